What follows belongs to an exercise in optimizing a design on an open flow for small area, a short achievable clock period and few clock cycles per item; a production flow would make more cautious choices.
Where RTL was checked, it was by simulation tests only, not by an equivalence proof against the original.
Order is by start time. A run may have started before the one above it ended, and the first run may already hold edits.
Some runs may be left out. An edit can pass the tests and still lose a function that they never use.
Function not checked in runs 8 to 12 and 19: the RTL went through the layout flow alone.

File: flow/config.mk
export PLATFORM = sky130hd
export DESIGN_NAME = fdec
export DESIGN_NICKNAME = fdec
export VERILOG_FILES = /design/flow/design.v
export SDC_FILE = /design/flow/constraint.sdc
export NUM_CORES = 4
export LEC_CHECK = 0
export CAP_MARGIN = 20
export CORE_MARGIN = 2
export CORE_UTILIZATION = 40
export SLEW_MARGIN = 20
File: flow/run.sh
#!/bin/bash
# synth_recipe.tcl (not shown) runs the flow's synth.tcl, then flattens the netlist and writes it again
# the make line also repeats each setting of config.mk as NAME=value (left out here)
make -C /OpenROAD-flow-scripts/flow DESIGN_CONFIG=/design/flow/config.mk WORK_HOME=/design/flow/orfs CLKGATE_MAP_FILE= SYNTH_SCRIPT=/design/flow/synth_recipe.tcl finish
File: flow/design.v
module fdec (
    input  wire        clk,
    input  wire        rst,         
    input  wire        rx_valid,
    input  wire [7:0]  rx_data,
    input  wire        rx_eos,
    output wire        rx_ready,
    output wire        fo_valid,
    input  wire        fo_ready,
    output wire [31:0] fo_seq,
    output wire [6:0]  fo_len,
    output wire [7:0]  fo_data,
    output wire        fo_last,
    output wire        done         
);
    localparam MAXP     = 64;                
    localparam AW       = 7;                 
    localparam SYNC     = 8'hAA;
    localparam S_SEARCH  = 3'd0;
    localparam S_HEADER  = 3'd1;
    localparam S_PAYLOAD = 3'd2;
    localparam S_DCHECK  = 3'd3;
    localparam S_EMIT    = 3'd4;
    localparam S_DONE    = 3'd5;
    reg  [2:0]    state;
    reg  [AW-1:0] base;      
    reg  [6:0]    wlen;      
    reg  [6:0]    qlen;      
    reg  [6:0]    ecnt;      
    reg  [7:0]    buf_mem [0:(1<<AW)-1];
    reg  [31:0]   la, lb, sq;
    reg  [7:0]    dg  [0:15];
    reg  [7:0]    acc [0:15];
    wire scanning  = (state == S_SEARCH) || (state == S_HEADER) || (state == S_PAYLOAD);
    wire from_q    = scanning && (qlen != 7'd0);
    wire from_rx   = scanning && (qlen == 7'd0) && rx_valid && !rx_eos;
    wire take_eos  = scanning && (qlen == 7'd0) && rx_valid &&  rx_eos;
    wire step      = from_q || from_rx;
    wire [AW-1:0] cur_addr = base + wlen;                   
    wire [AW-1:0] rd_addr  = (state == S_EMIT) ? (base + 7'd44 + ecnt) : cur_addr;
    wire [7:0]    rd_data  = buf_mem[rd_addr];
    wire [7:0]    b        = from_q ? rd_data : rx_data;
    assign rx_ready = scanning && (qlen == 7'd0);
    wire len_ok    = (la == lb) && (la <= MAXP);
    wire dg_zero   = (dg[0]  == 8'd0) && (dg[1]  == 8'd0) && (dg[2]  == 8'd0) && (dg[3]  == 8'd0) &&
                     (dg[4]  == 8'd0) && (dg[5]  == 8'd0) && (dg[6]  == 8'd0) && (dg[7]  == 8'd0) &&
                     (dg[8]  == 8'd0) && (dg[9]  == 8'd0) && (dg[10] == 8'd0) && (dg[11] == 8'd0) &&
                     (dg[12] == 8'd0) && (dg[13] == 8'd0) && (dg[14] == 8'd0) && (dg[15] == 8'd0);
    reg dg_match;
    integer k;
    always @(*) begin
        dg_match = 1'b1;
        for (k = 0; k < 16; k = k + 1)
            if (acc[k] + la[7:0] != dg[k])
                dg_match = 1'b0;
    end
    wire [3:0] lane = wlen[3:0] + 4'd4;        
    assign fo_valid = (state == S_EMIT);
    assign fo_seq   = sq;
    assign fo_len   = la[6:0];
    assign fo_data  = rd_data;
    assign fo_last  = (la[6:0] == 7'd0) || (ecnt == la[6:0] - 7'd1);
    assign done     = (state == S_DONE);
    always @(posedge clk) begin
        if (!rst && from_rx)
            buf_mem[cur_addr] <= rx_data;
    end
    integer i;
    always @(posedge clk) begin
        if (!rst && step) begin
            if (state == S_SEARCH) begin
                for (i = 0; i < 16; i = i + 1)
                    acc[i] <= 8'd0;
            end
            if (state == S_HEADER) begin
                case (wlen)
                    7'd16: la[7:0]   <= b;
                    7'd17: la[15:8]  <= b;
                    7'd18: la[23:16] <= b;
                    7'd19: la[31:24] <= b;
                    7'd20: lb[7:0]   <= b;
                    7'd21: lb[15:8]  <= b;
                    7'd22: lb[23:16] <= b;
                    7'd23: lb[31:24] <= b;
                    7'd40: sq[7:0]   <= b;
                    7'd41: sq[15:8]  <= b;
                    7'd42: sq[23:16] <= b;
                    7'd43: sq[31:24] <= b;
                    default: ;
                endcase
                if (wlen >= 7'd24 && wlen < 7'd40)
                    dg[wlen[3:0] - 4'd8] <= b;       
            end
            if (state == S_PAYLOAD)
                acc[lane] <= acc[lane] + b;
        end
    end
    always @(posedge clk) begin
        if (rst) begin
            state <= S_SEARCH;
            base  <= {AW{1'b0}};
            wlen  <= 7'd0;
            qlen  <= 7'd0;
            ecnt  <= 7'd0;
        end else begin
            if (take_eos) begin
                state <= S_DONE;
                base  <= base + wlen;
                wlen  <= 7'd0;
            end else if (step) begin
                if (from_q)
                    qlen <= qlen - 7'd1;
                case (state)
                    S_SEARCH: begin
                        if (b == SYNC) begin
                            wlen <= wlen + 7'd1;
                            if (wlen == 7'd15)
                                state <= S_HEADER;
                        end else begin
                            base <= base + wlen + 7'd1;
                            wlen <= 7'd0;
                        end
                    end
                    S_HEADER: begin
                        if (wlen == 7'd43) begin
                            if (!len_ok) begin
                                base  <= base + 7'd1;
                                wlen  <= 7'd0;
                                qlen  <= qlen - (from_q ? 7'd1 : 7'd0) + 7'd43;
                                state <= S_SEARCH;
                            end else if (la[6:0] == 7'd0) begin
                                wlen <= wlen + 7'd1;
                                if (dg_zero) begin
                                    ecnt  <= 7'd0;
                                    state <= S_EMIT;
                                end else begin
                                    base  <= base + 7'd1;
                                    wlen  <= 7'd0;
                                    qlen  <= qlen - (from_q ? 7'd1 : 7'd0) + 7'd43;
                                    state <= S_SEARCH;
                                end
                            end else begin
                                wlen  <= wlen + 7'd1;
                                state <= S_PAYLOAD;
                            end
                        end else begin
                            wlen <= wlen + 7'd1;
                        end
                    end
                    S_PAYLOAD: begin
                        wlen <= wlen + 7'd1;
                        if (wlen == 7'd43 + la[6:0])
                            state <= S_DCHECK;
                    end
                    default: ;
                endcase
            end else if (state == S_DCHECK) begin
                if (dg_match) begin
                    ecnt  <= 7'd0;
                    state <= S_EMIT;
                end else begin
                    base  <= base + 7'd1;
                    wlen  <= 7'd0;
                    qlen  <= qlen + wlen - 7'd1;
                    state <= S_SEARCH;
                end
            end else if (state == S_EMIT) begin
                if (fo_ready) begin
                    if (fo_last) begin
                        base  <= base + wlen;
                        wlen  <= 7'd0;
                        state <= S_SEARCH;
                    end else begin
                        ecnt <= ecnt + 7'd1;
                    end
                end
            end
        end
    end
endmodule
File: flow/constraint.sdc
create_clock -name core_clock -period 10.0 [get_ports {clk}]
set_input_delay 2.0000 -clock core_clock [delete_from_list [all_inputs] [get_ports {clk}]]
set_output_delay 2.0000 -clock core_clock [all_outputs]
set_load 0.01 [all_outputs]
==> results.tsv, run 1 <==
metric	value	unit
PortBufs	63	
setup violators final	0	
row count	149	
HPWL Detailed	148000	um
storage element area	41940	um2
Synth top area share	62.13	%
Seq/Total Area, Yosys	63.06	%
Tmin final	9.234	ns
largest net degree at the start of global routing	101	
most frequent CP cell	a311oi_1	
Post-synth EDFFs	1376	
CTS resizes	0	
area of the mapped netlist	66500	um2
DIE WIDTH	411.8	um
Worst setup EP type	primary output	
via/cell ratio	6.189	
nets	5196	
Bufs and invs on worst path	3	
CP Launch Type	flop	
Unique masters post-synth	98	
most area-hungry cell type in the Yosys netlist	edfxtp_1	
share of cells above drive strength 1	11.98	%
TritonCTS clock tree	done	
CTS root buffer	clkbuf_16	
clk slew on worst S/H paths	0.07	ns
crit path max fanout	38	
sum of negative setup slack	0	ns
Peak Freq	108.3	MHz
slowest CP cell	a311oi_1	
#FFs+latches synth	1407	
post-synthesis cell count	4910	
Yosys warnings	1	
Starting Density	40.31	%
GR Overflow Total	0	
CTS Hold Bufs	0	
initial antenna violation count	4	
Die ar.	169500	um2
DRC Markers	0	
maximum clock path buffer count	3	
WL/cell	30.58	um
worst slew pin tran	1.245	ns
WP data required	8.00	ns
Max Cap Violations	0	
via count	45172	
CTS Sinks	1407	
Max-Slew Margin vs Limit	16.38	%
Post-Route WL	223200	um
Post-CTS Setup Inserts	0	
TritonCTS Buffers	150	
Arrival @ worst endpoint	7.23	ns
Total GRT Usage	25.93	%
max-slew violations	0	
htree depth	4	
HP Class	reg2reg	
Routability Congestion	0.9751	
predominant post-synthesis flop cell	edfxtp_1	
drt initial violations	6808	
RSZ-0062 raised after global routing	no	
global-route wire length before repair	315600	um
Avg Synthesized Cell Area	13.54	um2
FILL cells	14589	
Core Area	165000	um2
clock skew	0.06676	ns
Multi-input gate area	22980	um2
crit-path leading delay family	compound AO/OA/AOI/OAI gates	
syn_nets	5114	
most frequent cells in the layout	edfxtp_1 (1,376), nand2_1 (614), nor2_1 (359)	
kind of critical path	reg2out	
ys async rst share	0	%
Tcrit/Tclk final	92.34	%
CP max stage delay	0.87	ns
TritonRoute pass-1 iters	6	
largest cells by area after synthesis	edfxtp_1 (62%), mux4_2 (5.2%), nand2_1 (3.5%)	
vias in the first global route	42769	
clk latency of the worst-skew pair	0.83	ns
commonest non-fill, non-tap cell in the layout	edfxtp_1	
Die Height	411.8	um
status	no timing/DRC/antenna violations	
Area Growth Syn to Fin	12.38	%
antenna viol nets, final	0	
worst path cell trace	ha_1 -> ha_4 -> and4bb_2 -> buf_4 -> a21oi_4 -> buf_4 -> nand2_1 -> a311oi_1 -> a311oi_1 -> a311oi_1 -> o21ai_0 -> a31oi_1 -> clkdlybuf4s50_1	
final number of hold-violating endpoints	0	
# IOs	64	
## stage by stage
step	util (%)	area, um2	hold WS, ns	std cells	setup slack, ns
after floorplan	-	66500	0.4919	4910	3.857
after CTS	45.27	74700	0.5351	7295	0.9526
after detailed placement	42.30	69800	0.5274	7027	1.849
final	45.30	74740	0.5353	7299	0.7662
after global placement	42.28	69750	0.5236	7025	1.696
after global routing	45.29	74730	0.5470	7297	0.6185
## metal layers
| metal | global-route usage [%] | vias up | wire length, um | share of wire, % |
|---|---|---|---|---|
| li1 | - | 18906 | - | - |
| met1 | 37.02 | 22789 | 89770 | 40 |
| met2 | 37.60 | 2985 | 96220 | 43 |
| met3 | 6.984 | 488 | 28050 | 13 |
| met4 | 9.928 | 4 | 9163 | 4.1 |
| met5 | 0 | - | 21 | 0.0094 |
## logic make-up (layout without fill, tap and decap cells)
kind of cell,Yosys count,in the layout,share of synthesized area [%]
compound gates,729,729,7.718
other cells,0,2,0
buf+inv,374,572,2.745
simple gates,1581,1581,10.81
xor+xnor,291,291,3.832
fa+ha+maj,191,191,3.831
mux,337,337,7.998
flops,1407,1407,63.06
## cell type report
| type | count | share of cell area (%) |
|---|---|---|
| flip-flops and latches | 1407 | 56.12 |
| multi-input cells | 3129 | 30.75 |
| clock buffers | 181 | 5.207 |
| well taps | 2189 | 3.665 |
| repair buffers | 201 | 2.387 |
| clock inverters | 87 | 1.349 |
| inverters | 103 | 0.5173 |
| diodes | 2 | 0.006697 |
## flip-flops by register name (all words and copies together) (netlist names)
signal and cells:
acc 128, base 7, buf_mem 1024, dg 128, ecnt 7, la 32
lb 32, qlen 7, sq 32, state 3, wlen 7
## cell usage after synthesis, drive strengths merged (36+ instances only)
master and n:
nor3 53, nand2 616, mux2i 159, and3 36
o21ai 83, a22oi 39, a211oi 37, inv 103
nand3 219, xnor2 215, a21o 67, mux4 153
clkbuf 105, nor2b 53, a31oi 60, a21oi 164
nor4 80, nand4 46, a221oi 46, a32oi 36
xor2 76, nor2 380, edfxtp 1376, ha 170
buf 166
## path summary, 6_finish.rpt
| kind | from | end | slack [ns] | cells after the start |
|---|---|---|---|---|
| hold / removal | ecnt[5] | ecnt[5] | 0.54 | 1 |
| setup / recovery | base[1] | fo_data[6] | 0.77 | 13 |
| hold reg to reg | ecnt[5] | ecnt[5] | 0.54 | 1 |
| setup reg to reg | base[0] | acc[13][7] | 1.82 | 28 |
Testbench counts, summed over its fixed seeds: cycles 109,421, bytes 74,262.
Power of run 1 is not shown: the default activity estimate is doubtful for this run.
==> run 2: changes to the inputs <==
==> flow/design.v (replaced) <==
module fdec (
    input  wire        clk,
    input  wire        rst,         
    input  wire        rx_valid,
    input  wire [7:0]  rx_data,
    input  wire        rx_eos,
    output wire        rx_ready,
    output wire        fo_valid,
    input  wire        fo_ready,
    output wire [31:0] fo_seq,
    output wire [6:0]  fo_len,
    output wire [7:0]  fo_data,
    output wire        fo_last,
    output wire        done         
);
    localparam MAXP = 64;                
    localparam NB   = 68;                
    localparam SYNC = 8'hAA;
    localparam S_SEARCH  = 2'd0;
    localparam S_HEADER  = 2'd1;
    localparam S_PAYLOAD = 2'd2;
    reg  [7:0]    mem [0:NB-1];
    reg           m_v, s_v, done_r;
    reg  [7:0]    m_d, s_d;
    assign rx_ready = !s_v && !done_r;
    assign done     = done_r;
    reg  [6:0]    rp, wp;
    reg           qv;
    reg  [7:0]    qd;
    reg  [1:0]    st;
    reg  [5:0]    wlen;      
    reg  [6:0]    prem;      
    reg  [6:0]    la7;       
    reg           lok;       
    reg  [7:0]    r [0:15];  
    reg  [31:0]   sq;
    reg  [3:0]    trk;       
    reg           fnd;       
    reg  [6:0]    nslot;     
    reg  [6:0]    pslot;     
    reg  [6:0]    em_rem;    
    reg           em_zero;   
    reg  [6:0]    ep;        
    reg           fo_v, fo_l;
    reg  [7:0]    fo_d;
    reg  [31:0]   o_seq;
    reg  [6:0]    o_len;
    assign fo_valid = fo_v;
    assign fo_seq   = o_seq;
    assign fo_len   = o_len;
    assign fo_data  = fo_d;
    assign fo_last  = fo_l;
    wire em_act  = (em_rem != 7'd0) || em_zero;
    wire em_busy = em_act || fo_v;
    wire       src_q  = (rp != wp);
    wire       have   = src_q ? qv : m_v;
    wire [7:0] b      = src_q ? qd : m_d;
    wire       is_aa  = (b == SYNC);
    wire in_hdr  = (st == S_HEADER);
    wire in_pay  = (st == S_PAYLOAD);
    wire hlast   = in_hdr && (wlen == 6'd43);
    wire plast   = in_pay && (prem == 7'd1);
    wire hdr_pay = lok && (la7 != 7'd0);    
    wire store   = !src_q && (in_pay || (in_hdr && fnd));
    wire full    = (em_rem != 7'd0) && (wp == ep);
    wire stall   = (((hlast && !hdr_pay) || plast) && em_busy) || (store && full);
    wire step    = have && !stall;
    wire [6:0] rp_inc  = (rp == NB-1) ? 7'd0 : rp + 7'd1;
    wire [6:0] rp_next = (src_q || store) ? rp_inc : rp;
    wire [6:0] ep_inc  = (ep == NB-1) ? 7'd0 : ep + 7'd1;
    wire       fnd_now   = fnd || ((trk == 4'd15) && is_aa);
    wire [6:0] nslot_now = fnd ? nslot : rp_next;
    wire [3:0] trk_now   = is_aa ? trk + 4'd1 : 4'd0;
    wire [7:0] lab = {1'b0, la7};
    wire rest_zero = ~|{r[1], r[2], r[3], r[4], r[5], r[6], r[7], r[8],
                        r[9], r[10], r[11], r[12], r[13], r[14], r[15]};
    wire hdr_emp   = lok && (la7 == 7'd0) && rest_zero && (r[0] == 8'd0);
    wire pay_ok    = rest_zero && (r[0] == b);
    wire accept    = hlast ? hdr_emp : pay_ok;
    wire complete  = hlast ? !hdr_pay : plast;    
    wire ok_fire   = step && complete && accept;
    wire rej_fire  = step && complete && !accept;
    wire [6:0] raddr = em_act ? ep : rp;
    wire [7:0] rdata = mem[raddr];
    always @(posedge clk) begin
        if (!rst && step && store)
            mem[wp] <= b;
    end
    integer i;
    always @(posedge clk) begin
        if (step) begin
            if (in_hdr) begin
                case (wlen)
                    6'd16: la7       <= b[6:0];
                    6'd40: sq[7:0]   <= b;
                    6'd41: sq[15:8]  <= b;
                    6'd42: sq[23:16] <= b;
                    6'd43: sq[31:24] <= b;
                    default: ;
                endcase
            end
            if ((in_hdr && wlen >= 6'd24 && wlen < 6'd40) || in_pay) begin
                for (i = 0; i < 15; i = i + 1)
                    r[i] <= r[i+1];
                r[15] <= in_pay ? (r[0] - b) : (b - lab);
            end
            if (in_hdr || in_pay) begin
                nslot <= nslot_now;
                if (hlast)
                    pslot <= rp_next;
            end
        end
        if (ok_fire) begin
            o_seq <= in_hdr ? {b, sq[23:0]} : sq;
            o_len <= la7;
            ep    <= pslot;
        end else if (em_act && !em_zero && (!fo_v || fo_ready)) begin
            ep    <= ep_inc;
        end
        if (em_act && (!fo_v || fo_ready)) begin
            fo_d <= rdata;
            fo_l <= em_zero || (em_rem == 7'd1);
        end
        if (!em_act && src_q && !qv)
            qd <= rdata;
        if (!s_v && (!m_v || (step && !src_q)))
            m_d <= rx_data;
        else if (s_v && (!m_v || (step && !src_q)))
            m_d <= s_d;
        if (!s_v)
            s_d <= rx_data;
    end
    always @(posedge clk) begin
        if (rst) begin
            m_v     <= 1'b0;
            s_v     <= 1'b0;
            done_r  <= 1'b0;
            rp      <= 7'd0;
            wp      <= 7'd0;
            qv      <= 1'b0;
            st      <= S_SEARCH;
            wlen    <= 6'd0;
            prem    <= 7'd0;
            lok     <= 1'b0;
            trk     <= 4'd0;
            fnd     <= 1'b0;
            em_rem  <= 7'd0;
            em_zero <= 1'b0;
            fo_v    <= 1'b0;
        end else begin
            if (rx_valid && rx_ready && rx_eos)
                done_r <= 1'b1;
            if (!m_v || (step && !src_q)) begin
                if (s_v) begin
                    m_v <= 1'b1;
                    s_v <= 1'b0;
                end else begin
                    m_v <= rx_valid && rx_ready && !rx_eos;
                end
            end else if (rx_valid && rx_ready && !rx_eos) begin
                s_v <= 1'b1;
            end
            if (step && src_q)
                qv <= 1'b0;
            else if (!em_act && src_q && !qv)
                qv <= 1'b1;
            if (step) begin
                rp <= rp_next;
                if (store)
                    wp <= rp_inc;
                case (st)
                    S_SEARCH: begin
                        if (is_aa) begin
                            wlen <= wlen + 6'd1;
                            if (wlen == 6'd15) begin
                                st  <= S_HEADER;
                                trk <= 4'd15;
                                fnd <= 1'b0;
                                lok <= 1'b1;
                            end
                        end else begin
                            wlen <= 6'd0;
                        end
                    end
                    S_HEADER: begin
                        wlen <= wlen + 6'd1;
                        trk  <= trk_now;
                        fnd  <= fnd_now;
                        case (wlen)
                            6'd16: lok <= lok && (b <= MAXP);
                            6'd17, 6'd18, 6'd19,
                            6'd21, 6'd22, 6'd23: lok <= lok && (b == 8'd0);
                            6'd20: lok <= lok && (b == lab);
                            default: ;
                        endcase
                        if (hlast && hdr_pay) begin
                            st   <= S_PAYLOAD;
                            prem <= la7;
                        end
                    end
                    S_PAYLOAD: begin
                        prem <= prem - 7'd1;
                        trk  <= trk_now;
                        fnd  <= fnd_now;
                    end
                    default: ;
                endcase
                if (ok_fire) begin
                    st   <= S_SEARCH;
                    wlen <= 6'd0;
                    fnd  <= 1'b0;
                end else if (rej_fire) begin
                    fnd <= 1'b0;
                    if (fnd_now) begin
                        st   <= S_HEADER;
                        wlen <= 6'd16;
                        trk  <= 4'd15;
                        lok  <= 1'b1;
                        rp   <= nslot_now;
                    end else begin
                        st   <= S_SEARCH;
                        wlen <= {2'b00, trk_now};
                    end
                end
            end
            if (ok_fire) begin
                em_rem  <= la7;
                em_zero <= (la7 == 7'd0);
            end else if (em_act && (!fo_v || fo_ready)) begin
                fo_v <= 1'b1;
                if (em_zero)
                    em_zero <= 1'b0;
                else
                    em_rem <= em_rem - 7'd1;
            end else if (fo_ready) begin
                fo_v <= 1'b0;
            end
        end
    end
endmodule
==> run 2 against run 1 <==
- still clean
- die area down 48%
- utilization up 0.72 points
- critical path depth down 1
- setup slack better by 3.6 ns
- count of clock-buffer cells in the layout down 80
==> results.tsv, run 2 <==
metric	value	unit	change
status	no timing/DRC/antenna violations		unchanged
Worst setup EP type	flop		was primary output
Hold WS	0.4146	ns	was 0.5353 ns
Peak Freq	177.7	MHz	was 108.3 MHz
Arrival @ worst endpoint	6.00	ns	was 7.23 ns
Post-synth EDFFs	804		was 1,376
#FFs+latches synth	852		was 1,407
GR Overflow Total	0		unchanged
CTS Hold Bufs	0		unchanged
Seq/Total Area, Yosys	72.94	%	was 63.06%
htree depth	3		was 4
Routability Congestion	0.8653		was 0.9751
DRC Markers	0		unchanged
worst slew pin tran	1.062	ns	was 1.245 ns
clock skew	0.02749	ns	was 0.06676 ns
antenna viol nets, final	0		unchanged
TritonRoute pass-1 iters	5		was 6
share of cells above drive strength 1	11.30	%	was 11.98%
commonest non-fill, non-tap cell in the layout	edfxtp_1		unchanged
cells on worst reg2reg path	12		was 28
largest register by flop count	mem		was buf_mem
largest net degree at the start of global routing	84		was 101
via/cell ratio	5.645		was 6.189
CTS resizes	0		unchanged
WHS Path Cells	0		was 1
HPWL Detailed	53970	um	was 148,000 um
most frequent CP cell	buf_4		was a311oi_1
Core Area	85280	um2	was 165,000 um2
# IOs	64		unchanged
PortBufs	63		unchanged
Post-CTS Setup Inserts	0		unchanged
WL/cell	23.65	um	was 30.58 um
area of the mapped netlist	34420	um2	was 66,500 um2
CTS Sinks	852		was 1,407
HP Class	reg2reg		unchanged
Starting Density	40.36	%	was 40.31%
Ant. Diodes	0		was 2
largest cells by area after synthesis	edfxtp_1 (70%), nand2_1 (3.6%), dfxtp_1 (2.8%)		was edfxtp_1 (62%), mux4_2 (5.2%), nand2_1 (3.5%)
Max-Slew Margin vs Limit	28.93	%	was 16.38%
maximum clock path buffer count	3		unchanged
Avg Synthesized Cell Area	14.70	um2	was 13.54 um2
ys async rst share	0	%	unchanged
Yosys warnings	2		was 1
FF-to-FF End	qd[6]		was acc[13][7]
top post-synthesis cells by count	edfxtp_1 (804), nand2_1 (330), nor2_1 (146)		was edfxtp_1 (1,376), nand2_1 (616), nor2_1 (377)
Post-Route WL	85840	um	was 223,200 um
most area-hungry cell type in the Yosys netlist	edfxtp_1		unchanged
CP max stage delay	0.89	ns	was 0.87 ns
setup violators final	0		unchanged
Tmin final	5.627	ns	was 9.234 ns
TritonCTS Buffers	88		was 150
syn_nets	2385		was 5,114
Unique masters post-synth	82		was 98
kind of critical path	reg2reg		was reg2out
CTS root buffer	clkbuf_16		unchanged
row count	107		was 149
DIE WIDTH	297.3	um	was 411.8 um
final number of hold-violating endpoints	0		unchanged
sum of negative setup slack	0	ns	unchanged
Cell Area, Placed	36240	um2	was 69,800 um2
initial antenna violation count	2		was 4
CP Launch Type	flop		unchanged
crit path max fanout	80		was 38
WP data required	10.37	ns	was 8.00 ns
Total GRT Usage	19.06	%	was 25.93%
Synth top area share	70.14	%	was 62.13%
vias in the first global route	20013		was 42,769
Critical R2R Launch	em_rem[0]		was base[0]
Die Height	297.3	um	was 411.8 um
Area Growth Syn to Fin	14.02	%	was 12.38%
WHS Endpoint	o_seq[16]		was ecnt[5]
TritonCTS clock tree	done		unchanged
Tcrit/Tclk final	56.27	%	was 92.34%
RSZ-0062 raised after global routing	no		unchanged
max-slew violations	0		unchanged
worst path cell trace	inv_1 -> ha_1 -> or3b_2 -> o21ai_2 -> and2_4 -> buf_4 -> buf_4 -> mux4_2 -> and2_0 -> a221oi_1 -> nand4b_1 -> a211o_1		was ha_1 -> ha_4 -> and4bb_2 -> buf_4 -> a21oi_4 -> buf_4 -> nand2_1 -> a311oi_1 -> a311oi_1 -> a311oi_1 -> o21ai_0 -> a31oi_1 -> clkdlybuf4s50_1
Largest register FFs	544		was 1,024
post-synthesis cell count	2341		was 4,910
Hold Crit Start	sq[16]		was ecnt[5]
Die ar.	88410	um2	was 169,500 um2
most frequent cells in the layout	edfxtp_1 (804), nand2_1 (327), nor2_1 (143)		was edfxtp_1 (1,376), nand2_1 (614), nor2_1 (359)
top-count cell post-synth	edfxtp_1		unchanged
nets	2456		was 5,196
pre-CTS setup slack	4.289	ns	was 1.849 ns
global-route wire length before repair	128500	um	was 315,600 um
setup slack, reg-to-reg	4.37	ns	was 1.82 ns
Worst Slack Setup Final	4.373	ns	was 0.7662 ns
drt initial violations	2168		was 6,808
clk latency of the worst-skew pair	0.64	ns	was 0.83 ns
slowest CP cell	buf_4		was a311oi_1
clk slew on worst S/H paths	0.06	ns	was 0.07 ns
Max Cap Violations	0		unchanged
Finished Cell Area	39250	um2	was 74,740 um2
predominant post-synthesis flop cell	edfxtp_1		unchanged
via count	20490		was 45,172
run 2: metal layers:
metal  global-route usage, %  part of all wire [%]  vias up
li1                        -                     -     9191
met1                   26.85                    43    10353
met2                   30.45                    47      825
met3                   3.097                   7.1      119
met4                   5.832                   2.4        2
met5                       0                 0.013        -
run 2: worst max path at each step:
| stage | cells after the start | endpoint | startpoint | slack (ns) |
|---|---|---|---|---|
| 6_report | 12 | qd[6] | em_rem[0] | 4.37 |
| 5_1_grt | 12 | qd[6] | em_rem[0] | 3.96 |
| 4_1_cts | 12 | fo_d[0] | em_rem[0] | 4.27 |
| 3_5_place_dp | 12 | qd[0] | em_rem[0] | 4.29 |
| 3_3_place_gp | 12 | fo_d[0] | em_rem[0] | 4.49 |
| 2_1_floorplan | 9 | r[0][0] | rp[3] | 2.08 |
run 2: critical path: cells and delay by family, from the launching register on:
kind            cells  cell delay [ns]
fa+ha+maj           1             0.20
compound gates      3             1.08
simple gates        4             1.37
buf+inv             3             1.67
flops               1             0.36
mux                 1             0.60
run 2: area by class of cell:
class / count / area (um2)
fillers: 7406 / 46030
flip-flops and latches: 852 / 25100
multi-input cells: 1340 / 8727
clock buffers: 101 / 2293
well taps: 1144 / 1431
repair buffers: 92 / 863.3
clock inverters: 63 / 684.4
inverters: 38 / 142.6
run 2: cell families (layout without fill, tap and decap cells):
| family | count (synthesis) | count (layout) | synth area share, % |
|---|---|---|---|
| compound gates | 354 | 354 | 7.063 |
| fa+ha+maj | 31 | 31 | 1.171 |
| flops | 852 | 852 | 72.94 |
| mux | 125 | 125 | 5.097 |
| buf+inv | 149 | 294 | 1.861 |
| simple gates | 786 | 786 | 10.75 |
| xor+xnor | 44 | 44 | 1.120 |
run 2: stage by stage:
| stage | cells | utilization, % |
|---|---|---|
| 4_1_cts | 3629 | 45.99 |
| 6_report | 3630 | 46.02 |
| 3_5_place_dp | 3465 | 42.50 |
| 3_3_place_gp | 3465 | 42.49 |
| 5_1_grt | 3630 | 46.02 |
| 2_1_floorplan | 2341 | - |
Testbench counts for the RTL of run 2, summed over its fixed seeds: cycles 75,724, bytes 74,262.
Power of run 2 is not shown: the default activity estimate is doubtful for this run.
==> run 3: changes to the inputs <==
==> flow/design.v (replaced) <==
module fdec (
    input  wire        clk,
    input  wire        rst,         
    input  wire        rx_valid,
    input  wire [7:0]  rx_data,
    input  wire        rx_eos,
    output wire        rx_ready,
    output wire        fo_valid,
    input  wire        fo_ready,
    output wire [31:0] fo_seq,
    output wire [6:0]  fo_len,
    output wire [7:0]  fo_data,
    output wire        fo_last,
    output wire        done         
);
    localparam MAXP = 64;                
    localparam NB   = 68;                
    localparam SYNC = 8'hAA;
    localparam S_SEARCH  = 2'd0;
    localparam S_HEADER  = 2'd1;
    localparam S_PAYLOAD = 2'd2;
    reg  [7:0]    mem [0:NB-1];
    reg           m_v, s_v, done_r;
    reg  [7:0]    m_d, s_d;
    assign rx_ready = !s_v && !done_r;
    assign done     = done_r;
    reg  [6:0]    rp, wp;
    reg           qpend;     
    reg           qv;
    reg  [7:0]    qd;
    reg  [1:0]    st;
    reg  [5:0]    wlen;      
    reg  [6:0]    prem;      
    reg           hl_r;      
    reg           pl_r;      
    reg  [6:0]    la7;       
    reg  [7:0]    r [0:15];  
    reg  [31:0]   sq;
    reg  [3:0]    trk;       
    reg           fnd;       
    reg  [6:0]    nslot;     
    reg  [6:0]    pslot;     
    reg           em_act;    
    reg  [6:0]    em_rem;    
    reg           em_zero;   
    reg  [6:0]    ra;        
    reg           ra_ok;     
    reg  [6:0]    fre;       
    reg           fre_unk;   
    reg           fo_v, fo_l, sk_v, sk_l;
    reg  [7:0]    fo_d, sk_d;
    reg  [31:0]   o_seq;
    reg  [6:0]    o_len;
    assign fo_valid = fo_v;
    assign fo_seq   = o_seq;
    assign fo_len   = o_len;
    assign fo_data  = fo_d;
    assign fo_last  = fo_l;
    wire em_busy = em_act || fo_v || sk_v;
    wire       src_q  = qpend;
    wire       have   = src_q ? qv : m_v;
    wire [7:0] b      = src_q ? qd : m_d;
    wire       is_aa  = (b == SYNC);
    wire in_hdr  = (st == S_HEADER);
    wire in_pay  = (st == S_PAYLOAD);
    wire hdr_pay = (la7 != 7'd0);             
    wire store   = !src_q && (in_pay || (in_hdr && fnd));
    wire full    = em_act && ((fre == 7'd0) || fre_unk);
    wire stall   = (((hl_r && !hdr_pay) || pl_r) && em_busy) || (store && full);
    wire step    = have && !stall;
    wire [6:0] rp_inc  = (rp == NB-1) ? 7'd0 : rp + 7'd1;
    wire [6:0] rp_next = (src_q || store) ? rp_inc : rp;
    wire [6:0] ra_inc  = (ra == NB-1) ? 7'd0 : ra + 7'd1;
    wire       fnd_now   = fnd || ((trk == 4'd15) && is_aa);
    wire [6:0] nslot_now = fnd ? nslot : rp_next;
    wire [3:0] trk_now   = is_aa ? trk + 4'd1 : 4'd0;
    wire [7:0] lab = {1'b0, la7};
    wire lchk = (wlen == 6'd16) ? (b <= MAXP) :
                (wlen == 6'd20) ? (b == lab) : (b == 8'd0);
    wire early_rej = in_hdr && (wlen[5:3] == 3'b010) && !lchk;    
    wire rest_zero = ~|{r[1], r[2], r[3], r[4], r[5], r[6], r[7], r[8],
                        r[9], r[10], r[11], r[12], r[13], r[14], r[15]};
    wire hdr_ok    = rest_zero && (r[0] == 8'd0);
    wire pay_ok    = rest_zero && (r[0] == b);
    wire ok_fire   = step && ((hl_r && !hdr_pay && hdr_ok) || (pl_r && pay_ok));
    wire rej_fire  = step && ((hl_r && !hdr_pay && !hdr_ok) || (pl_r && !pay_ok) || early_rej);
    wire rej_q     = rej_fire && fnd_now;
    wire rp_chg    = step && (src_q || store || rej_q);
    wire [7:0] rdata   = mem[ra];
    wire       fetch   = em_act && !sk_v;
    wire       b_last  = em_zero || (em_rem == 7'd1);
    wire       qfetch  = !em_act && qpend && !qv && ra_ok;
    always @(posedge clk) begin
        if (!rst && step && store)
            mem[wp] <= b;
    end
    integer i;
    always @(posedge clk) begin
        if (step) begin
            if (in_hdr) begin
                case (wlen)
                    6'd16: la7       <= b[6:0];
                    6'd40: sq[7:0]   <= b;
                    6'd41: sq[15:8]  <= b;
                    6'd42: sq[23:16] <= b;
                    6'd43: sq[31:24] <= b;
                    default: ;
                endcase
            end
            if ((in_hdr && wlen >= 6'd24 && wlen < 6'd40) || in_pay) begin
                for (i = 0; i < 15; i = i + 1)
                    r[i] <= r[i+1];
                r[15] <= in_pay ? (r[0] - b) : (b - lab);
            end
            if (in_hdr || in_pay)
                nslot <= nslot_now;
            if (hl_r)
                pslot <= rp_next;
            if (hl_r)
                prem <= la7;
            else
                prem <= prem - 7'd1;
        end
        if (ok_fire) begin
            o_seq <= in_hdr ? {b, sq[23:0]} : sq;
            o_len <= la7;
        end
        if (qfetch)
            qd <= rdata;
        if (!m_v || (step && !src_q))
            m_d <= s_v ? s_d : rx_data;
        if (!s_v)
            s_d <= rx_data;
        if (!fo_v || fo_ready) begin
            fo_d <= sk_v ? sk_d : rdata;
            fo_l <= sk_v ? sk_l : b_last;
        end
        if (!sk_v) begin
            sk_d <= rdata;
            sk_l <= b_last;
        end
    end
    always @(posedge clk) begin
        if (rst) begin
            m_v     <= 1'b0;
            s_v     <= 1'b0;
            done_r  <= 1'b0;
            rp      <= 7'd0;
            wp      <= 7'd0;
            qpend   <= 1'b0;
            qv      <= 1'b0;
            st      <= S_SEARCH;
            wlen    <= 6'd0;
            hl_r    <= 1'b0;
            pl_r    <= 1'b0;
            trk     <= 4'd0;
            fnd     <= 1'b0;
            em_act  <= 1'b0;
            em_rem  <= 7'd0;
            em_zero <= 1'b0;
            ra      <= 7'd0;
            ra_ok   <= 1'b0;
            fre     <= 7'd0;
            fre_unk <= 1'b0;
            fo_v    <= 1'b0;
            sk_v    <= 1'b0;
        end else begin
            if (rx_valid && rx_ready && rx_eos)
                done_r <= 1'b1;
            if (!m_v || (step && !src_q)) begin
                if (s_v) begin
                    m_v <= 1'b1;
                    s_v <= 1'b0;
                end else begin
                    m_v <= rx_valid && rx_ready && !rx_eos;
                end
            end else if (rx_valid && rx_ready && !rx_eos) begin
                s_v <= 1'b1;
            end
            if (step && src_q)
                qv <= 1'b0;
            else if (qfetch)
                qv <= 1'b1;
            if (step) begin
                rp   <= rp_next;
                hl_r <= in_hdr && (wlen == 6'd42);
                pl_r <= hl_r ? (la7 == 7'd1) : (in_pay && (prem == 7'd2));
                if (src_q)
                    qpend <= (rp_inc != wp);
                if (store)
                    wp <= rp_inc;
                case (st)
                    S_SEARCH: begin
                        if (is_aa) begin
                            wlen <= wlen + 6'd1;
                            if (wlen == 6'd15) begin
                                st  <= S_HEADER;
                                trk <= 4'd15;
                                fnd <= 1'b0;
                            end
                        end else begin
                            wlen <= 6'd0;
                        end
                    end
                    S_HEADER: begin
                        wlen <= wlen + 6'd1;
                        trk  <= trk_now;
                        fnd  <= fnd_now;
                        if (hl_r && hdr_pay)
                            st <= S_PAYLOAD;
                    end
                    S_PAYLOAD: begin
                        trk  <= trk_now;
                        fnd  <= fnd_now;
                    end
                    default: ;
                endcase
                if (ok_fire) begin
                    st   <= S_SEARCH;
                    wlen <= 6'd0;
                    fnd  <= 1'b0;
                end else if (rej_fire) begin
                    fnd <= 1'b0;
                    if (fnd_now) begin
                        st    <= S_HEADER;
                        wlen  <= 6'd16;
                        trk   <= 4'd15;
                        rp    <= nslot_now;
                        qpend <= (nslot_now != (store ? rp_inc : wp));
                    end else begin
                        st    <= S_SEARCH;
                        wlen  <= {2'b00, trk_now};
                    end
                end
            end
            if (ok_fire) begin
                em_act  <= 1'b1;
                em_rem  <= la7;
                em_zero <= !hdr_pay;
                ra      <= pslot;
                ra_ok   <= 1'b0;
                fre     <= NB - la7;
                fre_unk <= src_q && (rp_inc != wp);
            end else if (em_act) begin
                ra_ok <= 1'b0;
                if (fetch) begin
                    if (b_last)
                        em_act <= 1'b0;
                    if (em_zero) begin
                        em_zero <= 1'b0;
                    end else begin
                        em_rem <= em_rem - 7'd1;
                        ra     <= ra_inc;
                    end
                end
                if ((fetch && !em_zero) && !(step && store))
                    fre <= fre + 7'd1;
                else if (!(fetch && !em_zero) && (step && store))
                    fre <= fre - 7'd1;
            end else begin
                ra    <= rp;
                ra_ok <= !rp_chg;
            end
            if (fetch) begin
                if (!fo_v || fo_ready)
                    fo_v <= 1'b1;
                else
                    sk_v <= 1'b1;
            end else if (sk_v) begin
                if (fo_ready)
                    sk_v <= 1'b0;
            end else if (fo_ready) begin
                fo_v <= 1'b0;
            end
        end
    end
endmodule
==> run 3 against run 2 <==
- still clean on timing, DRC and antenna
- flip-flop and latch count is 29 higher
- setup slack improved by 0.72 ns
- sequential share of layout area barely moved
- register-to-register slack gained 0.72 ns
- non-clock buffer count decreased by 4
- critical endpoint is now fre[6]
==> results.tsv, run 3 <==
metric	value	unit	change
row count	108		was 107
kind of critical path	reg2reg		unchanged
syn_nets	1995		was 2,385
post-synthesis cell count	1943		was 2,341
Cell Area, Placed	36860	um2	was 36,240 um2
Post-Route WL	80420	um	was 85,840 um
antenna viol nets, final	0		unchanged
Worst setup EP type	flop		unchanged
TritonCTS Buffers	90		was 88
Post-CTS Setup Inserts	0		unchanged
DRC Markers	0		unchanged
Synth top area share	68.36	%	was 70.14%
maximum clock path buffer count	3		unchanged
Max Cap Violations	0		unchanged
via count	18280		was 20,490
Tcrit/Tclk final	49.05	%	was 56.27%
setup violators final	0		unchanged
commonest non-fill, non-tap cell in the layout	edfxtp_1		unchanged
worst slew pin tran	1.061	ns	was 1.062 ns
Core Area	86750	um2	was 85,280 um2
worst path cell trace	inv_1 -> ha_1 -> nand4bb_1 -> o41ai_1 -> a2111o_1 -> nand2_1 -> fa_1 -> a21o_1 -> a21oi_1 -> o21bai_1 -> a21oi_1 -> xnor2_1 -> nand2_1 -> xor2_1 -> a211oi_1		was inv_1 -> ha_1 -> or3b_2 -> o21ai_2 -> and2_4 -> buf_4 -> buf_4 -> mux4_2 -> and2_0 -> a221oi_1 -> nand4b_1 -> a211o_1
CTS Sinks	881		was 852
TritonCTS clock tree	done		unchanged
CTS Hold Bufs	0		unchanged
CTS resizes	0		unchanged
PortBufs	63		unchanged
RSZ-0062 raised after global routing	no		unchanged
largest net degree at the start of global routing	77		was 84
share of cells above drive strength 1	19.26	%	was 11.30%
Starting Density	40.31	%	was 40.36%
pre-CTS setup slack	5.132	ns	was 4.289 ns
HPWL Detailed	50240	um	was 53,970 um
#FFs+latches synth	881		was 852
largest register by flop count	mem		unchanged
largest cells by area after synthesis	edfxtp_1 (68%), mux4_2 (11%), dfxtp_1 (4.9%)		was edfxtp_1 (70%), nand2_1 (3.6%), dfxtp_1 (2.8%)
Area Growth Syn to Fin	14.54	%	was 14.02%
Arrival @ worst endpoint	5.48	ns	was 6.00 ns
Seq/Total Area, Yosys	73.22	%	was 72.94%
TritonRoute pass-1 iters	5		unchanged
CP Launch Type	flop		unchanged
status	no timing/DRC/antenna violations		unchanged
max-slew violations	0		unchanged
sum of negative setup slack	0	ns	unchanged
predominant post-synthesis flop cell	edfxtp_1		unchanged
ys async rst share	0	%	unchanged
Avg Synthesized Cell Area	18.00	um2	was 14.70 um2
HP Class	reg2reg		unchanged
WL/cell	24.60	um	was 23.65 um
most frequent cells in the layout	edfxtp_1 (796), mux4_2 (176), nor2_1 (150)		was edfxtp_1 (804), nand2_1 (327), nor2_1 (143)
CP max stage delay	0.81	ns	was 0.89 ns
DIE WIDTH	299.7	um	was 297.3 um
global-route wire length before repair	120700	um	was 128,500 um
top post-synthesis cells by count	edfxtp_1 (796), mux4_2 (176), nor2_1 (151)		was edfxtp_1 (804), nand2_1 (330), nor2_1 (146)
Yosys warnings	2		unchanged
Largest register FFs	544		unchanged
Total GRT Usage	17.90	%	was 19.06%
final number of hold-violating endpoints	0		unchanged
via/cell ratio	5.592		was 5.645
WP data required	10.58	ns	was 10.37 ns
Routability Congestion	0.8607		was 0.8653
worst setup path start	la7[1]		was em_rem[0]
Unique masters post-synth	64		was 82
Finished Cell Area	40050	um2	was 39,250 um2
clock skew	0.05074	ns	was 0.02749 ns
utilization after layout	46.17	%	was 46.02%
clk latency of the worst-skew pair	0.68	ns	was 0.64 ns
Worst Slack Setup Final	5.095	ns	was 4.373 ns
most area-hungry cell type in the Yosys netlist	edfxtp_1		unchanged
Hold Crit Start	sq[13]		was sq[16]
Peak Freq	203.9	MHz	was 177.7 MHz
clk slew on worst S/H paths	0.06	ns	about the same
Critical R2R Launch	la7[1]		was em_rem[0]
crit path max fanout	11		was 80
nets	2090		was 2,456
vias in the first global route	18252		was 20,013
# IOs	64		unchanged
slowest CP cell	o41ai_1		was buf_4
htree depth	3		unchanged
drt initial violations	1906		was 2,168
Post-synth EDFFs	796		was 804
Tmin final	4.905	ns	was 5.627 ns
Max-Slew Margin vs Limit	29.17	%	was 28.93%
CTS root buffer	clkbuf_16		unchanged
Die Height	299.7	um	was 297.3 um
area of the mapped netlist	34970	um2	was 34,420 um2
Die ar.	89800	um2	was 88,410 um2
top-count cell post-synth	edfxtp_1		unchanged
initial antenna violation count	2		unchanged
GR Overflow Total	0		unchanged
-- run 3: cell types whose count changed in the layout (fill, tap and decap cells not counted), moves of 14 or more --
cell	delta
nand3_1	-56
and3_1	-26
mux2i_1	-35
a21oi_1	-41
nand2_1	-258
xnor2_1	+16
nand4_1	-20
mux4_2	+138
a31oi_1	-30
o31ai_1	-14
dfxtp_1	+34
a221o_1	-14
-- run 3: layout make-up --
type / count / area (um2)
fill: 7226 / 46700
timing repair buffer: 88 / 830.8
antenna: 1 / 2.502
clock inverter: 57 / 734.5
sequential: 881 / 25610
clock buffer: 110 / 2424
multi-input combinational: 925 / 8806
tap: 1155 / 1445
inverter: 52 / 195.2
-- run 3: path summary, 6_finish.rpt --
kind	to	cells past startpoint	slack (ns)
worst max-delay path	fre[6]	15	5.09
worst min-delay path	o_seq[13]	0	0.42
worst max register to register	fre[6]	15	5.09
worst min register to register	o_seq[13]	0	0.42
-- run 3: cells by family after synthesis --
logic type	synth area share, %
AOI/OAI and AO/OA	3.607
xor gates and xnor gates	1.453
adders and majority gates	1.460
buffers and inverters	1.632
DFF	73.22
muxes	13.26
and+or+nand+nor	5.364
-- run 3: per-stage QoR --
step / instances / hold WS, ns
2_1_floorplan: 1943 / 0.4003
3_3_place_gp: 3099 / 0.4022
3_5_place_dp: 3099 / 0.4045
4_1_cts: 3266 / 0.4195
5_1_grt: 3268 / 0.4249
6_report: 3269 / 0.4174
-- run 3: per-layer routing --
layer | up-vias | wire, um | GRT usage [%]
met4 | 2 | 1615 | 4.429
met2 | 653 | 38630 | 28.80
met3 | 121 | 4699 | 2.950
met5 | - | 13 | 0
li1 | 7955 | - | -
met1 | 9549 | 35460 | 25.57
-- run 3: critical path, delay by kind of cell, from the launching register on --
family / cells / cell delay (ns)
AO/OA/AOI/OAI: 7 / 2.32
XOR/XNOR: 2 / 0.33
adder cells (fa/ha/maj): 2 / 0.80
buffers and inverters: 1 / 0.19
flip-flops: 1 / 0.53
AND/OR/NAND/NOR: 3 / 0.63
Testbench counts for the RTL of run 3, summed over its fixed seeds: cycles 75,164, bytes 74,262.
Power of run 3 is not shown: the default activity estimate is doubtful for this run.
==> run 4: changes to the inputs <==
--- a/flow/design.v
+++ b/flow/design.v
@@ -22,25 +22,28 @@
     reg  [7:0]    mem [0:NB-1];
     reg           m_v, s_v, done_r;
     reg  [7:0]    m_d, s_d;
+    reg           m_aa, s_aa, m_z, s_z, m_le, s_le;
     assign rx_ready = !s_v && !done_r;
     assign done     = done_r;
     reg  [6:0]    rp, wp;
     reg           qpend;     
     reg           qv;
     reg  [7:0]    qd;
+    reg           q_aa, q_z, q_le;
     reg  [1:0]    st;
     reg  [5:0]    wlen;      
     reg  [6:0]    prem;      
     reg           hl_r;      
     reg           pl_r;      
     reg  [6:0]    la7;       
+    reg           hdr_pay;   
     reg  [7:0]    r [0:15];  
-    reg  [31:0]   sq;
     reg  [3:0]    trk;       
     reg           fnd;       
     reg  [6:0]    nslot;     
-    reg  [6:0]    pslot;     
+    reg  [6:0]    sslot;     
     reg           em_act;    
+    reg  [2:0]    em_sqc;    
     reg  [6:0]    em_rem;    
     reg           em_zero;   
     reg  [6:0]    ra;        
@@ -59,53 +62,57 @@
     wire em_busy = em_act || fo_v || sk_v;
     wire       src_q  = qpend;
     wire       have   = src_q ? qv : m_v;
-    wire [7:0] b      = src_q ? qd : m_d;
-    wire       is_aa  = (b == SYNC);
+    wire [7:0] b      = qv ? qd : m_d;        
+    wire       is_aa  = qv ? q_aa : m_aa;
+    wire       is_z   = qv ? q_z : m_z;
+    wire       is_le  = qv ? q_le : m_le;
     wire in_hdr  = (st == S_HEADER);
     wire in_pay  = (st == S_PAYLOAD);
-    wire hdr_pay = (la7 != 7'd0);             
-    wire store   = !src_q && (in_pay || (in_hdr && fnd));
+    wire store   = !src_q && (in_pay || (in_hdr && (fnd || (wlen[5:3] == 3'b101))));    
     wire full    = em_act && ((fre == 7'd0) || fre_unk);
     wire stall   = (((hl_r && !hdr_pay) || pl_r) && em_busy) || (store && full);
     wire step    = have && !stall;
     wire [6:0] rp_inc  = (rp == NB-1) ? 7'd0 : rp + 7'd1;
     wire [6:0] rp_next = (src_q || store) ? rp_inc : rp;
     wire [6:0] ra_inc  = (ra == NB-1) ? 7'd0 : ra + 7'd1;
+    wire [6:0] fre_p1  = fre + 7'd1;
+    wire [6:0] fre_m1  = fre - 7'd1;
+    wire       wr      = step && store;
     wire       fnd_now   = fnd || ((trk == 4'd15) && is_aa);
     wire [6:0] nslot_now = fnd ? nslot : rp_next;
     wire [3:0] trk_now   = is_aa ? trk + 4'd1 : 4'd0;
     wire [7:0] lab = {1'b0, la7};
-    wire lchk = (wlen == 6'd16) ? (b <= MAXP) :
-                (wlen == 6'd20) ? (b == lab) : (b == 8'd0);
+    wire lchk = (wlen == 6'd16) ? is_le :
+                (wlen == 6'd20) ? (b == lab) : is_z;
     wire early_rej = in_hdr && (wlen[5:3] == 3'b010) && !lchk;    
     wire rest_zero = ~|{r[1], r[2], r[3], r[4], r[5], r[6], r[7], r[8],
                         r[9], r[10], r[11], r[12], r[13], r[14], r[15]};
     wire hdr_ok    = rest_zero && (r[0] == 8'd0);
-    wire pay_ok    = rest_zero && (r[0] == b);
+    wire pay_ok    = rest_zero && (qv ? (r[0] == qd) : (r[0] == m_d));
     wire ok_fire   = step && ((hl_r && !hdr_pay && hdr_ok) || (pl_r && pay_ok));
     wire rej_fire  = step && ((hl_r && !hdr_pay && !hdr_ok) || (pl_r && !pay_ok) || early_rej);
     wire rej_q     = rej_fire && fnd_now;
     wire rp_chg    = step && (src_q || store || rej_q);
     wire [7:0] rdata   = mem[ra];
-    wire       fetch   = em_act && !sk_v;
+    wire       sfetch  = em_act && (em_sqc != 3'd0);
+    wire       fetch   = em_act && (em_sqc == 3'd0) && !sk_v;
+    wire       radv    = sfetch || (fetch && !em_zero);
     wire       b_last  = em_zero || (em_rem == 7'd1);
     wire       qfetch  = !em_act && qpend && !qv && ra_ok;
     always @(posedge clk) begin
-        if (!rst && step && store)
+        if (!rst && wr)
             mem[wp] <= b;
     end
     integer i;
     always @(posedge clk) begin
         if (step) begin
             if (in_hdr) begin
-                case (wlen)
-                    6'd16: la7       <= b[6:0];
-                    6'd40: sq[7:0]   <= b;
-                    6'd41: sq[15:8]  <= b;
-                    6'd42: sq[23:16] <= b;
-                    6'd43: sq[31:24] <= b;
-                    default: ;
-                endcase
+                if (wlen == 6'd16) begin
+                    la7     <= b[6:0];
+                    hdr_pay <= (b[6:0] != 7'd0);
+                end
+                if (wlen == 6'd40)
+                    sslot <= rp;
             end
             if ((in_hdr && wlen >= 6'd24 && wlen < 6'd40) || in_pay) begin
                 for (i = 0; i < 15; i = i + 1)
@@ -115,22 +122,38 @@
             if (in_hdr || in_pay)
                 nslot <= nslot_now;
             if (hl_r)
-                pslot <= rp_next;
-            if (hl_r)
                 prem <= la7;
             else
                 prem <= prem - 7'd1;
         end
-        if (ok_fire) begin
-            o_seq <= in_hdr ? {b, sq[23:0]} : sq;
+        if (ok_fire)
             o_len <= la7;
-        end
-        if (qfetch)
-            qd <= rdata;
-        if (!m_v || (step && !src_q))
-            m_d <= s_v ? s_d : rx_data;
-        if (!s_v)
-            s_d <= rx_data;
+        if (sfetch) begin
+            case (em_sqc)
+                3'd4: o_seq[7:0]   <= rdata;
+                3'd3: o_seq[15:8]  <= rdata;
+                3'd2: o_seq[23:16] <= rdata;
+                default: o_seq[31:24] <= rdata;
+            endcase
+        end
+        if (qfetch) begin
+            qd   <= rdata;
+            q_aa <= (rdata == SYNC);
+            q_z  <= (rdata == 8'd0);
+            q_le <= (rdata <= MAXP);
+        end
+        if (!m_v || (step && !src_q)) begin
+            m_d  <= s_v ? s_d : rx_data;
+            m_aa <= s_v ? s_aa : (rx_data == SYNC);
+            m_z  <= s_v ? s_z : (rx_data == 8'd0);
+            m_le <= s_v ? s_le : (rx_data <= MAXP);
+        end
+        if (!s_v) begin
+            s_d  <= rx_data;
+            s_aa <= (rx_data == SYNC);
+            s_z  <= (rx_data == 8'd0);
+            s_le <= (rx_data <= MAXP);
+        end
         if (!fo_v || fo_ready) begin
             fo_d <= sk_v ? sk_d : rdata;
             fo_l <= sk_v ? sk_l : b_last;
@@ -156,6 +179,7 @@
             trk     <= 4'd0;
             fnd     <= 1'b0;
             em_act  <= 1'b0;
+            em_sqc  <= 3'd0;
             em_rem  <= 7'd0;
             em_zero <= 1'b0;
             ra      <= 7'd0;
@@ -235,28 +259,28 @@
             end
             if (ok_fire) begin
                 em_act  <= 1'b1;
+                em_sqc  <= 3'd4;
                 em_rem  <= la7;
                 em_zero <= !hdr_pay;
-                ra      <= pslot;
+                ra      <= sslot;
                 ra_ok   <= 1'b0;
-                fre     <= NB - la7;
+                fre     <= NB - 4 - la7;
                 fre_unk <= src_q && (rp_inc != wp);
             end else if (em_act) begin
                 ra_ok <= 1'b0;
+                if (radv)
+                    ra <= ra_inc;
+                if (sfetch)
+                    em_sqc <= em_sqc - 3'd1;
                 if (fetch) begin
                     if (b_last)
                         em_act <= 1'b0;
-                    if (em_zero) begin
+                    if (em_zero)
                         em_zero <= 1'b0;
-                    end else begin
+                    else
                         em_rem <= em_rem - 7'd1;
-                        ra     <= ra_inc;
-                    end
                 end
-                if ((fetch && !em_zero) && !(step && store))
-                    fre <= fre + 7'd1;
-                else if (!(fetch && !em_zero) && (step && store))
-                    fre <= fre - 7'd1;
+                fre <= (radv && !wr) ? fre_p1 : (!radv && wr) ? fre_m1 : fre;
             end else begin
                 ra    <= rp;
                 ra_ok <= !rp_chg;
==> run 4 against run 3 <==
- utilization fell by 0.17 points
- die area fell by 1.1%
- count of clock-buffer cells in the layout fell by 2
- final area fell by 1.9%
- hold slack improved by 0.031 ns
- register-to-register slack got worse by 0.20 ns
- sequential share of layout area fell by 0.35 points
- setup slack got worse by 0.20 ns
==> results.tsv, run 4 <==
metric	value	unit	change
initial antenna violation count	0		was 2
CTS resizes	0		unchanged
crit path max fanout	72		was 11
GR Overflow Total	0		unchanged
Unique masters post-synth	69		was 64
WP data required	10.47	ns	was 10.58 ns
row count	107		was 108
CTS Hold Bufs	0		unchanged
Largest register FFs	544		unchanged
met1 wire length	34800	um	was 35,460 um
utilization after layout	45.99	%	was 46.17%
Peak Freq	195.8	MHz	was 203.9 MHz
setup slack, reg-to-reg	4.89	ns	was 5.09 ns
Total GRT Usage	17.97	%	was 17.90%
TritonRoute pass-1 iters	8		was 5
clk slew on worst S/H paths	0.06	ns	about the same
antenna viol nets, final	0		unchanged
pre-CTS setup slack	4.937	ns	was 5.132 ns
PortBufs	63		unchanged
Top Layer Used	met4		was met5
clk latency of the worst-skew pair	0.63	ns	was 0.68 ns
maximum clock path buffer count	3		unchanged
syn_nets	2104		was 1,995
Die Height	298.0	um	was 299.7 um
Tmin final	5.107	ns	was 4.905 ns
CTS Sinks	862		was 881
Hold Crit Start	r[10][2]		was sq[13]
slowest CP cell	dfxtp_1		was o41ai_1
Post-Route WL	79940	um	was 80,420 um
kind of critical path	reg2reg		unchanged
Max Cap Violations	0		unchanged
HP Class	reg2reg		unchanged
Worst setup EP type	flop		unchanged
setup violators final	0		unchanged
Avg Synthesized Cell Area	16.88	um2	was 18.00 um2
Arrival @ worst endpoint	5.58	ns	was 5.48 ns
Area Growth Syn to Fin	13.61	%	was 14.54%
Routed met3 length	5037	um	was 4699 um
most frequent CP cell	nand3_1		
most area-hungry cell type in the Yosys netlist	edfxtp_1		unchanged
largest net degree at the start of global routing	73		was 77
max-slew violations	0		unchanged
worst setup path start	qv		was la7[1]
sum of negative setup slack	0	ns	unchanged
commonest non-fill, non-tap cell in the layout	edfxtp_1		unchanged
#FFs+latches synth	862		was 881
post-synthesis cell count	2049		was 1,943
Post-synth EDFFs	771		was 796
top post-synthesis cells by count	edfxtp_1 (771), nor2_1 (166), mux4_2 (144)		was edfxtp_1 (796), mux4_2 (176), nor2_1 (151)
via/cell ratio	5.596		was 5.592
htree depth	3		unchanged
largest cells by area after synthesis	edfxtp_1 (67%), mux4_2 (9.4%), dfxtp_1 (5.3%)		was edfxtp_1 (68%), mux4_2 (11%), dfxtp_1 (4.9%)
WL/cell	23.92	um	was 24.60 um
DRC Markers	0		unchanged
global-route wire length before repair	121100	um	was 120,700 um
Worst Slack Setup Final	4.893	ns	was 5.095 ns
Seq/Total Area, Yosys	72.22	%	was 73.22%
Core Area	85410	um2	was 86,750 um2
RSZ-0062 raised after global routing	no		unchanged
Starting Density	40.48	%	was 40.31%
Max-Slew Margin vs Limit	26.18	%	was 29.17%
Tcrit/Tclk final	51.07	%	was 49.05%
wire length on met2	38100	um	was 38,630 um
Yosys warnings	2		unchanged
Ant. Diodes	0		was 1
vias in the first global route	18982		was 18,252
FILL cells	7322		was 7,226
clock skew	0.02223	ns	was 0.05074 ns
CP Launch Type	flop		unchanged
worst path cell trace	mux2_2 -> buf_4 -> inv_1 -> ha_1 -> and4_1 -> nand4_1 -> o31ai_1 -> nand3_1 -> nand2b_1 -> nand3_1 -> o21ai_0 -> a22oi_1 -> nor2_1		was inv_1 -> ha_1 -> nand4bb_1 -> o41ai_1 -> a2111o_1 -> nand2_1 -> fa_1 -> a21o_1 -> a21oi_1 -> o21bai_1 -> a21oi_1 -> xnor2_1 -> nand2_1 -> xor2_1 -> a211oi_1
TritonCTS Buffers	85		was 90
Critical R2R Launch	qv		was la7[1]
via count	18702		was 18,280
most frequent cells in the layout	edfxtp_1 (771), nor2_1 (165), mux4_2 (144)		was edfxtp_1 (796), mux4_2 (176), nor2_1 (150)
top-count cell post-synth	edfxtp_1		unchanged
HPWL Detailed	50880	um	was 50,240 um
final number of hold-violating endpoints	0		unchanged
drt initial violations	1744		was 1,906
CP max stage delay	0.80	ns	was 0.81 ns
share of cells above drive strength 1	15.88	%	was 19.26%
area of the mapped netlist	34580	um2	was 34,970 um2
Die ar.	88820	um2	was 89,800 um2
Post-CTS Setup Inserts	0		unchanged
predominant post-synthesis flop cell	edfxtp_1		unchanged
# IOs	64		unchanged
status	no timing/DRC/antenna violations		unchanged
CTS root buffer	clkbuf_16		unchanged
Routability Congestion	0.8820		was 0.8607
largest register by flop count	mem		unchanged
Synth top area share	66.95	%	was 68.36%
DIE WIDTH	298.0	um	was 299.7 um
worst slew pin tran	1.079	ns	was 1.061 ns
TritonCTS clock tree	done		unchanged
nets	2184		was 2,090
ys async rst share	0	%	unchanged
run 4: final cells by class:
cell class                 instances  area, um2  share of cell area (%)
sequential                       862      24990                   63.60
inverter                          42      157.7                  0.4013
multi-input combinational       1048       9041                   23.01
clock buffer                     108       2359                   6.004
tap                             1144       1431                   3.644
timing repair buffer              90      828.3                   2.108
clock inverter                    48      481.7                   1.226
run 4: cell families (layout without fill, tap and decap cells):
group                    after synthesis  after routing  synth area share [%]
flip-flops                           862            862                 72.22
buffers and inverters                139            288                 1.737
AND/OR/NAND/NOR                      483            483                 6.886
XOR/XNOR                              57             57                 1.444
AO/OA/AOI/OAI                        266            266                 5.019
adder cells (fa/ha/maj)               42             42                 1.585
multiplexers                         200            200                 11.11
run 4: final timing paths:
path	end	cells after the start
setup / recovery	flop	13
hold / removal	r[9][2]	0
setup reg to reg	flop	13
hold reg to reg	r[9][2]	0
run 4: through the flow:
step / instance area, um2 / hold WS, ns / cells
floorplan: 34580 / 0.4029 / 2049
global placement: 36440 / 0.4304 / 3186
detailed placement: 36440 / 0.4350 / 3186
CTS: 39280 / 0.4486 / 3342
global route: 39290 / 0.4598 / 3342
finish: 39290 / 0.4480 / 3342
run 4: layer usage:
layer | vias up | track usage, %
li1 | 8269 | -
met1 | 9623 | 25.07
met5 | - | 0
met3 | 134 | 3.085
met4 | 0 | 5.348
met2 | 676 | 29.00
run 4: critical path: cells and delay by family (launching register included):
kind	cells	cell delay (ns)
mux	1	0.29
compound gates	3	0.63
fa+ha+maj	1	0.39
simple gates	6	2.12
flops	1	0.80
buf+inv	2	0.67
Testbench counts for the RTL of run 4, summed over its fixed seeds: cycles 75,530, bytes 74,262.
Power of run 4 is not shown: the default activity estimate is doubtful for this run.
==> run 5: changes to the inputs <==
--- a/flow/config.mk
+++ b/flow/config.mk
@@ -8,4 +8,5 @@
 export CAP_MARGIN = 20
 export CORE_MARGIN = 2
 export CORE_UTILIZATION = 40
+export SETUP_SLACK_MARGIN = 5
 export SLEW_MARGIN = 20
==> run 5 against run 4 <==
- still clean
- hold slack got worse by 0.0073 ns
- flip-flop and latch count did not move
- final cell count fell by 0.12%
- clock skew rose by 0.0094 ns
- synthesized cell count did not move
==> results.tsv, run 5 <==
metric	value	unit	change
status	no timing/DRC/antenna violations		unchanged
area of the mapped netlist	34580	um2	unchanged
max-slew violations	0		unchanged
PortBufs	63		unchanged
WL/cell	23.71	um	was 23.92 um
Worst Slack Setup Final	5.293	ns	was 4.893 ns
drt initial violations	1839		was 1,744
Peak Freq	212.5	MHz	was 195.8 MHz
FF-to-FF End	q_le		
Unique masters post-synth	69		unchanged
global-route wire length before repair	118800	um	was 121,100 um
Core Area	85410	um2	unchanged
Hold Crit Start	r[6][7]		was r[10][2]
Tcrit/Tclk final	47.07	%	was 51.07%
top post-synthesis cells by count	edfxtp_1 (771), nor2_1 (166), mux4_2 (144)		unchanged
Seq/Total Area, Yosys	72.22	%	unchanged
Multi-input gate area	9074	um2	was 9041 um2
DRC Markers	0		unchanged
setup violators final	0		unchanged
vias in the first global route	18529		was 18,982
sum of negative setup slack	0	ns	unchanged
predominant post-synthesis flop cell	edfxtp_1		unchanged
crit-path leading delay family	buffers and inverters		was simple AND/OR/NAND/NOR gates
setup slack, reg-to-reg	5.29	ns	was 4.89 ns
HP Class	reg2reg		unchanged
Avg Synthesized Cell Area	16.88	um2	unchanged
slowest CP cell	buf_4		was dfxtp_1
row count	107		unchanged
CP Depth	8		was 13
clk slew on worst S/H paths	0.06	ns	about the same
Routed met3 length	4603	um	was 5037 um
TritonCTS clock tree	done		unchanged
post-synthesis cell count	2049		unchanged
pre-CTS setup slack	4.951	ns	was 4.937 ns
Yosys warnings	2		unchanged
Tmin final	4.707	ns	was 5.107 ns
antenna viol nets, final	0		unchanged
CP Launch Type	flop		unchanged
final number of hold-violating endpoints	0		unchanged
Routability Congestion	0.8459		was 0.8820
Arrival @ worst endpoint	5.16	ns	was 5.58 ns
most area-hungry cell type in the Yosys netlist	edfxtp_1		unchanged
share of cells above drive strength 1	16.10	%	was 15.88%
worst slew pin tran	1.132	ns	was 1.079 ns
CTS Sinks	862		unchanged
storage element area	24980	um2	was 24,990 um2
GR Overflow Total	0		unchanged
WHS Path Cells	0		unchanged
top-count cell post-synth	edfxtp_1		unchanged
via/cell ratio	5.549		was 5.596
commonest non-fill, non-tap cell in the layout	edfxtp_1		unchanged
CTS Hold Bufs	0		unchanged
Post-Route WL	79150	um	was 79,940 um
maximum clock path buffer count	3		unchanged
Top Layer Used	met4		unchanged
clk latency of the worst-skew pair	0.64	ns	was 0.63 ns
cells on worst reg2reg path	8		was 13
met1 wire length	34960	um	was 34,800 um
nets	2182		was 2,184
Area Growth Syn to Fin	13.29	%	was 13.61%
Bufs and invs on worst path	2		unchanged
Max Cap Violations	0		unchanged
Die ar.	88820	um2	unchanged
clock skew	0.03163	ns	was 0.02223 ns
HPWL Detailed	50500	um	was 50,880 um
# IOs	64		unchanged
via count	18522		was 18,702
worst path cell trace	buf_4 -> buf_4 -> mux4_2 -> mux4_2 -> a21oi_1 -> o211ai_1 -> or4_1 -> o22ai_1		was mux2_2 -> buf_4 -> inv_1 -> ha_1 -> and4_1 -> nand4_1 -> o31ai_1 -> nand3_1 -> nand2b_1 -> nand3_1 -> o21ai_0 -> a22oi_1 -> nor2_1
Worst setup EP type	flop		unchanged
wire length on met2	38320	um	was 38,100 um
Synth top area share	66.95	%	unchanged
Post-CTS Setup Inserts	0		unchanged
DIE WIDTH	298.0	um	unchanged
Starting Density	40.48	%	unchanged
Total GRT Usage	17.74	%	was 17.97%
most frequent cells in the layout	edfxtp_1 (771), nor2_1 (164), mux4_2 (144)		was edfxtp_1 (771), nor2_1 (165), mux4_2 (144)
syn_nets	2104		unchanged
largest cells by area after synthesis	edfxtp_1 (67%), mux4_2 (9.4%), dfxtp_1 (5.3%)		unchanged
WHS Endpoint	r[5][7]		was r[9][2]
FILL cells	7300		was 7,322
initial antenna violation count	2		was 0
Max-Slew Margin vs Limit	24.24	%	was 26.18%
CP max stage delay	0.74	ns	was 0.80 ns
Die Height	298.0	um	unchanged
Post-synth EDFFs	771		unchanged
crit path max fanout	50		was 72
largest register by flop count	mem		unchanged
kind of critical path	reg2reg		unchanged
ys async rst share	0	%	unchanged
TritonCTS Buffers	84		was 85
RSZ-0062 raised after global routing	no		unchanged
htree depth	3		unchanged
#FFs+latches synth	862		unchanged
WP data required	10.45	ns	was 10.47 ns
CTS root buffer	clkbuf_16		unchanged
largest net degree at the start of global routing	73		unchanged
TritonRoute pass-1 iters	5		was 8
Largest register FFs	544		unchanged
run 5: per-stage QoR:
step	hold WS [ns]	std cells	cell area (um2)	utilization, %
after floorplan	0.4029	2049	34590	-
after global placement	0.4314	3184	36430	42.65
after detailed placement	0.4349	3184	36440	42.66
after CTS	0.4377	3336	39140	45.82
after global routing	0.4397	3337	39170	45.86
final	0.4408	3338	39180	45.86
run 5: worst max path at each step:
| stage | start | endpoint | slack (ns) |
|---|---|---|---|
| CTS | qv | flop | 5.19 |
| global route | st[0] | flop | 5.01 |
| finish | flop | q_le | 5.29 |
| global placement | qv | flop | 5.00 |
| detailed placement | qv | flop | 4.95 |
| floorplan | qv | rp[1] | 5.90 |
run 5: cells by family after synthesis:
logic type | count (synthesis) | share of synthesized area (%)
buf+inv | 139 | 1.737
xor+xnor | 57 | 1.444
compound gates | 266 | 5.019
simple gates | 483 | 6.886
fa+ha+maj | 42 | 1.585
flops | 862 | 72.22
mux | 200 | 11.11
run 5: worst reg2reg max path, cell delays in order (launching register included):
cell	delay, ns
dfxtp_4	0.54
buf_4	0.68
buf_4	0.74
mux4_2	0.50
mux4_2	0.54
a21oi_1	0.41
o211ai_1	0.39
or4_1	0.63
o22ai_1	0.13
run 5: metal layers:
layer	vias to the layer above	GRT usage, %
met4	0	4.594
met5	-	0
li1	8274	-
met3	80	2.851
met2	582	28.65
met1	9586	25.13
run 5: cell type report:
cell class                 count  area share, %
antenna                        1       0.006388
tap                         1144          3.654
multi-input combinational   1048          23.16
timing repair buffer          88          2.086
clock buffer                 113          5.985
timing repair inverter         1        0.01278
sequential                   862          63.78
inverter                      42         0.4184
clock inverter                39         0.9007
run 5: timing repair:
item,CTS,global route
gates resized for setup,1,4
hold endpoints to repair,0,0
endpoints found under the setup margin,6,38
gates cloned,0,1
Power of run 5 is not shown: the default activity estimate is doubtful for this run.
==> run 6: changes to the inputs <==
--- a/flow/design.v
+++ b/flow/design.v
@@ -19,6 +19,7 @@
     localparam S_SEARCH  = 2'd0;
     localparam S_HEADER  = 2'd1;
     localparam S_PAYLOAD = 2'd2;
+    localparam S_END     = 2'd3;         
     reg  [7:0]    mem [0:NB-1];
     reg           m_v, s_v, done_r;
     reg  [7:0]    m_d, s_d;
@@ -35,6 +36,8 @@
     reg  [6:0]    prem;      
     reg           hl_r;      
     reg           pl_r;      
+    reg           lbad;      
+    reg           vok;       
     reg  [6:0]    la7;       
     reg           hdr_pay;   
     reg  [7:0]    r [0:15];  
@@ -68,31 +71,32 @@
     wire       is_le  = qv ? q_le : m_le;
     wire in_hdr  = (st == S_HEADER);
     wire in_pay  = (st == S_PAYLOAD);
+    wire in_end  = (st == S_END);
+    wire ok_fire = in_end && vok;
+    wire end_q   = in_end && !vok && fnd;    
+    wire lrej    = in_hdr && lbad;           
     wire store   = !src_q && (in_pay || (in_hdr && (fnd || (wlen[5:3] == 3'b101))));    
     wire full    = em_act && ((fre == 7'd0) || fre_unk);
-    wire stall   = (((hl_r && !hdr_pay) || pl_r) && em_busy) || (store && full);
+    wire stall   = (((hl_r && !hdr_pay) || pl_r) && em_busy) || (store && full) || end_q || lrej;
     wire step    = have && !stall;
+    wire wr      = step && store;
     wire [6:0] rp_inc  = (rp == NB-1) ? 7'd0 : rp + 7'd1;
     wire [6:0] rp_next = (src_q || store) ? rp_inc : rp;
     wire [6:0] ra_inc  = (ra == NB-1) ? 7'd0 : ra + 7'd1;
     wire [6:0] fre_p1  = fre + 7'd1;
     wire [6:0] fre_m1  = fre - 7'd1;
-    wire       wr      = step && store;
     wire       fnd_now   = fnd || ((trk == 4'd15) && is_aa);
     wire [6:0] nslot_now = fnd ? nslot : rp_next;
     wire [3:0] trk_now   = is_aa ? trk + 4'd1 : 4'd0;
+    wire [5:0] wl = (in_end && vok) ? 6'd0 : wlen;
     wire [7:0] lab = {1'b0, la7};
     wire lchk = (wlen == 6'd16) ? is_le :
                 (wlen == 6'd20) ? (b == lab) : is_z;
-    wire early_rej = in_hdr && (wlen[5:3] == 3'b010) && !lchk;    
     wire rest_zero = ~|{r[1], r[2], r[3], r[4], r[5], r[6], r[7], r[8],
                         r[9], r[10], r[11], r[12], r[13], r[14], r[15]};
     wire hdr_ok    = rest_zero && (r[0] == 8'd0);
     wire pay_ok    = rest_zero && (qv ? (r[0] == qd) : (r[0] == m_d));
-    wire ok_fire   = step && ((hl_r && !hdr_pay && hdr_ok) || (pl_r && pay_ok));
-    wire rej_fire  = step && ((hl_r && !hdr_pay && !hdr_ok) || (pl_r && !pay_ok) || early_rej);
-    wire rej_q     = rej_fire && fnd_now;
-    wire rp_chg    = step && (src_q || store || rej_q);
+    wire rp_chg    = (step && (src_q || store)) || ((end_q || lrej) && fnd);
     wire [7:0] rdata   = mem[ra];
     wire       sfetch  = em_act && (em_sqc != 3'd0);
     wire       fetch   = em_act && (em_sqc == 3'd0) && !sk_v;
@@ -106,14 +110,12 @@
     integer i;
     always @(posedge clk) begin
         if (step) begin
-            if (in_hdr) begin
-                if (wlen == 6'd16) begin
-                    la7     <= b[6:0];
-                    hdr_pay <= (b[6:0] != 7'd0);
-                end
-                if (wlen == 6'd40)
-                    sslot <= rp;
+            if (in_hdr && wlen == 6'd16) begin
+                la7     <= b[6:0];
+                hdr_pay <= (b[6:0] != 7'd0);
             end
+            if (in_hdr && wlen == 6'd40)
+                sslot <= rp;
             if ((in_hdr && wlen >= 6'd24 && wlen < 6'd40) || in_pay) begin
                 for (i = 0; i < 15; i = i + 1)
                     r[i] <= r[i+1];
@@ -125,6 +127,7 @@
                 prem <= la7;
             else
                 prem <= prem - 7'd1;
+            vok <= hl_r ? hdr_ok : pay_ok;
         end
         if (ok_fire)
             o_len <= la7;
@@ -176,6 +179,7 @@
             wlen    <= 6'd0;
             hl_r    <= 1'b0;
             pl_r    <= 1'b0;
+            lbad    <= 1'b0;
             trk     <= 4'd0;
             fnd     <= 1'b0;
             em_act  <= 1'b0;
@@ -205,57 +209,66 @@
                 qv <= 1'b0;
             else if (qfetch)
                 qv <= 1'b1;
+            if (end_q || (lrej && fnd)) begin
+                st    <= S_HEADER;
+                wlen  <= 6'd16;
+                trk   <= 4'd15;
+                fnd   <= 1'b0;
+                lbad  <= 1'b0;
+                rp    <= nslot;
+                qpend <= (nslot != wp);
+            end else if (lrej) begin
+                st    <= S_SEARCH;
+                wlen  <= {2'b00, trk};
+                lbad  <= 1'b0;
+            end else if (in_end && !step) begin
+                st    <= S_SEARCH;
+                wlen  <= wl;
+                fnd   <= 1'b0;
+            end
             if (step) begin
                 rp   <= rp_next;
                 hl_r <= in_hdr && (wlen == 6'd42);
                 pl_r <= hl_r ? (la7 == 7'd1) : (in_pay && (prem == 7'd2));
+                lbad <= in_hdr && (wlen[5:3] == 3'b010) && !lchk;    
                 if (src_q)
                     qpend <= (rp_inc != wp);
                 if (store)
                     wp <= rp_inc;
                 case (st)
-                    S_SEARCH: begin
-                        if (is_aa) begin
-                            wlen <= wlen + 6'd1;
-                            if (wlen == 6'd15) begin
-                                st  <= S_HEADER;
-                                trk <= 4'd15;
-                                fnd <= 1'b0;
-                            end
-                        end else begin
-                            wlen <= 6'd0;
-                        end
-                    end
                     S_HEADER: begin
                         wlen <= wlen + 6'd1;
                         trk  <= trk_now;
                         fnd  <= fnd_now;
-                        if (hl_r && hdr_pay)
-                            st <= S_PAYLOAD;
+                        if (hl_r) begin
+                            st   <= hdr_pay ? S_PAYLOAD : S_END;
+                            wlen <= {2'b00, trk_now};
+                        end
                     end
                     S_PAYLOAD: begin
                         trk  <= trk_now;
                         fnd  <= fnd_now;
+                        if (pl_r) begin
+                            st   <= S_END;
+                            wlen <= {2'b00, trk_now};
+                        end
                     end
-                    default: ;
-                endcase
-                if (ok_fire) begin
-                    st   <= S_SEARCH;
-                    wlen <= 6'd0;
-                    fnd  <= 1'b0;
-                end else if (rej_fire) begin
-                    fnd <= 1'b0;
-                    if (fnd_now) begin
-                        st    <= S_HEADER;
-                        wlen  <= 6'd16;
-                        trk   <= 4'd15;
-                        rp    <= nslot_now;
-                        qpend <= (nslot_now != (store ? rp_inc : wp));
-                    end else begin
-                        st    <= S_SEARCH;
-                        wlen  <= {2'b00, trk_now};
+                    default: begin       
+                        fnd <= 1'b0;
+                        if (is_aa) begin
+                            wlen <= wl + 6'd1;
+                            if (wl == 6'd15) begin
+                                st  <= S_HEADER;
+                                trk <= 4'd15;
+                            end else begin
+                                st  <= S_SEARCH;
+                            end
+                        end else begin
+                            wlen <= 6'd0;
+                            st   <= S_SEARCH;
+                        end
                     end
-                end
+                endcase
             end
             if (ok_fire) begin
                 em_act  <= 1'b1;
@@ -265,7 +278,7 @@
                 ra      <= sslot;
                 ra_ok   <= 1'b0;
                 fre     <= NB - 4 - la7;
-                fre_unk <= src_q && (rp_inc != wp);
+                fre_unk <= qpend;
             end else if (em_act) begin
                 ra_ok <= 1'b0;
                 if (radv)
==> flow/flow/run.sh (new file) <==
#!/bin/bash
set -euo pipefail
bash standard.sh SETUP_SLACK_MARGIN=6.5 finish > standard_flow.log 2>&1
==> flow/standard.sh (new file) <==
#!/bin/bash
# synth_recipe.tcl (not shown) runs the flow's synth.tcl, then flattens the netlist and writes it again
# the make line also repeats each setting of config.mk as NAME=value (left out here)
make -C /OpenROAD-flow-scripts/flow DESIGN_CONFIG=/design/flow/config.mk WORK_HOME=/design/flow/orfs CLKGATE_MAP_FILE= SYNTH_SCRIPT=/design/flow/synth_recipe.tcl "${@:-finish}"
--- a/flow/config.mk
+++ b/flow/config.mk
@@ -8,5 +8,4 @@
 export CAP_MARGIN = 20
 export CORE_MARGIN = 2
 export CORE_UTILIZATION = 40
-export SETUP_SLACK_MARGIN = 5
 export SLEW_MARGIN = 20
removed: flow/run.sh
==> run 6 against run 5 <==
- still clean on timing, DRC and antenna
- global-route usage rose by 1.2 points
- first-iteration DRC count is 23% higher
- utilization grew 0.83 points
- flip-flop and latch count increased by 2
- via count grew 2.8%
- clock skew fell by 0.0024 ns
- synthesized cell count increased by 0.88%
- critical path depth is 2 lower
- setup slack improved by 1.1 ns
- area after synthesis is 0.12% lower
- critical path type is now in2reg
- largest cell class unchanged
==> results.tsv, run 6 <==
metric	value	unit	change
status	no timing/DRC/antenna violations		unchanged
share of cells above drive strength 1	19.54	%	was 16.10%
Starting Density	40.43	%	was 40.48%
Avg Synthesized Cell Area	16.71	um2	was 16.88 um2
commonest non-fill, non-tap cell in the layout	edfxtp_1		unchanged
CTS Sinks	864		was 862
crit path max fanout	65		was 50
antenna viol nets, final	0		unchanged
drt initial violations	2260		was 1,839
Worst setup EP type	flop		unchanged
vias in the first global route	19138		was 18,529
dpl cells	3201		was 3,184
CTS root buffer	clkbuf_16		unchanged
Routed met3 length	6549	um	was 4603 um
Unique masters post-synth	72		was 69
met1 wire length	36370	um	was 34,960 um
most area-hungry cell type in the Yosys netlist	edfxtp_1		unchanged
WL/cell	25.20	um	was 23.71 um
GR Overflow Total	0		unchanged
ys async rst share	0	%	unchanged
Post-synth EDFFs	772		was 771
row count	107		unchanged
TritonCTS clock tree	done		unchanged
largest register by flop count	mem		unchanged
Tmin final	3.623	ns	was 4.707 ns
top-count cell post-synth	edfxtp_1		unchanged
clk latency of the worst-skew pair	0.65	ns	was 0.64 ns
area of the mapped netlist	34540	um2	was 34,580 um2
TritonRoute pass-1 iters	5		unchanged
Top Layer Used	met4		unchanged
Core Area	85410	um2	unchanged
Tcrit/Tclk final	36.23	%	was 47.07%
Max Cap Violations	0		unchanged
syn_nets	2122		was 2,104
Post-Route WL	85340	um	was 79,150 um
via/cell ratio	5.626		was 5.549
FILL cells	7266		was 7,300
global-route wire length before repair	125900	um	was 118,800 um
max-slew violations	0		unchanged
kind of critical path	in2reg		was reg2reg
HPWL Detailed	51270	um	was 50,500 um
initial antenna violation count	0		was 2
via count	19048		was 18,522
TritonCTS Buffers	85		was 84
RSZ-0062 raised after global routing	yes		was no
clock skew	0.02926	ns	was 0.03163 ns
setup violators final	0		unchanged
maximum clock path buffer count	3		unchanged
Total GRT Usage	18.93	%	was 17.74%
Peak Freq	276.0	MHz	was 212.5 MHz
CP max stage delay	0.55	ns	was 0.74 ns
Die Height	297.8	um	was 298.0 um
largest cells by area after synthesis	edfxtp_1 (67%), mux4_2 (8.1%), dfxtp_1 (5.3%)		was edfxtp_1 (67%), mux4_2 (9.4%), dfxtp_1 (5.3%)
PortBufs	63		unchanged
worst slew pin tran	1.019	ns	was 1.132 ns
slowest CP cell	nor2_1		was buf_4
Max-Slew Margin vs Limit	32.05	%	was 24.24%
Arrival @ worst endpoint	3.88	ns	was 5.16 ns
clk slew on worst S/H paths	0.06	ns	about the same
Ant. Diodes	0		was 1
#FFs+latches synth	864		was 862
# IOs	64		unchanged
pre-CTS setup slack	5.377	ns	was 4.951 ns
sum of negative setup slack	0	ns	unchanged
htree depth	3		unchanged
most frequent cells in the layout	edfxtp_1 (772), mux4_2 (124), nor2_1 (111)		was edfxtp_1 (771), nor2_1 (164), mux4_2 (144)
DRC Markers	0		unchanged
worst path cell trace	buf_2 -> buf_4 -> nor2_1 -> nand4_1 -> buf_4 -> nor2_1		was buf_4 -> buf_4 -> mux4_2 -> mux4_2 -> a21oi_1 -> o211ai_1 -> or4_1 -> o22ai_1
HP Class	reg2reg		unchanged
CP Launch Type	input port		was flop
Routability Congestion	0.8307		was 0.8459
wire length on met2	40080	um	was 38,320 um
DIE WIDTH	297.8	um	was 298.0 um
Seq/Total Area, Yosys	72.46	%	was 72.22%
predominant post-synthesis flop cell	edfxtp_1		unchanged
Worst Slack Setup Final	6.377	ns	was 5.293 ns
top post-synthesis cells by count	edfxtp_1 (772), nor2_1 (158), mux4_2 (124)		was edfxtp_1 (771), nor2_1 (166), mux4_2 (144)
Yosys warnings	2		unchanged
final number of hold-violating endpoints	0		unchanged
nets	2228		was 2,182
post-route insts no fill	3386		was 3,338
Largest register FFs	544		unchanged
Synth top area share	67.12	%	was 66.95%
WP data required	10.26	ns	was 10.45 ns
post-synthesis cell count	2067		was 2,049
largest net degree at the start of global routing	91		was 73
Die ar.	88710	um2	was 88,820 um2
utilization after layout	46.69	%	was 45.86%
Area Growth Syn to Fin	15.47	%	was 13.29%
==> run 6: cell count changes after synthesis, moves of 10 or more <==
cell	delta
mux4_2	-20
buf_2	+13
nand2_1	+25
o21ai_1	+10
o21ai_0	-11
a211oi_1	-12
mux2i_1	+50
==> run 6: path summary, 6_finish.rpt <==
check | start | endpoint | slack [ns] | depth (start not counted)
worst max-delay path | rst | mem[67][5] | 6.38 | 6
worst min-delay path | r[7][5] | r[6][5] | 0.45 | 0
worst max register to register | st[1] | mem[65][6] | 6.51 | 8
worst min register to register | r[7][5] | r[6][5] | 0.45 | 0
==> run 6: kinds of logic (layout without fill, tap and decap cells) <==
group | after synthesis | in the layout | share of synthesized area (%)
xor gates and xnor gates | 63 | 63 | 1.598
muxes | 231 | 231 | 11.30
DFF | 864 | 864 | 72.46
and+or+nand+nor | 479 | 480 | 6.709
AOI/OAI and AO/OA | 246 | 246 | 4.608
adders and majority gates | 42 | 42 | 1.587
buffers and inverters | 142 | 316 | 1.743
==> run 6: layer usage <==
layer | global-route usage [%] | vias up
met5 | 0 | -
met4 | 6.234 | 0
met3 | 3.449 | 132
met2 | 29.95 | 822
met1 | 26.56 | 9760
li1 | - | 8334
==> run 6: layout make-up <==
class / count / area, um2 / area share, %
multi-input cells: 1062 / 9301 / 23.32
clock buffers: 110 / 2325 / 5.829
flip-flops and latches: 864 / 25050 / 62.82
repair buffers: 118 / 1130 / 2.833
inverters: 42 / 161.4 / 0.4047
clock inverters: 46 / 479.2 / 1.202
well taps: 1144 / 1431 / 3.589
==> run 6: worst max-delay path: cells and delay by family <==
kind	cells	cell delay, ns
AND/OR/NAND/NOR	3	1.05
buffers and inverters	3	0.77
==> run 6: stage by stage <==
| step | hold WS [ns] | cell area, um2 |
|---|---|---|
| floorplan | 0.4064 | 34660 |
| global placement | 0.4309 | 36470 |
| detailed placement | 0.4363 | 36480 |
| CTS | 0.4494 | 39620 |
| global route | 0.4524 | 39880 |
| finish | 0.4502 | 39880 |
==> run 6: timing repair <==
action | 4_1_cts | 5_1_grt
pin swaps | 3 | 3
gates resized for setup | 115 | 42
hold buffers | 0 | 0
setup buffers | 16 | 10
setup endpoints to repair | 741 | 383
gates cloned | 2 | 1
Testbench counts for the RTL of run 6, summed over its fixed seeds: cycles 75,660, bytes 74,262.
Power of run 6 is not shown: the default activity estimate is doubtful for this run.
==> run 7: changes to the inputs <==
==> flow/run.sh (new file) <==
#!/bin/bash
# synth_recipe.tcl (not shown) runs the flow's synth.tcl, then flattens the netlist and writes it again
# the make line also repeats each setting of config.mk as NAME=value (left out here)
make -C /OpenROAD-flow-scripts/flow DESIGN_CONFIG=/design/flow/config.mk WORK_HOME=/design/flow/orfs CLKGATE_MAP_FILE= SYNTH_SCRIPT=/design/flow/synth_recipe.tcl finish
--- a/flow/config.mk
+++ b/flow/config.mk
@@ -8,4 +8,5 @@
 export CAP_MARGIN = 20
 export CORE_MARGIN = 2
 export CORE_UTILIZATION = 40
+export SETUP_SLACK_MARGIN = 5
 export SLEW_MARGIN = 20
removed: flow/flow/run.sh
removed: flow/standard.sh
==> run 7 against run 6 <==
- still clean on timing, DRC and antenna
- flip-flop and latch count did not move
- global-route usage fell by 0.68 points
- setup slack got worse by 0.94 ns
- die area did not move
- via count fell by 2.3%
- hold slack got worse by 0.0057 ns
- utilization fell by 0.61 points
- non-clock buffer count fell by 29
- register-to-register slack got worse by 1.1 ns
- count of clock-buffer cells in the layout fell by 6
- synthesized cell count did not move
- final area fell by 1.3%
- critical path type is now reg2reg
==> results.tsv, run 7 <==
metric	value	unit	change
Die ar.	88710	um2	unchanged
PortBufs	63		unchanged
HPWL Detailed	51720	um	was 51,270 um
Post-synth EDFFs	772		unchanged
initial antenna violation count	0		unchanged
CP Launch Type	flop		was input port
row count	107		unchanged
via/cell ratio	5.535		was 5.626
CTS root buffer	clkbuf_16		unchanged
drt initial violations	1809		was 2,260
pre-CTS setup slack	4.949	ns	was 5.377 ns
largest net degree at the start of global routing	73		was 91
largest register by flop count	mem		unchanged
Critical R2R Launch	st[0]		was st[1]
TritonCTS clock tree	done		unchanged
clk latency of the worst-skew pair	0.64	ns	was 0.65 ns
Synth top area share	67.12	%	unchanged
Arrival @ worst endpoint	4.82	ns	was 3.88 ns
ys async rst share	0	%	unchanged
Total GRT Usage	18.25	%	was 18.93%
syn_nets	2122		unchanged
utilization after layout	46.08	%	was 46.69%
share of cells above drive strength 1	15.41	%	was 19.54%
slowest CP cell	nor2_1		unchanged
Routability Congestion	0.8352		was 0.8307
Seq/Total Area, Yosys	72.46	%	unchanged
Largest register FFs	544		unchanged
RSZ-0062 raised after global routing	no		was yes
Die Height	297.8	um	unchanged
cells on worst reg2reg path	8		unchanged
worst path cell trace	inv_1 -> ha_1 -> inv_1 -> a21oi_1 -> nand3_1 -> nor2_1 -> nand3_1 -> nor2_1		was buf_2 -> buf_4 -> nor2_1 -> nand4_1 -> buf_4 -> nor2_1
FF-to-FF End	mem[6][1]		was mem[65][6]
multiplexer share of the synthesized area	11.30	%	unchanged
top post-synthesis cells by count	edfxtp_1 (772), nor2_1 (158), mux4_2 (124)		unchanged
CTS Sinks	864		unchanged
HP Class	reg2reg		unchanged
CP max stage delay	0.94	ns	was 0.55 ns
area of the mapped netlist	34540	um2	unchanged
CTS Hold Bufs	0		unchanged
worst setup path start	st[0]		was rst
Tcrit/Tclk final	45.63	%	was 36.23%
simple-gate share of the synthesized area	6.709	%	unchanged
WHS Endpoint	r[0][7]		was r[6][5]
setup slack, reg-to-reg	5.44	ns	was 6.51 ns
maximum clock path buffer count	3		unchanged
Post-Route WL	81600	um	was 85,340 um
max-slew violations	0		unchanged
via count	18613		was 19,048
Peak Freq	219.2	MHz	was 276.0 MHz
post-synthesis adder-cell area fraction	1.587	%	unchanged
sum of negative setup slack	0	ns	unchanged
DRC Markers	0		unchanged
crit path max fanout	16		was 65
htree depth	3		unchanged
WHS Path Cells	0		unchanged
Tmin final	4.563	ns	was 3.623 ns
Post-CTS Setup Inserts	0		was 16
TritonRoute pass-1 iters	5		unchanged
nets	2200		was 2,228
Worst Slack Setup Final	5.437	ns	was 6.377 ns
top-count cell post-synth	edfxtp_1		unchanged
clock skew	0.02423	ns	was 0.02926 ns
antenna viol nets, final	0		unchanged
WL/cell	24.26	um	was 25.20 um
Worst setup EP type	flop		unchanged
final number of hold-violating endpoints	0		unchanged
Max Cap Violations	0		unchanged
clk slew on worst S/H paths	0.06	ns	about the same
Unique masters post-synth	72		unchanged
GR Overflow Total	0		unchanged
# IOs	64		unchanged
DIE WIDTH	297.8	um	unchanged
largest cells by area after synthesis	edfxtp_1 (67%), mux4_2 (8.1%), dfxtp_1 (5.3%)		unchanged
Max-Slew Margin vs Limit	24.32	%	was 32.05%
Yosys warnings	2		unchanged
combinational family with the most area after synthesis	multiplexers		unchanged
global-route wire length before repair	121800	um	was 125,900 um
kind of critical path	reg2reg		was in2reg
Starting Density	40.43	%	unchanged
XOR/XNOR share of the synthesized area	1.598	%	unchanged
predominant post-synthesis flop cell	edfxtp_1		unchanged
Avg Synthesized Cell Area	16.71	um2	unchanged
#FFs+latches synth	864		unchanged
status	no timing/DRC/antenna violations		unchanged
most area-hungry cell type in the Yosys netlist	edfxtp_1		unchanged
vias in the first global route	18742		was 19,138
Area Growth Syn to Fin	13.96	%	was 15.47%
Core Area	85410	um2	unchanged
post-synthesis cell count	2067		unchanged
worst slew pin tran	1.132	ns	was 1.019 ns
Ant. Diodes	0		unchanged
Finished Cell Area	39360	um2	was 39,880 um2
Hold Crit Start	r[1][7]		was r[7][5]
WP data required	10.26	ns	about the same
most frequent cells in the layout	edfxtp_1 (772), nor2_1 (157), mux4_2 (124)		was edfxtp_1 (772), mux4_2 (124), nor2_1 (111)
Cell Area, Placed	36400	um2	was 36,480 um2
complex-gate fraction of the synthesized area	4.608	%	unchanged
setup violators final	0		unchanged
TritonCTS Buffers	87		was 85
commonest non-fill, non-tap cell in the layout	edfxtp_1		unchanged
CTS resizes	0		was 115
==> run 7: worst max path at each step <==
stage	slack, ns	end	depth (start not counted)
2_1_floorplan	5.52	r[0][0]	11
3_3_place_gp	5.03	mem[5][6]	5
3_5_place_dp	4.95	mem[5][6]	5
4_1_cts	5.46	mem[22][1]	8
5_1_grt	5.07	mem[20][4]	8
6_report	5.44	mem[6][1]	8
==> run 7: cells by family after synthesis <==
kind of cell               after synthesis
muxes                                  231
AOI/OAI and AO/OA                      246
buffers and inverters                  142
xor gates and xnor gates                63
and+or+nand+nor                        479
DFF                                    864
adders and majority gates               42
==> run 7: metal layers <==
layer / global-route usage, % / share of wire (%) / wire (um) / vias to the layer above
met3: 3.850 / 6.9 / 5613 / 105
met2: 28.92 / 47 / 38310 / 637
met4: 5.073 / 2.1 / 1701 / 0
met5: 0 / 0 / 0 / -
met1: 25.61 / 44 / 35980 / 9581
li1: - / - / - / 8290
==> run 7: critical path: cells and delay by family (launching register included) <==
family                   cells  cell delay, ns
adder cells (fa/ha/maj)      1            0.52
buffers and inverters        2            0.39
AND/OR/NAND/NOR              4            2.66
flip-flops                   1            0.33
AO/OA/AOI/OAI                1            0.27
==> run 7: layout make-up <==
class                      instances  area [um2]
fill                            7298       46060
sequential                       864       25040
multi-input combinational       1061        8970
clock buffer                     104        2315
tap                             1144        1431
timing repair buffer              89       820.8
clock inverter                    59       623.1
inverter                          42       157.7
==> run 7: through the flow <==
stage,instances,hold WS (ns)
after floorplan,2067,0.4064
after global placement,3200,0.4317
after detailed placement,3200,0.4339
after CTS,3363,0.4471
after global routing,3363,0.4599
final,3363,0.4445
Power of run 7 is not shown: the default activity estimate is doubtful for this run.
==> run 8: changes to the inputs <==
--- a/flow/design.v
+++ b/flow/design.v
@@ -104,7 +104,7 @@
     wire       b_last  = em_zero || (em_rem == 7'd1);
     wire       qfetch  = !em_act && qpend && !qv && ra_ok;
     always @(posedge clk) begin
-        if (!rst && wr)
+        if (wr)
             mem[wp] <= b;
     end
     integer i;
==> flow/flow/run.sh (new file) <==
#!/bin/bash
set -euo pipefail
bash standard.sh SETUP_SLACK_MARGIN=7 finish > standard_flow.log 2>&1
==> flow/standard.sh (new file) <==
#!/bin/bash
# synth_recipe.tcl (not shown) runs the flow's synth.tcl, then flattens the netlist and writes it again
# the make line also repeats each setting of config.mk as NAME=value (left out here)
make -C /OpenROAD-flow-scripts/flow DESIGN_CONFIG=/design/flow/config.mk WORK_HOME=/design/flow/orfs CLKGATE_MAP_FILE= SYNTH_SCRIPT=/design/flow/synth_recipe.tcl "${@:-finish}"
--- a/flow/config.mk
+++ b/flow/config.mk
@@ -8,5 +8,4 @@
 export CAP_MARGIN = 20
 export CORE_MARGIN = 2
 export CORE_UTILIZATION = 40
-export SETUP_SLACK_MARGIN = 5
 export SLEW_MARGIN = 20
removed: flow/run.sh
==> run 8 against run 7 <==
- die area hardly changed
- hold slack worse by 0.0016 ns
- via count rose by 6.6%
- synthesized cell count decreased by 0.34%
- count of clock-buffer cells in the layout rose by 3
- critical path type unchanged
- largest cell class unchanged
- highest routed layer unchanged
==> results.tsv, run 8 <==
metric	value	unit	change
crit path max fanout	4		was 16
ys async rst share	0	%	unchanged
Core Area	85410	um2	unchanged
largest register by flop count	mem		unchanged
Multi-input gate area	9907	um2	was 8970 um2
largest cells by area after synthesis	edfxtp_1 (67%), mux4_2 (8.1%), dfxtp_1 (5.3%)		unchanged
#FFs+latches synth	864		unchanged
Worst setup EP type	flop		unchanged
most frequent cells in the layout	edfxtp_1 (772), mux4_2 (124), buf_4 (107)		was edfxtp_1 (772), nor2_1 (157), mux4_2 (124)
final number of hold-violating endpoints	0		unchanged
DRC Markers	0		unchanged
HP Class	reg2reg		unchanged
Max-Slew Margin vs Limit	30.89	%	was 24.32%
Tmin final	3.303	ns	was 4.563 ns
WP data required	10.49	ns	was 10.26 ns
syn_nets	2115		was 2,122
Critical R2R Launch	fre[6]		was st[0]
Arrival @ worst endpoint	3.80	ns	was 4.82 ns
HPWL Detailed	51140	um	was 51,720 um
share of cells above drive strength 1	28.84	%	was 15.41%
global-route wire length before repair	130300	um	was 121,800 um
post-synthesis cell count	2060		was 2,067
Synth top area share	67.11	%	was 67.12%
maximum clock path buffer count	3		unchanged
TritonRoute pass-1 iters	6		was 5
largest net degree at the start of global routing	97		was 73
Tcrit/Tclk final	33.03	%	was 45.63%
initial antenna violation count	0		unchanged
storage element area	25060	um2	was 25,040 um2
Die ar.	88730	um2	was 88,710 um2
Die Height	297.9	um	was 297.8 um
CP Launch Type	flop		unchanged
max-slew violations	0		unchanged
Hold Crit Start	r[7][1]		was r[1][7]
Routability Congestion	0.8644		was 0.8352
top-count cell post-synth	edfxtp_1		unchanged
vias in the first global route	19829		was 18,742
CTS root buffer	clkbuf_16		unchanged
Post-Route WL	88800	um	was 81,600 um
PortBufs	63		unchanged
Avg Synthesized Cell Area	16.77	um2	was 16.71 um2
RSZ-0062 raised after global routing	yes		was no
TritonCTS Buffers	90		was 87
FILL cells	7072		was 7,298
Area Growth Syn to Fin	21.86	%	was 13.96%
Largest register FFs	544		unchanged
most area-hungry cell type in the Yosys netlist	edfxtp_1		unchanged
kind of critical path	reg2reg		unchanged
GR Overflow Total	0		unchanged
htree depth	3		unchanged
Ant. Diodes	0		unchanged
Total GRT Usage	19.58	%	was 18.25%
via/cell ratio	5.662		was 5.535
utilization after layout	49.29	%	was 46.08%
Post-synth EDFFs	772		unchanged
antenna viol nets, final	0		unchanged
top post-synthesis cells by count	edfxtp_1 (772), nor2_1 (167), mux4_2 (124)		was edfxtp_1 (772), nor2_1 (158), mux4_2 (124)
Max Cap Violations	0		unchanged
clk slew on worst S/H paths	0.06	ns	about the same
TritonCTS clock tree	done		unchanged
commonest non-fill, non-tap cell in the layout	edfxtp_1		unchanged
via count	19846		was 18,613
worst slew pin tran	1.034	ns	was 1.132 ns
sum of negative setup slack	0	ns	unchanged
CTS Sinks	864		unchanged
drt initial violations	2142		was 1,809
clock skew	0.05924	ns	was 0.02423 ns
Unique masters post-synth	77		was 72
Seq/Total Area, Yosys	72.44	%	was 72.46%
row count	107		unchanged
nets	2340		was 2,200
status	no timing/DRC/antenna violations		unchanged
clk latency of the worst-skew pair	0.67	ns	was 0.64 ns
# IOs	64		unchanged
Peak Freq	302.8	MHz	was 219.2 MHz
Yosys warnings	2		unchanged
WL/cell	25.33	um	was 24.26 um
Starting Density	40.44	%	was 40.43%
predominant post-synthesis flop cell	edfxtp_1		unchanged
setup violators final	0		unchanged
DIE WIDTH	297.9	um	was 297.8 um
worst setup path start	fre[6]		was st[0]
area of the mapped netlist	34540	um2	about the same
## run 8: final timing paths
check,to,slack (ns),cells past startpoint
setup / recovery,fre[6],6.70,16
hold / removal,r[6][1],0.44,0
setup reg to reg,fre[6],6.70,16
hold reg to reg,r[6][1],0.44,0
## run 8: what timing repair did
action,in CTS,in global routing
endpoints found under the setup margin,798,636
setup buffers,63,63
gates resized for setup,432,67
pin swaps,36,46
hold buffers,0,0
gates cloned,10,4
## run 8: critical path: stages, from the launching register on
cell and delay (ns):
dfxtp_2 0.32, or4_4 0.55, nor4_4 0.22, o21ai_2 0.14, nand3_2 0.11, buf_8 0.13
nand2_8 0.05, fa_2 0.36, a21o_1 0.18, a21oi_2 0.15, nor2b_1 0.07, o21ai_1 0.14
nand2b_1 0.12, and3_1 0.19, o21ai_2 0.17, xor2_1 0.18, a211oi_1 0.09
## run 8: per-layer routing
layer	global-route usage, %	part of all wire [%]	up-vias
met3	3.099	7.4	168
met1	26.93	41	10230
met4	6.461	3.3	0
met5	0	0	-
li1	-	-	8581
met2	31.96	48	867
## run 8: logic make-up (layout without fill, tap and decap cells)
family,count (synthesis),in the layout,share of synthesized area [%]
muxes,232,232,11.33
xor gates and xnor gates,62,62,1.572
and+or+nand+nor,470,471,6.596
buffers and inverters,145,445,1.858
AOI/OAI and AO/OA,245,245,4.622
DFF,864,864,72.44
adders and majority gates,42,42,1.586
## run 8: cell type report
cell class	instances	share of cell area, %
inverters	47	0.4547
flip-flops and latches	864	59.54
clock inverters	61	1.587
well taps	1144	3.400
multi-input cells	1052	23.53
clock buffers	107	5.525
repair buffers	230	5.959
## run 8: metrics by stage
step	cell area, um2	hold WS [ns]	std cells	worst slack [ns]
finish	42100	0.4429	3505	6.697
CTS	41060	0.4483	3438	6.589
floorplan	34720	0.4064	2060	6.097
global placement	36510	0.4284	3197	5.350
global route	42100	0.4554	3505	6.531
detailed placement	36510	0.4338	3197	5.383
Power of run 8 is not shown: the default activity estimate is doubtful for this run.
==> run 9: changes to the inputs <==
==> flow/flow/run.sh (replaced) <==
#!/bin/bash
set -euo pipefail
bash standard.sh SETUP_SLACK_MARGIN=7 \
  "CTS_ARGS=-sink_clustering_enable -repair_clock_nets -buf_list sky130_fd_sc_hd__clkbuf_8 -sink_clustering_size 20 -dont_use_dummy_load" \
  finish > standard_flow.log 2>&1
--- a/flow/config.mk
+++ b/flow/config.mk
@@ -7,5 +7,5 @@
 export LEC_CHECK = 0
 export CAP_MARGIN = 20
 export CORE_MARGIN = 2
-export CORE_UTILIZATION = 40
+export CORE_UTILIZATION = 65
 export SLEW_MARGIN = 20
==> run 9 against run 8 <==
- fmax decreased by 3.6%
- first-iteration DRC count increased by 7.2%
- non-clock buffer count decreased by 22
- highest routed layer unchanged
- critical path depth up 1
==> results.tsv, run 9 <==
metric	value	unit	change
status	no timing/DRC/antenna violations		unchanged
top-count cell post-synth	edfxtp_1		unchanged
Seq/Total Area, Yosys	72.44	%	unchanged
Max-Slew Margin vs Limit	31.34	%	was 30.89%
most frequent cells in the layout	edfxtp_1 (772), clkbuf_8 (136), mux4_2 (124)		was edfxtp_1 (772), mux4_2 (124), buf_4 (107)
post-route insts no fill	2996		was 3,505
largest net degree at the start of global routing	104		was 97
DRC Markers	0		unchanged
clock skew	0.04957	ns	was 0.05924 ns
worst path cell trace	or4_4 -> nor4_4 -> o21ai_2 -> nand3_1 -> buf_6 -> buf_12 -> nand2_8 -> fa_2 -> a21o_1 -> a21oi_2 -> nor2b_1 -> o21ai_1 -> nand2b_1 -> and3_1 -> o21ai_2 -> xor2_1 -> a211oi_1		was or4_4 -> nor4_4 -> o21ai_2 -> nand3_2 -> buf_8 -> nand2_8 -> fa_2 -> a21o_1 -> a21oi_2 -> nor2b_1 -> o21ai_1 -> nand2b_1 -> and3_1 -> o21ai_2 -> xor2_1 -> a211oi_1
CP max stage delay	0.54	ns	was 0.55 ns
share of cells above drive strength 1	28.73	%	was 28.84%
slowest CP cell	or4_4		unchanged
top post-synthesis cells by count	edfxtp_1 (772), nor2_1 (167), mux4_2 (124)		unchanged
crit path max fanout	6		was 4
most area-hungry cell type in the Yosys netlist	edfxtp_1		unchanged
Bufs and invs on worst path	2		was 1
HP Class	reg2reg		unchanged
CTS Hold Bufs	0		unchanged
ys async rst share	0	%	unchanged
Tcrit/Tclk final	34.28	%	was 33.03%
Yosys warnings	2		unchanged
syn_nets	2115		unchanged
Avg Synthesized Cell Area	16.77	um2	unchanged
Synth top area share	67.11	%	unchanged
predominant post-synthesis flop cell	edfxtp_1		unchanged
maximum clock path buffer count	3		unchanged
Area Growth Syn to Fin	16.02	%	was 21.86%
Starting Density	65.74	%	was 40.44%
most frequent CP cell	o21ai_2		unchanged
WL/cell	27.53	um	was 25.33 um
clk latency of the worst-skew pair	0.77	ns	was 0.67 ns
Largest register FFs	544		unchanged
# IOs	64		unchanged
nets	2365		was 2,340
sum of negative setup slack	0	ns	unchanged
Post-synth EDFFs	772		unchanged
CTS root buffer	clkbuf_8		was clkbuf_16
via/cell ratio	6.561		was 5.662
Die ar.	55000	um2	was 88,730 um2
clk slew on worst S/H paths	0.06	ns	about the same
largest register by flop count	mem		unchanged
RSZ-0062 raised after global routing	yes		unchanged
kind of critical path	reg2reg		unchanged
Ant. Diodes	0		unchanged
CP Launch Type	flop		unchanged
HPWL Detailed	47920	um	was 51,140 um
TritonCTS clock tree	done		unchanged
largest cells by area after synthesis	edfxtp_1 (67%), mux4_2 (8.1%), dfxtp_1 (5.3%)		unchanged
dpl cells	2741		was 3,197
final number of hold-violating endpoints	0		unchanged
Unique masters post-synth	77		unchanged
Worst setup EP type	flop		unchanged
worst slew pin tran	1.027	ns	was 1.034 ns
CTS Sinks	864		unchanged
setup violators final	0		unchanged
Routability Congestion	0.9939		was 0.8644
initial antenna violation count	0		unchanged
Core Area	52550	um2	was 85,410 um2
Max Cap Violations	0		unchanged
Die Height	234.5	um	was 297.9 um
antenna viol nets, final	0		unchanged
max-slew violations	0		unchanged
post-synthesis cell count	2060		unchanged
global-route wire length before repair	120100	um	was 130,300 um
via count	19658		was 19,846
TritonCTS Buffers	136		was 90
htree depth	4		was 3
row count	84		was 107
Multi-input gate area	9911	um2	was 9907 um2
commonest non-fill, non-tap cell in the layout	edfxtp_1		unchanged
crit-path leading delay family	simple AND/OR/NAND/NOR gates		unchanged
PortBufs	63		unchanged
vias in the first global route	19074		was 19,829
storage element area	25060	um2	about the same
#FFs+latches synth	864		unchanged
Peak Freq	291.7	MHz	was 302.8 MHz
GR Overflow Total	0		unchanged
Total GRT Usage	30.36	%	was 19.58%
WP data required	10.57	ns	was 10.49 ns
area of the mapped netlist	34540	um2	unchanged
TritonRoute pass-1 iters	5		was 6
DIE WIDTH	234.5	um	was 297.9 um
Post-Route WL	82480	um	was 88,800 um
FILL cells	3068		was 7,072
Tmin final	3.428	ns	was 3.303 ns
drt initial violations	2297		was 2,142
Arrival @ worst endpoint	4.00	ns	was 3.80 ns
run 9: changes by cell type in the layout (fill, tap and decap cells not counted), sizes merged:
cell and delta:
nor2 -1, clkbuf +28, clkinv -44, bufinv -9
inv -3, clkinvlp -3, buf -20, bufbuf -1
run 9: cell type report:
type	count	area share, %
repair buffers	208	5.413
repair inverters	2	0.03122
clock buffers	136	4.670
flip-flops and latches	864	62.53
multi-input cells	1051	24.73
well taps	688	2.148
inverters	47	0.4776
run 9: worst paths after layout:
check / slack (ns) / from / endpoint / cells after the start
worst max-delay path: 6.57 / fre[6] / fre[6] / 17
worst min-delay path: 0.43 / r[15][6] / r[14][6] / 0
worst max register to register: 6.57 / fre[6] / fre[6] / 17
worst min register to register: 0.43 / r[15][6] / r[14][6] / 0
run 9: cell families (layout without fill, tap and decap cells):
| logic type | after synthesis | after routing | synth area share [%] |
|---|---|---|---|
| adders and majority gates | 42 | 42 | 1.586 |
| AOI/OAI and AO/OA | 245 | 245 | 4.622 |
| xor gates and xnor gates | 62 | 62 | 1.572 |
| muxes | 232 | 232 | 11.33 |
| buffers and inverters | 145 | 393 | 1.858 |
| DFF | 864 | 864 | 72.44 |
| and+or+nand+nor | 470 | 470 | 6.596 |
run 9: repair_timing:
| action | in CTS | in global routing |
|---|---|---|
| cloned | 9 | 3 |
| setup buffers | 50 | 56 |
| pin swaps | 30 | 35 |
| resized for setup | 429 | 62 |
| endpoints found under the setup margin | 803 | 678 |
run 9: metrics by stage:
stage               setup slack (ns)  hold slack [ns]  cell area (um2)  utilization, %
finish                         6.572           0.4332            40080           76.27
global route                   6.422           0.4360            40080           76.27
CTS                            6.575           0.4221            39170           74.54
detailed placement             5.280           0.4355            35920           68.36
global placement               5.492           0.4301            35920           68.35
floorplan                      6.097           0.4064            34720               -
run 9: routing by layer:
layer / global-route usage (%) / wire [um] / part of all wire [%] / vias up
met4: 10.97 / 2726 / 3.3 / 0
li1: - / - / - / 8531
met5: 0 / 0 / 0 / -
met3: 6.492 / 6226 / 7.5 / 161
met1: 42.15 / 33340 / 40 / 10036
met2: 48.32 / 40190 / 49 / 930
Power of run 9 is not shown: the default activity estimate is doubtful for this run.
==> run 10: changes to the inputs <==
--- a/flow/design.v
+++ b/flow/design.v
@@ -21,10 +21,13 @@
     localparam S_PAYLOAD = 2'd2;
     localparam S_END     = 2'd3;         
     reg  [7:0]    mem [0:NB-1];
-    reg           m_v, s_v, done_r;
+    reg           mw_v;      
+    reg  [6:0]    mw_a;
+    reg  [7:0]    mw_d;
+    reg           m_v, s_v, done_r, rdy_r;
     reg  [7:0]    m_d, s_d;
     reg           m_aa, s_aa, m_z, s_z, m_le, s_le;
-    assign rx_ready = !s_v && !done_r;
+    assign rx_ready = rdy_r;                 
     assign done     = done_r;
     reg  [6:0]    rp, wp;
     reg           qpend;     
@@ -104,8 +107,10 @@
     wire       b_last  = em_zero || (em_rem == 7'd1);
     wire       qfetch  = !em_act && qpend && !qv && ra_ok;
     always @(posedge clk) begin
-        if (wr)
-            mem[wp] <= b;
+        mw_a <= wp;
+        mw_d <= b;
+        if (mw_v)
+            mem[mw_a] <= mw_d;
     end
     integer i;
     always @(posedge clk) begin
@@ -177,22 +182,15 @@
             qv      <= 1'b0;
             st      <= S_SEARCH;
             wlen    <= 6'd0;
-            hl_r    <= 1'b0;
-            pl_r    <= 1'b0;
-            lbad    <= 1'b0;
-            trk     <= 4'd0;
-            fnd     <= 1'b0;
             em_act  <= 1'b0;
-            em_sqc  <= 3'd0;
-            em_rem  <= 7'd0;
-            em_zero <= 1'b0;
-            ra      <= 7'd0;
-            ra_ok   <= 1'b0;
-            fre     <= 7'd0;
-            fre_unk <= 1'b0;
             fo_v    <= 1'b0;
             sk_v    <= 1'b0;
+            mw_v    <= 1'b0;
+            rdy_r   <= 1'b1;
         end else begin
+            mw_v  <= wr;
+            rdy_r <= !(s_v ? !(!m_v || (step && !src_q)) : (m_v && !(step && !src_q) && rx_valid && rx_ready && !rx_eos))
+                     && !(done_r || (rx_valid && rx_ready && rx_eos));
             if (rx_valid && rx_ready && rx_eos)
                 done_r <= 1'b1;
             if (!m_v || (step && !src_q)) begin
==> flow/flow/run.sh (replaced) <==
#!/bin/bash
set -euo pipefail
bash standard.sh SETUP_SLACK_MARGIN=7 finish > standard_flow.log 2>&1
--- a/flow/config.mk
+++ b/flow/config.mk
@@ -7,5 +7,5 @@
 export LEC_CHECK = 0
 export CAP_MARGIN = 20
 export CORE_MARGIN = 2
-export CORE_UTILIZATION = 65
+export CORE_UTILIZATION = 40
 export SLEW_MARGIN = 20
==> run 10 against run 9 <==
- count of clock-buffer cells in the layout shrank 23
- via count decreased by 1.9%
- global-route usage decreased by 11 points
- critical endpoint is now fre[6]
- largest cell class unchanged
==> results.tsv, run 10 <==
metric	value	unit	change
TritonCTS clock tree	done		unchanged
DIE WIDTH	300.2	um	was 234.5 um
top post-synthesis cells by count	edfxtp_1 (807), nor2_1 (152), mux4_2 (124)		was edfxtp_1 (772), nor2_1 (167), mux4_2 (124)
syn_nets	2106		was 2,115
Total GRT Usage	19.15	%	was 30.36%
WL/cell	25.26	um	was 27.53 um
GR Overflow Total	0		unchanged
FF-to-FF End	fre[6]		unchanged
initial antenna violation count	1		was 0
post-route insts no fill	3454		was 2,996
Area Growth Syn to Fin	17.40	%	was 16.02%
setup violators final	0		unchanged
Synth top area share	69.08	%	was 67.11%
Routability Congestion	0.8227		was 0.9939
area of the mapped netlist	35080	um2	was 34,540 um2
Unique masters post-synth	75		was 77
DRC Markers	0		unchanged
drt initial violations	2089		was 2,297
Worst setup EP type	flop		unchanged
Post-synth EDFFs	807		was 772
largest register by flop count	mem		unchanged
#FFs+latches synth	881		was 864
global-route wire length before repair	127700	um	was 120,100 um
Critical R2R Launch	fre[2]		was fre[6]
Seq/Total Area, Yosys	73.30	%	was 72.44%
Starting Density	40.38	%	was 65.74%
Peak Freq	304.2	MHz	was 291.7 MHz
Post-Route WL	87250	um	was 82,480 um
top-count cell post-synth	edfxtp_1		unchanged
clk latency of the worst-skew pair	0.65	ns	was 0.77 ns
CTS root buffer	clkbuf_16		was clkbuf_8
crit path max fanout	4		was 6
HP Class	reg2reg		unchanged
kind of critical path	reg2reg		unchanged
row count	108		was 84
Tcrit/Tclk final	32.88	%	was 34.28%
Worst Slack Setup Final	6.712	ns	was 6.572 ns
via count	19278		was 19,658
nets	2281		was 2,365
Finished Cell Area	41190	um2	was 40,080 um2
antenna viol nets, final	0		unchanged
vias in the first global route	19107		was 19,074
Die ar.	90090	um2	was 55,000 um2
RSZ-0062 raised after global routing	yes		unchanged
FILL cells	7229		was 3,068
Largest register FFs	544		unchanged
setup slack, reg-to-reg	6.71	ns	was 6.57 ns
WHS Endpoint	mw_a[1]		was r[14][6]
HPWL Detailed	52800	um	was 47,920 um
most area-hungry cell type in the Yosys netlist	edfxtp_1		unchanged
Max-Slew Margin vs Limit	23.08	%	was 31.34%
dpl cells	3207		was 2,741
worst slew pin tran	1.149	ns	was 1.027 ns
# IOs	64		unchanged
Die Height	300.2	um	was 234.5 um
WP data required	10.38	ns	was 10.57 ns
largest net degree at the start of global routing	69		was 104
ys async rst share	0	%	unchanged
cells on worst reg2reg path	14		was 17
CTS Sinks	881		was 864
Arrival @ worst endpoint	3.67	ns	was 4.00 ns
largest cells by area after synthesis	edfxtp_1 (69%), mux4_2 (8.0%), dfxtp_1 (4.2%)		was edfxtp_1 (67%), mux4_2 (8.1%), dfxtp_1 (5.3%)
clk slew on worst S/H paths	0.06	ns	about the same
htree depth	3		was 4
Hold Crit Start	wp[1]		was r[15][6]
TritonRoute pass-1 iters	5		unchanged
PortBufs	63		unchanged
sum of negative setup slack	0	ns	unchanged
maximum clock path buffer count	3		unchanged
WHS Path Cells	0		unchanged
status	no timing/DRC/antenna violations		unchanged
pre-CTS setup slack	5.415	ns	was 5.280 ns
TritonCTS Buffers	87		was 136
Yosys warnings	2		unchanged
predominant post-synthesis flop cell	edfxtp_1		unchanged
Tmin final	3.288	ns	was 3.428 ns
Cell Area, Placed	37050	um2	was 35,920 um2
share of cells above drive strength 1	23.59	%	was 28.73%
Avg Synthesized Cell Area	17.11	um2	was 16.77 um2
commonest non-fill, non-tap cell in the layout	edfxtp_1		unchanged
final number of hold-violating endpoints	0		unchanged
via/cell ratio	5.581		was 6.561
post-synthesis cell count	2051		was 2,060
Core Area	86890	um2	was 52,550 um2
most frequent cells in the layout	edfxtp_1 (807), nor2_1 (141), mux4_2 (124)		was edfxtp_1 (772), clkbuf_8 (136), mux4_2 (124)
Max Cap Violations	0		unchanged
max-slew violations	0		unchanged
clock skew	0.03418	ns	was 0.04957 ns
CP Launch Type	flop		unchanged
run 10: cell types whose count changed after synthesis, moves of 10 or more:
cell / change
nor2_1: -15
a21oi_1: +11
clkbuf_1: -10
dfxtp_1: -18
edfxtp_1: +35
o21ai_0: +10
run 10: cell families (layout without fill, tap and decap cells):
logic type	after synthesis	in the layout	share of synthesized area [%]
buf+inv	135	382	1.773
mux	236	236	11.29
xor+xnor	64	64	1.598
flops	881	881	73.30
simple gates	446	446	6.081
fa+ha+maj	42	42	1.562
compound gates	247	247	4.401
other cells	0	1	0
run 10: timing repair:
| item | in CTS | in global routing |
|---|---|---|
| endpoints found under the setup margin | 226 | 158 |
| setup buffers | 41 | 34 |
| hold endpoints to repair | 0 | 0 |
| gates resized for setup | 295 | 38 |
| pin swaps | 15 | 13 |
| gates cloned | 5 | 4 |
| hold buffers | 0 | 0 |
run 10: worst max path at each step:
stage	endpoint	cells after the start	startpoint	slack, ns
after floorplan	r[0][0]	9	wlen[4]	6.08
after global placement	q_le	10	flop	5.41
after detailed placement	q_le	10	flop	5.41
after CTS	fre[6]	14	fre[2]	6.61
after global routing	fre[6]	14	fre[2]	6.57
final	fre[6]	14	fre[2]	6.71
run 10: layer usage:
| metal | global-route usage [%] | wire length, um |
|---|---|---|
| met2 | 30.89 | 41830 |
| met5 | 0 | 0 |
| met3 | 3.107 | 5996 |
| met4 | 5.905 | 2267 |
| met1 | 26.78 | 37160 |
run 10: area by class of cell:
| cell class | count | area [um2] | share of cell area (%) |
|---|---|---|---|
| diodes | 1 | 2.502 | 0.006076 |
| clock buffers | 113 | 2411 | 5.854 |
| clock inverters | 48 | 505.5 | 1.227 |
| inverters | 45 | 182.7 | 0.4435 |
| multi-input cells | 1035 | 9081 | 22.05 |
| flip-flops and latches | 881 | 25760 | 62.54 |
| well taps | 1155 | 1445 | 3.509 |
| repair buffers | 176 | 1802 | 4.375 |
run 10: worst max-delay path, cell delays in order, from the launching register on:
cell,delay (ns)
edfxtp_1,0.38
or4_4,0.56
nor4_4,0.16
o21a_1,0.14
a2111o_1,0.19
nor2_4,0.06
or2_4,0.27
fa_2,0.35
a21o_1,0.17
a21oi_2,0.15
o21bai_1,0.10
a21oi_2,0.14
xnor2_1,0.14
xnor2_1,0.13
a21oi_1,0.08
run 10: per-stage QoR:
stage / hold WS [ns] / util (%)
after CTS: 0.4149 / 46.79
after floorplan: 0.3819 / -
final: 0.4158 / 47.40
after global routing: 0.4205 / 47.40
after detailed placement: 0.4018 / 42.64
after global placement: 0.3997 / 42.62
Power of run 10 is not shown: the default activity estimate is doubtful for this run.
==> run 11: changes to the inputs <==
--- a/flow/design.v
+++ b/flow/design.v
@@ -47,6 +47,7 @@
     reg  [3:0]    trk;       
     reg           fnd;       
     reg  [6:0]    nslot;     
+    reg           fnd_last;  
     reg  [6:0]    sslot;     
     reg           em_act;    
     reg  [2:0]    em_sqc;    
@@ -79,7 +80,7 @@
     wire end_q   = in_end && !vok && fnd;    
     wire lrej    = in_hdr && lbad;           
     wire store   = !src_q && (in_pay || (in_hdr && (fnd || (wlen[5:3] == 3'b101))));    
-    wire full    = em_act && ((fre == 7'd0) || fre_unk);
+    wire full    = em_act && ((fre == 7'd0) || ((fre == 7'd1) && mw_v) || fre_unk);
     wire stall   = (((hl_r && !hdr_pay) || pl_r) && em_busy) || (store && full) || end_q || lrej;
     wire step    = have && !stall;
     wire wr      = step && store;
@@ -126,8 +127,10 @@
                     r[i] <= r[i+1];
                 r[15] <= in_pay ? (r[0] - b) : (b - lab);
             end
-            if (in_hdr || in_pay)
-                nslot <= nslot_now;
+            if (in_hdr || in_pay) begin
+                nslot    <= nslot_now;
+                fnd_last <= !fnd && fnd_now;
+            end
             if (hl_r)
                 prem <= la7;
             else
@@ -214,7 +217,7 @@
                 fnd   <= 1'b0;
                 lbad  <= 1'b0;
                 rp    <= nslot;
-                qpend <= (nslot != wp);
+                qpend <= !fnd_last || (nslot != wp);
             end else if (lrej) begin
                 st    <= S_SEARCH;
                 wlen  <= {2'b00, trk};
@@ -291,7 +294,7 @@
                     else
                         em_rem <= em_rem - 7'd1;
                 end
-                fre <= (radv && !wr) ? fre_p1 : (!radv && wr) ? fre_m1 : fre;
+                fre <= (radv && !mw_v) ? fre_p1 : (!radv && mw_v) ? fre_m1 : fre;
             end else begin
                 ra    <= rp;
                 ra_ok <= !rp_chg;
==> flow/flow/run.sh (replaced) <==
#!/bin/bash
set -euo pipefail
bash standard.sh SETUP_SLACK_MARGIN=7 \
  "CTS_ARGS=-sink_clustering_enable -repair_clock_nets -buf_list sky130_fd_sc_hd__clkbuf_16 -sink_clustering_size 24 -sink_clustering_max_diameter 80 -dont_use_dummy_load" \
  finish > standard_flow.log 2>&1
==> run 11 against run 10 <==
- final area is 4.2% lower
- largest cell class unchanged
- setup slack got worse by 0.046 ns
- synthesized cell count decreased by 0.98%
- still clean
- via count down 2.6%
- sequential share of layout area is 2.8 points higher
- clock skew increased by 0.052 ns
- count of clock-buffer cells in the layout decreased by 69
- register-to-register slack gained 0.31 ns
- routed wire length shrank 1.8%
==> results.tsv, run 11 <==
metric	value	unit	change
Die ar.	90370	um2	was 90,090 um2
final number of hold-violating endpoints	0		unchanged
Tcrit/Tclk final	33.34	%	was 32.88%
met2 Use GR	31.13	%	was 30.89%
DIE WIDTH	300.6	um	was 300.2 um
CP max stage delay	0.52	ns	was 0.56 ns
GR Layer Usage met1	25.85	%	was 26.78%
vias in the first global route	18528		was 19,107
ys async rst share	0	%	unchanged
largest net degree at the start of global routing	69		unchanged
nets	2219		was 2,281
Total GRT Usage	18.61	%	was 19.15%
setup violators final	0		unchanged
HP Class	reg2reg		unchanged
TritonRoute pass-1 iters	5		unchanged
Post-synth EDFFs	808		was 807
share of cells above drive strength 1	21.57	%	was 23.59%
post-synthesis cell count	2031		was 2,051
drt initial violations	1889		was 2,089
Hold WS	0.3757	ns	was 0.4158 ns
Max-Slew Margin vs Limit	23.95	%	was 23.08%
RSZ-0062 raised after global routing	yes		unchanged
global-route met3 utilization	2.316	%	was 3.107%
syn_nets	2083		was 2,106
Largest register FFs	544		unchanged
clock skew	0.08635	ns	was 0.03418 ns
initial antenna violation count	0		was 1
Core Area	87020	um2	was 86,890 um2
HPWL Detailed	52650	um	was 52,800 um
WP data required	8.00	ns	was 10.38 ns
Ant. Diodes	0		was 1
Unique masters post-synth	73		was 75
TritonCTS Buffers	44		was 87
cells on worst reg2reg path	8		was 14
Bufs and invs on worst path	1		was 0
Seq/Total Area, Yosys	73.15	%	was 73.30%
worst path cell trace	buf_2		was or4_4 -> nor4_4 -> o21a_1 -> a2111o_1 -> nor2_4 -> or2_4 -> fa_2 -> a21o_1 -> a21oi_2 -> o21bai_1 -> a21oi_2 -> xnor2_1 -> xnor2_1 -> a21oi_1
commonest non-fill, non-tap cell in the layout	edfxtp_1		unchanged
htree depth	2		was 3
max-slew violations	0		unchanged
largest register by flop count	mem		unchanged
TritonCTS clock tree	done		unchanged
Peak Freq	299.9	MHz	was 304.2 MHz
CP Launch Type	flop		unchanged
CTS Hold Bufs	0		unchanged
sum of negative setup slack	0	ns	unchanged
via/cell ratio	5.658		was 5.581
Avg Synthesized Cell Area	17.33	um2	was 17.11 um2
via count	18786		was 19,278
top-count cell post-synth	edfxtp_1		unchanged
Arrival @ worst endpoint	1.33	ns	was 3.67 ns
Max Cap Violations	0		unchanged
crit-path leading delay family	flip-flops		was simple AND/OR/NAND/NOR gates
CTS root buffer	clkbuf_16		unchanged
area of the mapped netlist	35190	um2	was 35,080 um2
setup slack, reg-to-reg	7.02	ns	was 6.71 ns
Tmin final	3.334	ns	was 3.288 ns
most area-hungry cell type in the Yosys netlist	edfxtp_1		unchanged
Synth top area share	68.94	%	was 69.08%
GRT busiest layer	met2		unchanged
top post-synthesis cells by count	edfxtp_1 (808), nor2_1 (158), mux4_2 (135)		was edfxtp_1 (807), nor2_1 (152), mux4_2 (124)
status	no timing/DRC/antenna violations		unchanged
largest cells by area after synthesis	edfxtp_1 (69%), mux4_2 (8.6%), dfxtp_1 (4.2%)		was edfxtp_1 (69%), mux4_2 (8.0%), dfxtp_1 (4.2%)
clk slew on worst S/H paths	0.09	ns	was 0.06 ns
CP endpoint	fo_seq[21]		was fre[6]
CTS Sinks	882		was 881
Starting Density	40.44	%	was 40.38%
Area Growth Syn to Fin	12.08	%	was 17.40%
Routability Congestion	0.8658		was 0.8227
row count	108		unchanged
Yosys warnings	2		unchanged
Post-Route WL	85710	um	was 87,250 um
worst setup path start	o_seq[21]		was fre[2]
global-route wire length before repair	124600	um	was 127,700 um
worst slew pin tran	1.137	ns	was 1.149 ns
PortBufs	63		unchanged
DRC Markers	0		unchanged
WL/cell	25.82	um	was 25.26 um
predominant post-synthesis flop cell	edfxtp_1		unchanged
CP Depth	1		was 14
slowest CP cell	edfxtp_1		was or4_4
clk latency of the worst-skew pair	0.62	ns	was 0.65 ns
kind of critical path	reg2out		was reg2reg
Die Height	300.6	um	was 300.2 um
maximum clock path buffer count	3		unchanged
GR Overflow Total	0		unchanged
# IOs	64		unchanged
most frequent cells in the layout	edfxtp_1 (808), nor2_1 (151), mux4_2 (136)		was edfxtp_1 (807), nor2_1 (141), mux4_2 (124)
Worst setup EP type	primary output		was flop
#FFs+latches synth	882		was 881
antenna viol nets, final	0		unchanged
crit path max fanout	1		was 4
FF-to-FF End	fo_d[4]		was fre[6]
## run 11: repair_timing
item                                    4_1_cts  5_1_grt
pin swaps                                     4        7
gates resized for setup                     289       41
endpoints found under the setup margin      284      143
setup buffers                                28       44
cloned                                        7        6
## run 11: cell families after synthesis
logic type                 Yosys count  share of synthesized area (%)
and+or+nand+nor                    482                          6.648
xor gates and xnor gates            67                          1.667
AOI/OAI and AO/OA                  207                          3.666
buffers and inverters              134                          1.838
adders and majority gates           39                          1.429
DFF                                882                          73.15
muxes                              220                          11.60
## run 11: area by class of cell
class	count	area (um2)
flip-flops and latches	882	25780
inverters	45	187.7
well taps	1155	1445
repair buffers	179	1805
fillers	7520	47580
clock buffers	44	1101
multi-input cells	1015	9129
## run 11: how the worst min path moves through the flow
stage,from,endpoint,cells after the start
6_report,wp[1],mw_a[1],0
5_1_grt,wp[1],mw_a[1],0
4_1_cts,wp[1],mw_a[1],0
3_5_place_dp,wp[6],mw_a[6],0
3_3_place_gp,wp[6],mw_a[6],0
2_1_floorplan,wp[1],mw_a[1],0
## run 11: per-layer routing
layer  vias to the layer above  wire length (um)
met2                       691             41870
met5                         -                 0
li1                       8212                 -
met3                       107              5486
met1                      9776             36070
met4                         0              2279
## run 11: through the flow
| step | utilization, % | area (um2) | setup slack (ns) | instances |
|---|---|---|---|---|
| 2_1_floorplan | - | 35290 | 5.969 | 2031 |
| 3_3_place_gp | 42.69 | 37150 | 5.449 | 3191 |
| 3_5_place_dp | 42.69 | 37150 | 5.394 | 3191 |
| 4_1_cts | 44.58 | 38800 | 6.629 | 3270 |
| 5_1_grt | 45.33 | 39450 | 6.629 | 3320 |
| 6_report | 45.33 | 39450 | 6.666 | 3320 |
## run 11: worst register-to-register path: stages (launching register included)
cell	delay, ns
dfxtp_4	0.45
buf_4	0.18
buf_16	0.16
mux4_2	0.52
mux4_2	0.60
a32oi_2	0.23
nand3_2	0.18
buf_4	0.20
mux2_2	0.26
Power of run 11 is not shown: the default activity estimate is doubtful for this run.
==> run 12: changes to the inputs <==
==> flow/flow/run.sh (replaced) <==
#!/bin/bash
set -euo pipefail
bash standard.sh SETUP_SLACK_MARGIN=7 \
  "CTS_ARGS=-sink_clustering_enable -repair_clock_nets -buf_list sky130_fd_sc_hd__clkbuf_16 -sink_clustering_size 30 -sink_clustering_max_diameter 60 -dont_use_dummy_load" \
  finish > standard_flow.log 2>&1
==> run 12 against run 11 <==
- flip-flop and latch count unchanged
- via count barely moved
- global-route usage barely moved
- still clean on timing, DRC and antenna
- fmax shrank 0.45%
- utilization down 0.082 points
- count of clock-buffer cells in the layout up 12
- hold slack improved by 0.0051 ns
- routed wire length is 0.13% lower
- final area fell by 0.18%
- non-clock buffer count shrank 37
- register-to-register slack better by 0.04 ns
==> results.tsv, run 12 <==
metric	value	unit	change
status	no timing/DRC/antenna violations		unchanged
WL/cell	25.98	um	was 25.82 um
Area Growth Syn to Fin	11.88	%	was 12.08%
Worst setup EP type	primary output		unchanged
Die Height	300.6	um	unchanged
via count	18784		was 18,786
Seq/Total Area, Yosys	73.15	%	unchanged
Unique masters post-synth	73		unchanged
CP max stage delay	0.52	ns	about the same
clk slew on worst S/H paths	0.11	ns	was 0.09 ns
Largest register FFs	544		unchanged
most area-hungry cell type in the Yosys netlist	edfxtp_1		unchanged
CTS root buffer	clkbuf_16		unchanged
Arrival @ worst endpoint	1.35	ns	was 1.33 ns
Post-Route WL	85600	um	was 85,710 um
drt initial violations	1855		was 1,889
Tcrit/Tclk final	33.49	%	was 33.34%
Routability Congestion	0.8658		unchanged
max-slew violations	0		unchanged
simple-gate share of the synthesized area	6.648	%	unchanged
Avg Synthesized Cell Area	17.33	um2	unchanged
complex-gate fraction of the synthesized area	3.665	%	unchanged
Starting Density	40.44	%	unchanged
GR Overflow Total	0		unchanged
Max Cap Violations	0		unchanged
vias in the first global route	18641		was 18,528
top-count cell post-synth	edfxtp_1		unchanged
Ant. Diodes	0		unchanged
ys async rst share	0	%	unchanged
top post-synthesis cells by count	edfxtp_1 (808), nor2_1 (158), mux4_2 (135)		unchanged
area of the mapped netlist	35190	um2	unchanged
CP Launch Type	flop		unchanged
combinational family with the most area after synthesis	multiplexers		unchanged
CTS Sinks	882		unchanged
largest register by flop count	mem		unchanged
XOR/XNOR share of the synthesized area	1.667	%	unchanged
post-synthesis adder-cell area fraction	1.429	%	unchanged
setup violators final	0		unchanged
via/cell ratio	5.701		was 5.658
worst slew pin tran	1.121	ns	was 1.137 ns
RSZ-0062 raised after global routing	yes		unchanged
Bufs and invs on worst path	1		unchanged
Tmin final	3.349	ns	was 3.334 ns
htree depth	2		unchanged
Peak Freq	298.6	MHz	was 299.9 MHz
Die ar.	90370	um2	unchanged
DRC Markers	0		unchanged
worst path cell trace	buf_2		unchanged
HP Class	reg2reg		unchanged
largest net degree at the start of global routing	69		unchanged
initial antenna violation count	0		unchanged
commonest non-fill, non-tap cell in the layout	edfxtp_1		unchanged
row count	108		unchanged
PortBufs	63		unchanged
Core Area	87020	um2	unchanged
clk latency of the worst-skew pair	0.67	ns	was 0.62 ns
#FFs+latches synth	882		unchanged
Post-synth EDFFs	808		unchanged
Total GRT Usage	18.64	%	was 18.61%
HPWL Detailed	52650	um	unchanged
antenna viol nets, final	0		unchanged
Yosys warnings	2		unchanged
WP data required	8.00	ns	about the same
maximum clock path buffer count	3		unchanged
final number of hold-violating endpoints	0		unchanged
multiplexer share of the synthesized area	11.60	%	unchanged
TritonCTS clock tree	done		unchanged
Max-Slew Margin vs Limit	25.09	%	was 23.95%
syn_nets	2083		unchanged
crit-path leading delay family	flip-flops		unchanged
predominant post-synthesis flop cell	edfxtp_1		unchanged
clock skew	0.1174	ns	was 0.08635 ns
TritonCTS Buffers	56		was 44
sum of negative setup slack	0	ns	unchanged
kind of critical path	reg2out		unchanged
Synth top area share	68.94	%	unchanged
most frequent cells in the layout	edfxtp_1 (808), nor2_1 (151), mux4_2 (135)		was edfxtp_1 (808), nor2_1 (151), mux4_2 (136)
global-route wire length before repair	124700	um	was 124,600 um
slowest CP cell	edfxtp_1		unchanged
TritonRoute pass-1 iters	7		was 5
share of cells above drive strength 1	20.33	%	was 21.57%
crit path max fanout	1		unchanged
DIE WIDTH	300.6	um	unchanged
# IOs	64		unchanged
nets	2194		was 2,219
largest cells by area after synthesis	edfxtp_1 (69%), mux4_2 (8.6%), dfxtp_1 (4.2%)		unchanged
post-synthesis cell count	2031		unchanged
-- run 12: metal layers --
| layer | GRT usage (%) | up-vias | share of wire (%) |
|---|---|---|---|
| met1 | 25.94 | 9785 | 42 |
| li1 | - | 8175 | - |
| met5 | 0 | - | 0 |
| met3 | 2.258 | 104 | 6.5 |
| met4 | 5.212 | 0 | 2.6 |
| met2 | 31.09 | 720 | 49 |
-- run 12: cell type report --
type | count | area [um2]
inverters | 45 | 182.7
repair buffers | 142 | 1501
flip-flops and latches | 882 | 25770
fillers | 7521 | 47650
multi-input cells | 1015 | 9069
well taps | 1155 | 1445
clock buffers | 56 | 1401
-- run 12: path summary, 6_finish.rpt --
kind | start | endpoint | slack [ns] | depth (start not counted)
worst max register to register | flop | fo_d[4] | 7.06 | 8
worst min register to register | wp[4] | mw_a[4] | 0.38 | 0
worst max-delay path | o_seq[21] | fo_seq[21] | 6.65 | 1
worst min-delay path | wp[4] | mw_a[4] | 0.38 | 0
-- run 12: kinds of logic (layout without fill, tap and decap cells) --
group | count (synthesis) | count (layout)
adder cells (fa/ha/maj) | 39 | 39
buffers and inverters | 134 | 243
XOR/XNOR | 67 | 67
flip-flops | 882 | 882
multiplexers | 220 | 220
AND/OR/NAND/NOR | 482 | 482
AO/OA/AOI/OAI | 207 | 207
-- run 12: timing repair --
item,4_1_cts,5_1_grt
setup buffers,23,15
hold buffers,0,0
resized for setup,286,28
endpoints found under the setup margin,283,138
gates cloned,7,3
pin swaps,3,2
-- run 12: per-stage QoR --
step	worst slack (ns)	cells	area (um2)	hold slack, ns	util [%]
after floorplan	5.969	2031	35290	0.3854	-
after global placement	5.449	3191	37150	0.4166	42.69
after detailed placement	5.394	3191	37150	0.4057	42.69
after CTS	6.607	3277	39050	0.3827	44.87
after global routing	6.613	3295	39370	0.3875	45.25
final	6.651	3295	39370	0.3808	45.25
Power of run 12 is not shown: the default activity estimate is doubtful for this run.
==> run 13: changes to the inputs <==
--- a/flow/design.v
+++ b/flow/design.v
@@ -56,7 +56,7 @@
     reg  [6:0]    ra;        
     reg           ra_ok;     
     reg  [6:0]    fre;       
-    reg           fre_unk;   
+    reg           pend;      
     reg           fo_v, fo_l, sk_v, sk_l;
     reg  [7:0]    fo_d, sk_d;
     reg  [31:0]   o_seq;
@@ -76,12 +76,13 @@
     wire in_hdr  = (st == S_HEADER);
     wire in_pay  = (st == S_PAYLOAD);
     wire in_end  = (st == S_END);
-    wire ok_fire = in_end && vok;
+    wire ok_end  = in_end && vok;            
+    wire ld      = (ok_end || pend) && !em_busy;    
     wire end_q   = in_end && !vok && fnd;    
     wire lrej    = in_hdr && lbad;           
     wire store   = !src_q && (in_pay || (in_hdr && (fnd || (wlen[5:3] == 3'b101))));    
-    wire full    = em_act && ((fre == 7'd0) || ((fre == 7'd1) && mw_v) || fre_unk);
-    wire stall   = (((hl_r && !hdr_pay) || pl_r) && em_busy) || (store && full) || end_q || lrej;
+    wire full    = em_act && ((fre == 7'd0) || ((fre == 7'd1) && mw_v));
+    wire stall   = (pend && in_hdr && (wlen == 6'd16)) || (store && full) || end_q || lrej;
     wire step    = have && !stall;
     wire wr      = step && store;
     wire [6:0] rp_inc  = (rp == NB-1) ? 7'd0 : rp + 7'd1;
@@ -89,6 +90,8 @@
     wire [6:0] ra_inc  = (ra == NB-1) ? 7'd0 : ra + 7'd1;
     wire [6:0] fre_p1  = fre + 7'd1;
     wire [6:0] fre_m1  = fre - 7'd1;
+    wire [7:0] sdist   = {1'b0, sslot} - {1'b0, wp};
+    wire [6:0] fre_ini = sdist[7] ? sdist[6:0] + NB : sdist[6:0];
     wire       fnd_now   = fnd || ((trk == 4'd15) && is_aa);
     wire [6:0] nslot_now = fnd ? nslot : rp_next;
     wire [3:0] trk_now   = is_aa ? trk + 4'd1 : 4'd0;
@@ -137,7 +140,7 @@
                 prem <= prem - 7'd1;
             vok <= hl_r ? hdr_ok : pay_ok;
         end
-        if (ok_fire)
+        if (ld)
             o_len <= la7;
         if (sfetch) begin
             case (em_sqc)
@@ -186,6 +189,7 @@
             st      <= S_SEARCH;
             wlen    <= 6'd0;
             em_act  <= 1'b0;
+            pend    <= 1'b0;
             fo_v    <= 1'b0;
             sk_v    <= 1'b0;
             mw_v    <= 1'b0;
@@ -271,15 +275,21 @@
                     end
                 endcase
             end
-            if (ok_fire) begin
+            if (ld)
+                fre <= fre_ini;
+            else
+                fre <= (radv && !mw_v) ? fre_p1 : (!radv && mw_v) ? fre_m1 : fre;
+            if (ld)
+                pend <= 1'b0;
+            else if (ok_end)
+                pend <= 1'b1;
+            if (ld) begin
                 em_act  <= 1'b1;
                 em_sqc  <= 3'd4;
                 em_rem  <= la7;
                 em_zero <= !hdr_pay;
                 ra      <= sslot;
                 ra_ok   <= 1'b0;
-                fre     <= NB - 4 - la7;
-                fre_unk <= qpend;
             end else if (em_act) begin
                 ra_ok <= 1'b0;
                 if (radv)
@@ -294,7 +304,6 @@
                     else
                         em_rem <= em_rem - 7'd1;
                 end
-                fre <= (radv && !mw_v) ? fre_p1 : (!radv && mw_v) ? fre_m1 : fre;
             end else begin
                 ra    <= rp;
                 ra_ok <= !rp_chg;
==> flow/flow/run.sh (replaced) <==
#!/bin/bash
set -euo pipefail
bash standard.sh SETUP_SLACK_MARGIN=7 \
  "CTS_ARGS=-sink_clustering_enable -repair_clock_nets -buf_list sky130_fd_sc_hd__clkbuf_16 -sink_clustering_size 24 -sink_clustering_max_diameter 80 -dont_use_dummy_load" \
  finish > standard_flow.log 2>&1
==> run 13 against run 12 <==
- critical path type unchanged
- utilization is 0.34 points lower
- highest routed layer unchanged
- global-route usage is 0.20 points higher
- via count is 1.8% higher
- sequential share of layout area is 0.32 points lower
- critical path depth stayed put
- register-to-register slack worse by 0.05 ns
- first-iteration DRC count is 5.3% higher
- count of clock-buffer cells in the layout is 11 lower
- non-clock buffer count is 14 higher
==> results.tsv, run 13 <==
metric	value	unit	change
row count	109		was 108
Largest register FFs	544		unchanged
htree depth	2		unchanged
Seq/Total Area, Yosys	72.63	%	was 73.15%
kind of critical path	reg2out		unchanged
Max-Slew Margin vs Limit	21.46	%	was 25.09%
Yosys warnings	2		unchanged
share of cells above drive strength 1	20.00	%	was 20.33%
top post-synthesis cells by count	edfxtp_1 (807), nor2_1 (154), mux4_2 (124)		was edfxtp_1 (808), nor2_1 (158), mux4_2 (135)
Peak Freq	306.2	MHz	was 298.6 MHz
global-route wire length before repair	126400	um	was 124,700 um
status	no timing/DRC/antenna violations		unchanged
ys async rst share	0	%	unchanged
crit path max fanout	1		unchanged
crit-path leading delay family	flip-flops		unchanged
commonest non-fill, non-tap cell in the layout	edfxtp_1		unchanged
DIE WIDTH	301.6	um	was 300.6 um
vias in the first global route	18954		was 18,641
TritonCTS clock tree	done		unchanged
TritonRoute pass-1 iters	6		was 7
WP data required	8.00	ns	about the same
Starting Density	40.22	%	was 40.44%
PortBufs	63		unchanged
Post-Route WL	86610	um	was 85,600 um
GR Overflow Total	0		unchanged
cells on worst reg2reg path	10		was 8
Routability Congestion	0.8621		was 0.8658
Tmin final	3.266	ns	was 3.349 ns
via count	19121		was 18,784
Die Height	301.6	um	was 300.6 um
CP Depth	1		unchanged
slowest CP cell	edfxtp_1		unchanged
final number of hold-violating endpoints	0		unchanged
Avg Synthesized Cell Area	16.90	um2	was 17.33 um2
storage element area	25770	um2	about the same
worst setup path start	o_seq[12]		was o_seq[21]
WL/cell	25.70	um	was 25.98 um
Synth top area share	68.40	%	was 68.94%
Hold Crit Start	wp[3]		was wp[4]
drt initial violations	1954		was 1,855
worst path cell trace	buf_2		unchanged
largest register by flop count	mem		unchanged
top-count cell post-synth	edfxtp_1		unchanged
DRC Markers	0		unchanged
setup violators final	0		unchanged
predominant post-synthesis flop cell	edfxtp_1		unchanged
HP Class	reg2reg		unchanged
CP max stage delay	0.47	ns	was 0.52 ns
via/cell ratio	5.674		was 5.701
Total GRT Usage	18.85	%	was 18.64%
clk latency of the worst-skew pair	0.61	ns	was 0.67 ns
#FFs+latches synth	882		unchanged
# IOs	64		unchanged
CTS root buffer	clkbuf_16		unchanged
Bufs and invs on worst path	1		unchanged
max-slew violations	0		unchanged
syn_nets	2156		was 2,083
Post-synth EDFFs	807		was 808
Ant. Diodes	0		unchanged
RSZ-0062 raised after global routing	yes		unchanged
Area Growth Syn to Fin	11.67	%	was 11.88%
initial antenna violation count	0		unchanged
most frequent cells in the layout	edfxtp_1 (807), nor2_1 (136), mux4_2 (124)		was edfxtp_1 (808), nor2_1 (151), mux4_2 (135)
HPWL Detailed	54210	um	was 52,650 um
Unique masters post-synth	71		was 73
worst slew pin tran	1.173	ns	was 1.121 ns
sum of negative setup slack	0	ns	unchanged
clk slew on worst S/H paths	0.09	ns	was 0.11 ns
post-synthesis cell count	2096		was 2,031
largest cells by area after synthesis	edfxtp_1 (68%), mux4_2 (7.9%), dfxtp_1 (4.2%)		was edfxtp_1 (69%), mux4_2 (8.6%), dfxtp_1 (4.2%)
WHS Path Cells	0		unchanged
clock skew	0.04920	ns	was 0.1174 ns
nets	2267		was 2,194
maximum clock path buffer count	3		unchanged
CTS Sinks	882		unchanged
antenna viol nets, final	0		unchanged
Tcrit/Tclk final	32.66	%	was 33.49%
TritonCTS Buffers	45		was 56
Multi-input gate area	9371	um2	was 9069 um2
most area-hungry cell type in the Yosys netlist	edfxtp_1		unchanged
Core Area	88100	um2	was 87,020 um2
area of the mapped netlist	35430	um2	was 35,190 um2
Max Cap Violations	0		unchanged
Worst setup EP type	primary output		unchanged
largest net degree at the start of global routing	70		was 69
Die ar.	90970	um2	was 90,370 um2
Arrival @ worst endpoint	1.27	ns	was 1.35 ns
CTS Hold Bufs	0		unchanged
CP Launch Type	flop		unchanged
FILL cells	7689		was 7,521
run 13: cell count changes in the layout (fill, tap and decap cells not counted), sizes merged, moves of 11 or more:
cell | before | now
o211ai | 1 | 14
mux2i | 40 | 77
a22oi | 11 | 25
mux4 | 144 | 124
clkbuf | 59 | 48
buf | 124 | 140
nand2 | 105 | 119
run 13: final cells by class:
class                           count  share of cell area [%]
Multi-Input combinational cell   1068                   23.69
Inverter                           54                  0.5407
Sequential cell                   882                   65.14
Timing Repair Buffer              156                   4.105
Tap cell                         1165                   3.684
Clock buffer                       45                   2.846
run 13: final timing paths:
check | endpoint | slack (ns)
worst min register to register | mw_a[3] | 0.42
worst max register to register | q_z | 7.01
worst max-delay path | fo_seq[12] | 6.73
worst min-delay path | mw_a[3] | 0.42
run 13: kinds of logic (layout without fill, tap and decap cells):
logic type / count (synthesis) / after routing / share of synthesized area, %
buffers and inverters: 146 / 255 / 1.893
AND/OR/NAND/NOR: 469 / 469 / 6.381
AO/OA/AOI/OAI: 243 / 243 / 4.365
flip-flops: 882 / 882 / 72.63
multiplexers: 240 / 240 / 11.30
XOR/XNOR: 69 / 69 / 1.706
adder cells (fa/ha/maj): 47 / 47 / 1.723
run 13: per-stage QoR:
step | instance area [um2] | setup WS (ns) | hold WS [ns] | utilization [%] | cells
after global placement | 37440 | 5.408 | 0.4131 | 42.49 | 3262
after floorplan | 35570 | 6.026 | 0.3746 | - | 2096
after global routing | 39570 | 6.683 | 0.4321 | 44.91 | 3370
after detailed placement | 37470 | 5.386 | 0.4146 | 42.53 | 3263
final | 39570 | 6.734 | 0.4208 | 44.91 | 3370
after CTS | 39170 | 6.686 | 0.4274 | 44.46 | 3350
run 13: per-layer routing:
metal	vias to the layer above	GRT usage [%]	part of all wire (%)
met2	660	30.95	48
met4	0	5.351	2.8
met5	-	0	0
met1	9960	25.85	42
li1	8377	-	-
met3	124	3.335	6.9
run 13: repair_timing:
item                                    4_1_cts  5_1_grt
setup buffers                                39       17
resized for setup                           291       46
pin swaps                                     4        6
endpoints found under the setup margin      290      134
cloned                                        3        2
Testbench counts for the RTL of run 13, summed over its fixed seeds: cycles 74,668, bytes 74,262.
Power of run 13 is not shown: the default activity estimate is doubtful for this run.
==> run 14: changes to the inputs <==
==> flow/flow/run.sh (replaced) <==
#!/bin/bash
set -euo pipefail
bash standard.sh SETUP_SLACK_MARGIN=7.5 \
  "CTS_ARGS=-sink_clustering_enable -repair_clock_nets -buf_list sky130_fd_sc_hd__clkbuf_16 -sink_clustering_size 30 -sink_clustering_max_diameter 60 -dont_use_dummy_load" \
  finish > standard_flow.log 2>&1
==> run 14 against run 13 <==
- non-clock buffer count grew 117
- synthesized cell count unchanged
- highest routed layer is now met5
- flip-flop and latch count did not move
- setup slack lost 0.16 ns
- still clean on timing, DRC and antenna
- largest cell class unchanged
==> results.tsv, run 14 <==
metric	value	unit	change
status	no timing/DRC/antenna violations		unchanged
predominant post-synthesis flop cell	edfxtp_1		unchanged
syn_nets	2156		unchanged
TritonCTS clock tree	done		unchanged
DRC Markers	0		unchanged
CP Launch Type	flop		unchanged
Seq/Total Area, Yosys	72.63	%	unchanged
Avg Synthesized Cell Area	16.90	um2	unchanged
via count	20097		was 19,121
CTS root buffer	clkbuf_16		unchanged
TritonCTS Buffers	47		was 45
clk latency of the worst-skew pair	0.66	ns	was 0.61 ns
Bufs and invs on worst path	1		unchanged
global-route wire length before repair	135500	um	was 126,400 um
ys async rst share	0	%	unchanged
Yosys warnings	2		unchanged
CTS Hold Bufs	0		unchanged
drt initial violations	2205		was 1,954
Routed met3 length	7271	um	was 6002 um
sum of negative setup slack	0	ns	unchanged
clk slew on worst S/H paths	0.11	ns	was 0.09 ns
CTS Sinks	882		unchanged
Tmin final	3.429	ns	was 3.266 ns
via/cell ratio	5.757		was 5.674
largest register by flop count	mem		unchanged
CP Depth	1		unchanged
TritonRoute pass-1 iters	7		was 6
Post-Route WL	93500	um	was 86,610 um
RSZ-0062 raised after global routing	yes		unchanged
Total GRT Usage	20.26	%	was 18.85%
CP max stage delay	0.56	ns	was 0.47 ns
most area-hungry cell type in the Yosys netlist	edfxtp_1		unchanged
worst path cell trace	buf_2		unchanged
FF-to-FF End	fo_d[4]		was q_z
Max Cap Violations	0		unchanged
#FFs+latches synth	882		unchanged
largest cells by area after synthesis	edfxtp_1 (68%), mux4_2 (7.9%), dfxtp_1 (4.2%)		unchanged
WP data required	8.00	ns	about the same
final number of hold-violating endpoints	0		unchanged
crit-path leading delay family	flip-flops		unchanged
Tcrit/Tclk final	34.29	%	was 32.66%
PortBufs	63		unchanged
clock skew	0.09035	ns	was 0.04920 ns
htree depth	2		unchanged
CP endpoint	fo_data[6]		was fo_seq[12]
Post-synth EDFFs	807		unchanged
Die Height	301.6	um	unchanged
crit path max fanout	1		unchanged
Max-Slew Margin vs Limit	18.94	%	was 21.46%
initial antenna violation count	2		was 0
worst slew pin tran	1.211	ns	was 1.173 ns
GR Overflow Total	0		unchanged
HPWL Detailed	55390	um	was 54,210 um
maximum clock path buffer count	3		unchanged
Area Growth Syn to Fin	18.83	%	was 11.67%
WHS Path Cells	0		unchanged
area of the mapped netlist	35430	um2	unchanged
kind of critical path	reg2out		unchanged
Peak Freq	291.6	MHz	was 306.2 MHz
Starting Density	40.22	%	unchanged
share of cells above drive strength 1	30.78	%	was 20.00%
Ant. Diodes	0		unchanged
max-slew violations	0		unchanged
most frequent cells in the layout	edfxtp_1 (807), mux4_2 (124), buf_4 (119)		was edfxtp_1 (807), nor2_1 (136), mux4_2 (124)
Core Area	88100	um2	unchanged
row count	109		unchanged
top-count cell post-synth	edfxtp_1		unchanged
DIE WIDTH	301.6	um	unchanged
WL/cell	26.78	um	was 25.70 um
cells on worst reg2reg path	9		was 10
Arrival @ worst endpoint	1.43	ns	was 1.27 ns
wire length on met2	44140	um	was 41,900 um
setup slack, reg-to-reg	7.07	ns	was 7.01 ns
HP Class	reg2reg		unchanged
setup violators final	0		unchanged
Unique masters post-synth	71		unchanged
vias in the first global route	19877		was 18,954
top post-synthesis cells by count	edfxtp_1 (807), nor2_1 (154), mux4_2 (124)		unchanged
Worst setup EP type	primary output		unchanged
post-synthesis cell count	2096		unchanged
worst setup path start	fo_d[6]		was o_seq[12]
# IOs	64		unchanged
antenna viol nets, final	0		unchanged
Largest register FFs	544		unchanged
commonest non-fill, non-tap cell in the layout	edfxtp_1		unchanged
slowest CP cell	edfxtp_1		unchanged
Die ar.	90970	um2	unchanged
Top Layer Used	met5		was met4
Routability Congestion	0.8895		was 0.8621
Synth top area share	68.40	%	unchanged
nets	2388		was 2,267
met1 wire length	39730	um	was 36,260 um
largest net degree at the start of global routing	69		was 70
[run 14: changes by cell type in the layout (fill, tap and decap cells not counted), sizes merged]
cell	before	now
clkinvlp	3	5
inv	51	50
dlygate4sd2	0	6
bufbuf	1	6
clkdlybuf4s50	12	1
nand2b	14	15
dlymetal6s2s	0	1
clkdlybuf4s15	0	1
clkbuf	48	55
buf	140	250
[run 14: metal layers]
metal | up-vias | global-route usage [%]
met5 | - | 0
met4 | 4 | 5.033
met3 | 141 | 3.775
met2 | 842 | 32.22
met1 | 10480 | 28.88
li1 | 8630 | -
[run 14: how the worst min path moves through the flow]
stage / to / slack (ns) / startpoint
6_report: mw_a[2] / 0.41 / wp[2]
2_1_floorplan: mw_a[2] / 0.37 / wp[2]
3_3_place_gp: mw_a[2] / 0.41 / wp[2]
5_1_grt: mw_a[2] / 0.42 / wp[2]
3_5_place_dp: mw_a[2] / 0.41 / wp[2]
4_1_cts: mw_a[2] / 0.43 / wp[2]
[run 14: cell type report]
cell class	instances	area [um2]
Fill cell	7499	46000
Sequential cell	882	25800
Multi-Input combinational cell	1069	10310
Timing Repair Buffer	273	3134
Tap cell	1165	1458
Clock buffer	47	1176
Inverter	54	220.2
Timing Repair inverter	1	7.507
[run 14: stage by stage]
stage                     area, um2  hold slack, ns  setup slack (ns)  cells  util [%]
after floorplan               35860          0.3746             6.026   2096         -
after global placement        37640          0.4129             5.463   3270     42.72
after detailed placement      37690          0.4138             5.414   3273     42.78
after CTS                     41120          0.4283             6.547   3442     46.68
after global routing          42100          0.4161             6.543   3491     47.79
final                         42100          0.4054             6.571   3491     47.79
[run 14: timing repair]
item / CTS / global route
endpoints found under the setup margin: 571 / 481
gates resized for setup: 468 / 142
setup buffers: 99 / 42
pin swaps: 40 / 54
cloned: 23 / 7
[run 14: kinds of logic after synthesis]
| family | Yosys count | synth area share, % |
|---|---|---|
| fa+ha+maj | 47 | 1.723 |
| xor+xnor | 69 | 1.706 |
| mux | 240 | 11.30 |
| simple gates | 469 | 6.381 |
| compound gates | 243 | 4.365 |
| buf+inv | 146 | 1.893 |
| flops | 882 | 72.63 |
Power of run 14 is not shown: the default activity estimate is doubtful for this run.
==> run 15: changes to the inputs <==
==> flow/flow/run.sh (replaced) <==
#!/bin/bash
set -euo pipefail
bash standard.sh SETUP_SLACK_MARGIN=6.8 \
  "CTS_ARGS=-sink_clustering_enable -repair_clock_nets -buf_list sky130_fd_sc_hd__clkbuf_16 -sink_clustering_size 24 -sink_clustering_max_diameter 80 -dont_use_dummy_load" \
  finish > standard_flow.log 2>&1
==> run 15 against run 14 <==
- still clean
- fmax grew 4.6%
- non-clock buffer count shrank 142
- global-route usage shrank 1.6 points
- flip-flop and latch count is the same
- via count shrank 6.3%
- synthesized cell count is the same
- routed wire length shrank 8.8%
- utilization shrank 3.5 points
==> results.tsv, run 15 <==
metric	value	unit	change
WL/cell	25.49	um	was 26.78 um
slowest CP cell	edfxtp_1		unchanged
commonest non-fill, non-tap cell in the layout	edfxtp_1		unchanged
most area-hungry cell type in the Yosys netlist	edfxtp_1		unchanged
top post-synthesis cells by count	edfxtp_1 (807), nor2_1 (154), mux4_2 (124)		unchanged
Avg Synthesized Cell Area	16.90	um2	unchanged
largest register by flop count	mem		unchanged
Die ar.	90970	um2	unchanged
max-slew violations	0		unchanged
area of the mapped netlist	35430	um2	unchanged
CTS Hold Bufs	0		unchanged
RSZ-0062 raised after global routing	yes		unchanged
row count	109		unchanged
Peak Freq	305.0	MHz	was 291.6 MHz
Area Growth Syn to Fin	10.18	%	was 18.83%
Worst setup EP type	primary output		unchanged
DRC Markers	0		unchanged
final number of hold-violating endpoints	0		unchanged
Finished Cell Area	39040	um2	was 42,100 um2
post-synthesis cell count	2096		unchanged
Post-synth EDFFs	807		unchanged
WP data required	8.00	ns	about the same
Ant. Diodes	0		unchanged
worst path cell trace	buf_2		unchanged
Routability Congestion	0.8562		was 0.8895
most frequent cells in the layout	edfxtp_1 (807), nor2_1 (147), mux4_2 (124)		was edfxtp_1 (807), mux4_2 (124), buf_4 (119)
CTS Sinks	882		unchanged
Max-Slew Margin vs Limit	24.53	%	was 18.94%
CP Launch Type	flop		unchanged
kind of critical path	reg2out		unchanged
clock skew	0.09251	ns	was 0.09035 ns
worst slew pin tran	1.128	ns	was 1.211 ns
PortBufs	63		unchanged
Die Height	301.6	um	unchanged
Bufs and invs on worst path	1		unchanged
Post-Route WL	85290	um	was 93,500 um
nets	2243		was 2,388
DIE WIDTH	301.6	um	unchanged
# IOs	64		unchanged
Arrival @ worst endpoint	1.28	ns	was 1.43 ns
clk slew on worst S/H paths	0.09	ns	was 0.11 ns
Max Cap Violations	0		unchanged
Seq/Total Area, Yosys	72.63	%	unchanged
largest net degree at the start of global routing	77		was 69
Total GRT Usage	18.69	%	was 20.26%
Cell Area, Placed	37470	um2	was 37,690 um2
GR Overflow Total	0		unchanged
Yosys warnings	2		unchanged
clk latency of the worst-skew pair	0.61	ns	was 0.66 ns
crit path max fanout	1		unchanged
HP Class	reg2reg		unchanged
syn_nets	2156		unchanged
status	no timing/DRC/antenna violations		unchanged
crit-path leading delay family	flip-flops		unchanged
Tmin final	3.278	ns	was 3.429 ns
htree depth	2		unchanged
global-route wire length before repair	125700	um	was 135,500 um
vias in the first global route	19042		was 19,877
via count	18824		was 20,097
ys async rst share	0	%	unchanged
#FFs+latches synth	882		unchanged
Starting Density	40.22	%	unchanged
TritonRoute pass-1 iters	6		was 7
largest cells by area after synthesis	edfxtp_1 (68%), mux4_2 (7.9%), dfxtp_1 (4.2%)		unchanged
HPWL Detailed	54550	um	was 55,390 um
TritonCTS clock tree	done		unchanged
TritonCTS Buffers	46		was 47
Core Area	88100	um2	unchanged
sum of negative setup slack	0	ns	unchanged
antenna viol nets, final	0		unchanged
drt initial violations	1747		was 2,205
initial antenna violation count	2		unchanged
predominant post-synthesis flop cell	edfxtp_1		unchanged
CP max stage delay	0.49	ns	was 0.56 ns
utilization after layout	44.31	%	was 47.79%
maximum clock path buffer count	3		unchanged
Tcrit/Tclk final	32.78	%	was 34.29%
setup violators final	0		unchanged
Largest register FFs	544		unchanged
via/cell ratio	5.626		was 5.757
Synth top area share	68.40	%	unchanged
share of cells above drive strength 1	18.07	%	was 30.78%
CTS root buffer	clkbuf_16		unchanged
top-count cell post-synth	edfxtp_1		unchanged
Unique masters post-synth	71		unchanged
-- run 15: cell counts after synthesis --
No cell type changed its count.
-- run 15: metrics by stage --
step / cells / hold slack (ns) / setup WS (ns)
after floorplan: 2096 / 0.3746 / 6.026
after global placement: 3265 / 0.4162 / 5.588
after detailed placement: 3267 / 0.4165 / 5.562
after CTS: 3328 / 0.4231 / 6.710
after global routing: 3346 / 0.4097 / 6.669
final: 3346 / 0.4219 / 6.722
-- run 15: final cells by class --
class                      instances  area [um2]
clock buffer                      46        1151
sequential                       882       25770
fill                            7738       49070
tap                             1165        1458
multi-input combinational       1068        9249
inverter                          54       206.4
timing repair buffer             131        1204
-- run 15: path summary, 6_finish.rpt --
kind,endpoint,slack (ns),from,cells after the start
min reg2reg,mw_a[6],0.42,wp[6],0
max reg2reg,fo_d[7],6.85,flop,8
max,fo_seq[14],6.72,o_seq[14],1
min,mw_a[6],0.42,wp[6],0
-- run 15: kinds of logic after synthesis --
logic type / synth area share (%)
flip-flops: 72.63
AND/OR/NAND/NOR: 6.381
AO/OA/AOI/OAI: 4.365
multiplexers: 11.30
buffers and inverters: 1.893
XOR/XNOR: 1.706
adder cells (fa/ha/maj): 1.723
-- run 15: routing by layer --
layer	global-route usage (%)	vias to the layer above	wire length [um]
li1	-	8332	-
met1	26.13	9739	36380
met2	30.81	643	41460
met3	2.838	110	5422
met4	4.550	0	2025
met5	0	-	0
-- run 15: what timing repair did --
| action | in CTS | in global routing |
|---|---|---|
| cloned | 2 | 2 |
| gates resized for setup | 248 | 20 |
| endpoints found under the setup margin | 221 | 134 |
| setup buffers | 13 | 16 |
| pin swaps | 2 | 1 |
| endpoints found under the hold margin | 0 | 0 |
Power of run 15 is not shown: the default activity estimate is doubtful for this run.
==> run 16: changes to the inputs <==
==> flow/flow/run.sh (replaced) <==
#!/bin/bash
set -euo pipefail
bash standard.sh SETUP_SLACK_MARGIN=7.2 \
  "CTS_ARGS=-sink_clustering_enable -repair_clock_nets -buf_list sky130_fd_sc_hd__clkbuf_16 -sink_clustering_size 24 -sink_clustering_max_diameter 80 -dont_use_dummy_load" \
  finish > standard_flow.log 2>&1
==> run 16 against run 15 <==
- hold slack got worse by 0.025 ns
- utilization rose by 1.3 points
- clock skew down 0.020 ns
==> results.tsv, run 16 <==
metric	value	unit	change
Peak Freq	299.7	MHz	was 305.0 MHz
Post-synth EDFFs	807		unchanged
global-route wire length before repair	130000	um	was 125,700 um
DIE WIDTH	301.6	um	unchanged
#FFs+latches synth	882		unchanged
CTS Sinks	882		unchanged
Hold WS	0.3971	ns	was 0.4219 ns
GR Overflow Total	0		unchanged
TritonCTS Buffers	45		was 46
Post-Route WL	89420	um	was 85,290 um
antenna viol nets, final	0		unchanged
Total GRT Usage	19.36	%	was 18.69%
DRC Markers	0		unchanged
max-slew violations	0		unchanged
Avg Synthesized Cell Area	16.90	um2	unchanged
Worst setup EP type	primary output		unchanged
Starting Density	40.22	%	unchanged
WP data required	8.00	ns	about the same
Seq/Total Area, Yosys	72.63	%	unchanged
CP max stage delay	0.52	ns	was 0.49 ns
wire length on met2	43240	um	was 41,460 um
CTS root buffer	clkbuf_16		unchanged
status	no timing/DRC/antenna violations		unchanged
vias in the first global route	19076		was 19,042
most frequent cells in the layout	edfxtp_1 (807), nor2_1 (141), mux4_2 (124)		was edfxtp_1 (807), nor2_1 (147), mux4_2 (124)
Routability Congestion	0.8486		was 0.8562
syn_nets	2156		unchanged
Max-Slew Margin vs Limit	23.73	%	was 24.53%
Tcrit/Tclk final	33.37	%	was 32.78%
clock skew	0.07300	ns	was 0.09251 ns
TritonRoute pass-1 iters	5		was 6
top-count cell post-synth	edfxtp_1		unchanged
Die ar.	90970	um2	unchanged
most area-hungry cell type in the Yosys netlist	edfxtp_1		unchanged
HP Class	reg2reg		unchanged
drt initial violations	2255		was 1,747
sum of negative setup slack	0	ns	unchanged
FILL cells	7616		was 7,738
Top Layer Used	met4		unchanged
commonest non-fill, non-tap cell in the layout	edfxtp_1		unchanged
worst slew pin tran	1.140	ns	was 1.128 ns
area of the mapped netlist	35430	um2	unchanged
Unique masters post-synth	71		unchanged
clk latency of the worst-skew pair	0.64	ns	was 0.61 ns
post-synthesis cell count	2096		unchanged
PortBufs	63		unchanged
Core Area	88100	um2	unchanged
kind of critical path	reg2out		unchanged
predominant post-synthesis flop cell	edfxtp_1		unchanged
largest cells by area after synthesis	edfxtp_1 (68%), mux4_2 (7.9%), dfxtp_1 (4.2%)		unchanged
Routed met3 length	5735	um	was 5422 um
HPWL Detailed	55130	um	was 54,550 um
met1 wire length	38200	um	was 36,380 um
htree depth	2		unchanged
CP Launch Type	flop		unchanged
ys async rst share	0	%	unchanged
Arrival @ worst endpoint	1.34	ns	was 1.28 ns
top post-synthesis cells by count	edfxtp_1 (807), nor2_1 (154), mux4_2 (124)		unchanged
largest register by flop count	mem		unchanged
Yosys warnings	2		unchanged
clk slew on worst S/H paths	0.09	ns	about the same
Ant. Diodes	0		unchanged
setup slack, reg-to-reg	7.12	ns	was 6.85 ns
Die Height	301.6	um	unchanged
Synth top area share	68.40	%	unchanged
via count	19485		was 18,824
Bufs and invs on worst path	1		unchanged
row count	109		unchanged
Largest register FFs	544		unchanged
largest net degree at the start of global routing	92		was 77
slowest CP cell	edfxtp_1		unchanged
initial antenna violation count	0		was 2
TritonCTS clock tree	done		unchanged
maximum clock path buffer count	3		unchanged
via/cell ratio	5.731		was 5.626
share of cells above drive strength 1	22.55	%	was 18.07%
Area Growth Syn to Fin	13.45	%	was 10.18%
crit-path leading delay family	flip-flops		unchanged
setup violators final	0		unchanged
crit path max fanout	1		unchanged
Tmin final	3.337	ns	was 3.278 ns
WL/cell	26.30	um	was 25.49 um
RSZ-0062 raised after global routing	yes		unchanged
Max Cap Violations	0		unchanged
nets	2297		was 2,243
# IOs	64		unchanged
worst path cell trace	buf_6		was buf_2
final number of hold-violating endpoints	0		unchanged
[run 16: cell count changes in the layout (fill, tap and decap cells not counted), sizes merged]
cell / delta
bufbuf: +3
clkdlybuf4s50: -1
nor2: +1
buf: +53
inv: -2
clkdlybuf4s15: -1
clkbuf: -1
clkinvlp: +2
[run 16: per-layer routing]
metal | vias up | GRT usage [%]
met5 | - | 0
met4 | 0 | 5.045
met1 | 10181 | 27.25
met2 | 765 | 31.69
li1 | 8438 | -
met3 | 101 | 2.795
[run 16: timing repair]
action	CTS	global route
setup buffers	43	40
pin swaps	17	22
setup endpoints to repair	325	121
cloned	9	3
hold buffers	0	0
resized for setup	320	67
[run 16: layout make-up]
| class | instances | area, um2 | area share, % |
|---|---|---|---|
| multi-input cells | 1069 | 9619 | 23.93 |
| flip-flops and latches | 882 | 25780 | 64.13 |
| clock buffers | 45 | 1126 | 2.801 |
| well taps | 1165 | 1458 | 3.626 |
| repair buffers | 185 | 2001 | 4.977 |
| inverters | 54 | 216.5 | 0.5385 |
[run 16: kinds of logic after synthesis]
logic type / Yosys count / share of synthesized area [%]
AOI/OAI and AO/OA: 243 / 4.365
xor gates and xnor gates: 69 / 1.706
adders and majority gates: 47 / 1.723
buffers and inverters: 146 / 1.893
DFF: 882 / 72.63
muxes: 240 / 11.30
and+or+nand+nor: 469 / 6.381
[run 16: final timing paths]
path / from / end / cells after the start
worst max register to register: flop / q_z / 8
worst max-delay path: fo_d[6] / fo_data[6] / 1
worst min-delay path: wp[5] / mw_a[5] / 0
worst min register to register: wp[5] / mw_a[5] / 0
[run 16: metrics by stage]
stage | area [um2] | worst slack (ns) | std cells | utilization (%)
6_report | 40200 | 6.663 | 3400 | 45.63
5_1_grt | 40200 | 6.656 | 3400 | 45.63
4_1_cts | 39490 | 6.634 | 3356 | 44.82
3_5_place_dp | 37440 | 5.386 | 3259 | 42.49
3_3_place_gp | 37440 | 5.521 | 3259 | 42.49
2_1_floorplan | 35660 | 6.026 | 2096 | -
Power of run 16 is not shown: the default activity estimate is doubtful for this run.
==> run 17: changes to the inputs <==
--- a/flow/design.v
+++ b/flow/design.v
@@ -26,14 +26,14 @@
     reg  [7:0]    mw_d;
     reg           m_v, s_v, done_r, rdy_r;
     reg  [7:0]    m_d, s_d;
-    reg           m_aa, s_aa, m_z, s_z, m_le, s_le;
+    reg           m_aa, s_aa;
     assign rx_ready = rdy_r;                 
     assign done     = done_r;
     reg  [6:0]    rp, wp;
     reg           qpend;     
     reg           qv;
     reg  [7:0]    qd;
-    reg           q_aa, q_z, q_le;
+    reg           q_aa;
     reg  [1:0]    st;
     reg  [5:0]    wlen;      
     reg  [6:0]    prem;      
@@ -71,8 +71,6 @@
     wire       have   = src_q ? qv : m_v;
     wire [7:0] b      = qv ? qd : m_d;        
     wire       is_aa  = qv ? q_aa : m_aa;
-    wire       is_z   = qv ? q_z : m_z;
-    wire       is_le  = qv ? q_le : m_le;
     wire in_hdr  = (st == S_HEADER);
     wire in_pay  = (st == S_PAYLOAD);
     wire in_end  = (st == S_END);
@@ -97,8 +95,8 @@
     wire [3:0] trk_now   = is_aa ? trk + 4'd1 : 4'd0;
     wire [5:0] wl = (in_end && vok) ? 6'd0 : wlen;
     wire [7:0] lab = {1'b0, la7};
-    wire lchk = (wlen == 6'd16) ? is_le :
-                (wlen == 6'd20) ? (b == lab) : is_z;
+    wire lchk = (wlen == 6'd16) ? (b <= MAXP) :
+                (wlen == 6'd20) ? (b == lab) : (b == 8'd0);
     wire rest_zero = ~|{r[1], r[2], r[3], r[4], r[5], r[6], r[7], r[8],
                         r[9], r[10], r[11], r[12], r[13], r[14], r[15]};
     wire hdr_ok    = rest_zero && (r[0] == 8'd0);
@@ -153,20 +151,14 @@
         if (qfetch) begin
             qd   <= rdata;
             q_aa <= (rdata == SYNC);
-            q_z  <= (rdata == 8'd0);
-            q_le <= (rdata <= MAXP);
         end
         if (!m_v || (step && !src_q)) begin
             m_d  <= s_v ? s_d : rx_data;
             m_aa <= s_v ? s_aa : (rx_data == SYNC);
-            m_z  <= s_v ? s_z : (rx_data == 8'd0);
-            m_le <= s_v ? s_le : (rx_data <= MAXP);
         end
         if (!s_v) begin
             s_d  <= rx_data;
             s_aa <= (rx_data == SYNC);
-            s_z  <= (rx_data == 8'd0);
-            s_le <= (rx_data <= MAXP);
         end
         if (!fo_v || fo_ready) begin
             fo_d <= sk_v ? sk_d : rdata;
==> flow/flow/run.sh (replaced) <==
#!/bin/bash
set -euo pipefail
bash standard.sh SETUP_SLACK_MARGIN=6.8 \
  "CTS_ARGS=-sink_clustering_enable -repair_clock_nets -buf_list sky130_fd_sc_hd__clkbuf_16 -sink_clustering_size 24 -sink_clustering_max_diameter 80 -dont_use_dummy_load" \
  finish > standard_flow.log 2>&1
--- a/flow/config.mk
+++ b/flow/config.mk
@@ -7,5 +7,5 @@
 export LEC_CHECK = 0
 export CAP_MARGIN = 20
 export CORE_MARGIN = 2
-export CORE_UTILIZATION = 40
+export CORE_UTILIZATION = 60
 export SLEW_MARGIN = 20
==> run 17 against run 16 <==
- first-iteration DRC count decreased by 22%
- critical path depth unchanged
- still clean on timing, DRC and antenna
- largest cell class unchanged
- critical path type unchanged
- clock skew decreased by 0.027 ns
==> results.tsv, run 17 <==
metric	value	unit	change
status	no timing/DRC/antenna violations		unchanged
slowest CP cell	edfxtp_1		unchanged
ys async rst share	0	%	unchanged
WL/cell	27.75	um	was 26.30 um
DRC Markers	0		unchanged
pre-CTS setup slack	5.971	ns	was 5.386 ns
clk latency of the worst-skew pair	0.61	ns	was 0.64 ns
antenna viol nets, final	0		unchanged
PortBufs	63		unchanged
drt initial violations	1758		was 2,255
Post-synth EDFFs	803		was 807
Arrival @ worst endpoint	1.28	ns	was 1.34 ns
vias in the first global route	17884		was 19,076
share of cells above drive strength 1	17.06	%	was 22.55%
htree depth	2		unchanged
TritonCTS clock tree	done		unchanged
Ant. Diodes	0		unchanged
Total GRT Usage	26.73	%	was 19.36%
post-route insts no fill	2863		was 3,400
Tmin final	3.277	ns	was 3.337 ns
Hold WS	0.4559	ns	was 0.3971 ns
Core Area	57810	um2	was 88,100 um2
max-slew violations	0		unchanged
via/cell ratio	6.369		was 5.731
crit-path leading delay family	flip-flops		unchanged
commonest non-fill, non-tap cell in the layout	edfxtp_1		unchanged
TritonCTS Buffers	44		was 45
CTS root buffer	clkbuf_16		unchanged
crit path max fanout	1		unchanged
HP Class	reg2reg		unchanged
dpl cells	2809		was 3,259
post-synthesis cell count	2040		was 2,096
CP Launch Type	flop		unchanged
Tcrit/Tclk final	32.77	%	was 33.37%
Seq/Total Area, Yosys	72.84	%	was 72.63%
Max-Slew Margin vs Limit	28.86	%	was 23.73%
worst path cell trace	buf_2		was buf_6
top-count cell post-synth	edfxtp_1		unchanged
initial antenna violation count	0		unchanged
predominant post-synthesis flop cell	edfxtp_1		unchanged
kind of critical path	reg2out		unchanged
Area Growth Syn to Fin	7.483	%	was 13.45%
via count	18234		was 19,485
CTS Sinks	876		was 882
final number of hold-violating endpoints	0		unchanged
Bufs and invs on worst path	1		unchanged
Max Cap Violations	0		unchanged
HPWL Detailed	50410	um	was 55,130 um
global-route wire length before repair	117500	um	was 130,000 um
most area-hungry cell type in the Yosys netlist	edfxtp_1		unchanged
sum of negative setup slack	0	ns	unchanged
Yosys warnings	2		unchanged
area of the mapped netlist	35110	um2	was 35,430 um2
Unique masters post-synth	74		was 71
largest register by flop count	mem		unchanged
Die ar.	60470	um2	was 90,970 um2
most frequent cells in the layout	edfxtp_1 (803), nor2_1 (145), mux4_2 (137)		was edfxtp_1 (807), nor2_1 (141), mux4_2 (124)
Avg Synthesized Cell Area	17.21	um2	was 16.90 um2
Worst setup EP type	primary output		unchanged
largest net degree at the start of global routing	69		was 92
worst slew pin tran	1.063	ns	was 1.140 ns
clk slew on worst S/H paths	0.09	ns	about the same
setup violators final	0		unchanged
Post-Route WL	79460	um	was 89,420 um
maximum clock path buffer count	3		unchanged
#FFs+latches synth	876		was 882
GR Overflow Total	0		unchanged
syn_nets	2100		was 2,156
DIE WIDTH	245.9	um	was 301.6 um
clock skew	0.04638	ns	was 0.07300 ns
largest cells by area after synthesis	edfxtp_1 (69%), mux4_2 (8.8%), dfxtp_1 (4.2%)		was edfxtp_1 (68%), mux4_2 (7.9%), dfxtp_1 (4.2%)
TritonRoute pass-1 iters	5		unchanged
Peak Freq	305.1	MHz	was 299.7 MHz
CP max stage delay	0.49	ns	was 0.52 ns
RSZ-0062 raised after global routing	yes		unchanged
Starting Density	60.74	%	was 40.22%
# IOs	64		unchanged
Die Height	245.9	um	was 301.6 um
nets	2160		was 2,297
Largest register FFs	544		unchanged
CTS Hold Bufs	0		unchanged
WP data required	8.00	ns	about the same
Worst Slack Setup Final	6.723	ns	was 6.663 ns
top post-synthesis cells by count	edfxtp_1 (803), nor2_1 (149), mux4_2 (137)		was edfxtp_1 (807), nor2_1 (154), mux4_2 (124)
Routability Congestion	0.8922		was 0.8486
Synth top area share	68.67	%	was 68.40%
row count	88		was 109
-- run 17: cell count changes after synthesis, moves of 9 or more --
cell / change
mux2i_1: -28
o211ai_1: -12
a22oi_1: -13
nand2_1: -15
o221ai_1: +14
mux4_2: +13
a211oi_1: -9
-- run 17: layout make-up --
class / instances / area (um2)
inverters: 58 / 224.0
multi-input cells: 1018 / 8992
flip-flops and latches: 876 / 25600
clock buffers: 44 / 1101
fillers: 3960 / 20070
repair buffers: 102 / 860.8
well taps: 765 / 957.2
-- run 17: through the flow --
step,utilization [%],area (um2)
floorplan,-,35190
global placement,63.24,36560
detailed placement,63.25,36560
CTS,65.15,37660
global route,65.29,37740
finish,65.29,37740
-- run 17: cells by family (layout without fill, tap and decap cells) --
logic type      Yosys count  after routing  share of synthesized area, %
buf+inv                 146            204                         1.878
mux                     225            225                         11.43
flops                   876            876                         72.84
xor+xnor                 68             68                         1.696
simple gates            448            448                         6.222
fa+ha+maj                47             47                         1.739
compound gates          230            230                         4.194
-- run 17: layer usage --
metal | routed length (um) | part of all wire (%) | vias up | GRT usage [%]
met5 | 0 | 0 | - | 0
met4 | 2208 | 2.8 | 0 | 7.683
met3 | 4856 | 6.1 | 105 | 3.285
met2 | 38670 | 49 | 595 | 43.51
met1 | 33720 | 42 | 9435 | 38.66
li1 | - | - | 8099 | -
-- run 17: path summary, 6_finish.rpt --
kind              startpoint         end  slack [ns]  depth (start not counted)
hold / removal       r[2][0]     r[1][0]        0.46                          0
setup / recovery   o_seq[27]  fo_seq[27]        6.72                          1
hold reg to reg      r[2][0]     r[1][0]        0.46                          0
setup reg to reg        flop     fo_d[1]        6.82                          7
-- run 17: worst register-to-register path: stages, from the launching register on --
cell and delay [ns]:
dfxtp_4 0.50, buf_6 0.58, mux4_2 0.43, mux2_2 0.29, o221ai_1 0.23, a21oi_1 0.08, a221o_1 0.48, mux2_2 0.33
-- run 17: repair_timing --
| action | CTS | global route |
|---|---|---|
| resized for setup | 224 | 19 |
| setup buffers | 8 | 0 |
| cloned | 1 | 1 |
| endpoints found under the setup margin | 197 | 108 |
Testbench counts for the RTL of run 17, summed over its fixed seeds: cycles 74,668, bytes 74,262.
Power of run 17 is not shown: the default activity estimate is doubtful for this run.
==> run 18: changes to the inputs <==
==> flow/flow/run.sh (replaced) <==
#!/bin/bash
set -euo pipefail
bash standard.sh SETUP_SLACK_MARGIN=7 \
  "CTS_ARGS=-sink_clustering_enable -repair_clock_nets -buf_list sky130_fd_sc_hd__clkbuf_16 -sink_clustering_size 24 -sink_clustering_max_diameter 80 -dont_use_dummy_load" \
  finish > standard_flow.log 2>&1
--- a/flow/config.mk
+++ b/flow/config.mk
@@ -7,5 +7,5 @@
 export LEC_CHECK = 0
 export CAP_MARGIN = 20
 export CORE_MARGIN = 2
-export CORE_UTILIZATION = 60
+export CORE_UTILIZATION = 40
 export SLEW_MARGIN = 20
==> run 18 against run 17 <==
- clock skew is 0.0082 ns higher
- first-iteration DRC count is 11% higher
- area after synthesis stayed put
- non-clock buffer count is 38 higher
- hold slack worse by 0.022 ns
- global-route usage is 8.8 points lower
- via count is 1.8% higher
- critical path type unchanged
==> results.tsv, run 18 <==
metric	value	unit	change
CTS root buffer	clkbuf_16		unchanged
TritonCTS Buffers	44		unchanged
Hold Crit Start	r[13][6]		was r[2][0]
nets	2198		was 2,160
dpl cells	3201		was 2,809
sum of negative setup slack	0	ns	unchanged
met1 wire length	36330	um	was 33,720 um
top-count cell post-synth	edfxtp_1		unchanged
area of the mapped netlist	35110	um2	unchanged
clk latency of the worst-skew pair	0.63	ns	was 0.61 ns
CP Launch Type	flop		unchanged
setup violators final	0		unchanged
Synth top area share	68.67	%	unchanged
Peak Freq	300.0	MHz	was 305.1 MHz
Unique masters post-synth	74		unchanged
Starting Density	40.41	%	was 60.74%
max-slew violations	0		unchanged
storage element area	25610	um2	was 25,600 um2
Ant. Diodes	0		unchanged
setup slack, reg-to-reg	7.01	ns	was 6.82 ns
Routability Congestion	0.8786		was 0.8922
vias in the first global route	18145		was 17,884
Area Growth Syn to Fin	10.86	%	was 7.483%
global-route wire length before repair	121000	um	was 117,500 um
HPWL Detailed	51170	um	was 50,410 um
drt initial violations	1957		was 1,758
FILL cells	7428		was 3,960
most area-hungry cell type in the Yosys netlist	edfxtp_1		unchanged
clock skew	0.05460	ns	was 0.04638 ns
WHS Endpoint	r[12][6]		was r[1][0]
Post-synth EDFFs	803		unchanged
HP Class	reg2reg		unchanged
Worst setup EP type	primary output		unchanged
Core Area	86890	um2	was 57,810 um2
Post-Route WL	81750	um	was 79,460 um
CP max stage delay	0.52	ns	was 0.49 ns
Tcrit/Tclk final	33.33	%	was 32.77%
wire length on met2	39150	um	was 38,670 um
Max-Slew Margin vs Limit	35.77	%	was 28.86%
row count	108		was 88
via/cell ratio	5.638		was 6.369
Tmin final	3.333	ns	was 3.277 ns
syn_nets	2100		unchanged
final number of hold-violating endpoints	0		unchanged
WP data required	8.00	ns	about the same
post-synthesis cell count	2040		unchanged
slowest CP cell	edfxtp_1		unchanged
worst path cell trace	buf_6		was buf_2
Avg Synthesized Cell Area	17.21	um2	unchanged
cells on worst reg2reg path	8		was 7
via count	18554		was 18,234
predominant post-synthesis flop cell	edfxtp_1		unchanged
largest cells by area after synthesis	edfxtp_1 (69%), mux4_2 (8.8%), dfxtp_1 (4.2%)		unchanged
crit path max fanout	1		unchanged
share of cells above drive strength 1	20.04	%	was 17.06%
Bufs and invs on worst path	1		unchanged
WHS Path Cells	0		unchanged
# IOs	64		unchanged
GR Overflow Total	0		unchanged
Largest register FFs	544		unchanged
htree depth	2		unchanged
ys async rst share	0	%	unchanged
DRC Markers	0		unchanged
Max Cap Violations	0		unchanged
Seq/Total Area, Yosys	72.84	%	unchanged
WL/cell	24.84	um	was 27.75 um
largest register by flop count	mem		unchanged
TritonCTS clock tree	done		unchanged
#FFs+latches synth	876		unchanged
crit-path leading delay family	flip-flops		unchanged
Top Layer Used	met4		unchanged
FF-to-FF End	fo_d[1]		unchanged
Yosys warnings	2		unchanged
worst slew pin tran	0.9599	ns	was 1.063 ns
most frequent cells in the layout	edfxtp_1 (803), nor2_1 (143), mux4_2 (137)		was edfxtp_1 (803), nor2_1 (145), mux4_2 (137)
Total GRT Usage	17.93	%	was 26.73%
top post-synthesis cells by count	edfxtp_1 (803), nor2_1 (149), mux4_2 (137)		unchanged
CTS Sinks	876		unchanged
Multi-input gate area	9184	um2	was 8992 um2
post-route insts no fill	3291		was 2,863
kind of critical path	reg2out		unchanged
Die ar.	90170	um2	was 60,470 um2
TritonRoute pass-1 iters	5		unchanged
Die Height	300.3	um	was 245.9 um
Routed met3 length	4416	um	was 4856 um
RSZ-0062 raised after global routing	yes		unchanged
largest net degree at the start of global routing	69		unchanged
commonest non-fill, non-tap cell in the layout	edfxtp_1		unchanged
clk slew on worst S/H paths	0.09	ns	about the same
maximum clock path buffer count	3		unchanged
Arrival @ worst endpoint	1.33	ns	was 1.28 ns
antenna viol nets, final	0		unchanged
initial antenna violation count	1		was 0
status	no timing/DRC/antenna violations		unchanged
DIE WIDTH	300.3	um	was 245.9 um
PortBufs	63		unchanged
## run 18: worst max path at each step
| stage | startpoint | to | depth (start not counted) |
|---|---|---|---|
| 2_1_floorplan | st[1] | r[0][0] | 11 |
| 3_3_place_gp | flop | fo_d[4] | 7 |
| 3_5_place_dp | flop | fo_d[4] | 7 |
| 4_1_cts | fo_d[1] | fo_data[1] | 1 |
| 5_1_grt | fo_d[1] | fo_data[1] | 1 |
| 6_report | fo_d[1] | fo_data[1] | 1 |
## run 18: cells by family after synthesis
family	after synthesis	share of synthesized area, %
xor gates and xnor gates	68	1.696
and+or+nand+nor	448	6.222
DFF	876	72.84
AOI/OAI and AO/OA	230	4.194
muxes	225	11.43
buffers and inverters	146	1.878
adders and majority gates	47	1.739
## run 18: cell type report
class / count / share of cell area (%)
sequential: 876 / 65.79
multi-input combinational: 1018 / 23.59
tap: 1155 / 3.712
timing repair buffer: 140 / 3.503
clock buffer: 44 / 2.829
inverter: 58 / 0.5753
## run 18: metal layers
| layer | GRT usage (%) | vias up |
|---|---|---|
| met5 | 0 | - |
| met4 | 4.405 | 0 |
| li1 | - | 8176 |
| met2 | 28.75 | 557 |
| met1 | 25.91 | 9717 |
| met3 | 2.587 | 104 |
## run 18: per-stage QoR
stage          util (%)  setup slack (ns)  hold slack (ns)  cell area (um2)
6_report          44.80             6.667           0.4342            38930
5_1_grt           44.80             6.632           0.4470            38930
4_1_cts           44.42             6.612           0.4296            38600
3_5_place_dp      42.70             5.925           0.4360            37100
3_3_place_gp      42.70             5.976           0.4316            37100
2_1_floorplan         -             5.868           0.3864            35230
## run 18: repair_timing
item	in CTS	in global routing
setup buffers	19	17
hold buffers	0	0
resized for setup	273	33
endpoints found under the setup margin	315	89
gates cloned	8	2
endpoints found under the hold margin	0	0
pin swaps	2	6
Power of run 18 is not shown: the default activity estimate is doubtful for this run.
==> run 19: changes to the inputs <==
--- a/flow/design.v
+++ b/flow/design.v
@@ -57,13 +57,13 @@
     reg           ra_ok;     
     reg  [6:0]    fre;       
     reg           pend;      
-    reg           fo_v, fo_l, sk_v, sk_l;
-    reg  [7:0]    fo_d, sk_d;
-    reg  [31:0]   o_seq;
-    reg  [6:0]    o_len;
+    reg           fo_v, fo_l, fo_hl, sk_v, sk_l;
+    reg  [7:0]    fo_d, fo_h, sk_d;
+    reg  [31:0]   o_seq, q_seq;
+    reg  [6:0]    o_len, q_len;
     assign fo_valid = fo_v;
-    assign fo_seq   = o_seq;
-    assign fo_len   = o_len;
+    assign fo_seq   = q_seq;
+    assign fo_len   = q_len;
     assign fo_data  = fo_d;
     assign fo_last  = fo_l;
     wire em_busy = em_act || fo_v || sk_v;
@@ -108,6 +108,9 @@
     wire       radv    = sfetch || (fetch && !em_zero);
     wire       b_last  = em_zero || (em_rem == 7'd1);
     wire       qfetch  = !em_act && qpend && !qv && ra_ok;
+    wire       fo_en   = !fo_v || fo_ready;
+    wire [7:0] fo_nd   = sk_v ? sk_d : rdata;
+    wire       fo_nl   = sk_v ? sk_l : b_last;
     always @(posedge clk) begin
         mw_a <= wp;
         mw_d <= b;
@@ -160,10 +163,12 @@
             s_d  <= rx_data;
             s_aa <= (rx_data == SYNC);
         end
-        if (!fo_v || fo_ready) begin
-            fo_d <= sk_v ? sk_d : rdata;
-            fo_l <= sk_v ? sk_l : b_last;
-        end
+        q_seq <= o_seq;
+        q_len <= o_len;
+        fo_d  <= fo_en ? fo_nd : fo_h;
+        fo_h  <= fo_en ? fo_nd : fo_d;
+        fo_l  <= fo_en ? fo_nl : fo_hl;
+        fo_hl <= fo_en ? fo_nl : fo_l;
         if (!sk_v) begin
             sk_d <= rdata;
             sk_l <= b_last;
==> flow/flow/run.sh (replaced) <==
#!/bin/bash
set -euo pipefail
bash standard.sh SETUP_SLACK_MARGIN=6.8 \
  "CTS_ARGS=-sink_clustering_enable -repair_clock_nets -buf_list sky130_fd_sc_hd__clkbuf_16 -sink_clustering_size 24 -sink_clustering_max_diameter 80 -dont_use_dummy_load" \
  finish > standard_flow.log 2>&1
==> run 19 against run 18 <==
- register-to-register slack got worse by 0.22 ns
- fmax rose by 3.9%
- non-clock buffer count fell by 35
- hold slack got worse by 0.087 ns
- global-route usage fell by 0.064 points
==> results.tsv, run 19 <==
metric	value	unit	change
status	no timing/DRC/antenna violations		unchanged
worst slew pin tran	1.162	ns	was 0.9599 ns
Finished Cell Area	39550	um2	was 38,930 um2
TritonCTS clock tree	done		unchanged
Avg Synthesized Cell Area	16.91	um2	was 17.21 um2
ys async rst share	0	%	unchanged
Routability Congestion	0.8693		was 0.8786
syn_nets	2204		was 2,100
nets	2268		was 2,198
HP Class	reg2reg		unchanged
setup violators final	0		unchanged
crit path max fanout	36		was 1
Yosys warnings	2		unchanged
top post-synthesis cells by count	edfxtp_1 (794), nor2_1 (156), mux4_2 (137)		was edfxtp_1 (803), nor2_1 (149), mux4_2 (137)
Total GRT Usage	17.87	%	was 17.93%
htree depth	2		unchanged
antenna viol nets, final	0		unchanged
Seq/Total Area, Yosys	72.94	%	was 72.84%
Post-Route WL	84100	um	was 81,750 um
WP data required	10.49	ns	was 8.00 ns
Starting Density	40.34	%	was 40.41%
CTS Sinks	924		was 876
Unique masters post-synth	75		was 74
worst path cell trace	clkbuf_8 -> buf_12 -> or2_2 -> o21ai_0 -> a21oi_1 -> a211o_1 -> nand4bb_1 -> nor3_2		was buf_6
Cell Area, Placed	38210	um2	was 37,100 um2
via/cell ratio	5.663		was 5.638
Post-synth EDFFs	794		was 803
Arrival @ worst endpoint	3.70	ns	was 1.33 ns
sum of negative setup slack	0	ns	unchanged
TritonRoute pass-1 iters	6		was 5
CP Launch Type	flop		unchanged
most area-hungry cell type in the Yosys netlist	edfxtp_1		unchanged
Tcrit/Tclk final	32.07	%	was 33.33%
final number of hold-violating endpoints	0		unchanged
most frequent cells in the layout	edfxtp_1 (794), nor2_1 (151), mux4_2 (137)		was edfxtp_1 (803), nor2_1 (143), mux4_2 (137)
commonest non-fill, non-tap cell in the layout	edfxtp_1		unchanged
Largest register FFs	544		unchanged
Die Height	305.1	um	was 300.3 um
share of cells above drive strength 1	18.00	%	was 20.04%
PortBufs	63		unchanged
Hold Crit Start	o_seq[16]		was r[13][6]
clk slew on worst S/H paths	0.09	ns	about the same
top-count cell post-synth	edfxtp_1		unchanged
drt initial violations	2224		was 1,957
via count	19152		was 18,554
setup slack, reg-to-reg	6.79	ns	was 7.01 ns
DIE WIDTH	305.1	um	was 300.3 um
Hold WS	0.3467	ns	was 0.4342 ns
maximum clock path buffer count	3		unchanged
largest cells by area after synthesis	edfxtp_1 (66%), mux4_2 (8.5%), dfxtp_1 (7.2%)		was edfxtp_1 (69%), mux4_2 (8.8%), dfxtp_1 (4.2%)
vias in the first global route	19201		was 18,145
clk latency of the worst-skew pair	0.64	ns	was 0.63 ns
wire length on met2	40820	um	was 39,150 um
RSZ-0062 raised after global routing	yes		unchanged
largest register by flop count	mem		unchanged
WL/cell	24.87	um	was 24.84 um
Die ar.	93070	um2	was 90,170 um2
Core Area	89870	um2	was 86,890 um2
Max Cap Violations	0		unchanged
predominant post-synthesis flop cell	edfxtp_1		unchanged
#FFs+latches synth	924		was 876
Max-Slew Margin vs Limit	22.24	%	was 35.77%
HPWL Detailed	53590	um	was 51,170 um
Top Layer Used	met4		unchanged
clock skew	0.1424	ns	was 0.05460 ns
largest net degree at the start of global routing	72		was 69
Ant. Diodes	0		unchanged
Tmin final	3.207	ns	was 3.333 ns
TritonCTS Buffers	47		was 44
kind of critical path	reg2reg		was reg2out
global-route wire length before repair	125500	um	was 121,000 um
Synth top area share	65.76	%	was 68.67%
slowest CP cell	a211o_1		was edfxtp_1
Worst setup EP type	flop		was primary output
row count	110		was 108
DRC Markers	0		unchanged
Area Growth Syn to Fin	9.089	%	was 10.86%
met1 wire length	36360	um	was 36,330 um
Bufs and invs on worst path	2		was 1
post-synthesis cell count	2144		was 2,040
CP max stage delay	0.51	ns	was 0.52 ns
CTS root buffer	clkbuf_16		unchanged
initial antenna violation count	0		was 1
Routed met3 length	4743	um	was 4416 um
max-slew violations	0		unchanged
Peak Freq	311.8	MHz	was 300.0 MHz
area of the mapped netlist	36260	um2	was 35,110 um2
# IOs	64		unchanged
utilization after layout	44.01	%	was 44.80%
crit-path leading delay family	compound AO/OA/AOI/OAI gates		was flip-flops
GR Overflow Total	0		unchanged
## run 19: logic make-up (layout without fill, tap and decap cells)
family	Yosys count	in the layout	synth area share (%)
buffers and inverters	157	218	1.998
DFF	924	924	72.94
and+or+nand+nor	447	447	5.942
AOI/OAI and AO/OA	287	288	5.035
muxes	215	215	10.79
xor gates and xnor gates	67	67	1.618
adders and majority gates	47	47	1.684
## run 19: cell type report
cell class / count / area (um2)
tap: 1176 / 1471
clock buffer: 47 / 1176
sequential: 924 / 26510
fill: 7735 / 50320
timing repair buffer: 105 / 879.6
multi-input combinational: 1064 / 9266
inverter: 66 / 255.2
## run 19: timing repair
| action | 4_1_cts | 5_1_grt |
|---|---|---|
| cloned | 3 | 0 |
| setup buffers | 11 | 1 |
| hold buffers | 0 | 0 |
| gates resized for setup | 247 | 29 |
| setup endpoints to repair | 305 | 124 |
## run 19: per-layer routing
metal / vias up / global-route usage [%]
li1: 8438 / -
met1: 9977 / 24.76
met2: 619 / 29.71
met3: 118 / 2.482
met4: 0 / 4.755
met5: - / 0
## run 19: stage by stage
stage / setup slack, ns / cells
6_report: 6.793 / 3382
5_1_grt: 6.749 / 3382
4_1_cts: 6.734 / 3381
3_5_place_dp: 5.900 / 3320
3_3_place_gp: 5.897 / 3320
2_1_floorplan: 6.047 / 2144
## run 19: final timing paths
check | cells past startpoint | end
setup / recovery | 8 | q_aa
hold / removal | 0 | q_seq[16]
setup reg to reg | 8 | q_aa
hold reg to reg | 0 | q_seq[16]
Power of run 19 is not shown: the default activity estimate is doubtful for this run.
==> run 20: changes to the inputs <==
--- a/flow/design.v
+++ b/flow/design.v
@@ -57,13 +57,13 @@
     reg           ra_ok;     
     reg  [6:0]    fre;       
     reg           pend;      
-    reg           fo_v, fo_l, fo_hl, sk_v, sk_l;
-    reg  [7:0]    fo_d, fo_h, sk_d;
-    reg  [31:0]   o_seq, q_seq;
-    reg  [6:0]    o_len, q_len;
+    reg           fo_v, fo_l, sk_v, sk_l;
+    reg  [7:0]    fo_d, sk_d;
+    reg  [31:0]   o_seq;
+    reg  [6:0]    o_len;
     assign fo_valid = fo_v;
-    assign fo_seq   = q_seq;
-    assign fo_len   = q_len;
+    assign fo_seq   = o_seq;
+    assign fo_len   = o_len;
     assign fo_data  = fo_d;
     assign fo_last  = fo_l;
     wire em_busy = em_act || fo_v || sk_v;
@@ -108,9 +108,6 @@
     wire       radv    = sfetch || (fetch && !em_zero);
     wire       b_last  = em_zero || (em_rem == 7'd1);
     wire       qfetch  = !em_act && qpend && !qv && ra_ok;
-    wire       fo_en   = !fo_v || fo_ready;
-    wire [7:0] fo_nd   = sk_v ? sk_d : rdata;
-    wire       fo_nl   = sk_v ? sk_l : b_last;
     always @(posedge clk) begin
         mw_a <= wp;
         mw_d <= b;
@@ -163,12 +160,10 @@
             s_d  <= rx_data;
             s_aa <= (rx_data == SYNC);
         end
-        q_seq <= o_seq;
-        q_len <= o_len;
-        fo_d  <= fo_en ? fo_nd : fo_h;
-        fo_h  <= fo_en ? fo_nd : fo_d;
-        fo_l  <= fo_en ? fo_nl : fo_hl;
-        fo_hl <= fo_en ? fo_nl : fo_l;
+        if (!fo_v || fo_ready) begin
+            fo_d <= sk_v ? sk_d : rdata;
+            fo_l <= sk_v ? sk_l : b_last;
+        end
         if (!sk_v) begin
             sk_d <= rdata;
             sk_l <= b_last;
==> run 20 against run 19 <==
- sequential share of layout area decreased by 0.21 points
- global-route usage decreased by 0.15 points
- critical path depth decreased by 7
==> results.tsv, run 20 <==
metric	value	unit	change
setup violators final	0		unchanged
Avg Synthesized Cell Area	17.21	um2	was 16.91 um2
CP Launch Type	flop		unchanged
Tmin final	3.192	ns	was 3.207 ns
Max-Slew Margin vs Limit	27.48	%	was 22.24%
antenna viol nets, final	0		unchanged
GR Overflow Total	0		unchanged
Max Cap Violations	0		unchanged
Die ar.	90170	um2	was 93,070 um2
predominant post-synthesis flop cell	edfxtp_1		unchanged
vias in the first global route	18170		was 19,201
CTS Sinks	876		was 924
Routed met3 length	5309	um	was 4743 um
TritonCTS clock tree	done		unchanged
#FFs+latches synth	876		was 924
commonest non-fill, non-tap cell in the layout	edfxtp_1		unchanged
slowest CP cell	edfxtp_1		was a211o_1
Seq/Total Area, Yosys	72.84	%	was 72.94%
Ant. Diodes	0		unchanged
via/cell ratio	5.668		was 5.663
most frequent cells in the layout	edfxtp_1 (803), nor2_1 (143), mux4_2 (137)		was edfxtp_1 (794), nor2_1 (151), mux4_2 (137)
clk latency of the worst-skew pair	0.61	ns	was 0.64 ns
RSZ-0062 raised after global routing	yes		unchanged
sum of negative setup slack	0	ns	unchanged
CTS Hold Bufs	0		unchanged
Bufs and invs on worst path	1		was 2
Unique masters post-synth	74		was 75
Arrival @ worst endpoint	1.19	ns	was 3.70 ns
post-synthesis cell count	2040		was 2,144
Total GRT Usage	17.72	%	was 17.87%
Routability Congestion	0.9004		was 0.8693
htree depth	2		unchanged
WL/cell	24.73	um	was 24.87 um
WP data required	8.00	ns	was 10.49 ns
largest cells by area after synthesis	edfxtp_1 (69%), mux4_2 (8.8%), dfxtp_1 (4.2%)		was edfxtp_1 (66%), mux4_2 (8.5%), dfxtp_1 (7.2%)
Yosys warnings	2		unchanged
Post-synth EDFFs	803		was 794
Peak Freq	313.3	MHz	was 311.8 MHz
met1 wire length	35690	um	was 36,360 um
via count	18478		was 19,152
syn_nets	2100		was 2,204
clock skew	0.07530	ns	was 0.1424 ns
CTS root buffer	clkbuf_16		unchanged
Largest register FFs	544		unchanged
wire length on met2	37960	um	was 40,820 um
top-count cell post-synth	edfxtp_1		unchanged
drt initial violations	1897		was 2,224
worst slew pin tran	1.088	ns	was 1.162 ns
max-slew violations	0		unchanged
row count	108		was 110
TritonCTS Buffers	45		was 47
Core Area	86890	um2	was 89,870 um2
CP max stage delay	0.42	ns	was 0.51 ns
crit-path leading delay family	flip-flops		was compound AO/OA/AOI/OAI gates
share of cells above drive strength 1	17.72	%	was 18.00%
Tcrit/Tclk final	31.92	%	was 32.07%
# IOs	64		unchanged
TritonRoute pass-1 iters	7		was 6
final number of hold-violating endpoints	0		unchanged
Worst setup EP type	primary output		was flop
HP Class	reg2reg		unchanged
ys async rst share	0	%	unchanged
Die Height	300.3	um	was 305.1 um
PortBufs	63		unchanged
DIE WIDTH	300.3	um	was 305.1 um
initial antenna violation count	1		was 0
most area-hungry cell type in the Yosys netlist	edfxtp_1		unchanged
largest register by flop count	mem		unchanged
Top Layer Used	met5		was met4
maximum clock path buffer count	3		unchanged
HPWL Detailed	50680	um	was 53,590 um
area of the mapped netlist	35110	um2	was 36,260 um2
nets	2167		was 2,268
Post-Route WL	80620	um	was 84,100 um
largest net degree at the start of global routing	69		was 72
FILL cells	7437		was 7,735
clk slew on worst S/H paths	0.09	ns	about the same
crit path max fanout	1		was 36
top post-synthesis cells by count	edfxtp_1 (803), nor2_1 (149), mux4_2 (137)		was edfxtp_1 (794), nor2_1 (156), mux4_2 (137)
kind of critical path	reg2out		was reg2reg
DRC Markers	0		unchanged
worst path cell trace	buf_2		was clkbuf_8 -> buf_12 -> or2_2 -> o21ai_0 -> a21oi_1 -> a211o_1 -> nand4bb_1 -> nor3_2
Area Growth Syn to Fin	9.179	%	was 9.089%
Synth top area share	68.67	%	was 65.76%
Starting Density	40.41	%	was 40.34%
global-route wire length before repair	119300	um	was 125,500 um
status	no timing/DRC/antenna violations		unchanged
==> run 20: logic make-up after synthesis <==
| family | after synthesis | share of synthesized area, % |
|---|---|---|
| AO/OA/AOI/OAI | 230 | 4.194 |
| XOR/XNOR | 68 | 1.696 |
| adder cells (fa/ha/maj) | 47 | 1.739 |
| buffers and inverters | 146 | 1.878 |
| flip-flops | 876 | 72.84 |
| multiplexers | 225 | 11.43 |
| AND/OR/NAND/NOR | 448 | 6.222 |
==> run 20: worst reg2reg max path, stage by stage (launching register included) <==
cell	delay (ns)
dfxtp_4	0.58
buf_8	0.40
mux4_2	0.41
mux2_2	0.29
o221ai_1	0.17
a21oi_1	0.10
o21ai_0	0.32
nand2_2	0.27
mux2_2	0.35
==> run 20: cell type report <==
cell class,instances,area [um2],share of cell area (%)
inverters,58,226.5,0.5908
flip-flops and latches,876,25610,66.80
repair buffers,108,923.4,2.409
clock buffers,45,1126,2.937
well taps,1155,1445,3.770
multi-input cells,1018,9007,23.50
==> run 20: through the flow <==
step | worst slack, ns | utilization, % | instance area, um2 | std cells | hold slack (ns)
6_report | 6.808 | 44.12 | 38340 | 3260 | 0.4032
4_1_cts | 6.758 | 44.01 | 38240 | 3255 | 0.4019
2_1_floorplan | 5.868 | - | 35190 | 2040 | 0.3864
3_3_place_gp | 5.895 | 42.65 | 37060 | 3199 | 0.4198
3_5_place_dp | 5.859 | 42.65 | 37060 | 3199 | 0.4178
5_1_grt | 6.767 | 44.12 | 38340 | 3260 | 0.4031
==> run 20: path summary, 6_finish.rpt <==
| check | startpoint | to | slack, ns | cells after the start |
|---|---|---|---|---|
| max | fo_d[5] | fo_data[5] | 6.81 | 1 |
| min | r[13][0] | r[12][0] | 0.40 | 0 |
| max reg2reg | flop | fo_d[4] | 6.86 | 8 |
| min reg2reg | r[13][0] | r[12][0] | 0.40 | 0 |
==> run 20: what timing repair did <==
action / in CTS / in global routing
setup buffers: 9 / 5
endpoints found under the setup margin: 273 / 36
resized for setup: 240 / 14
pin swaps: 0 / 0
cloned: 2 / 0
==> run 20: metal layers <==
metal  vias up  track usage [%]
met5         -                0
met4         2            4.012
met3       103            2.804
met2       678            28.48
met1      9570            25.51
li1       8125                -
Testbench counts for the RTL of run 20, summed over its fixed seeds: cycles 74,668, bytes 74,262.
Power of run 20 is not shown: the default activity estimate is doubtful for this run.
==> run 21: changes to the inputs <==
--- a/flow/design.v
+++ b/flow/design.v
@@ -170,6 +170,56 @@
         end
     end
     always @(posedge clk) begin
+        if (end_q || (lrej && fnd)) begin
+            trk  <= 4'd15;
+            fnd  <= 1'b0;
+            lbad <= 1'b0;
+        end else if (lrej) begin
+            lbad <= 1'b0;
+        end else if (in_end && !step) begin
+            fnd  <= 1'b0;
+        end
+        if (step) begin
+            hl_r <= in_hdr && (wlen == 6'd42);
+            pl_r <= hl_r ? (la7 == 7'd1) : (in_pay && (prem == 7'd2));
+            lbad <= in_hdr && (wlen[5:3] == 3'b010) && !lchk;    
+            if (in_hdr || in_pay) begin
+                trk <= trk_now;
+                fnd <= fnd_now;
+            end else begin
+                fnd <= 1'b0;
+                if (is_aa && wl == 6'd15)
+                    trk <= 4'd15;
+            end
+        end
+        if (ld)
+            fre <= fre_ini;
+        else
+            fre <= (radv && !mw_v) ? fre_p1 : (!radv && mw_v) ? fre_m1 : fre;
+        if (ld) begin
+            em_sqc  <= 3'd4;
+            em_rem  <= la7;
+            em_zero <= !hdr_pay;
+            ra      <= sslot;
+            ra_ok   <= 1'b0;
+        end else if (em_act) begin
+            ra_ok <= 1'b0;
+            if (radv)
+                ra <= ra_inc;
+            if (sfetch)
+                em_sqc <= em_sqc - 3'd1;
+            if (fetch) begin
+                if (em_zero)
+                    em_zero <= 1'b0;
+                else
+                    em_rem <= em_rem - 7'd1;
+            end
+        end else begin
+            ra    <= rp;
+            ra_ok <= !rp_chg;
+        end
+    end
+    always @(posedge clk) begin
         if (rst) begin
             m_v     <= 1'b0;
             s_v     <= 1'b0;
@@ -209,25 +259,17 @@
             if (end_q || (lrej && fnd)) begin
                 st    <= S_HEADER;
                 wlen  <= 6'd16;
-                trk   <= 4'd15;
-                fnd   <= 1'b0;
-                lbad  <= 1'b0;
                 rp    <= nslot;
                 qpend <= !fnd_last || (nslot != wp);
             end else if (lrej) begin
                 st    <= S_SEARCH;
                 wlen  <= {2'b00, trk};
-                lbad  <= 1'b0;
             end else if (in_end && !step) begin
                 st    <= S_SEARCH;
                 wlen  <= wl;
-                fnd   <= 1'b0;
             end
             if (step) begin
                 rp   <= rp_next;
-                hl_r <= in_hdr && (wlen == 6'd42);
-                pl_r <= hl_r ? (la7 == 7'd1) : (in_pay && (prem == 7'd2));
-                lbad <= in_hdr && (wlen[5:3] == 3'b010) && !lchk;    
                 if (src_q)
                     qpend <= (rp_inc != wp);
                 if (store)
@@ -235,28 +277,22 @@
                 case (st)
                     S_HEADER: begin
                         wlen <= wlen + 6'd1;
-                        trk  <= trk_now;
-                        fnd  <= fnd_now;
                         if (hl_r) begin
                             st   <= hdr_pay ? S_PAYLOAD : S_END;
                             wlen <= {2'b00, trk_now};
                         end
                     end
                     S_PAYLOAD: begin
-                        trk  <= trk_now;
-                        fnd  <= fnd_now;
                         if (pl_r) begin
                             st   <= S_END;
                             wlen <= {2'b00, trk_now};
                         end
                     end
                     default: begin       
-                        fnd <= 1'b0;
                         if (is_aa) begin
                             wlen <= wl + 6'd1;
                             if (wl == 6'd15) begin
                                 st  <= S_HEADER;
-                                trk <= 4'd15;
                             end else begin
                                 st  <= S_SEARCH;
                             end
@@ -268,38 +304,13 @@
                 endcase
             end
             if (ld)
-                fre <= fre_ini;
-            else
-                fre <= (radv && !mw_v) ? fre_p1 : (!radv && mw_v) ? fre_m1 : fre;
-            if (ld)
                 pend <= 1'b0;
             else if (ok_end)
                 pend <= 1'b1;
-            if (ld) begin
-                em_act  <= 1'b1;
-                em_sqc  <= 3'd4;
-                em_rem  <= la7;
-                em_zero <= !hdr_pay;
-                ra      <= sslot;
-                ra_ok   <= 1'b0;
-            end else if (em_act) begin
-                ra_ok <= 1'b0;
-                if (radv)
-                    ra <= ra_inc;
-                if (sfetch)
-                    em_sqc <= em_sqc - 3'd1;
-                if (fetch) begin
-                    if (b_last)
-                        em_act <= 1'b0;
-                    if (em_zero)
-                        em_zero <= 1'b0;
-                    else
-                        em_rem <= em_rem - 7'd1;
-                end
-            end else begin
-                ra    <= rp;
-                ra_ok <= !rp_chg;
-            end
+            if (ld)
+                em_act <= 1'b1;
+            else if (fetch && b_last)
+                em_act <= 1'b0;
             if (fetch) begin
                 if (!fo_v || fo_ready)
                     fo_v <= 1'b1;
==> run 21 against run 20 <==
- area after synthesis is 0.24% lower
- count of clock-buffer cells in the layout is 2 lower
- utilization is 0.30 points lower
- die area is 0.24% lower
- flip-flop and latch count stayed put
- register-to-register slack better by 0.02 ns
- synthesized cell count is 0.29% lower
- fmax hardly changed
- critical path type unchanged
==> results.tsv, run 21 <==
metric	value	unit	change
global-route wire length before repair	117500	um	was 119,300 um
DIE WIDTH	299.9	um	was 300.3 um
predominant post-synthesis flop cell	edfxtp_1		unchanged
Post-synth EDFFs	795		was 803
clock skew	0.05182	ns	was 0.07530 ns
top post-synthesis cells by count	edfxtp_1 (795), nor2_1 (145), mux4_2 (136)		was edfxtp_1 (803), nor2_1 (149), mux4_2 (137)
WP data required	8.00	ns	about the same
row count	108		unchanged
htree depth	2		unchanged
antenna viol nets, final	0		unchanged
TritonRoute pass-1 iters	6		was 7
Worst setup EP type	primary output		unchanged
Unique masters post-synth	78		was 74
Avg Synthesized Cell Area	17.22	um2	was 17.21 um2
clk slew on worst S/H paths	0.10	ns	was 0.09 ns
syn_nets	2094		was 2,100
Yosys warnings	2		unchanged
RSZ-0062 raised after global routing	yes		unchanged
slowest CP cell	edfxtp_1		unchanged
Top Layer Used	met4		was met5
WHS Endpoint	r[6][3]		was r[12][0]
Starting Density	40.38	%	was 40.41%
drt initial violations	1781		was 1,897
# IOs	64		unchanged
WHS Path Cells	0		unchanged
Area Growth Syn to Fin	8.537	%	was 9.179%
HPWL Detailed	50340	um	was 50,680 um
Largest register FFs	544		unchanged
final number of hold-violating endpoints	0		unchanged
wire length on met2	36780	um	was 37,960 um
setup violators final	0		unchanged
Hold Crit Start	r[7][3]		was r[13][0]
CP Launch Type	flop		unchanged
Max-Slew Margin vs Limit	27.31	%	was 27.48%
Post-Route WL	78450	um	was 80,620 um
commonest non-fill, non-tap cell in the layout	edfxtp_1		unchanged
nets	2156		was 2,167
top-count cell post-synth	edfxtp_1		unchanged
Bufs and invs on worst path	1		unchanged
most frequent cells in the layout	edfxtp_1 (795), nor2_1 (142), mux4_2 (136)		was edfxtp_1 (803), nor2_1 (143), mux4_2 (137)
largest net degree at the start of global routing	87		was 69
met1 wire length	34950	um	was 35,690 um
initial antenna violation count	1		unchanged
GR Overflow Total	0		unchanged
share of cells above drive strength 1	16.57	%	was 17.72%
largest cells by area after synthesis	edfxtp_1 (68%), mux4_2 (8.7%), dfxtp_1 (4.6%)		was edfxtp_1 (69%), mux4_2 (8.8%), dfxtp_1 (4.2%)
Routed met3 length	5002	um	was 5309 um
Total GRT Usage	17.39	%	was 17.72%
ys async rst share	0	%	unchanged
Peak Freq	313.5	MHz	was 313.3 MHz
TritonCTS Buffers	43		was 45
largest register by flop count	mem		unchanged
Die Height	299.9	um	was 300.3 um
worst path cell trace	buf_2		unchanged
CP max stage delay	0.42	ns	about the same
Seq/Total Area, Yosys	72.78	%	was 72.84%
CTS Sinks	876		unchanged
maximum clock path buffer count	3		unchanged
via/cell ratio	5.641		was 5.668
HP Class	reg2reg		unchanged
#FFs+latches synth	876		unchanged
status	no timing/DRC/antenna violations		unchanged
Tmin final	3.190	ns	was 3.192 ns
CTS root buffer	clkbuf_16		unchanged
Max Cap Violations	0		unchanged
setup slack, reg-to-reg	6.88	ns	was 6.86 ns
clk latency of the worst-skew pair	0.61	ns	about the same
Synth top area share	68.16	%	was 68.67%
Tcrit/Tclk final	31.90	%	was 31.92%
cells on worst reg2reg path	7		was 8
vias in the first global route	18011		was 18,170
worst slew pin tran	1.086	ns	was 1.088 ns
PortBufs	63		unchanged
via count	18332		was 18,478
Arrival @ worst endpoint	1.19	ns	about the same
post-synthesis cell count	2034		was 2,040
area of the mapped netlist	35030	um2	was 35,110 um2
WL/cell	24.14	um	was 24.73 um
Die ar.	89950	um2	was 90,170 um2
crit path max fanout	1		unchanged
kind of critical path	reg2out		unchanged
Core Area	86750	um2	was 86,890 um2
max-slew violations	0		unchanged
most area-hungry cell type in the Yosys netlist	edfxtp_1		unchanged
DRC Markers	0		unchanged
crit-path leading delay family	flip-flops		unchanged
FF-to-FF End	fo_d[0]		was fo_d[4]
sum of negative setup slack	0	ns	unchanged
Routability Congestion	0.9070		was 0.9004
TritonCTS clock tree	done		unchanged
run 21: cell count changes after synthesis, moves of 4 or more:
cell | before | now
dfxtp_1 | 73 | 81
o21ai_0 | 57 | 61
o22ai_1 | 13 | 9
xnor2_1 | 35 | 39
nor2_1 | 149 | 145
nand2_1 | 104 | 115
a31oi_1 | 7 | 12
xor2_1 | 33 | 27
edfxtp_1 | 803 | 795
a21oi_1 | 56 | 49
run 21: what timing repair did:
item / 4_1_cts / 5_1_grt
cloned: 3 / 1
resized for setup: 225 / 16
hold buffers: 0 / 0
endpoints found under the setup margin: 222 / 130
pin swaps: 1 / 1
setup buffers: 4 / 0
run 21: metrics by stage:
| stage | setup WS, ns | hold slack (ns) | util (%) | area (um2) | instances |
|---|---|---|---|---|---|
| 6_report | 6.810 | 0.4341 | 43.82 | 38020 | 3250 |
| 5_1_grt | 6.763 | 0.4544 | 43.82 | 38020 | 3249 |
| 4_1_cts | 6.752 | 0.4382 | 43.77 | 37970 | 3247 |
| 3_5_place_dp | 6.091 | 0.4350 | 42.57 | 36930 | 3197 |
| 3_3_place_gp | 6.108 | 0.4313 | 42.57 | 36930 | 3197 |
| 2_1_floorplan | 6.048 | 0.3746 | - | 35070 | 2034 |
run 21: cells by family after synthesis:
| group | synth area share, % |
|---|---|
| flops | 72.78 |
| simple gates | 6.090 |
| compound gates | 4.283 |
| mux | 11.53 |
| buf+inv | 1.918 |
| xor+xnor | 1.650 |
| fa+ha+maj | 1.743 |
run 21: layout make-up:
type | instances | area (um2)
Timing Repair Buffer | 100 | 820.8
Antenna cell | 1 | 2.502
Multi-Input combinational cell | 1018 | 8930
Clock buffer | 43 | 1076
Fill cell | 7535 | 48740
Sequential cell | 876 | 25520
Inverter | 57 | 220.2
Tap cell | 1155 | 1445
run 21: how the worst max path moves through the flow:
stage / from / to / slack (ns) / cells after the start
3_3_place_gp: flop / fo_d[7] / 6.11 / 8
3_5_place_dp: flop / fo_d[7] / 6.09 / 8
4_1_cts: st[0] / r[0][4] / 6.75 / 7
2_1_floorplan: st[1] / r[0][0] / 6.05 / 11
5_1_grt: o_seq[11] / fo_seq[11] / 6.76 / 1
6_report: o_seq[11] / fo_seq[11] / 6.81 / 1
run 21: routing by layer:
layer  vias up  track usage (%)
li1       8086                -
met1      9518            25.15
met2       630            27.83
met3        98            2.804
met4         0            3.857
met5         -                0
Testbench counts for the RTL of run 21, summed over its fixed seeds: cycles 74,668, bytes 74,262.
Power of run 21 is not shown: the default activity estimate is doubtful for this run.
==> run 22: changes to the inputs <==
==> flow/flow/run.sh (replaced) <==
#!/bin/bash
set -euo pipefail
bash standard.sh SETUP_SLACK_MARGIN=7 \
  "BUFFER_PORTS_ARGS=-buffer_cell sky130_fd_sc_hd__buf_2" \
  "CTS_ARGS=-sink_clustering_enable -repair_clock_nets -buf_list sky130_fd_sc_hd__clkbuf_16 -sink_clustering_size 24 -sink_clustering_max_diameter 80 -dont_use_dummy_load" \
  finish > standard_flow.log 2>&1
==> run 22 against run 21 <==
- final area is 0.83% higher
- non-clock buffer count is 18 higher
- area after synthesis stayed put
- critical path type unchanged
- largest cell class unchanged
==> results.tsv, run 22 <==
metric	value	unit	change
Routed met3 length	4731	um	was 5002 um
Max Cap Violations	0		unchanged
Post-synth EDFFs	795		unchanged
CTS root buffer	clkbuf_16		unchanged
initial antenna violation count	0		was 1
WHS Path Cells	0		unchanged
clk latency of the worst-skew pair	0.61	ns	about the same
top-count cell post-synth	edfxtp_1		unchanged
clock skew	0.05336	ns	was 0.05182 ns
maximum clock path buffer count	3		unchanged
TritonCTS Buffers	43		unchanged
FF-to-FF End	fo_d[7]		was fo_d[0]
CTS Sinks	876		unchanged
htree depth	2		unchanged
RSZ-0062 raised after global routing	yes		unchanged
max-slew violations	0		unchanged
#FFs+latches synth	876		unchanged
top post-synthesis cells by count	edfxtp_1 (795), nor2_1 (145), mux4_2 (136)		unchanged
TritonRoute pass-1 iters	5		was 6
worst path cell trace	buf_2		unchanged
kind of critical path	reg2out		unchanged
Tmin final	3.162	ns	was 3.190 ns
ys async rst share	0	%	unchanged
Post-Route WL	80520	um	was 78,450 um
GR Overflow Total	0		unchanged
Peak Freq	316.3	MHz	was 313.5 MHz
drt initial violations	1911		was 1,781
HP Class	reg2reg		unchanged
post-synthesis cell count	2034		unchanged
via count	18436		was 18,332
# IOs	64		unchanged
area of the mapped netlist	35030	um2	unchanged
WP data required	8.00	ns	about the same
Max-Slew Margin vs Limit	30.48	%	was 27.31%
Yosys warnings	2		unchanged
most area-hungry cell type in the Yosys netlist	edfxtp_1		unchanged
via/cell ratio	5.645		was 5.641
share of cells above drive strength 1	19.04	%	was 16.57%
CP max stage delay	0.41	ns	was 0.42 ns
Routability Congestion	0.8864		was 0.9070
clk slew on worst S/H paths	0.10	ns	about the same
Largest register FFs	544		unchanged
Ant. Diodes	0		was 1
DIE WIDTH	299.9	um	unchanged
worst slew pin tran	1.039	ns	was 1.086 ns
predominant post-synthesis flop cell	edfxtp_1		unchanged
TritonCTS clock tree	done		unchanged
HPWL Detailed	50580	um	was 50,340 um
antenna viol nets, final	0		unchanged
crit path max fanout	1		unchanged
crit-path leading delay family	flip-flops		unchanged
commonest non-fill, non-tap cell in the layout	edfxtp_1		unchanged
setup slack, reg-to-reg	7.06	ns	was 6.88 ns
Total GRT Usage	17.82	%	was 17.39%
syn_nets	2094		unchanged
WHS Endpoint	mw_a[6]		was r[6][3]
Avg Synthesized Cell Area	17.22	um2	unchanged
DRC Markers	0		unchanged
Die ar.	89950	um2	unchanged
met1 wire length	35670	um	was 34,950 um
Starting Density	40.38	%	unchanged
Seq/Total Area, Yosys	72.78	%	unchanged
Arrival @ worst endpoint	1.16	ns	was 1.19 ns
Worst setup EP type	primary output		unchanged
WL/cell	24.65	um	was 24.14 um
largest net degree at the start of global routing	92		was 87
Area Growth Syn to Fin	9.434	%	was 8.537%
nets	2173		was 2,156
vias in the first global route	18436		was 18,011
Unique masters post-synth	78		unchanged
PortBufs	63		unchanged
largest cells by area after synthesis	edfxtp_1 (68%), mux4_2 (8.7%), dfxtp_1 (4.6%)		unchanged
status	no timing/DRC/antenna violations		unchanged
Tcrit/Tclk final	31.62	%	was 31.90%
Die Height	299.9	um	unchanged
sum of negative setup slack	0	ns	unchanged
row count	108		unchanged
largest register by flop count	mem		unchanged
Synth top area share	68.16	%	unchanged
cells on worst reg2reg path	7		unchanged
setup violators final	0		unchanged
wire length on met2	38670	um	was 36,780 um
most frequent cells in the layout	edfxtp_1 (795), nor2_1 (143), mux4_2 (136)		was edfxtp_1 (795), nor2_1 (142), mux4_2 (136)
Top Layer Used	met4		unchanged
slowest CP cell	edfxtp_1		unchanged
Bufs and invs on worst path	1		unchanged
Hold Crit Start	wp[6]		was r[7][3]
final number of hold-violating endpoints	0		unchanged
CP Launch Type	flop		unchanged
global-route wire length before repair	120200	um	was 117,500 um
Core Area	86750	um2	unchanged
## run 22: cell counts after synthesis
Identical to the previous run, type by type.
## run 22: what timing repair did
| action | CTS | global route |
|---|---|---|
| hold buffers | 0 | 0 |
| cloned | 3 | 1 |
| setup buffers | 17 | 6 |
| setup endpoints to repair | 253 | 116 |
| pin swaps | 2 | 4 |
| gates resized for setup | 53 | 27 |
## run 22: logic make-up (layout without fill, tap and decap cells)
logic type               after synthesis  in the layout  share of synthesized area [%]
flip-flops                           876            876                          72.78
AND/OR/NAND/NOR                      445            446                          6.090
AO/OA/AOI/OAI                        231            231                          4.283
multiplexers                         227            227                          11.53
buffers and inverters                142            218                          1.918
XOR/XNOR                              66             66                          1.650
adder cells (fa/ha/maj)               47             47                          1.743
## run 22: worst max-delay path by stage
stage	startpoint	end	slack (ns)	cells after the start
floorplan	st[1]	r[0][0]	6.05	11
global placement	flop	q_aa	5.90	9
detailed placement	flop	fo_d[0]	5.89	8
CTS	fo_d[1]	fo_data[1]	6.80	1
global route	fo_d[3]	fo_data[3]	6.79	1
finish	fo_d[1]	fo_data[1]	6.84	1
## run 22: area by class of cell
type                       count  area (um2)
multi-input combinational   1017        9065
inverter                      57       219.0
timing repair buffer         118       996.0
tap                         1155        1445
fill                        7516       48420
sequential                   876       25530
clock buffer                  43        1076
## run 22: layer usage
layer / vias up / global-route usage [%]
li1: 8116 / -
met1: 9590 / 25.85
met2: 643 / 29.17
met3: 87 / 2.161
met4: 0 / 3.583
met5: - / 0
## run 22: metrics by stage
stage / util, % / hold slack, ns / instance area [um2] / setup WS, ns / cells
after CTS: 44.02 / 0.4464 / 38190 / 6.803 / 3259
after detailed placement: 42.19 / 0.4281 / 36600 / 5.892 / 3196
after global placement: 42.19 / 0.4240 / 36600 / 5.900 / 3196
final: 44.18 / 0.4408 / 38330 / 6.838 / 3266
after global routing: 44.18 / 0.4557 / 38330 / 6.794 / 3266
after floorplan: - / 0.3746 / 35070 / 6.048 / 2034
Power of run 22 is not shown: the default activity estimate is doubtful for this run.
==> run 23: changes to the inputs <==
--- a/flow/config.mk
+++ b/flow/config.mk
@@ -5,7 +5,7 @@
 export SDC_FILE = /design/flow/constraint.sdc
 export NUM_CORES = 4
 export LEC_CHECK = 0
-export CAP_MARGIN = 20
+export CAP_MARGIN = 5
 export CORE_MARGIN = 2
 export CORE_UTILIZATION = 40
-export SLEW_MARGIN = 20
+export SLEW_MARGIN = 5
==> run 23 against run 22 <==
- utilization unchanged
- highest routed layer unchanged
- hold slack unchanged
- fmax unchanged
- still clean
- setup slack unchanged
- final area unchanged
- critical path type unchanged
- critical endpoint unchanged
- non-clock buffer count unchanged
==> results.tsv, run 23 <==
metric	value	unit	change
#FFs+latches synth	876		unchanged
area of the mapped netlist	35030	um2	unchanged
utilization after layout	44.18	%	unchanged
final number of hold-violating endpoints	0		unchanged
TritonCTS Buffers	43		unchanged
Worst setup EP type	primary output		unchanged
Die Height	299.9	um	unchanged
row count	108		unchanged
DRC Markers	0		unchanged
Peak Freq	316.3	MHz	unchanged
via/cell ratio	5.645		unchanged
setup violators final	0		unchanged
max-slew violations	0		unchanged
Area Growth Syn to Fin	9.434	%	unchanged
Die ar.	89950	um2	unchanged
predominant post-synthesis flop cell	edfxtp_1		unchanged
# IOs	64		unchanged
CTS root buffer	clkbuf_16		unchanged
WP data required	8.00	ns	about the same
ys async rst share	0	%	unchanged
largest cells by area after synthesis	edfxtp_1 (68%), mux4_2 (8.7%), dfxtp_1 (4.6%)		unchanged
initial antenna violation count	0		unchanged
syn_nets	2094		unchanged
largest net degree at the start of global routing	92		unchanged
post-synthesis cell count	2034		unchanged
kind of critical path	reg2out		unchanged
Max Cap Violations	0		unchanged
top-count cell post-synth	edfxtp_1		unchanged
PortBufs	63		unchanged
Tmin final	3.162	ns	unchanged
dpl cells	3196		unchanged
vias in the first global route	18436		unchanged
post-route insts no fill	3266		unchanged
CP Launch Type	flop		unchanged
Seq/Total Area, Yosys	72.78	%	unchanged
HP Class	reg2reg		unchanged
maximum clock path buffer count	3		unchanged
Post-Route WL	80520	um	unchanged
CP max stage delay	0.41	ns	about the same
global-route wire length before repair	120200	um	unchanged
htree depth	2		unchanged
Arrival @ worst endpoint	1.16	ns	about the same
Largest register FFs	544		unchanged
Tcrit/Tclk final	31.62	%	unchanged
CTS Sinks	876		unchanged
nets	2173		unchanged
DIE WIDTH	299.9	um	unchanged
HPWL Detailed	50580	um	unchanged
crit path max fanout	1		unchanged
Synth top area share	68.16	%	unchanged
Max-Slew Margin vs Limit	30.48	%	unchanged
TritonCTS clock tree	done		unchanged
RSZ-0062 raised after global routing	yes		unchanged
TritonRoute pass-1 iters	5		unchanged
crit-path leading delay family	flip-flops		unchanged
clock skew	0.05336	ns	unchanged
clk latency of the worst-skew pair	0.61	ns	about the same
largest register by flop count	mem		unchanged
Yosys warnings	2		unchanged
top post-synthesis cells by count	edfxtp_1 (795), nor2_1 (145), mux4_2 (136)		unchanged
worst slew pin tran	1.039	ns	unchanged
most area-hungry cell type in the Yosys netlist	edfxtp_1		unchanged
Avg Synthesized Cell Area	17.22	um2	unchanged
Cell Area, Placed	36600	um2	unchanged
clk slew on worst S/H paths	0.10	ns	about the same
Total GRT Usage	17.82	%	unchanged
most frequent cells in the layout	edfxtp_1 (795), nor2_1 (143), mux4_2 (136)		unchanged
Core Area	86750	um2	unchanged
sum of negative setup slack	0	ns	unchanged
Finished Cell Area	38330	um2	unchanged
drt initial violations	1911		unchanged
GR Overflow Total	0		unchanged
antenna viol nets, final	0		unchanged
Post-synth EDFFs	795		unchanged
status	no timing/DRC/antenna violations		unchanged
Bufs and invs on worst path	1		unchanged
share of cells above drive strength 1	19.04	%	unchanged
Starting Density	40.38	%	unchanged
worst path cell trace	buf_2		unchanged
WL/cell	24.65	um	unchanged
Ant. Diodes	0		unchanged
slowest CP cell	edfxtp_1		unchanged
Unique masters post-synth	78		unchanged
Routability Congestion	0.8864		unchanged
commonest non-fill, non-tap cell in the layout	edfxtp_1		unchanged
via count	18436		unchanged
[run 23: cell counts after synthesis]
No cell type changed its count.
[run 23: routing by layer]
layer | global-route usage, % | part of all wire, % | vias up
met4 | 3.583 | 1.8 | 0
met2 | 29.17 | 48 | 643
met3 | 2.161 | 5.9 | 87
met1 | 25.85 | 44 | 9590
met5 | 0 | 0 | -
li1 | - | - | 8116
[run 23: final cells by class]
class	count	area, um2
clock buffers	43	1076
fillers	7516	48420
multi-input cells	1017	9065
flip-flops and latches	876	25530
inverters	57	219.0
well taps	1155	1445
repair buffers	118	996.0
[run 23: path summary, 6_finish.rpt]
path,cells after the start,to,startpoint,slack [ns]
max,1,fo_data[1],fo_d[1],6.84
min,0,mw_a[6],wp[6],0.44
max reg2reg,7,fo_d[7],flop,7.06
min reg2reg,0,mw_a[6],wp[6],0.44
[run 23: cell families (layout without fill, tap and decap cells)]
kind of cell	Yosys count	count (layout)	share of synthesized area, %
xor+xnor	66	66	1.650
compound gates	231	231	4.283
flops	876	876	72.78
buf+inv	142	218	1.918
simple gates	445	446	6.090
fa+ha+maj	47	47	1.743
mux	227	227	11.53
[run 23: stage by stage]
stage	hold WS (ns)	worst slack (ns)
final	0.4408	6.838
after detailed placement	0.4281	5.892
after CTS	0.4464	6.803
after global placement	0.4240	5.900
after global routing	0.4557	6.794
after floorplan	0.3746	6.048
[run 23: what timing repair did]
action / CTS / global route
endpoints found under the hold margin: 0 / 0
pin swaps: 2 / 4
gates cloned: 3 / 1
setup endpoints to repair: 253 / 116
setup buffers: 17 / 6
hold buffers: 0 / 0
resized for setup: 53 / 27
Power of run 23 is not shown: the default activity estimate is doubtful for this run.
==> run 24: changes to the inputs <==
==> flow/flow/run.sh (replaced) <==
#!/bin/bash
set -euo pipefail
bash standard.sh SETUP_SLACK_MARGIN=7.3 \
  "BUFFER_PORTS_ARGS=-buffer_cell sky130_fd_sc_hd__buf_2" \
  "CTS_ARGS=-sink_clustering_enable -repair_clock_nets -buf_list sky130_fd_sc_hd__clkbuf_16 -sink_clustering_size 24 -sink_clustering_max_diameter 80 -dont_use_dummy_load" \
  finish > standard_flow.log 2>&1
--- a/flow/config.mk
+++ b/flow/config.mk
@@ -5,7 +5,7 @@
 export SDC_FILE = /design/flow/constraint.sdc
 export NUM_CORES = 4
 export LEC_CHECK = 0
-export CAP_MARGIN = 5
+export CAP_MARGIN = 20
 export CORE_MARGIN = 2
 export CORE_UTILIZATION = 40
-export SLEW_MARGIN = 5
+export SLEW_MARGIN = 20
==> run 24 against run 23 <==
- still clean
- final area rose by 3.5%
- die area did not move
- critical path depth did not move
- clock skew rose by 0.021 ns
- first-iteration DRC count rose by 13%
- routed wire length rose by 3.1%
- count of clock-buffer cells in the layout did not move
- final cell count rose by 1.7%
- sequential share of layout area fell by 2.3 points
- hold slack barely moved
- largest cell class unchanged
==> results.tsv, run 24 <==
metric	value	unit	change
crit path max fanout	1		unchanged
via/cell ratio	5.643		was 5.645
WP data required	8.00	ns	about the same
commonest non-fill, non-tap cell in the layout	edfxtp_1		unchanged
Synth top area share	68.16	%	unchanged
Max-Slew Margin vs Limit	25.19	%	was 30.48%
worst slew pin tran	1.118	ns	was 1.039 ns
syn_nets	2094		unchanged
via count	18736		was 18,436
Ant. Diodes	0		unchanged
most area-hungry cell type in the Yosys netlist	edfxtp_1		unchanged
row count	108		unchanged
post-synthesis cell count	2034		unchanged
Core Area	86750	um2	unchanged
Yosys warnings	2		unchanged
Seq/Total Area, Yosys	72.78	%	unchanged
htree depth	2		unchanged
Max Cap Violations	0		unchanged
HP Class	reg2reg		unchanged
sum of negative setup slack	0	ns	unchanged
Post-Route WL	83000	um	was 80,520 um
GR Layer Usage met1	27.34	%	was 25.85%
clock skew	0.07420	ns	was 0.05336 ns
Bufs and invs on worst path	1		unchanged
slowest CP cell	edfxtp_1		unchanged
global-route wire length before repair	124100	um	was 120,200 um
global-route met3 utilization	2.399	%	was 2.161%
ys async rst share	0	%	unchanged
#FFs+latches synth	876		unchanged
max-slew violations	0		unchanged
largest register by flop count	mem		unchanged
HPWL Detailed	51750	um	was 50,580 um
CTS Hold Bufs	0		unchanged
Area Growth Syn to Fin	13.31	%	was 9.434%
GR Overflow Total	0		unchanged
DRC Markers	0		unchanged
kind of critical path	reg2out		unchanged
vias in the first global route	18731		was 18,436
Die ar.	89950	um2	unchanged
top post-synthesis cells by count	edfxtp_1 (795), nor2_1 (145), mux4_2 (136)		unchanged
WL/cell	25.00	um	was 24.65 um
initial antenna violation count	0		unchanged
drt initial violations	2159		was 1,911
largest net degree at the start of global routing	69		was 92
DIE WIDTH	299.9	um	unchanged
TritonCTS clock tree	done		unchanged
status	no timing/DRC/antenna violations		unchanged
predominant post-synthesis flop cell	edfxtp_1		unchanged
RSZ-0062 raised after global routing	yes		unchanged
Tmin final	3.159	ns	was 3.162 ns
final number of hold-violating endpoints	0		unchanged
Total GRT Usage	18.40	%	was 17.82%
crit-path leading delay family	flip-flops		unchanged
area of the mapped netlist	35030	um2	unchanged
CP max stage delay	0.43	ns	was 0.41 ns
setup violators final	0		unchanged
Arrival @ worst endpoint	1.16	ns	about the same
clk latency of the worst-skew pair	0.62	ns	was 0.61 ns
largest cells by area after synthesis	edfxtp_1 (68%), mux4_2 (8.7%), dfxtp_1 (4.6%)		unchanged
Tcrit/Tclk final	31.59	%	was 31.62%
Worst setup EP type	primary output		unchanged
maximum clock path buffer count	3		unchanged
CTS root buffer	clkbuf_16		unchanged
Largest register FFs	544		unchanged
share of cells above drive strength 1	24.76	%	was 19.04%
Unique masters post-synth	78		unchanged
Routability Congestion	0.8520		was 0.8864
TritonRoute pass-1 iters	6		was 5
Post-synth EDFFs	795		unchanged
TritonCTS Buffers	43		unchanged
met2 Use GR	29.17	%	unchanged
GRT busiest layer	met2		unchanged
Peak Freq	316.6	MHz	was 316.3 MHz
# IOs	64		unchanged
PortBufs	63		unchanged
Starting Density	40.38	%	unchanged
CTS Sinks	876		unchanged
nets	2227		was 2,173
worst path cell trace	buf_6		was buf_2
Avg Synthesized Cell Area	17.22	um2	unchanged
CP Launch Type	flop		unchanged
most frequent cells in the layout	edfxtp_1 (795), mux4_2 (137), nor2_1 (131)		was edfxtp_1 (795), nor2_1 (143), mux4_2 (136)
Die Height	299.9	um	unchanged
clk slew on worst S/H paths	0.10	ns	about the same
top-count cell post-synth	edfxtp_1		unchanged
antenna viol nets, final	0		unchanged
## run 24: cell counts after synthesis
No cell type changed its count.
## run 24: per-stage QoR
stage | worst slack [ns] | util [%] | hold WS [ns] | std cells | cell area [um2]
2_1_floorplan | 6.048 | - | 0.3746 | 2034 | 35090
3_3_place_gp | 5.603 | 42.21 | 0.4324 | 3199 | 36620
3_5_place_dp | 5.545 | 42.21 | 0.4340 | 3199 | 36620
4_1_cts | 6.796 | 45.27 | 0.4445 | 3303 | 39270
5_1_grt | 6.807 | 45.75 | 0.4545 | 3320 | 39690
6_report | 6.841 | 45.75 | 0.4413 | 3320 | 39690
## run 24: timing repair
| item | CTS | global route |
|---|---|---|
| endpoints found under the setup margin | 325 | 280 |
| pin swaps | 28 | 19 |
| resized for setup | 181 | 74 |
| gates cloned | 11 | 1 |
| setup buffers | 50 | 16 |
| endpoints found under the hold margin | 0 | 0 |
## run 24: path summary, 6_finish.rpt
kind	slack (ns)	to	start	cells past startpoint
worst min-delay path	0.44	mw_a[0]	wp[0]	0
worst max register to register	7.03	fo_d[0]	flop	11
worst min register to register	0.44	mw_a[0]	wp[0]	0
worst max-delay path	6.84	fo_last	fo_l	1
## run 24: layout make-up
cell class                      count  area, um2
Timing Repair Buffer              173       1821
Inverter                           57      246.5
Multi-Input combinational cell   1016       9560
Sequential cell                   876      25540
Fill cell                        7369      47060
Clock buffer                       43       1076
Tap cell                         1155       1445
## run 24: kinds of logic after synthesis
group           Yosys count  synth area share (%)
fa+ha+maj                47                 1.743
compound gates          231                 4.283
xor+xnor                 66                 1.650
flops                   876                 72.78
simple gates            445                 6.090
buf+inv                 142                 1.918
mux                     227                 11.53
## run 24: layer usage
metal	up-vias	wire length [um]
li1	8230	-
met1	9779	37250
met2	642	39440
met3	85	4742
met4	0	1574
met5	-	0
Power of run 24 is not shown: the default activity estimate is doubtful for this run.
==> run 25: changes to the inputs <==
==> flow/flow/run.sh (replaced) <==
#!/bin/bash
set -euo pipefail
bash standard.sh SETUP_SLACK_MARGIN=6.9 \
  "BUFFER_PORTS_ARGS=-buffer_cell sky130_fd_sc_hd__buf_2" \
  "CTS_ARGS=-sink_clustering_enable -repair_clock_nets -buf_list sky130_fd_sc_hd__clkbuf_16 -sink_clustering_size 24 -sink_clustering_max_diameter 80 -dont_use_dummy_load" \
  finish > standard_flow.log 2>&1
==> run 25 against run 24 <==
- still clean on timing, DRC and antenna
- hold slack improved by 0.010 ns
- critical path depth did not move
- global-route usage fell by 0.83 points
- sequential share of layout area rose by 2.4 points
- setup slack got worse by 0.00094 ns
- synthesized cell count did not move
- area after synthesis did not move
- utilization fell by 1.7 points
- critical path type unchanged
- highest routed layer unchanged
==> results.tsv, run 25 <==
metric	value	unit	change
top post-synthesis cells by count	edfxtp_1 (795), nor2_1 (145), mux4_2 (136)		unchanged
top-count cell post-synth	edfxtp_1		unchanged
post-route insts no fill	3266		was 3,320
Largest register FFs	544		unchanged
GR Overflow Total	0		unchanged
initial antenna violation count	1		was 0
# IOs	64		unchanged
drt initial violations	1715		was 2,159
clk slew on worst S/H paths	0.09	ns	was 0.10 ns
largest net degree at the start of global routing	70		was 69
vias in the first global route	18407		was 18,731
FILL cells	7560		was 7,369
DRC Markers	0		unchanged
largest cells by area after synthesis	edfxtp_1 (68%), mux4_2 (8.7%), dfxtp_1 (4.6%)		unchanged
largest register by flop count	mem		unchanged
Die Height	299.9	um	unchanged
Area Growth Syn to Fin	9.134	%	was 13.31%
#FFs+latches synth	876		unchanged
met1 wire length	35080	um	was 37,250 um
commonest non-fill, non-tap cell in the layout	edfxtp_1		unchanged
clock skew	0.04007	ns	was 0.07420 ns
utilization after layout	44.06	%	was 45.75%
Max-Slew Margin vs Limit	32.58	%	was 25.19%
Yosys warnings	2		unchanged
most frequent cells in the layout	edfxtp_1 (795), nor2_1 (143), mux4_2 (136)		was edfxtp_1 (795), mux4_2 (137), nor2_1 (131)
share of cells above drive strength 1	18.14	%	was 24.76%
crit-path leading delay family	flip-flops		unchanged
clk latency of the worst-skew pair	0.61	ns	was 0.62 ns
Die ar.	89950	um2	unchanged
global-route wire length before repair	118800	um	was 124,100 um
row count	108		unchanged
syn_nets	2094		unchanged
Avg Synthesized Cell Area	17.22	um2	unchanged
DIE WIDTH	299.9	um	unchanged
Max Cap Violations	0		unchanged
area of the mapped netlist	35030	um2	unchanged
ys async rst share	0	%	unchanged
PortBufs	63		unchanged
CTS root buffer	clkbuf_16		unchanged
Ant. Diodes	0		unchanged
CP Launch Type	flop		unchanged
CP max stage delay	0.41	ns	was 0.43 ns
Routability Congestion	0.8919		was 0.8520
TritonRoute pass-1 iters	6		unchanged
Worst Slack Setup Final	6.840	ns	was 6.841 ns
CTS Hold Bufs	0		unchanged
antenna viol nets, final	0		unchanged
Post-Route WL	79790	um	was 83,000 um
predominant post-synthesis flop cell	edfxtp_1		unchanged
most area-hungry cell type in the Yosys netlist	edfxtp_1		unchanged
Starting Density	40.38	%	unchanged
Tcrit/Tclk final	31.60	%	was 31.59%
Routed met3 length	4746	um	was 4742 um
nets	2173		was 2,227
status	no timing/DRC/antenna violations		unchanged
Post-synth EDFFs	795		unchanged
Total GRT Usage	17.57	%	was 18.40%
maximum clock path buffer count	3		unchanged
pre-CTS setup slack	5.890	ns	was 5.545 ns
WP data required	8.00	ns	about the same
CTS Sinks	876		unchanged
via/cell ratio	5.640		was 5.643
kind of critical path	reg2out		unchanged
max-slew violations	0		unchanged
Tmin final	3.160	ns	was 3.159 ns
htree depth	2		unchanged
Bufs and invs on worst path	1		unchanged
post-synthesis cell count	2034		unchanged
worst path cell trace	buf_2		was buf_6
Seq/Total Area, Yosys	72.78	%	unchanged
TritonCTS clock tree	done		unchanged
slowest CP cell	edfxtp_1		unchanged
Core Area	86750	um2	unchanged
via count	18420		was 18,736
HP Class	reg2reg		unchanged
Synth top area share	68.16	%	unchanged
RSZ-0062 raised after global routing	yes		unchanged
wire length on met2	38300	um	was 39,440 um
HPWL Detailed	50860	um	was 51,750 um
Arrival @ worst endpoint	1.16	ns	about the same
setup violators final	0		unchanged
final number of hold-violating endpoints	0		unchanged
Worst setup EP type	primary output		unchanged
WL/cell	24.43	um	was 25.00 um
dpl cells	3200		was 3,199
TritonCTS Buffers	43		unchanged
Peak Freq	316.5	MHz	was 316.6 MHz
Top Layer Used	met4		unchanged
worst slew pin tran	1.001	ns	was 1.118 ns
sum of negative setup slack	0	ns	unchanged
crit path max fanout	1		unchanged
Unique masters post-synth	78		unchanged
==> run 25: path summary, 6_finish.rpt <==
path	from	endpoint	slack, ns	depth (start not counted)
worst min register to register	r[4][5]	r[3][5]	0.45	0
worst max register to register	qv	r[15][6]	6.93	8
worst max-delay path	fo_d[5]	fo_data[5]	6.84	1
worst min-delay path	r[4][5]	r[3][5]	0.45	0
==> run 25: repair_timing <==
action / 4_1_cts / 5_1_grt
setup endpoints to repair: 195 / 147
setup buffers: 12 / 8
gates resized for setup: 31 / 27
gates cloned: 1 / 2
==> run 25: final cells by class <==
cell class	count	area [um2]	area share, %
timing repair buffer	119	1012	2.648
clock buffer	43	1076	2.815
sequential	876	25530	66.78
inverter	57	219.0	0.5728
multi-input combinational	1016	8947	23.41
tap	1155	1445	3.780
==> run 25: kinds of logic after synthesis <==
group	after synthesis	share of synthesized area, %
multiplexers	227	11.53
flip-flops	876	72.78
XOR/XNOR	66	1.650
adder cells (fa/ha/maj)	47	1.743
AO/OA/AOI/OAI	231	4.283
buffers and inverters	142	1.918
AND/OR/NAND/NOR	445	6.090
==> run 25: through the flow <==
stage	hold slack [ns]	instance area, um2
global route	0.4657	38230
detailed placement	0.4350	36630
finish	0.4518	38230
CTS	0.4548	38040
floorplan	0.3746	35070
global placement	0.4305	36630
==> run 25: per-layer routing <==
metal / up-vias / global-route usage [%]
met5: - / 0
met4: 0 / 3.786
met3: 99 / 2.637
met2: 602 / 28.72
met1: 9611 / 25.05
li1: 8108 / -
Power of run 25 is not shown: the default activity estimate is doubtful for this run.

[port drivers added, routing unchanged]
How much do the figures lean on ideal ports? The routed layouts below were timed once more, with nothing changed but the port constraints.
Step 1 sets driving cells, clkbuf_16 on the clock port and buf_2 on the other inputs (assumed; they add their load-dependent delay and slew).
Step 2 moves the port delays by t, midway between the first and last clock arrival at a register: inputs arrive t later, outputs are due t later. That takes back most of the time a late clock gives input paths.
a / b / c = ideal / step 1 / step 2; a / b = the first two.
| run | shift t [ns] | slack for setup (ns) | worst register clock-pin slew, ns | worst slew at a driven data input, ns |
|---|---|---|---|---|
| run 1 | 0.884 | 0.766 / 0.683 / 1.567 | 0.07 / 0.07 | 0.05 |
| run 2 | 0.690 | 4.373 / 4.373 / 4.373 | 0.06 / 0.06 | 0.03 |
| run 3 | 0.707 | 5.095 / 5.095 / 5.095 | 0.07 / 0.07 | 0.05 |
| run 4 | 0.688 | 4.893 / 4.893 / 4.893 | 0.07 / 0.07 | 0.05 |
| run 5 | 0.694 | 5.293 / 5.293 / 5.230 | 0.07 / 0.07 | 0.10 |
| run 6 | 0.699 | 6.377 / 6.419 / 5.720 | 0.07 / 0.07 | 0.07 |
| run 7 | 0.692 | 5.437 / 5.437 / 4.880 | 0.07 / 0.07 | 0.06 |
| run 8 | 0.706 | 6.697 / 6.693 / 6.591 | 0.06 / 0.06 | 0.04 |
| run 9 | 0.805 | 6.572 / 6.572 / 6.572 | 0.06 / 0.06 | 0.04 |
| run 10 | 0.700 | 6.712 / 6.685 / 6.527 | 0.07 / 0.07 | 0.04 |
| run 11 | 0.647 | 6.666 / 6.600 / 6.421 | 0.10 / 0.10 | 0.04 |
| run 12 | 0.680 | 6.651 / 6.584 / 6.499 | 0.11 / 0.11 | 0.04 |
| run 13 | 0.654 | 6.734 / 6.670 / 6.448 | 0.10 / 0.10 | 0.06 |
| run 14 | 0.677 | 6.571 / 6.506 / 6.804 | 0.11 / 0.11 | 0.08 |
| run 15 | 0.637 | 6.722 / 6.653 / 6.272 | 0.10 / 0.10 | 0.04 |
| run 16 | 0.660 | 6.663 / 6.600 / 6.559 | 0.10 / 0.10 | 0.09 |
| run 17 | 0.644 | 6.723 / 6.662 / 6.308 | 0.10 / 0.10 | 0.03 |
| run 18 | 0.667 | 6.667 / 6.597 / 6.479 | 0.10 / 0.10 | 0.09 |
| run 19 | 0.642 | 6.793 / 6.775 / 6.354 | 0.10 / 0.10 | 0.06 |
| run 20 | 0.648 | 6.808 / 6.735 / 6.301 | 0.09 / 0.09 | 0.08 |
| run 21 | 0.647 | 6.810 / 6.744 / 6.469 | 0.10 / 0.10 | 0.05 |
| run 22 | 0.659 | 6.838 / 6.767 / 6.753 | 0.10 / 0.10 | 0.06 |
| run 23 | 0.659 | 6.838 / 6.767 / 6.753 | 0.10 / 0.10 | 0.06 |
| run 24 | 0.646 | 6.841 / 6.778 / 6.762 | 0.10 / 0.10 | 0.08 |
| run 25 | 0.661 | 6.840 / 6.769 / 6.757 | 0.10 / 0.10 | 0.05 |
After both steps every run listed still meets setup and hold. The setup slack of run 6, which loses most, moves by +0.042 ns with the drivers and by -0.657 ns with both steps.
